From an optimization exercise on the open Yosys and OpenROAD flow, aimed at small area, a short achievable clock period and few clock cycles; shortcuts taken in it are not production practice. At most, simulation tests tie the RTL to the original design; equivalence was not proved. Order is by start time. A run may have started before the one above it ended, and the first run may already hold edits. Not every run is shown, and edits may drop behaviour that the tests do not exercise. Only the layout flow was run in runs 1 and 6 to 10; the RTL was not checked for function there.

==> design.v <==
module mte_top (
    input  wire        clk,
    input  wire        rst,         
    input  wire        tick_en,     
    input  wire        clk_rdy,     
    input  wire        req_valid,
    output wire        req_ready,
    input  wire [47:0] req_word,
    output reg         rsp_valid,
    output reg  [2:0]  rsp_code,
    output reg  [31:0] rsp_data
);
    localparam [2:0] R_OK    = 3'd0, R_CFG  = 3'd1, R_HWI   = 3'd2, R_NOTI = 3'd3,
                     R_INTEG = 3'd4, R_BUS  = 3'd5, R_PROTO = 3'd6;
    localparam [2:0] E_IDLE = 3'd0, E_LO2 = 3'd1, E_WD1 = 3'd2, E_WD2 = 3'd3,
                     E_SL1  = 3'd4, E_RESP = 3'd5;
    function [22:0] div16;
        input [6:0]  r;
        input [15:0] x;
        reg   [6:0]  rr;
        reg   [7:0]  t;
        reg   [15:0] q;
        integer k;
        begin
            rr = r;
            for (k = 15; k >= 0; k = k - 1) begin
                t    = {rr, x[k]};
                q[k] = t >= 8'd125;
                rr   = q[k] ? t - 8'd125 : t[6:0];
            end
            div16 = {rr, q};
        end
    endfunction
    reg        run;
    reg [31:0] fin;
    reg [12:0] tsf;         
    reg        inexact;
    reg [12:0] pd;          
    reg        rx;          
    reg [3:0]  fcnt;
    reg        dvalid;      
    reg [31:0] cnt;
    reg        ovfp;
    reg [31:0] wrap;
    reg        wsat;
    reg        ovr;
    reg        pv0, pv1, pf0, pf1;
    reg [31:0] sw0, sw1, sc0, sc1;
    reg [22:0] qwr;
    reg [6:0]  r7r;
    reg [31:0] mslo;
    reg [6:0]  wkr;
    reg        l_ok, c_hi, c_lo, cport;
    reg        dsrc;        
    reg        dlo;         
    reg        dpend;       
    reg [2:0]  est;
    reg        ready_r;
    assign req_ready = ready_r;
    wire        acc   = req_valid & ready_r;
    wire        t_wr  = req_word[47];
    wire [1:0]  t_sz  = req_word[46:45];
    wire        t_rsv = req_word[44];
    wire [11:0] t_off = req_word[43:32];
    wire [31:0] t_dat = req_word[31:0];
    wire [3:0]  t_pg  = t_off[11:8];
    wire [2:0]  t_port = t_off[7:5];
    wire [4:0]  t_preg = t_off[4:0];
    wire [7:0]  t_greg = t_off[7:0];
    wire fmt_ok   = !t_rsv && t_sz == 2'd2 && t_off[1:0] == 2'd0;
    wire g_map    = t_pg == 4'd0 && t_greg <= 8'h1C;
    wire p_map    = t_pg == 4'd1 && t_port < 3'd2 && t_preg <= 5'h14;
    wire p        = t_port[0];
    wire g_cmd  = g_map && t_greg[4:2] == 3'd0;
    wire g_fin  = g_map && t_greg[4:2] == 3'd2;
    wire g_cnt  = g_map && t_greg[4:2] == 3'd6;
    wire g_wrap = g_map && t_greg[4:2] == 3'd7;
    wire q_req  = p_map && t_preg[4:2] == 3'd0;
    wire q_stat = p_map && t_preg[4:2] == 3'd1;
    wire wr_ok  = g_cmd | g_fin | q_req | g_cnt | g_wrap;
    wire rd_ok  = (g_map & !g_cmd) | (p_map & !q_req);
    wire legal  = fmt_ok && (g_map || p_map) && (t_wr ? wr_ok : rd_ok);
    wire pv = p ? pv1 : pv0;
    wire pf = p ? pf1 : pf0;
    wire cfg_bad = tsf == 13'd0;    
    wire op_init  = acc && legal && t_wr && g_cmd && t_dat == 32'd1;
    wire op_shut  = acc && legal && t_wr && g_cmd && t_dat == 32'd2;
    wire init_ok  = op_init && !run && !cfg_bad && clk_rdy;
    wire op_fin   = acc && legal && t_wr && g_fin;
    wire op_snap  = acc && legal && t_wr && q_req && run;
    wire op_wcnt  = acc && legal && t_wr && g_cnt && run;
    wire op_wwrap = acc && legal && t_wr && g_wrap && run;
    wire ms_rd    = acc && legal && !t_wr && p_map && t_preg[4:3] == 2'b10 && run && pv && !pf;
    wire ms_lo_rd = ms_rd && !t_preg[2];
    wire ms_hit   = cport == p && (t_preg[2] ? c_hi : (c_lo | est == E_LO2));
    wire ms_miss  = ms_rd && !ms_hit;
    wire [31:0] swc = cport ? sw1 : sw0;
    wire [31:0] scc = cport ? sc1 : sc0;
    wire [31:0] wsrc = dsrc ? swc : wrap;
    reg  [6:0]  d_r;
    reg  [15:0] d_x;
    always @(*) begin
        case (est)
            E_LO2:   begin d_r = wkr; d_x = scc[18:3]; end
            E_WD1:   begin d_r = 7'd0; d_x = {3'd0, wsrc[31:19]}; end
            E_WD2:   begin d_r = r7r; d_x = wsrc[18:3]; end
            E_SL1:   begin d_r = r7r; d_x = {swc[2:0], scc[31:19]}; end
            default: begin d_r = r7r; d_x = {wrap[2:0], cnt[31:19]}; end
        endcase
    end
    wire [22:0] d_o = div16(d_r, d_x);
    wire [6:0]  d_ro = d_o[22:16];
    wire [15:0] d_q  = d_o[15:0];
    reg [2:0]  nx_code;
    reg [31:0] nx_data;
    always @(*) begin
        nx_code = R_OK;
        nx_data = 32'd0;
        if (!legal) begin
            nx_code = R_BUS;
        end else if (t_wr) begin
            if (g_cmd) begin
                if (t_dat == 32'd1) begin
                    if (run)           nx_code = R_PROTO;
                    else if (cfg_bad)  nx_code = R_CFG;
                    else if (!clk_rdy) nx_code = R_HWI;
                end else if (t_dat != 32'd2) begin
                    nx_code = R_PROTO;
                end
            end else if (q_req | g_cnt | g_wrap) begin
                if (!run) nx_code = R_NOTI;
            end
        end else if (g_map) begin
            case (t_greg[4:2])
                3'd1: nx_data = {26'd0, inexact & run, ovr, wsat, ovfp, clk_rdy, run};
                3'd2: nx_data = fin;
                3'd3: nx_data = {19'd0, run ? tsf : 13'd0};
                3'd5: nx_data = {31'd0, run};
                3'd6: nx_data = cnt;
                3'd7: nx_data = wrap;
                default: nx_data = 32'd0;
            endcase
        end else if (q_stat) begin
            nx_data = {29'd0, pf, pv, 1'b0};
        end else begin
            if (!run)     nx_code = R_NOTI;
            else if (pf)  nx_code = R_INTEG;
            else if (!pv) nx_code = R_PROTO;
            else begin
                case (t_preg[4:2])
                    3'd2: nx_data = p ? sc1 : sc0;
                    3'd3: nx_data = p ? sw1 : sw0;
                    3'd4: nx_data = c_lo ? mslo : {mslo[31:16], d_q};
                    default: nx_data = {9'd0, qwr};
                endcase
            end
        end
    end
    always @(posedge clk) begin
        if (rst) begin
            rsp_valid <= 1'b0;
            rsp_code  <= 3'd0;
        end else if (est == E_RESP) begin
            rsp_valid <= 1'b1;
            rsp_code  <= R_OK;
        end else begin
            rsp_valid <= acc & !ms_miss;
            rsp_code  <= nx_code;
        end
        if (est == E_RESP)
            rsp_data <= dlo ? mslo : {9'd0, qwr};
        else
            rsp_data <= (nx_code == R_OK) ? nx_data : 32'd0;
    end
    wire clk_step = run && clk_rdy && tick_en;
    wire pd_one   = pd == 13'd1;
    wire tick     = clk_step && pd_one;
    wire cnt_ones = &cnt;
    wire wrap_ev  = tick && cnt_ones;
    wire acc_step = run && ovfp;
    wire w_change = acc_step | op_wwrap | init_ok | op_shut;
    wire [14:0] f_t   = {rx, pd, tsf[12]};
    wire        f_ge  = f_t >= 15'd15625;
    wire [14:0] f_s   = f_t - 15'd15625;
    wire [13:0] f_r   = f_ge ? f_s[13:0] : f_t[13:0];
    wire        f_busy = !run && !dvalid;
    reg [2:0] est_n;
    reg       l_ok_n;
    always @(*) begin
        est_n  = est;
        l_ok_n = l_ok & !w_change;
        case (est)
            E_IDLE, E_LO2: est_n = l_ok_n ? E_IDLE : E_WD1;
            E_WD1:   est_n = (!dsrc && w_change) ? E_WD1 : E_WD2;
            E_WD2:   est_n = (!dsrc && w_change) ? E_WD1 :
                             dsrc ? (dlo ? E_SL1 : E_RESP) : E_IDLE;
            E_SL1:   est_n = E_LO2;
            E_RESP:  est_n = l_ok_n ? E_IDLE : E_WD1;
            default: est_n = E_IDLE;
        endcase
        if (est == E_LO2 && dsrc)           
            est_n = E_RESP;
        if (est == E_WD2 && !dsrc && !w_change)
            l_ok_n = 1'b1;
        if (est == E_WD1 && dsrc)            
            l_ok_n = 1'b0;
        if (op_snap)
            est_n = (est == E_IDLE) ? E_LO2 : (l_ok_n ? E_IDLE : E_WD1);
        if (ms_miss)
            est_n = (ms_lo_rd && cport == p && c_hi) ? E_SL1 : E_WD1;
        if (rst) begin
            est_n  = E_WD1;
            l_ok_n = 1'b0;
        end
    end
    wire run_n    = rst ? 1'b0 : init_ok ? 1'b1 : op_shut ? 1'b0 : run;
    wire dpend_n  = !rst && (ms_miss || (dpend && est != E_RESP));
    wire dvalid_n = rst ? 1'b1 : op_fin ? 1'b0 : (f_busy && fcnt == 4'd13) ? 1'b1 : dvalid;
    integer i;
    always @(posedge clk) begin
        est     <= est_n;
        l_ok    <= l_ok_n;
        ready_r <= l_ok_n && (est_n == E_IDLE || est_n == E_LO2) && !dpend_n && (run_n || dvalid_n);
        dpend   <= dpend_n;
        if (rst) begin
            run <= 1'b0; fin <= 32'd0; tsf <= 13'd0; inexact <= 1'b0;
            cnt <= 32'd0; ovfp <= 1'b0; wrap <= 32'd0;
            wsat <= 1'b0; ovr <= 1'b0; fcnt <= 4'd0; dvalid <= 1'b1;
            pv0 <= 1'b0; pv1 <= 1'b0; pf0 <= 1'b0; pf1 <= 1'b0;
            c_hi <= 1'b0; c_lo <= 1'b0; dsrc <= 1'b0;
        end else begin
            if (f_busy) begin
                if (fcnt == 4'd0) begin
                    {rx, pd} <= {1'b0, fin[31:19]};
                    tsf      <= fin[18:6];
                    fcnt     <= 4'd1;
                end else begin
                    {rx, pd} <= f_r;
                    tsf      <= {tsf[11:0], f_ge};
                    if (fcnt == 4'd13) begin
                        inexact <= f_r != 14'd0 || fin[5:0] != 6'd0;
                        fcnt    <= 4'd0;
                    end else begin
                        fcnt <= fcnt + 4'd1;
                    end
                end
            end
            dvalid <= dvalid_n;
            if (clk_step)
                pd <= pd_one ? tsf : pd - 13'd1;
            if (tick)
                cnt <= cnt + 32'd1;
            if (wrap_ev) begin
                if (ovfp) ovr <= 1'b1;
                ovfp <= 1'b1;
            end
            if (acc_step) begin
                if (wrap == 32'hFFFFFFFF) wsat <= 1'b1;
                else                      wrap <= wrap + 32'd1;
                if (!wrap_ev) ovfp <= 1'b0;
            end
            if (op_fin)   begin fin <= t_dat; fcnt <= 4'd0; end
            if (op_wcnt)  cnt  <= t_dat;
            if (op_wwrap) wrap <= t_dat;
            if (op_snap) begin
                if (p) begin
                    sw1 <= wrap; sc1 <= cnt; pf1 <= wsat | ovr; pv1 <= !(wsat | ovr);
                end else begin
                    sw0 <= wrap; sc0 <= cnt; pf0 <= wsat | ovr; pv0 <= !(wsat | ovr);
                end
            end
            if (init_ok) begin
                run <= 1'b1;
                pd  <= tsf;
                cnt <= 32'd0;
            end
            if (op_shut)
                run <= 1'b0;
            if (init_ok || op_shut) begin
                ovfp <= 1'b0; wrap <= 32'd0; wsat <= 1'b0; ovr <= 1'b0;
                pv0 <= 1'b0; pv1 <= 1'b0; pf0 <= 1'b0; pf1 <= 1'b0;
            end
            case (est)
                E_LO2: begin mslo[15:0] <= d_q; c_lo <= 1'b1; end
                E_WD1: begin r7r <= d_ro; qwr[22:16] <= d_q[6:0]; c_hi <= 1'b0; end
                E_WD2: begin r7r <= d_ro; qwr[15:0] <= d_q; c_hi <= dsrc; end
                E_SL1: begin wkr <= d_ro; mslo[31:16] <= d_q; end
                default: ;
            endcase
            if (op_snap) begin
                cport <= p;
                c_hi  <= 1'b1;
                c_lo  <= 1'b0;
                dsrc  <= 1'b0;
                if (est == E_IDLE) begin
                    wkr   <= d_ro;
                    mslo[31:16] <= d_q;
                end
            end
            if (ms_miss) begin
                cport <= p;
                dsrc  <= 1'b1;
                dlo   <= ms_lo_rd;
                c_lo  <= 1'b0;
                if (!(cport == p && c_hi)) c_hi <= 1'b0;
            end
            if (est == E_RESP || (est == E_WD2 && !dsrc))
                dsrc <= 1'b0;
            if (init_ok || op_shut) begin
                c_hi <= 1'b0; c_lo <= 1'b0;
            end
        end
    end
endmodule
==> run.sh <==
#!/bin/bash
# synth_recipe.tcl (not shown) runs the flow's synth.tcl, then flattens the netlist and writes it again
# the make line also repeats each setting of config.mk as NAME=value (left out here)
make -C /OpenROAD-flow-scripts/flow DESIGN_CONFIG=/design/flow/config.mk WORK_HOME=/design/flow/orfs CLKGATE_MAP_FILE= SYNTH_SCRIPT=/design/flow/synth_recipe.tcl finish
==> config.mk <==
export PLATFORM = sky130hd
export DESIGN_NAME = mte_top
export DESIGN_NICKNAME = mte_top
export VERILOG_FILES = /design/flow/design.v
export SDC_FILE = /design/flow/constraint.sdc
export NUM_CORES = 4
export LEC_CHECK = 0
export CAP_MARGIN = 20
export CORE_MARGIN = 2
export CORE_UTILIZATION = 40
export SLEW_MARGIN = 20
==> constraint.sdc <==
create_clock -name core_clock -period 55.0 [get_ports {clk}]
set_input_delay 11.0000 -clock core_clock [delete_from_list [all_inputs] [get_ports {clk}]]
set_output_delay 11.0000 -clock core_clock [all_outputs]
set_load 0.01 [all_outputs]
==> results.toml, run 1 <==
[global_route]
gr_peak_layer = "met2"
gr-usage-met1_pct = 38.7
grt_start_max_net_pins = 68
grtUsageTotal_pct = 28.2
global_route.usage.met3_pct = 3.81
first_global_vias = 22500
wire_length_of_the_first_global_routing_pass_um = 143000
antenna_found_initial = 0
global_route.usage.met2_pct = 44.7
total_overflow_reported_by_the_global_router = 0

[critical_path]
path_delay_family = "compound AO/OA/AOI/OAI gates"
r2r_end = "wkr[1]"
path_max_fanout = 35
worst-setup-path-type = "reg -> reg"
worst_ep_required_time_ps = 55320
slowest_delay_ps = 740
worst_setup_path_start_kind = "flip-flop"
critical_path.most_common_cell = "sky130_fd_sc_hd__ha_1"
reg2regPathDepth = 95
cp.arrival_ps = 24580
r2r_slack_ps = 30740
worst_r2r_startpoint = "est[1]"
critPathCaptureType = "flip-flop"
crit_buf_inv = 15
worst_setup_path_startpoint = "est[1]"
worst_path_max_delay_cell = "sky130_fd_sc_hd__dfxtp_2"

[clocking]
numCtsBuffers = 46
clock_sink_count = 381
cts-resized-gates = 0
clock_latency_reported_for_the_late_side_of_the_worst_skew_pair_ps = 610
cts.clk_slew.worst_paths_ps = 60
cts.path.max_buffers = 3
post_cts.repair.setup_buffers = 0
cts_hold_buf = 0
clock_tree_from_tritoncts = "built"
h-tree-depth = 2
cts.root.buffer_cell = "sky130_fd_sc_hd__clkbuf_16"

[routing]
drt_iter0_markers = 2526
final_routed_wirelength_across_all_metal_layers_um = 95500
avgRoutedWirePerCell_um = 25.6
viasPerCell = 6.31
via_count = 23600
drtAntennaViolNets = 0
dr.pass1.iters = 6
detail_route.drc_violations = 0

[timing]
worst_pin_slew_ps = 1160
grt_setup_unrepaired = "false"
final_max_slew_viol_count = 0
timing.final.crit_period_ps = 24260
slew_headroom_pct = 21.8
max_clock_freq_ghz = 0.0412
final_setup_violation_count = 0
post-route-period-util_pct = 44.1
final-hold-violation-count = 0
finalClockSkew_ps = 37.4
totalNegativeSetupSlack_ps = 0

[hold_path]
holdPathStages = 2
hold_path_startpoint = "dpend"
hold-path-endpoint = "dpend"
timing.hold.worst.class = "reg -> reg"

[yosys]
number_of_synthesized_flops_with_an_enable_pin = 213
yosys-top-cells-count = "303 x sky130_fd_sc_hd__nand2_1, 279 x sky130_fd_sc_hd__nor2_1, 213 x sky130_fd_sc_hd__edfxtp_1"
postSynthAreaPerCell_um2 = 9.05
mappedNetlistNets = 2923
synth-async-reset-ratio_pct = 0
yosys_most_used_dff = "sky130_fd_sc_hd__edfxtp_1"
ys_top_cells_by_area = "sky130_fd_sc_hd__edfxtp_1 25%, sky130_fd_sc_hd__dfxtp_1 13%, sky130_fd_sc_hd__mux2i_1 5.6%"
synthesis.instances = 2828
netlist-cell-type-count = 141
synth.top_cell.area_share_pct = 25.0
ys_ff_latch = 381
yosysSeqAreaShare_pct = 38.1
synth.largest_area_cell = "sky130_fd_sc_hd__edfxtp_1"
yosys.cell_count.top_type = "sky130_fd_sc_hd__nand2_1"
synth.cell_area_um2 = 25600
yosysWarnings = 1

[placement]
gp_congestion = 0.942
portBuffers = 89
dp_hpwl_um = 71100

[cells_and_area]
insertedDiodeCount = 0
layout-area-overhead-vs-synth_pct = 13.3
share_of_post_route_cells_with_drive_strength_above_1_pct = 10.7
design.final.nets = 2948

[floorplanning]
die_area_um2 = 66000
die_width_um = 257
ioPinCount = 90
die_height_um = 257
initial_standard_cell_utilization_of_the_core_pct = 40.5
floorplan.rows = 92
coreArea_um2 = 63200

[flow_run]
timing.max_cap.violations = 0

[outcome]
outcome = "timing/DRC/antenna clean"
## kinds of logic (layout without fill, tap and decap cells)
kind of cell	after synthesis	after routing	share of synthesized area [%]
AND/OR/NAND/NOR	1000	1000	19.2
AO/OA/AOI/OAI	825	825	23.6
flip-flops	381	381	38.1
buffers and inverters	256	318	4.03
XOR/XNOR	131	131	4.54
adder cells (fa/ha/maj)	42	42	2.05
multiplexers	193	193	8.53
## metal layers
layer / up-vias / part of all wire (%) / wire [um]
li1: 10800 / - / -
met1: 11500 / 43 / 41100
met2: 1081 / 45 / 43400
met3: 174 / 7.4 / 7060
met4: 0 / 4.1 / 3950
met5: - / 0 / 0
## how the worst max path moves through the flow
stage	to	slack [ps]	depth (start not counted)
6_report	wkr[1]	30740	95
3_5_place_dp	wkr[1]	30720	94
3_3_place_gp	wkr[1]	31840	95
4_1_cts	wkr[1]	30610	94
5_1_grt	wkr[1]	28890	94
2_1_floorplan	wkr[1]	34680	100
## area by class of cell
class | count | area [um^2]
flip-flops and latches | 381 | 9760
clock buffers | 62 | 1330
fillers | 6033 | 34200
well taps | 846 | 1060
clock inverters | 23 | 309
multi-input cells | 2191 | 14900
inverters | 86 | 327
repair buffers | 147 | 1310
## stage by stage
step	cell area [um^2]	std cells	util, %	hold WS, ps	worst slack, ps
floorplan	25600	2828	-	424	34680
global placement	27300	3651	43.3	450	31840
detailed placement	27300	3651	43.3	463	30720
CTS	29000	3736	45.9	473	30610
global route	29000	3736	45.9	502	28890
finish	29000	3736	45.9	467	30740
## worst register-to-register path, delay by kind of cell, from the launching register on
| kind | cells | cell delay, ps |
|---|---|---|
| AOI/OAI and AO/OA | 28 | 8430 |
| xor gates and xnor gates | 15 | 4610 |
| adders and majority gates | 16 | 4850 |
| buffers and inverters | 15 | 1930 |
| DFF | 1 | 740 |
| and+or+nand+nor | 21 | 3450 |
## state kept, by name (all words and copies together), names as in the netlist, 3 cells and up
signal,count
cnt,32
fin,32
mslo,32
rsp_data,32
sc0,32
sc1,32
sw0,32
sw1,32
wrap,32
qwr,23
pd,13
tsf,13
r7r,7
wkr,7
fcnt,4
est,3
rsp_code,3
## placed cells by master (no fill, tap or decap), types with 29 or more instances in the layout
| cell type | synthesis | final |
|---|---|---|
| sky130_fd_sc_hd__edfxtp_1 | 213 | 213 |
| sky130_fd_sc_hd__mux2i_1 | 143 | 143 |
| sky130_fd_sc_hd__ha_1 | 42 | 42 |
| sky130_fd_sc_hd__o21ai_0 | 108 | 108 |
| sky130_fd_sc_hd__a221oi_1 | 32 | 32 |
| sky130_fd_sc_hd__nor4_1 | 35 | 34 |
| sky130_fd_sc_hd__clkbuf_16 | 0 | 48 |
| sky130_fd_sc_hd__o22ai_1 | 67 | 67 |
| sky130_fd_sc_hd__and2_1 | 29 | 29 |
| sky130_fd_sc_hd__inv_1 | 77 | 77 |
| sky130_fd_sc_hd__nand4_1 | 41 | 41 |
| sky130_fd_sc_hd__nor2_1 | 279 | 278 |
| sky130_fd_sc_hd__dfxtp_1 | 168 | 166 |
| sky130_fd_sc_hd__a31oi_1 | 29 | 29 |
| sky130_fd_sc_hd__buf_4 | 6 | 59 |
| sky130_fd_sc_hd__clkdlybuf4s50_1 | 0 | 85 |
| sky130_fd_sc_hd__xnor2_1 | 52 | 52 |
| sky130_fd_sc_hd__nand2_1 | 303 | 303 |
| sky130_fd_sc_hd__and3_1 | 49 | 48 |
| sky130_fd_sc_hd__a211oi_1 | 101 | 101 |
| sky130_fd_sc_hd__nand3_1 | 67 | 67 |
| sky130_fd_sc_hd__xor2_1 | 77 | 77 |
| sky130_fd_sc_hd__nor3_1 | 48 | 43 |
| sky130_fd_sc_hd__a21oi_1 | 181 | 181 |
Power of run 1 is left out: the tool's default activity adds up to more than one toggle a clock period on the data nets, which glitch-free logic cannot reach.
==> inputs of run 2 (changes only) <==
--- a/design.v
+++ b/design.v
@@ -13,21 +13,28 @@
     localparam [2:0] R_OK    = 3'd0, R_CFG  = 3'd1, R_HWI   = 3'd2, R_NOTI = 3'd3,
                      R_INTEG = 3'd4, R_BUS  = 3'd5, R_PROTO = 3'd6;
-    localparam [2:0] E_IDLE = 3'd0, E_LO2 = 3'd1, E_WD1 = 3'd2, E_WD2 = 3'd3,
-                     E_SL1  = 3'd4, E_RESP = 3'd5;
-    function [22:0] div16;
-        input [6:0]  r;
-        input [15:0] x;
-        reg   [6:0]  rr;
-        reg   [7:0]  t;
-        reg   [15:0] q;
-        integer k;
+    localparam [2:0] E_IDLE = 3'd0, E_LO2 = 3'd1, E_LO3 = 3'd2, E_LO4 = 3'd3,
+                     E_WD2  = 3'd4, E_WD3 = 3'd5, E_WD4 = 3'd6, E_SL1 = 3'd7;
+    function [14:0] div8;
+        input [6:0] r;
+        input [7:0] x;
+        reg   [6:0] rr, y, c;
+        reg   [7:0] q;
+        integer k, j;
         begin
             rr = r;
-            for (k = 15; k >= 0; k = k - 1) begin
-                t    = {rr, x[k]};
-                q[k] = t >= 8'd125;
-                rr   = q[k] ? t - 8'd125 : t[6:0];
+            for (k = 7; k >= 0; k = k - 1) begin
+                y    = {rr[5:0], x[k]};
+                q[k] = rr[6] | (&rr[5:1] & (rr[0] | x[k]));
+                c[0] = 1'b1;
+                c[1] = y[0];
+                c[2] = y[1] | y[0];
+                for (j = 3; j < 7; j = j + 1)
+                    c[j] = c[j-1] & y[j-1];
+                rr[0] = y[0] ^ q[k];
+                rr[1] = y[1] ^ (q[k] & ~y[0]);
+                for (j = 2; j < 7; j = j + 1)
+                    rr[j] = y[j] ^ (q[k] & c[j]);
             end
-            div16 = {rr, q};
+            div8 = {rr, q};
         end
     endfunction
@@ -47,7 +54,7 @@
     reg        pv0, pv1, pf0, pf1;
     reg [31:0] sw0, sw1, sc0, sc1;
-    reg [22:0] qwr;
+    reg [22:0] qwr;         
     reg [6:0]  r7r;
-    reg [31:0] mslo;
+    reg [31:0] mslo;        
     reg [6:0]  wkr;
     reg        l_ok, c_hi, c_lo, cport;
@@ -91,25 +98,33 @@
     wire op_wcnt  = acc && legal && t_wr && g_cnt && run;
     wire op_wwrap = acc && legal && t_wr && g_wrap && run;
-    wire ms_rd    = acc && legal && !t_wr && p_map && t_preg[4:3] == 2'b10 && run && pv && !pf;
-    wire ms_lo_rd = ms_rd && !t_preg[2];
-    wire ms_hit   = cport == p && (t_preg[2] ? c_hi : (c_lo | est == E_LO2));
-    wire ms_miss  = ms_rd && !ms_hit;
-    wire [31:0] swc = cport ? sw1 : sw0;
-    wire [31:0] scc = cport ? sc1 : sc0;
+    wire [14:0] a_o  = div8(r7r, {wrap[2:0], cnt[31:27]});
+    wire [31:0] swc  = cport ? sw1 : sw0;
+    wire [31:0] scc  = cport ? sc1 : sc0;
     wire [31:0] wsrc = dsrc ? swc : wrap;
-    reg  [6:0]  d_r;
-    reg  [15:0] d_x;
+    reg  [6:0]  b_r;
+    reg  [7:0]  b_x;
     always @(*) begin
         case (est)
-            E_LO2:   begin d_r = wkr; d_x = scc[18:3]; end
-            E_WD1:   begin d_r = 7'd0; d_x = {3'd0, wsrc[31:19]}; end
-            E_WD2:   begin d_r = r7r; d_x = wsrc[18:3]; end
-            E_SL1:   begin d_r = r7r; d_x = {swc[2:0], scc[31:19]}; end
-            default: begin d_r = r7r; d_x = {wrap[2:0], cnt[31:19]}; end
+            E_LO2:   begin b_r = wkr; b_x = scc[26:19]; end
+            E_LO3:   begin b_r = wkr; b_x = scc[18:11]; end
+            E_LO4:   begin b_r = wkr; b_x = scc[10:3]; end
+            E_WD2:   begin b_r = {2'd0, wsrc[31:27]}; b_x = wsrc[26:19]; end
+            E_WD3:   begin b_r = r7r; b_x = wsrc[18:11]; end
+            E_WD4:   begin b_r = r7r; b_x = wsrc[10:3]; end
+            default: begin b_r = r7r; b_x = {swc[2:0], scc[31:27]}; end
         endcase
     end
-    wire [22:0] d_o = div16(d_r, d_x);
-    wire [6:0]  d_ro = d_o[22:16];
-    wire [15:0] d_q  = d_o[15:0];
+    wire [14:0] b_o  = div8(b_r, b_x);
+    wire [6:0]  b_ro = b_o[14:8];
+    wire [7:0]  b_q  = b_o[7:0];
+    wire [31:0] lo_now = {mslo[23:0], b_q};         
+    wire [22:0] hi_now = {qwr[14:0], b_q};          
+    wire        lo_run = est == E_LO2 || est == E_LO3 || est == E_LO4;
+    wire ms_rd    = acc && legal && !t_wr && p_map && t_preg[4:3] == 2'b10 && run && pv && !pf;
+    wire ms_lo_rd = ms_rd && !t_preg[2];
+    wire ms_hit   = cport == p && (t_preg[2] ? c_hi : (c_lo | est == E_LO4));
+    wire ms_wait  = ms_lo_rd && cport == p && !c_lo && (est == E_LO2 || est == E_LO3);
+    wire ms_miss  = ms_rd && !ms_hit && !ms_wait;
+    wire emit     = dpend && (dlo ? est == E_LO4 : est == E_WD4);
     reg [2:0]  nx_code;
     reg [31:0] nx_data;
@@ -151,5 +166,5 @@
                     3'd2: nx_data = p ? sc1 : sc0;
                     3'd3: nx_data = p ? sw1 : sw0;
-                    3'd4: nx_data = c_lo ? mslo : {mslo[31:16], d_q};
+                    3'd4: nx_data = c_lo ? mslo : lo_now;
                     default: nx_data = {9'd0, qwr};
                 endcase
@@ -161,13 +176,13 @@
             rsp_valid <= 1'b0;
             rsp_code  <= 3'd0;
-        end else if (est == E_RESP) begin
+        end else if (emit) begin
             rsp_valid <= 1'b1;
             rsp_code  <= R_OK;
         end else begin
-            rsp_valid <= acc & !ms_miss;
+            rsp_valid <= acc & !ms_miss & !ms_wait;
             rsp_code  <= nx_code;
         end
-        if (est == E_RESP)
-            rsp_data <= dlo ? mslo : {9'd0, qwr};
+        if (emit)
+            rsp_data <= dlo ? lo_now : {9'd0, hi_now};
         else
             rsp_data <= (nx_code == R_OK) ? nx_data : 32'd0;
@@ -187,40 +202,47 @@
     reg [2:0] est_n;
     reg       l_ok_n;
+    reg       dpend_n;
     always @(*) begin
-        est_n  = est;
-        l_ok_n = l_ok & !w_change;
+        l_ok_n  = l_ok & !w_change;
+        dpend_n = dpend & !emit;
         case (est)
-            E_IDLE, E_LO2: est_n = l_ok_n ? E_IDLE : E_WD1;
-            E_WD1:   est_n = (!dsrc && w_change) ? E_WD1 : E_WD2;
-            E_WD2:   est_n = (!dsrc && w_change) ? E_WD1 :
-                             dsrc ? (dlo ? E_SL1 : E_RESP) : E_IDLE;
+            E_LO2:   est_n = E_LO3;
+            E_LO3:   est_n = E_LO4;
+            E_WD2:   est_n = E_WD3;
+            E_WD3:   est_n = E_WD4;
+            E_WD4:   est_n = (dsrc && dlo) ? E_SL1 : E_IDLE;
             E_SL1:   est_n = E_LO2;
-            E_RESP:  est_n = l_ok_n ? E_IDLE : E_WD1;
-            default: est_n = E_IDLE;
+            default: est_n = E_IDLE;     
         endcase
-        if (est == E_LO2 && dsrc)           
-            est_n = E_RESP;
-        if (est == E_WD2 && !dsrc && !w_change)
-            l_ok_n = 1'b1;
-        if (est == E_WD1 && dsrc)            
+        if (est == E_WD2 && dsrc)            
             l_ok_n = 1'b0;
+        if (est == E_WD4 && !dsrc && !w_change)
+            l_ok_n = 1'b1;
+        if (!dsrc && w_change && (est == E_WD2 || est == E_WD3 || est == E_WD4))
+            est_n = E_WD2;               
+        if (est_n == E_IDLE && !l_ok_n && !dpend_n)
+            est_n = E_WD2;
         if (op_snap)
-            est_n = (est == E_IDLE) ? E_LO2 : (l_ok_n ? E_IDLE : E_WD1);
-        if (ms_miss)
-            est_n = (ms_lo_rd && cport == p && c_hi) ? E_SL1 : E_WD1;
+            est_n = E_LO2;
+        if (ms_wait)
+            dpend_n = 1'b1;
+        if (ms_miss) begin
+            dpend_n = 1'b1;
+            est_n   = (ms_lo_rd && cport == p && c_hi) ? E_SL1 : E_WD2;
+        end
         if (rst) begin
-            est_n  = E_WD1;
-            l_ok_n = 1'b0;
+            est_n   = E_WD2;
+            l_ok_n  = 1'b0;
+            dpend_n = 1'b0;
         end
     end
     wire run_n    = rst ? 1'b0 : init_ok ? 1'b1 : op_shut ? 1'b0 : run;
-    wire dpend_n  = !rst && (ms_miss || (dpend && est != E_RESP));
     wire dvalid_n = rst ? 1'b1 : op_fin ? 1'b0 : (f_busy && fcnt == 4'd13) ? 1'b1 : dvalid;
-    integer i;
     always @(posedge clk) begin
         est     <= est_n;
         l_ok    <= l_ok_n;
-        ready_r <= l_ok_n && (est_n == E_IDLE || est_n == E_LO2) && !dpend_n && (run_n || dvalid_n);
         dpend   <= dpend_n;
+        ready_r <= l_ok_n && !dpend_n && (est_n == E_IDLE || est_n == E_LO2 ||
+                   est_n == E_LO3 || est_n == E_LO4) && (run_n || dvalid_n);
         if (rst) begin
             run <= 1'b0; fin <= 32'd0; tsf <= 13'd0; inexact <= 1'b0;
@@ -282,10 +304,15 @@
             end
             case (est)
-                E_LO2: begin mslo[15:0] <= d_q; c_lo <= 1'b1; end
-                E_WD1: begin r7r <= d_ro; qwr[22:16] <= d_q[6:0]; c_hi <= 1'b0; end
-                E_WD2: begin r7r <= d_ro; qwr[15:0] <= d_q; c_hi <= dsrc; end
-                E_SL1: begin wkr <= d_ro; mslo[31:16] <= d_q; end
+                E_LO2, E_LO3, E_SL1: begin wkr <= b_ro; mslo <= lo_now; end
+                E_LO4: begin mslo <= lo_now; c_lo <= 1'b1; end
+                E_WD2, E_WD3, E_WD4: begin r7r <= b_ro; qwr <= hi_now; end
                 default: ;
             endcase
+            if (est == E_WD2 && !dsrc)
+                c_hi <= 1'b0;
+            if (est == E_WD4 && dsrc)
+                c_hi <= 1'b1;
+            if (emit)
+                dsrc <= 1'b0;
             if (op_snap) begin
                 cport <= p;
@@ -293,18 +320,15 @@
                 c_lo  <= 1'b0;
                 dsrc  <= 1'b0;
-                if (est == E_IDLE) begin
-                    wkr   <= d_ro;
-                    mslo[31:16] <= d_q;
-                end
+                wkr   <= a_o[14:8];
+                mslo[7:0] <= a_o[7:0];
             end
             if (ms_miss) begin
                 cport <= p;
                 dsrc  <= 1'b1;
-                dlo   <= ms_lo_rd;
                 c_lo  <= 1'b0;
                 if (!(cport == p && c_hi)) c_hi <= 1'b0;
             end
-            if (est == E_RESP || (est == E_WD2 && !dsrc))
-                dsrc <= 1'b0;
+            if (ms_miss || ms_wait)
+                dlo <= ms_lo_rd;
             if (init_ok || op_shut) begin
                 c_hi <= 1'b0; c_lo <= 1'b0;
==> run 2 against run 1 <==
Clock-buffer cell count shrank 14. Non-clock buffer count decreased by 17. Die area down 8.4%. Highest routed layer is now met5. Clock skew down 15 ps. Register-to-register slack improved by 9300 ps. Critical path type is now in -> reg. Worst setup slack improved by 8700 ps. Global-route usage grew 0.27 points. Still clean. Worst hold slack better by 12 ps. Area after synthesis fell by 8.5%.
==> results.toml, run 2 <==
[critical_path]
critPathCaptureType = "flip-flop"
worst_setup_path_start_kind = "primary input"
worst_path_max_delay_cell = "sky130_fd_sc_hd__nand4_1"
slowest_delay_ps = 730
worst_r2r_startpoint = "est[0]"
path_delay_family = "simple AND/OR/NAND/NOR gates"
worst_ep_required_time_ps = 55210
r2r_slack_ps = 40000
r2r_end = "wkr[1]"
path_max_fanout = 64
reg2regPathDepth = 52
critical_path_cell_by_cell = "clkdlybuf4s50_1, buf_4, clkinv_1, nand4_1, nor3_1, a41oi_1, and3_1, nor4_1, nand2_1, nor2_1, nand4_1, nor3b_2, buf_4"
cp.arrival_ps = 15740
worst-setup-path-type = "in -> reg"
crit_buf_inv = 4

[yosys]
synth-async-reset-ratio_pct = 0
synth.cell_area_um2 = 23400
synthesis.instances = 2569
ys_ff_latch = 381
postSynthAreaPerCell_um2 = 9.11
yosys-top-cells-count = "315 x sky130_fd_sc_hd__nand2_1, 266 x sky130_fd_sc_hd__nor2_1, 213 x sky130_fd_sc_hd__edfxtp_1"
yosysWarnings = 1
synth.largest_area_cell = "sky130_fd_sc_hd__edfxtp_1"
yosys.cell_count.top_type = "sky130_fd_sc_hd__nand2_1"
synth.top_cell.area_share_pct = 27.3
number_of_synthesized_flops_with_an_enable_pin = 213
mappedNetlistNets = 2648
ys_top_cells_by_area = "sky130_fd_sc_hd__edfxtp_1 27%, sky130_fd_sc_hd__dfxtp_1 14%, sky130_fd_sc_hd__nand2_1 5.0%"
netlist-cell-type-count = 126
yosys_most_used_dff = "sky130_fd_sc_hd__edfxtp_1"
yosysSeqAreaShare_pct = 41.7

[clocking]
clock_sink_count = 381
clock_latency_reported_for_the_late_side_of_the_worst_skew_pair_ps = 610
h-tree-depth = 2
cts.root.buffer_cell = "sky130_fd_sc_hd__clkbuf_16"
cts.path.max_buffers = 3
numCtsBuffers = 43
cts.clk_slew.worst_paths_ps = 60
clock_tree_from_tritoncts = "built"
post_cts.repair.setup_buffers = 0
cts-resized-gates = 0
cts_hold_buf = 0

[timing]
final_setup_margin_ps = 39470
totalNegativeSetupSlack_ps = 0
worst_pin_slew_ps = 1130
post-route-period-util_pct = 28.2
timing.final.crit_period_ps = 15530
worst_hold_slack_ps = 479
slew_headroom_pct = 24.1
final_max_slew_viol_count = 0
final-hold-violation-count = 0
final_setup_violation_count = 0
max_clock_freq_ghz = 0.0644
grt_setup_unrepaired = "false"
finalClockSkew_ps = 22.0

[placement]
preCtsSetupSlack_ps = 39060
portBuffers = 89
dp_hpwl_um = 64900
gp_congestion = 0.969

[cells_and_area]
final.fill_count = 5526
design.final.nets = 2659
multi_input_comb_area_um2 = 12800
share_of_post_route_cells_with_drive_strength_above_1_pct = 10.3
layout-area-overhead-vs-synth_pct = 12.6
final_cell_mix = "315 x sky130_fd_sc_hd__nand2_1, 265 x sky130_fd_sc_hd__nor2_1, 213 x sky130_fd_sc_hd__edfxtp_1"
final_common_cell = "sky130_fd_sc_hd__nand2_1"
register_area_um2 = 9760

[floorplanning]
coreArea_um2 = 57800
ioPinCount = 90
die_width_um = 246
die_area_um2 = 60500
initial_standard_cell_utilization_of_the_core_pct = 40.5
die_height_um = 246
floorplan.rows = 88

[routing]
viasPerCell = 6.27
dr.pass1.iters = 5
final_routed_wirelength_across_all_metal_layers_um = 87600
drtAntennaViolNets = 0
drt_iter0_markers = 2645
avgRoutedWirePerCell_um = 25.9
detail_route.drc_violations = 0
via_count = 21200

[hold_path]
holdPathStages = 2
hold_path_startpoint = "fin[0]"
timing.hold.worst.class = "reg -> reg"
hold-path-endpoint = "fin[0]"

[global_route]
antenna_found_initial = 4
total_overflow_reported_by_the_global_router = 0
first_global_vias = 20100
wire_length_of_the_first_global_routing_pass_um = 129000
grtUsageTotal_pct = 28.4
grt_start_max_net_pins = 74

[outcome]
outcome = "timing/DRC/antenna clean"

[flow_run]
timing.max_cap.violations = 0
-- run 2: changes by cell type in the layout (fill, tap and decap cells not counted), moves of 20 or more --
| cell | delta |
|---|---|
| sky130_fd_sc_hd__inv_1 | -34 |
| sky130_fd_sc_hd__mux2i_1 | -43 |
| sky130_fd_sc_hd__a21oi_1 | +26 |
| sky130_fd_sc_hd__a211oi_1 | -20 |
| sky130_fd_sc_hd__xor2_1 | -20 |
| sky130_fd_sc_hd__mux2_2 | +24 |
| sky130_fd_sc_hd__o22ai_1 | -39 |
-- run 2: how the worst max path moves through the flow --
stage	depth (start not counted)	start	slack (ps)	to
5_1_grt	52	est[0]	38960	wkr[1]
3_3_place_gp	13	req_word[35]	39220	sc1[14]
3_5_place_dp	13	req_word[35]	39060	sw1[14]
4_1_cts	13	req_word[35]	39670	sc1[20]
6_report	13	req_word[35]	39470	sc1[20]
2_1_floorplan	11	req_word[41]	36590	sc1[0]
-- run 2: final cells by class --
cell class                 count  area share (%)
sequential                   381            37.0
multi-input combinational   1977            48.7
tap                          765            3.63
timing repair buffer         130            4.47
clock buffer                  48            4.19
clock inverter                32            1.32
inverter                      47           0.669
antenna                        1         0.00950
-- run 2: cells by family (layout without fill, tap and decap cells) --
group	after synthesis	after routing	synth area share, %
AOI/OAI and AO/OA	719	719	20.9
xor gates and xnor gates	117	117	4.41
buffers and inverters	211	257	3.73
adders and majority gates	29	29	1.52
muxes	170	170	8.39
other	0	1	0
DFF	381	381	41.7
and+or+nand+nor	942	942	19.4
-- run 2: worst min-delay path: stages (launching register included) --
cell	delay, ps
sky130_fd_sc_hd__dfxtp_1	320
sky130_fd_sc_hd__nand2_1	60
sky130_fd_sc_hd__a21oi_1	50
-- run 2: routing by layer --
layer | GRT usage, % | vias to the layer above | share of wire (%)
met5 | 0 | - | 0.051
li1 | - | 9618 | -
met3 | 7.44 | 176 | 11
met1 | 37.7 | 10300 | 41
met2 | 44.4 | 1104 | 44
met4 | 10.5 | 8 | 3.9
-- run 2: per-stage QoR --
stage	cells	instance area, um^2	utilization [%]
final	3381	26400	45.6
after floorplan	2569	23400	-
after global routing	3380	26400	45.6
after global placement	3300	24900	43.1
after detailed placement	3300	24900	43.1
after CTS	3380	26400	45.6
Testbench counts for the RTL of run 2, summed over its fixed seeds: cycles 13,598.
Power of run 2 is not shown: the default activity estimate is doubtful for this run.
==> inputs of run 3 (changes only) <==
--- a/config.mk
+++ b/config.mk
@@ -6,4 +6,5 @@
 export NUM_CORES = 4
 export LEC_CHECK = 0
+export ABC_AREA = 1
 export CAP_MARGIN = 20
 export CORE_MARGIN = 2
==> run 3 against run 2 <==
Area after synthesis shrank 4.0%. First-iteration DRC count grew 13%. Wire length grew 15%. Die area shrank 4.0%. Global-route usage grew 5.7 points. Critical endpoint is now wrap[0]. Final cell count grew 12%.
==> results.toml, run 3 <==
[timing]
final-hold-violation-count = 0
post-route-period-util_pct = 33.8
finalClockSkew_ps = 25.1
grt_setup_unrepaired = "false"
slew_headroom_pct = 23.1
timing.final.crit_period_ps = 18590
totalNegativeSetupSlack_ps = 0
max_clock_freq_ghz = 0.0538
worst_pin_slew_ps = 1120
final_max_slew_viol_count = 0
final_setup_violation_count = 0

[critical_path]
worst-setup-path-type = "in -> reg"
worst_ep_required_time_ps = 55500
path_max_fanout = 44
critical_path.most_common_cell = "sky130_fd_sc_hd__nor2_1"
worst_setup_path_start_kind = "primary input"
critPathCaptureType = "flip-flop"
slowest_delay_ps = 920
cp.arrival_ps = 19090
path_delay_family = "buffers and inverters"
worst_path_max_delay_cell = "sky130_fd_sc_hd__clkinv_1"
crit_buf_inv = 8
critical_path_cell_by_cell = "clkdlybuf4s50_1, nand2_1, nor2_1, inv_1, o21ai_4, buf_4, nor2_1, nor3_1, nand4_1, nand2_1, nor2_1, inv_1, nor2_1, nand2_1, inv_1, nor2_1, clkinv_1, nor2_1, clkinv_1, buf_4, a211oi_1"

[placement]
dp_hpwl_um = 77100
gp_congestion = 1.02
portBuffers = 89
dpl_cell_area_um2 = 24300

[clocking]
clock_tree_from_tritoncts = "built"
cts.root.buffer_cell = "sky130_fd_sc_hd__clkbuf_16"
cts.path.max_buffers = 3
clock_latency_reported_for_the_late_side_of_the_worst_skew_pair_ps = 590
clock_sink_count = 381
h-tree-depth = 2
numCtsBuffers = 45
cts-resized-gates = 0
post_cts.repair.setup_buffers = 0
cts.clk_slew.worst_paths_ps = 60
cts_hold_buf = 0

[yosys]
yosysSeqAreaShare_pct = 43.4
mappedNetlistNets = 3019
ys_top_cells_by_area = "sky130_fd_sc_hd__edfxtp_1 28%, sky130_fd_sc_hd__dfxtp_1 15%, sky130_fd_sc_hd__nand2_1 11%"
yosysWarnings = 1
synth.largest_area_cell = "sky130_fd_sc_hd__edfxtp_1"
postSynthAreaPerCell_um2 = 7.64
number_of_synthesized_flops_with_an_enable_pin = 213
synth.cell_area_um2 = 22500
synthesis.instances = 2940
yosys_most_used_dff = "sky130_fd_sc_hd__edfxtp_1"
ys_ff_latch = 381
yosys-top-cells-count = "631 x sky130_fd_sc_hd__nand2_1, 357 x sky130_fd_sc_hd__inv_1, 328 x sky130_fd_sc_hd__nor2_1"
synth.top_cell.area_share_pct = 28.5
synth-async-reset-ratio_pct = 0
yosys.cell_count.top_type = "sky130_fd_sc_hd__nand2_1"
netlist-cell-type-count = 67

[global_route]
grtUsageTotal_pct = 34.2
antenna_found_initial = 8
wire_length_of_the_first_global_routing_pass_um = 142000
first_global_vias = 20600
total_overflow_reported_by_the_global_router = 0
grt_start_max_net_pins = 65

[floorplanning]
die_height_um = 241
initial_standard_cell_utilization_of_the_core_pct = 40.6
floorplan.rows = 86
ioPinCount = 90
die_area_um2 = 58100
die_width_um = 241
coreArea_um2 = 55300

[flow_run]
timing.max_cap.violations = 0

[routing]
drtAntennaViolNets = 0
viasPerCell = 5.92
dr.pass1.iters = 6
avgRoutedWirePerCell_um = 26.4
final_routed_wirelength_across_all_metal_layers_um = 100000
via_count = 22500
drt_iter0_markers = 2984
detail_route.drc_violations = 0

[cells_and_area]
layout-area-overhead-vs-synth_pct = 15.2
final_common_cell = "sky130_fd_sc_hd__nand2_1"
final_design_area_excluding_fillers_um2 = 25900
final_cell_mix = "631 x sky130_fd_sc_hd__nand2_1, 357 x sky130_fd_sc_hd__inv_1, 321 x sky130_fd_sc_hd__nor2_1"
share_of_post_route_cells_with_drive_strength_above_1_pct = 6.64
design.final.nets = 3086
finalCoreUtilization_pct = 46.8

[outcome]
outcome = "timing/DRC/antenna clean"

[hold_path]
timing.hold.worst.class = "reg -> reg"
-- run 3: changes by cell type after synthesis, moves of 47 or more --
| cell | change |
|---|---|
| sky130_fd_sc_hd__nor2_1 | +62 |
| sky130_fd_sc_hd__mux2_2 | -52 |
| sky130_fd_sc_hd__inv_1 | +314 |
| sky130_fd_sc_hd__o21ai_0 | +134 |
| sky130_fd_sc_hd__nand2_1 | +316 |
| sky130_fd_sc_hd__mux2i_1 | -89 |
| sky130_fd_sc_hd__a21oi_1 | -47 |
| sky130_fd_sc_hd__a211oi_1 | -48 |
-- run 3: area by class of cell --
class,instances,area [um^2]
tap,748,936
inverter,382,1430
timing repair buffer,138,1270
clock inverter,23,235
antenna,6,15.0
fill,5564,29400
sequential,381,9760
multi-input combinational,2059,10900
clock buffer,60,1340
-- run 3: cell families after synthesis --
group / Yosys count / synth area share (%)
buffers and inverters: 500 / 8.44
xor gates and xnor gates: 98 / 3.89
muxes: 11 / 0.490
and+or+nand+nor: 1221 / 22.9
adders and majority gates: 26 / 1.45
AOI/OAI and AO/OA: 703 / 19.4
DFF: 381 / 43.4
-- run 3: metal layers --
layer  up-vias  GRT usage, %  share of wire [%]
met4         0          18.7                6.0
met3       221          6.35                 10
met1     10800          45.7                 41
met2      1283          52.2                 44
met5         -             0                  0
li1      10200             -                  -
-- run 3: through the flow --
step           hold slack, ps  worst slack (ps)  std cells
6_report                  452             36410       3797
5_1_grt                   455             35790       3792
4_1_cts                   449             36610       3790
3_5_place_dp              434             36030       3707
3_3_place_gp              435             36330       3707
2_1_floorplan             424             38750       2940
-- run 3: path summary, 6_finish.rpt --
check	from	to	slack, ps	cells past startpoint
setup / recovery	req_word[34]	wrap[0]	36410	21
hold / removal	qwr[2]	qwr[10]	450	0
setup reg to reg	est[2]	wkr[1]	43710	60
hold reg to reg	qwr[2]	qwr[10]	450	0
Power of run 3 is not shown: the default activity estimate is doubtful for this run.
==> inputs of run 4 (changes only) <==
==> design.v (replaced) <==
module mte_top (
    input  wire        clk,
    input  wire        rst,         
    input  wire        tick_en,     
    input  wire        clk_rdy,     
    input  wire        req_valid,
    output wire        req_ready,
    input  wire [47:0] req_word,
    output reg         rsp_valid,
    output reg  [2:0]  rsp_code,
    output reg  [31:0] rsp_data
);
    localparam [2:0] R_OK    = 3'd0, R_CFG  = 3'd1, R_HWI   = 3'd2, R_NOTI = 3'd3,
                     R_INTEG = 3'd4, R_BUS  = 3'd5, R_PROTO = 3'd6;
    localparam [2:0] E_IDLE = 3'd0, E_LO2 = 3'd1, E_LO3 = 3'd2, E_LO4 = 3'd3,
                     E_WD2  = 3'd4, E_WD3 = 3'd5, E_WD4 = 3'd6, E_SL1 = 3'd7;
    function [8:0] st4;
        input [6:0] r;
        input [1:0] v;
        reg   [8:0] t;
        reg         ge1, ge2, ge3;
        begin
            t   = {r, v};
            ge1 = t >= 9'd125;
            ge2 = t >= 9'd250;
            ge3 = t >= 9'd375;
            st4 = ge3 ? {t[6:0] + 7'd9, 2'd3} :
                  ge2 ? {t[6:0] + 7'd6, 2'd2} :
                  ge1 ? {t[6:0] + 7'd3, 2'd1} : {t[6:0], 2'd0};
        end
    endfunction
    function [14:0] div8;
        input [6:0] r;
        input [7:0] x;
        reg   [6:0] rr;
        reg   [7:0] q;
        reg   [8:0] s;
        integer k;
        begin
            rr = r;
            for (k = 3; k >= 0; k = k - 1) begin
                s = st4(rr, x[2*k+1 -: 2]);
                q[2*k+1 -: 2] = s[1:0];
                rr = s[8:2];
            end
            div8 = {rr, q};
        end
    endfunction
    reg        run;
    reg [31:0] fin;
    reg [12:0] tsf;         
    reg        inexact;
    reg [12:0] pd;          
    reg        rx;          
    reg [3:0]  fcnt;
    reg        dvalid;      
    reg [31:0] cnt;
    reg        ovfp;
    reg [31:0] wrap;
    reg        wsat;
    reg        ovr;
    reg        pv0, pv1, pf0, pf1;
    reg [31:0] sw0, sw1, sc0, sc1;
    reg [22:0] qwr;         
    reg [6:0]  r7r;
    reg [31:0] mslo;        
    reg [6:0]  wkr;
    reg        l_ok, c_hi, c_lo, cport;
    reg        dsrc;        
    reg        dlo;         
    reg        dpend;       
    reg [2:0]  est;
    reg        ready_r;
    assign req_ready = ready_r;
    reg         rst_q, tick_q, rdy_q, acc;
    reg  [47:0] word_q;
    always @(posedge clk) begin
        rst_q  <= rst;
        tick_q <= tick_en;
        rdy_q  <= clk_rdy;
        acc    <= req_valid & ready_r & !rst;
        word_q <= req_word;
    end
    wire        t_wr  = word_q[47];
    wire [11:0] t_off = word_q[43:32];
    wire [31:0] t_dat = word_q[31:0];
    wire [2:0]  t_idx = t_off[4:2];
    wire        p     = t_off[5];
    wire fmt_ok = !word_q[44] && word_q[46:45] == 2'd2 && t_off[1:0] == 2'd0;
    wire g_map  = t_off[11:5] == 7'd0;
    wire p_map  = t_off[11:6] == 6'b000100 && !(t_idx[2] && t_idx[1]);
    wire g_w    = fmt_ok && g_map && t_wr;             
    wire g_r    = fmt_ok && g_map && !t_wr;            
    wire p_w    = fmt_ok && p_map && t_wr;
    wire p_r    = fmt_ok && p_map && !t_wr;
    wire wr_cmd  = g_w && t_idx == 3'd0;
    wire wr_fin  = g_w && t_idx == 3'd2;
    wire wr_cnt  = g_w && t_idx == 3'd6;
    wire wr_wrap = g_w && t_idx == 3'd7;
    wire wr_snap = p_w && t_idx == 3'd0;
    wire rd_g    = g_r && t_idx != 3'd0;               
    wire rd_pst  = p_r && t_idx == 3'd1;
    wire rd_res  = p_r && t_idx[2:1] != 2'b00;         
    wire legal   = wr_cmd | wr_fin | wr_cnt | wr_wrap | wr_snap | rd_g | rd_pst | rd_res;
    wire pv = p ? pv1 : pv0;
    wire pf = p ? pf1 : pf0;
    wire cfg_bad = tsf == 13'd0;    
    wire dat1    = t_dat == 32'd1;
    wire dat2    = t_dat == 32'd2;
    wire op_init  = acc && wr_cmd && dat1;
    wire op_shut  = acc && wr_cmd && dat2;
    wire init_ok  = op_init && !run && !cfg_bad && rdy_q;
    wire op_fin   = acc && wr_fin;
    wire op_snap  = acc && wr_snap && run;
    wire op_wcnt  = acc && wr_cnt && run;
    wire op_wwrap = acc && wr_wrap && run;
    wire res_ok   = rd_res && run && pv && !pf;        
    wire [31:0] swc  = cport ? sw1 : sw0;
    wire [31:0] scc  = cport ? sc1 : sc0;
    wire [31:0] wsrc = dsrc ? swc : wrap;
    reg  [6:0]  b_r;
    reg  [7:0]  b_x;
    always @(*) begin
        case (est)
            E_LO2:   begin b_r = wkr; b_x = scc[26:19]; end
            E_LO3:   begin b_r = wkr; b_x = scc[18:11]; end
            E_LO4:   begin b_r = wkr; b_x = scc[10:3]; end
            E_WD2:   begin b_r = {2'd0, wsrc[31:27]}; b_x = wsrc[26:19]; end
            E_WD3:   begin b_r = r7r; b_x = wsrc[18:11]; end
            E_WD4:   begin b_r = r7r; b_x = wsrc[10:3]; end
            E_SL1:   begin b_r = r7r; b_x = {swc[2:0], scc[31:27]}; end
            default: begin b_r = r7r; b_x = {wrap[2:0], cnt[31:27]}; end   
        endcase
    end
    wire [14:0] b_o  = div8(b_r, b_x);
    wire [6:0]  b_ro = b_o[14:8];
    wire [7:0]  b_q  = b_o[7:0];
    wire [31:0] lo_now = {mslo[23:0], b_q};         
    wire [22:0] hi_now = {qwr[14:0], b_q};          
    wire ms_lo_rd = acc && res_ok && t_idx == 3'd4;
    wire ms_hi_rd = acc && res_ok && t_idx == 3'd5;
    wire lo_hit   = cport == p && (c_lo | est == E_LO4);
    wire hi_hit   = cport == p && c_hi;
    wire ms_wait  = ms_lo_rd && cport == p && !c_lo &&
                    (est == E_SL1 || est == E_LO2 || est == E_LO3);
    wire ms_miss  = (ms_lo_rd && !lo_hit && !ms_wait) || (ms_hi_rd && !hi_hit);
    wire emit     = dpend && (dlo ? est == E_LO4 : est == E_WD4);
    reg [2:0] nx_code;
    always @(*) begin
        nx_code = R_OK;
        if (!legal)
            nx_code = R_BUS;
        else if (wr_cmd) begin
            if (dat1) begin
                if (run)           nx_code = R_PROTO;
                else if (cfg_bad)  nx_code = R_CFG;
                else if (!rdy_q) nx_code = R_HWI;
            end else if (!dat2)
                nx_code = R_PROTO;
        end else if (wr_snap | wr_cnt | wr_wrap) begin
            if (!run) nx_code = R_NOTI;
        end else if (rd_res) begin
            if (!run)     nx_code = R_NOTI;
            else if (pf)  nx_code = R_INTEG;
            else if (!pv) nx_code = R_PROTO;
        end
    end
    wire [31:0] nx_data =
          ({32{rd_g && t_idx == 3'd1}} & {26'd0, inexact & run, ovr, wsat, ovfp, rdy_q, run})
        | ({32{rd_g && t_idx == 3'd2}} & fin)
        | ({32{rd_g && t_idx == 3'd3 && run}} & {19'd0, tsf})
        | ({32{rd_g && t_idx == 3'd5}} & {31'd0, run})
        | ({32{rd_g && t_idx == 3'd6}} & cnt)
        | ({32{rd_g && t_idx == 3'd7}} & wrap)
        | ({32{rd_pst}} & {29'd0, pf, pv, 1'b0})
        | ({32{res_ok && t_idx == 3'd2}} & (p ? sc1 : sc0))
        | ({32{res_ok && t_idx == 3'd3}} & (p ? sw1 : sw0))
        | ({32{res_ok && t_idx == 3'd4}} & (c_lo ? mslo : lo_now))
        | ({32{res_ok && t_idx == 3'd5}} & {9'd0, qwr});
    always @(posedge clk) begin
        if (rst_q || rst) begin          
            rsp_valid <= 1'b0;
            rsp_code  <= 3'd0;
        end else if (emit) begin
            rsp_valid <= 1'b1;
            rsp_code  <= R_OK;
        end else begin
            rsp_valid <= acc & !ms_miss & !ms_wait;
            rsp_code  <= nx_code;
        end
        if (emit)
            rsp_data <= dlo ? lo_now : {9'd0, hi_now};
        else
            rsp_data <= nx_data;
    end
    wire clk_step = run && rdy_q && tick_q;
    wire pd_one   = pd == 13'd1;
    wire tick     = clk_step && pd_one;
    wire cnt_ones = &cnt;
    wire wrap_ev  = tick && cnt_ones;
    wire acc_step = run && ovfp;
    wire w_change = acc_step | op_wwrap | init_ok | op_shut;
    wire [14:0] f_t   = {rx, pd, tsf[12]};
    wire        f_ge  = f_t >= 15'd15625;
    wire [14:0] f_s   = f_t - 15'd15625;
    wire [13:0] f_r   = f_ge ? f_s[13:0] : f_t[13:0];
    wire        f_busy = !run && !dvalid;
    reg [2:0] est_n;
    reg       l_ok_n;
    reg       dpend_n;
    always @(*) begin
        l_ok_n  = l_ok & !w_change;
        dpend_n = dpend & !emit;
        case (est)
            E_LO2:   est_n = E_LO3;
            E_LO3:   est_n = E_LO4;
            E_WD2:   est_n = E_WD3;
            E_WD3:   est_n = E_WD4;
            E_WD4:   est_n = (dsrc && dlo) ? E_SL1 : E_IDLE;
            E_SL1:   est_n = E_LO2;
            default: est_n = E_IDLE;     
        endcase
        if (est == E_WD2 && dsrc)            
            l_ok_n = 1'b0;
        if (est == E_WD4 && !dsrc && !w_change)
            l_ok_n = 1'b1;
        if (!dsrc && w_change && (est == E_WD2 || est == E_WD3 || est == E_WD4))
            est_n = E_WD2;               
        if (est_n == E_IDLE && !l_ok_n && !dpend_n)
            est_n = E_WD2;
        if (op_snap)                     
            est_n = (est == E_IDLE) ? E_LO2 : E_SL1;
        if (ms_wait)
            dpend_n = 1'b1;
        if (ms_miss) begin
            dpend_n = 1'b1;
            est_n   = (ms_lo_rd && cport == p && c_hi) ? E_SL1 : E_WD2;
        end
        if (rst_q) begin
            est_n   = E_WD2;
            l_ok_n  = 1'b0;
            dpend_n = 1'b0;
        end
    end
    wire run_n    = rst_q ? 1'b0 : init_ok ? 1'b1 : op_shut ? 1'b0 : run;
    wire dvalid_n = rst_q ? 1'b1 : op_fin ? 1'b0 : (f_busy && fcnt == 4'd13) ? 1'b1 : dvalid;
    reg cport_n, c_lo_n, c_hi_n, dsrc_n, dlo_n;
    always @(*) begin
        cport_n = cport; c_lo_n = c_lo; c_hi_n = c_hi; dsrc_n = dsrc; dlo_n = dlo;
        if (est == E_LO4)          c_lo_n = 1'b1;
        if (est == E_WD2 && !dsrc) c_hi_n = 1'b0;
        if (est == E_WD4 && dsrc)  c_hi_n = 1'b1;
        if (emit)                  dsrc_n = 1'b0;
        if (op_snap) begin
            cport_n = p; c_hi_n = 1'b1; c_lo_n = 1'b0; dsrc_n = 1'b0;
        end
        if (ms_miss) begin
            cport_n = p; dsrc_n = 1'b1; c_lo_n = 1'b0;
            if (!(cport == p && c_hi)) c_hi_n = 1'b0;
        end
        if (ms_miss || ms_wait)    dlo_n = ms_lo_rd;
        if (init_ok || op_shut) begin
            c_hi_n = 1'b0; c_lo_n = 1'b0;
        end
        if (rst_q) begin
            c_hi_n = 1'b0; c_lo_n = 1'b0; dsrc_n = 1'b0;
        end
    end
    wire   l_ok2 = (l_ok_n || (est_n == E_WD4 && !dsrc_n)) && !wrap_ev;
    reg    ok2;
    always @(*) begin
        case (est_n)
            E_IDLE, E_LO4:       ok2 = l_ok2;       
            E_SL1, E_LO2, E_LO3: ok2 = l_ok2 && !dpend_n;
            E_WD4:               ok2 = !dsrc_n && !dpend_n && !wrap_ev;
            default:             ok2 = 1'b0;
        endcase
    end
    wire [2:0] r_idx   = req_word[36:34];
    wire       raw_cfw = req_word[47] && req_word[43:37] == 7'd0 &&
                         (r_idx == 3'd0 || r_idx == 3'd2 || r_idx == 3'd7);
    wire       raw_msr = !req_word[47] && req_word[43:38] == 6'b000100 && r_idx[2:1] == 2'b10;
    wire       raw_hit = cport_n == req_word[37] &&
                         (r_idx[0] ? c_hi_n : (c_lo_n || est_n == E_LO4));
    wire       risky   = req_valid && ready_r && (raw_cfw || (raw_msr && !raw_hit));
    wire       ready_n = !rst && ok2 && (run_n || dvalid_n) && !risky;
    always @(posedge clk) begin
        est     <= est_n;
        l_ok    <= l_ok_n;
        dpend   <= dpend_n;
        ready_r <= ready_n;
        cport   <= cport_n;
        c_lo    <= c_lo_n;
        c_hi    <= c_hi_n;
        dsrc    <= dsrc_n;
        dlo     <= dlo_n;
        if (rst_q) begin
            run <= 1'b0; fin <= 32'd0; tsf <= 13'd0; inexact <= 1'b0;
            cnt <= 32'd0; ovfp <= 1'b0; wrap <= 32'd0;
            wsat <= 1'b0; ovr <= 1'b0; fcnt <= 4'd0; dvalid <= 1'b1;
            pv0 <= 1'b0; pv1 <= 1'b0; pf0 <= 1'b0; pf1 <= 1'b0;
        end else begin
            if (f_busy) begin
                if (fcnt == 4'd0) begin
                    {rx, pd} <= {1'b0, fin[31:19]};
                    tsf      <= fin[18:6];
                    fcnt     <= 4'd1;
                end else begin
                    {rx, pd} <= f_r;
                    tsf      <= {tsf[11:0], f_ge};
                    if (fcnt == 4'd13) begin
                        inexact <= f_r != 14'd0 || fin[5:0] != 6'd0;
                        fcnt    <= 4'd0;
                    end else begin
                        fcnt <= fcnt + 4'd1;
                    end
                end
            end
            dvalid <= dvalid_n;
            if (clk_step)
                pd <= pd_one ? tsf : pd - 13'd1;
            if (tick)
                cnt <= cnt + 32'd1;
            if (wrap_ev) begin
                if (ovfp) ovr <= 1'b1;
                ovfp <= 1'b1;
            end
            if (acc_step) begin
                if (wrap == 32'hFFFFFFFF) wsat <= 1'b1;
                else                      wrap <= wrap + 32'd1;
                if (!wrap_ev) ovfp <= 1'b0;
            end
            if (op_fin)   begin fin <= t_dat; fcnt <= 4'd0; end
            if (op_wcnt)  cnt  <= t_dat;
            if (op_wwrap) wrap <= t_dat;
            if (op_snap) begin
                if (p) begin
                    sw1 <= wrap; sc1 <= cnt; pf1 <= wsat | ovr; pv1 <= !(wsat | ovr);
                end else begin
                    sw0 <= wrap; sc0 <= cnt; pf0 <= wsat | ovr; pv0 <= !(wsat | ovr);
                end
            end
            if (init_ok) begin
                run <= 1'b1;
                pd  <= tsf;
                cnt <= 32'd0;
            end
            if (op_shut)
                run <= 1'b0;
            if (init_ok || op_shut) begin
                ovfp <= 1'b0; wrap <= 32'd0; wsat <= 1'b0; ovr <= 1'b0;
                pv0 <= 1'b0; pv1 <= 1'b0; pf0 <= 1'b0; pf1 <= 1'b0;
            end
            case (est)
                E_LO2, E_LO3, E_SL1: begin wkr <= b_ro; mslo <= lo_now; end
                E_LO4: mslo <= lo_now;
                E_WD2, E_WD3, E_WD4: begin r7r <= b_ro; qwr <= hi_now; end
                default: ;
            endcase
            if (op_snap && est == E_IDLE) begin
                wkr       <= b_ro;
                mslo[7:0] <= b_q;
            end
        end
    end
endmodule
==> run 4 against run 3 <==
Still clean. Core utilization down 0.53 points. Wire length down 5.6%. Register-to-register slack better by 3100 ps. Global-route usage down 3.8 points. Sequential share of layout area up 1.8 points. Clock skew up 11 ps. Worst hold slack worse by 4.8 ps. Maximum frequency up 49%. Area after synthesis up 6.1%. Non-clock buffer count down 4. Critical path depth down 20. Critical endpoint is now req_ready. Largest cell class unchanged. Highest routed layer is now met5.
==> results.toml, run 4 <==
[global_route]
wire_length_of_the_first_global_routing_pass_um = 138000
first_global_vias = 20800
antenna_found_initial = 5
grtUsageTotal_pct = 30.3
total_overflow_reported_by_the_global_router = 0
grt_start_max_net_pins = 72

[floorplanning]
coreArea_um2 = 59000
ioPinCount = 90
die_width_um = 248
initial_standard_cell_utilization_of_the_core_pct = 40.4
floorplan.rows = 89
die_area_um2 = 61600
die_height_um = 248

[yosys]
postSynthAreaPerCell_um2 = 8.03
synth.largest_area_cell = "sky130_fd_sc_hd__edfxtp_1"
ys_top_cells_by_area = "sky130_fd_sc_hd__edfxtp_1 27%, sky130_fd_sc_hd__dfxtp_1 19%, sky130_fd_sc_hd__nand2_1 10%"
yosysSeqAreaShare_pct = 45.3
yosysWarnings = 1
yosys.cell_count.top_type = "sky130_fd_sc_hd__nand2_1"
yosys-top-cells-count = "646 x sky130_fd_sc_hd__nand2_1, 294 x sky130_fd_sc_hd__inv_1, 266 x sky130_fd_sc_hd__nor2_1"
synthesis.instances = 2970
synth.cell_area_um2 = 23800
yosys_most_used_dff = "sky130_fd_sc_hd__dfxtp_1"
synth.top_cell.area_share_pct = 26.7
ys_ff_latch = 433
number_of_synthesized_flops_with_an_enable_pin = 212
synth-async-reset-ratio_pct = 0
mappedNetlistNets = 3059
netlist-cell-type-count = 66

[timing]
final_max_slew_viol_count = 0
timing.final.crit_period_ps = 12470
finalClockSkew_ps = 36.3
final_setup_violation_count = 0
totalNegativeSetupSlack_ps = 0
final-hold-violation-count = 0
slew_headroom_pct = 21.5
post-route-period-util_pct = 22.7
grt_setup_unrepaired = "false"
max_clock_freq_ghz = 0.0802
worst_pin_slew_ps = 1150

[critical_path]
path_delay_family = "buffers and inverters"
worst_ep_required_time_ps = 44000
critical_path_cell_by_cell = "clkdlybuf4s50_1"
slowest_delay_ps = 530
crit_buf_inv = 1
path_max_fanout = 2
worst_path_max_delay_cell = "sky130_fd_sc_hd__clkdlybuf4s50_1"
cp.arrival_ps = 1470
worst_setup_path_start_kind = "flip-flop"
critPathCaptureType = "output pin"
worst-setup-path-type = "reg -> out"

[clocking]
cts-resized-gates = 0
clock_latency_reported_for_the_late_side_of_the_worst_skew_pair_ps = 620
numCtsBuffers = 50
post_cts.repair.setup_buffers = 0
clock_tree_from_tritoncts = "built"
cts_hold_buf = 0
cts.clk_slew.worst_paths_ps = 70
clock_sink_count = 433
cts.root.buffer_cell = "sky130_fd_sc_hd__clkbuf_16"
h-tree-depth = 2
cts.path.max_buffers = 3

[flow_run]
timing.max_cap.violations = 0

[cells_and_area]
final.fill_count = 5808
insertedDiodeCount = 0
share_of_post_route_cells_with_drive_strength_above_1_pct = 8.93
final_cell_mix = "646 x sky130_fd_sc_hd__nand2_1, 294 x sky130_fd_sc_hd__inv_1, 257 x sky130_fd_sc_hd__nor2_1"
final_design_area_excluding_fillers_um2 = 27300
max_flop_register = "word_q"
design.final.nets = 3136
final_common_cell = "sky130_fd_sc_hd__nand2_1"
largest_register_ff_count = 48
layout-area-overhead-vs-synth_pct = 14.5

[placement]
gp_congestion = 0.988
dpl_cell_area_um2 = 25600
dp_hpwl_um = 70500
portBuffers = 89

[routing]
detail_route.drc_violations = 0
viasPerCell = 5.89
dr.pass1.iters = 6
drtAntennaViolNets = 0
drt_iter0_markers = 3068
final_routed_wirelength_across_all_metal_layers_um = 94700
via_count = 22700
avgRoutedWirePerCell_um = 24.5

[outcome]
outcome = "timing/DRC/antenna clean"

[hold_path]
timing.hold.worst.class = "reg -> reg"
-- run 4: cell count changes after synthesis, moves of 17 or more --
| cell | change |
|---|---|
| sky130_fd_sc_hd__nand4_1 | -17 |
| sky130_fd_sc_hd__nor2_1 | -62 |
| sky130_fd_sc_hd__inv_1 | -63 |
| sky130_fd_sc_hd__o22ai_1 | -24 |
| sky130_fd_sc_hd__dfxtp_1 | +53 |
| sky130_fd_sc_hd__nand2_2 | +18 |
| sky130_fd_sc_hd__nand3_1 | +26 |
| sky130_fd_sc_hd__o21ai_0 | -43 |
| sky130_fd_sc_hd__a21oi_1 | +44 |
| sky130_fd_sc_hd__o221ai_1 | +33 |
-- run 4: worst paths after layout --
| kind | start | endpoint | slack [ps] | cells after the start |
|---|---|---|---|---|
| worst max-delay path | ready_r | req_ready | 42530 | 1 |
| worst min-delay path | qwr[2] | qwr[10] | 450 | 0 |
| worst max register to register | est[2] | r7r[6] | 46810 | 48 |
| worst min register to register | qwr[2] | qwr[10] | 450 | 0 |
-- run 4: kinds of logic (layout without fill, tap and decap cells) --
kind of cell             after synthesis  in the layout  share of synthesized area, %
AND/OR/NAND/NOR                     1262           1262                          23.8
buffers and inverters                440            559                          7.11
multiplexers                          27             27                          1.13
XOR/XNOR                              97             97                          3.56
AO/OA/AOI/OAI                        675            675                          17.2
adder cells (fa/ha/maj)               36             36                          1.89
flip-flops                           433            433                          45.3
-- run 4: layout make-up --
class | instances | area (um^2) | area share [%]
clock buffer | 70 | 1450 | 5.32
timing repair buffer | 134 | 1230 | 4.50
clock inverter | 24 | 200 | 0.733
inverter | 331 | 1250 | 4.58
multi-input combinational | 2097 | 11400 | 41.8
sequential | 433 | 10800 | 39.5
tap | 773 | 967 | 3.54
-- run 4: layer usage --
layer,GRT usage (%),part of all wire (%),up-vias
met5,0,0.014,-
met4,13.0,4.8,2
met3,6.92,11,210
met2,43.2,41,1321
met1,43.8,43,10900
li1,-,-,10300
-- run 4: metrics by stage --
| step | std cells | util (%) | setup WS (ps) | hold WS [ps] |
|---|---|---|---|---|
| 3_3_place_gp | 3768 | 43.4 | 41980 | 434 |
| 3_5_place_dp | 3768 | 43.4 | 42000 | 435 |
| 2_1_floorplan | 2970 | - | 43230 | 424 |
| 5_1_grt | 3862 | 46.3 | 42490 | 458 |
| 4_1_cts | 3862 | 46.2 | 42500 | 449 |
| 6_report | 3862 | 46.3 | 42530 | 447 |
Testbench counts for the RTL of run 4, summed over its fixed seeds: cycles 14,000.
Power of run 4 is not shown: the default activity estimate is doubtful for this run.
==> inputs of run 5 (changes only) <==
--- a/config.mk
+++ b/config.mk
@@ -6,5 +6,4 @@
 export NUM_CORES = 4
 export LEC_CHECK = 0
-export ABC_AREA = 1
 export CAP_MARGIN = 20
 export CORE_MARGIN = 2
==> run 5 against run 4 <==
Final cell count is 18% lower. Register-to-register slack got worse by 3000 ps. Flip-flop and latch count unchanged. Clock-buffer cell count fell by 2. Area after synthesis fell by 3.6%. Global-route usage shrank 4.8 points. Die area fell by 3.5%. Wire length shrank 18%. Critical path type unchanged. Maximum frequency decreased by 0.22%. Clock skew up 7.3 ps. Non-clock buffer count down 11. Worst setup slack got worse by 28 ps.
==> results.toml, run 5 <==
[outcome]
outcome = "timing/DRC/antenna clean"

[critical_path]
worst_setup_path_start_kind = "flip-flop"
r2r_end = "r7r[5]"
worst_path_max_delay_cell = "sky130_fd_sc_hd__clkdlybuf4s50_1"
path_max_fanout = 2
path_delay_family = "buffers and inverters"
slowest_delay_ps = 560
worst_r2r_startpoint = "cport"
reg2regPathDepth = 35
worst_ep_required_time_ps = 44000
r2r_slack_ps = 43790
worst-setup-path-type = "reg -> out"
critical_path_cell_by_cell = "clkdlybuf4s50_1"
crit_buf_inv = 1
cp.arrival_ps = 1500
critPathCaptureType = "output pin"

[yosys]
yosys-top-cells-count = "263 x sky130_fd_sc_hd__nor2_1, 253 x sky130_fd_sc_hd__nand2_1, 221 x sky130_fd_sc_hd__dfxtp_1"
yosysSeqAreaShare_pct = 47.0
yosysWarnings = 1
yosys_most_used_dff = "sky130_fd_sc_hd__dfxtp_1"
netlist-cell-type-count = 103
number_of_synthesized_flops_with_an_enable_pin = 212
synthesis.instances = 2351
ys_top_cells_by_area = "sky130_fd_sc_hd__edfxtp_1 28%, sky130_fd_sc_hd__dfxtp_1 19%, sky130_fd_sc_hd__nor2_1 4.3%"
ys_ff_latch = 433
synth-async-reset-ratio_pct = 0
postSynthAreaPerCell_um2 = 9.77
mappedNetlistNets = 2440
synth.top_cell.area_share_pct = 27.7
synth.cell_area_um2 = 23000
synth.largest_area_cell = "sky130_fd_sc_hd__edfxtp_1"
yosys.cell_count.top_type = "sky130_fd_sc_hd__nor2_1"

[flow_run]
timing.max_cap.violations = 0

[timing]
grt_setup_unrepaired = "false"
final_setup_violation_count = 0
max_clock_freq_ghz = 0.0800
worst_hold_slack_ps = 469
totalNegativeSetupSlack_ps = 0
post-route-period-util_pct = 22.7
finalClockSkew_ps = 43.6
worst_pin_slew_ps = 1050
final_setup_margin_ps = 42500
final_max_slew_viol_count = 0
slew_headroom_pct = 29.4
final-hold-violation-count = 0
timing.final.crit_period_ps = 12500

[routing]
viasPerCell = 6.10
dr.pass1.iters = 6
drt_iter0_markers = 2355
drtAntennaViolNets = 0
via_count = 19300
final_routed_wirelength_across_all_metal_layers_um = 77400
detail_route.drc_violations = 0
avgRoutedWirePerCell_um = 24.4

[cells_and_area]
final_cell_mix = "257 x sky130_fd_sc_hd__nor2_1, 251 x sky130_fd_sc_hd__nand2_1, 215 x sky130_fd_sc_hd__dfxtp_1"
insertedDiodeCount = 0
design.final.nets = 2463
layout-area-overhead-vs-synth_pct = 13.9
final_common_cell = "sky130_fd_sc_hd__nor2_1"
max_flop_register = "word_q"
largest_register_ff_count = 48
final_design_area_excluding_fillers_um2 = 26200
share_of_post_route_cells_with_drive_strength_above_1_pct = 9.90

[floorplanning]
die_width_um = 244
ioPinCount = 90
die_area_um2 = 59400
floorplan.rows = 87
initial_standard_cell_utilization_of_the_core_pct = 40.6
die_height_um = 244
coreArea_um2 = 56600

[clocking]
cts_hold_buf = 0
post_cts.repair.setup_buffers = 0
clock_sink_count = 433
cts.clk_slew.worst_paths_ps = 60
h-tree-depth = 2
numCtsBuffers = 48
clock_latency_reported_for_the_late_side_of_the_worst_skew_pair_ps = 620
clock_tree_from_tritoncts = "built"
cts.path.max_buffers = 3
cts-resized-gates = 0
cts.root.buffer_cell = "sky130_fd_sc_hd__clkbuf_16"

[placement]
gp_congestion = 0.911
portBuffers = 89
preCtsSetupSlack_ps = 42360
dpl_cell_area_um2 = 24500
dp_hpwl_um = 55600

[global_route]
antenna_found_initial = 0
first_global_vias = 18500
wire_length_of_the_first_global_routing_pass_um = 116000
grtUsageTotal_pct = 25.5
grt_start_max_net_pins = 67
total_overflow_reported_by_the_global_router = 0

[hold_path]
hold-path-endpoint = "acc"
hold_path_startpoint = "ready_r"
holdPathStages = 2
timing.hold.worst.class = "reg -> reg"
==> run 5: cell types whose count changed after synthesis, sizes merged, moves of 32 or more <==
| cell | delta |
|---|---|
| inv | -279 |
| mux2i | +65 |
| xnor2 | +40 |
| mux2 | +32 |
| nand2 | -440 |
| a211oi | +66 |
| nand3 | -72 |
| o21ai | -155 |
==> run 5: worst max-delay path by stage <==
stage	to	depth (start not counted)	slack, ps	startpoint
6_report	req_ready	1	42500	ready_r
5_1_grt	req_ready	1	42440	ready_r
4_1_cts	req_ready	1	42470	ready_r
3_5_place_dp	ready_r	6	42360	req_word[36]
3_3_place_gp	ready_r	6	42300	req_word[36]
2_1_floorplan	ready_r	5	42980	req_word[47]
==> run 5: layout make-up <==
class	instances	area [um^2]
Tap cell	756	946
Multi-Input combinational cell	1723	11500
Sequential cell	433	10800
Clock inverter	22	241
Inverter	45	170
Clock buffer	68	1410
Timing Repair Buffer	123	1150
Fill cell	5331	30400
==> run 5: metal layers <==
metal	GRT usage (%)	share of wire [%]	vias up
li1	-	-	8848
met4	8.18	3.3	0
met1	34.9	42	9429
met2	40.8	46	917
met3	4.59	8.5	129
met5	0	0	-
==> run 5: stage by stage <==
step,util (%),cells
floorplan,-,2351
global placement,43.3,3080
detailed placement,43.3,3080
CTS,46.2,3170
global route,46.2,3170
finish,46.2,3170
==> run 5: logic make-up (layout without fill, tap and decap cells) <==
family          Yosys count  in the layout  synth area share (%)
compound gates          630            630                  19.3
xor+xnor                108            108                  4.15
fa+ha+maj                36             36                  1.96
buf+inv                 195            258                  3.41
flops                   433            433                  47.0
mux                     152            152                  8.32
simple gates            797            797                  15.9
Power of run 5 is not shown: the default activity estimate is doubtful for this run.
==> inputs of run 6 (changes only) <==
--- a/design.v
+++ b/design.v
@@ -73,6 +73,11 @@
     reg        ready_r;
     assign req_ready = ready_r;
-    reg         rst_q, tick_q, rdy_q, acc;
-    reg  [47:0] word_q;
+    wire        i_fmt  = !req_word[44] && req_word[46:45] == 2'd2 && req_word[33:32] == 2'd0;
+    wire        i_g    = req_word[43:37] == 7'd0;
+    wire        i_p    = req_word[43:38] == 6'b000100;
+    reg         rst_q, tick_q, rdy_q, acc, snap_q;
+    reg         t_wr, fmt_ok, g_page, p_page, p;
+    reg  [2:0]  t_idx;
+    reg  [31:0] t_dat;
     always @(posedge clk) begin
         rst_q  <= rst;
@@ -80,14 +85,16 @@
         rdy_q  <= clk_rdy;
         acc    <= req_valid & ready_r & !rst;
-        word_q <= req_word;
+        snap_q <= req_valid & ready_r & !rst & req_word[47] & i_fmt & i_p &
+                  req_word[36:34] == 3'd0;
+        t_wr   <= req_word[47];
+        fmt_ok <= i_fmt;
+        g_page <= i_g;
+        p_page <= i_p;
+        p      <= req_word[37];
+        t_idx  <= req_word[36:34];
+        t_dat  <= req_word[31:0];
     end
-    wire        t_wr  = word_q[47];
-    wire [11:0] t_off = word_q[43:32];
-    wire [31:0] t_dat = word_q[31:0];
-    wire [2:0]  t_idx = t_off[4:2];
-    wire        p     = t_off[5];
-    wire fmt_ok = !word_q[44] && word_q[46:45] == 2'd2 && t_off[1:0] == 2'd0;
-    wire g_map  = t_off[11:5] == 7'd0;
-    wire p_map  = t_off[11:6] == 6'b000100 && !(t_idx[2] && t_idx[1]);
+    wire g_map  = g_page;
+    wire p_map  = p_page && !(t_idx[2] && t_idx[1]);
     wire g_w    = fmt_ok && g_map && t_wr;             
     wire g_r    = fmt_ok && g_map && !t_wr;            
@@ -112,5 +119,5 @@
     wire init_ok  = op_init && !run && !cfg_bad && rdy_q;
     wire op_fin   = acc && wr_fin;
-    wire op_snap  = acc && wr_snap && run;
+    wire op_snap  = snap_q && run;
     wire op_wcnt  = acc && wr_cnt && run;
     wire op_wwrap = acc && wr_wrap && run;
@@ -132,4 +139,7 @@
             default: begin b_r = r7r; b_x = {wrap[2:0], cnt[31:27]}; end   
         endcase
+        if (op_snap) begin               
+            b_r = r7r; b_x = {wrap[2:0], cnt[31:27]};                    
+        end
     end
     wire [14:0] b_o  = div8(b_r, b_x);
@@ -179,14 +189,9 @@
         | ({32{res_ok && t_idx == 3'd5}} & {9'd0, qwr});
     always @(posedge clk) begin
-        if (rst_q || rst) begin          
+        if (rst_q || rst)                
             rsp_valid <= 1'b0;
-            rsp_code  <= 3'd0;
-        end else if (emit) begin
-            rsp_valid <= 1'b1;
-            rsp_code  <= R_OK;
-        end else begin
-            rsp_valid <= acc & !ms_miss & !ms_wait;
-            rsp_code  <= nx_code;
-        end
+        else
+            rsp_valid <= emit | (acc & !ms_miss & !ms_wait);
+        rsp_code <= emit ? R_OK : nx_code;
         if (emit)
             rsp_data <= dlo ? lo_now : {9'd0, hi_now};
@@ -229,6 +234,6 @@
         if (est_n == E_IDLE && !l_ok_n && !dpend_n)
             est_n = E_WD2;
-        if (op_snap)                     
-            est_n = (est == E_IDLE) ? E_LO2 : E_SL1;
+        if (op_snap)
+            est_n = E_LO2;
         if (ms_wait)
             dpend_n = 1'b1;
@@ -248,5 +253,5 @@
     always @(*) begin
         cport_n = cport; c_lo_n = c_lo; c_hi_n = c_hi; dsrc_n = dsrc; dlo_n = dlo;
-        if (est == E_LO4)          c_lo_n = 1'b1;
+        if (est == E_LO4 && !op_snap) c_lo_n = 1'b1;
         if (est == E_WD2 && !dsrc) c_hi_n = 1'b0;
         if (est == E_WD4 && dsrc)  c_hi_n = 1'b1;
@@ -352,5 +357,5 @@
                 pv0 <= 1'b0; pv1 <= 1'b0; pf0 <= 1'b0; pf1 <= 1'b0;
             end
-            case (est)
+            if (!op_snap) case (est)
                 E_LO2, E_LO3, E_SL1: begin wkr <= b_ro; mslo <= lo_now; end
                 E_LO4: mslo <= lo_now;
@@ -358,5 +363,5 @@
                 default: ;
             endcase
-            if (op_snap && est == E_IDLE) begin
+            if (op_snap) begin
                 wkr       <= b_ro;
                 mslo[7:0] <= b_q;
==> run 6 against run 5 <==
Global-route usage increased by 2.6 points. Clock-buffer cell count decreased by 2. Critical endpoint unchanged. Register-to-register slack got worse by 770 ps.
==> results.toml, run 6 <==
[placement]
gp_congestion = 0.932
post-place-cells = 3161
dp_hpwl_um = 62800
portBuffers = 89

[critical_path]
worstSetupPathDepth = 1
worst_setup_path_start_kind = "flip-flop"
slowest_delay_ps = 550
reg2regPathDepth = 36
worst_path_max_delay_cell = "sky130_fd_sc_hd__clkdlybuf4s50_1"
worst_ep_required_time_ps = 44000
critical_path_cell_by_cell = "clkdlybuf4s50_1"
worst_setup_path_startpoint = "ready_r"
path_delay_family = "buffers and inverters"
path_max_fanout = 3
worst-setup-path-type = "reg -> out"
r2r_end = "wkr[6]"
crit_path_end = "req_ready"
r2r_slack_ps = 43020
critPathCaptureType = "output pin"
worst_r2r_startpoint = "cport"
cp.arrival_ps = 1510
crit_buf_inv = 1

[timing]
totalNegativeSetupSlack_ps = 0
final_setup_violation_count = 0
final-hold-violation-count = 0
grt_setup_unrepaired = "false"
final_max_slew_viol_count = 0
slew_headroom_pct = 24.2
worst_pin_slew_ps = 1130
max_clock_freq_ghz = 0.0799
timing.final.crit_period_ps = 12510
finalClockSkew_ps = 60.9
post-route-period-util_pct = 22.8

[outcome]
outcome = "timing/DRC/antenna clean"

[cells_and_area]
share_of_post_route_cells_with_drive_strength_above_1_pct = 9.93
insertedDiodeCount = 0
final_common_cell = "sky130_fd_sc_hd__nand2_1"
design.final.nets = 2536
finalCoreUtilization_pct = 46.3
final_cell_mix = "236 x sky130_fd_sc_hd__nand2_1, 212 x sky130_fd_sc_hd__edfxtp_1, 210 x sky130_fd_sc_hd__nor2_1, 210 x sky130_fd_sc_hd__dfxtp_1, 154 x sky130_fd_sc_hd__a21oi_1"
layout-area-overhead-vs-synth_pct = 14.0
finish.cell_count_without_fillers = 3252

[floorplanning]
initial_standard_cell_utilization_of_the_core_pct = 40.6
die_width_um = 247
ioPinCount = 90
die_height_um = 247
die_area_um2 = 60800
floorplan.rows = 88
coreArea_um2 = 57900

[yosys]
synth.top_cell.area_share_pct = 27.1
number_of_synthesized_flops_with_an_enable_pin = 212
ys_ff_latch = 426
mappedNetlistNets = 2514
yosys_most_used_dff = "sky130_fd_sc_hd__dfxtp_1"
yosysSeqAreaShare_pct = 45.3
synth.cell_area_um2 = 23500
synth.largest_area_cell = "sky130_fd_sc_hd__edfxtp_1"
yosysWarnings = 1
yosys-top-cells-count = "237 x sky130_fd_sc_hd__nand2_1, 214 x sky130_fd_sc_hd__dfxtp_1, 212 x sky130_fd_sc_hd__edfxtp_1"
netlist-cell-type-count = 114
ys_top_cells_by_area = "sky130_fd_sc_hd__edfxtp_1 27%, sky130_fd_sc_hd__dfxtp_1 18%, sky130_fd_sc_hd__mux2i_1 6.3%"
synth-async-reset-ratio_pct = 0
postSynthAreaPerCell_um2 = 9.70
yosys.cell_count.top_type = "sky130_fd_sc_hd__nand2_1"
synthesis.instances = 2425

[clocking]
h-tree-depth = 2
cts.clk_slew.worst_paths_ps = 60
cts.root.buffer_cell = "sky130_fd_sc_hd__clkbuf_16"
numCtsBuffers = 48
clock_tree_from_tritoncts = "built"
cts_hold_buf = 0
cts-resized-gates = 0
cts.path.max_buffers = 3
clock_sink_count = 426
clock_latency_reported_for_the_late_side_of_the_worst_skew_pair_ps = 630
post_cts.repair.setup_buffers = 0

[global_route]
wire_length_of_the_first_global_routing_pass_um = 127000
first_global_vias = 19000
gr_peak_layer = "met1"
antenna_found_initial = 3
total_overflow_reported_by_the_global_router = 0
grt_start_max_net_pins = 66
gr-usage-met1_pct = 41.4
global_route.usage.met3_pct = 6.22
global_route.usage.met2_pct = 39.9
grtUsageTotal_pct = 28.0

[routing]
viasPerCell = 6.32
avgRoutedWirePerCell_um = 26.7
dr.pass1.iters = 6
detail_route.drc_violations = 0
drtAntennaViolNets = 0
final_routed_wirelength_across_all_metal_layers_um = 86700
drt_iter0_markers = 2653
via_count = 20600

[hold_path]
timing.hold.worst.class = "reg -> reg"

[flow_run]
timing.max_cap.violations = 0
[run 6: cell types whose count changed after synthesis, sizes merged, moves of 20 or more]
cell   delta
nor2     -51
nor3     +23
a22oi    +20
a21oi    -42
mux4     -24
o22ai    +32
o21ai    +30
mux2i    +56
[run 6: per-stage QoR]
step,setup WS (ps),area [um^2],hold slack [ps]
final,42490,26800,474
after global routing,42390,26800,493
after CTS,42460,26800,476
after floorplan,42760,23500,424
after global placement,42140,25100,456
after detailed placement,42230,25100,465
[run 6: final cells by class]
type                    instances  area [um^2]
clock inverters                24          332
inverters                      47          179
flip-flops and latches        426        10700
clock buffers                  66         1410
well taps                     765          957
fillers                      5480        31100
multi-input cells            1789        12100
repair buffers                135         1240
[run 6: cell families (layout without fill, tap and decap cells)]
family          Yosys count  count (layout)  synth area share, %
flops                   426             426                 45.3
xor+xnor                 99              99                 3.78
compound gates          700             700                 21.1
mux                     188             188                 8.40
simple gates            766             766                 15.7
buf+inv                 210             272                 3.76
fa+ha+maj                36              36                 1.91
[run 6: worst min-delay path by stage]
stage	to	slack, ps	startpoint	cells after the start
after floorplan	sw0[2]	420	wrap[2]	0
after global placement	fin[1]	460	fin[1]	2
after detailed placement	qwr[19]	460	qwr[11]	0
after CTS	acc	480	ready_r	2
after global routing	qwr[21]	490	qwr[13]	0
final	acc	470	ready_r	2
[run 6: per-layer routing]
layer	vias up	wire [um]
met5	-	27
met4	4	3260
met3	150	9080
met2	1105	36000
met1	10100	38300
li1	9238	-
[run 6: worst reg2reg max path, delay by kind of cell, from the launching register on]
kind                       cells  cell delay (ps)
xor gates and xnor gates       3             1340
adders and majority gates      4             1380
buffers and inverters          4             1310
and+or+nand+nor                7             1520
AOI/OAI and AO/OA             16             4900
muxes                          2              510
DFF                            1              790
Power of run 6 is not shown: the default activity estimate is doubtful for this run.
==> inputs of run 7 (changes only) <==
--- a/design.v
+++ b/design.v
@@ -72,4 +72,7 @@
     reg [2:0]  est;
     reg        ready_r;
+    reg [15:0] spq;         
+    reg [6:0]  spr;         
+    reg [1:0]  spl;         
     assign req_ready = ready_r;
     wire        i_fmt  = !req_word[44] && req_word[46:45] == 2'd2 && req_word[33:32] == 2'd0;
@@ -137,8 +140,16 @@
             E_WD4:   begin b_r = r7r; b_x = wsrc[10:3]; end
             E_SL1:   begin b_r = r7r; b_x = {swc[2:0], scc[31:27]}; end
-            default: begin b_r = r7r; b_x = {wrap[2:0], cnt[31:27]}; end   
+            default: if (spl == 2'd1) begin                          
+                         b_r = spr; b_x = cnt[26:19];
+                     end else begin
+                         b_r = r7r; b_x = {wrap[2:0], cnt[31:27]};
+                     end
         endcase
         if (op_snap) begin               
-            b_r = r7r; b_x = {wrap[2:0], cnt[31:27]};                    
+            if (spl == 2'd2) begin
+                b_r = spr; b_x = cnt[18:11];
+            end else begin
+                b_r = r7r; b_x = {wrap[2:0], cnt[31:27]};
+            end
         end
     end
@@ -235,5 +246,5 @@
             est_n = E_WD2;
         if (op_snap)
-            est_n = E_LO2;
+            est_n = (spl == 2'd2) ? E_LO4 : E_LO2;
         if (ms_wait)
             dpend_n = 1'b1;
@@ -290,5 +301,10 @@
     wire       risky   = req_valid && ready_r && (raw_cfw || (raw_msr && !raw_hit));
     wire       ready_n = !rst && ok2 && (run_n || dvalid_n) && !risky;
+    wire sp_lost = rst_q || !l_ok || w_change || op_wcnt || init_ok ||
+                   (tick && &cnt[18:0]);
+    wire [1:0] spl_n = sp_lost ? 2'd0 :
+                       (est == E_IDLE && !op_snap && spl != 2'd2) ? spl + 2'd1 : spl;
     always @(posedge clk) begin
+        spl     <= spl_n;
         est     <= est_n;
         l_ok    <= l_ok_n;
@@ -364,6 +380,11 @@
             endcase
             if (op_snap) begin
-                wkr       <= b_ro;
-                mslo[7:0] <= b_q;
+                wkr <= b_ro;
+                if (spl == 2'd2) mslo[23:0] <= {spq, b_q};
+                else             mslo[7:0]  <= b_q;
+            end
+            if (est == E_IDLE && !op_snap && spl != 2'd2) begin
+                spq <= {spq[7:0], b_q};
+                spr <= b_ro;
             end
         end
==> run 7 against run 6 <==
Still clean. First-iteration DRC count decreased by 12%. Die area grew 4.8%. Clock-buffer cell count rose by 4. Via count increased by 2.2%. Final cell count is 3.8% higher. Cell area rose by 4.7%. Critical endpoint unchanged.
==> results.toml, run 7 <==
[outcome]
outcome = "timing/DRC/antenna clean"

[routing]
detail_route.drc_violations = 0
avgRoutedWirePerCell_um = 25.3
drt_iter0_markers = 2332
drtAntennaViolNets = 0
viasPerCell = 6.23
via_count = 21000
final_routed_wirelength_across_all_metal_layers_um = 85600
dr.pass1.iters = 7

[clocking]
numCtsBuffers = 50
cts.clk_slew.worst_paths_ps = 60
h-tree-depth = 2
cts.root.buffer_cell = "sky130_fd_sc_hd__clkbuf_16"
clock_sink_count = 451
cts-resized-gates = 0
cts.path.max_buffers = 3
post_cts.repair.setup_buffers = 0
cts_hold_buf = 0
clock_latency_reported_for_the_late_side_of_the_worst_skew_pair_ps = 620
clock_tree_from_tritoncts = "built"

[cells_and_area]
finalCoreUtilization_pct = 45.7
layout-area-overhead-vs-synth_pct = 13.7
share_of_post_route_cells_with_drive_strength_above_1_pct = 8.93
insertedDiodeCount = 0
final_common_cell = "sky130_fd_sc_hd__nand2_1"
design.final.nets = 2635
final_cell_mix = "252 x sky130_fd_sc_hd__nand2_1, 235 x sky130_fd_sc_hd__edfxtp_1, 234 x sky130_fd_sc_hd__nor2_1"

[yosys]
yosysWarnings = 1
yosysSeqAreaShare_pct = 46.1
yosys-top-cells-count = "253 x sky130_fd_sc_hd__nand2_1, 235 x sky130_fd_sc_hd__edfxtp_1, 235 x sky130_fd_sc_hd__nor2_1"
ys_top_cells_by_area = "sky130_fd_sc_hd__edfxtp_1 29%, sky130_fd_sc_hd__dfxtp_1 18%, sky130_fd_sc_hd__mux2i_1 8.8%"
yosys.cell_count.top_type = "sky130_fd_sc_hd__nand2_1"
yosys_most_used_dff = "sky130_fd_sc_hd__edfxtp_1"
synth.top_cell.area_share_pct = 28.6
postSynthAreaPerCell_um2 = 9.82
synth.cell_area_um2 = 24700
netlist-cell-type-count = 117
ys_ff_latch = 451
mappedNetlistNets = 2606
synth-async-reset-ratio_pct = 0
number_of_synthesized_flops_with_an_enable_pin = 235
synthesis.instances = 2515
synth.largest_area_cell = "sky130_fd_sc_hd__edfxtp_1"

[floorplanning]
die_area_um2 = 63700
initial_standard_cell_utilization_of_the_core_pct = 40.2
die_height_um = 252
die_width_um = 252
ioPinCount = 90
coreArea_um2 = 61400
floorplan.rows = 91

[global_route]
grtUsageTotal_pct = 26.3
first_global_vias = 19600
antenna_found_initial = 9
grt_start_max_net_pins = 66
wire_length_of_the_first_global_routing_pass_um = 127000
total_overflow_reported_by_the_global_router = 0

[critical_path]
crit_buf_inv = 1
worst_path_max_delay_cell = "sky130_fd_sc_hd__clkdlybuf4s50_1"
worst_setup_path_start_kind = "flip-flop"
critPathCaptureType = "output pin"
slowest_delay_ps = 540
worst_ep_required_time_ps = 44000
worst_setup_path_startpoint = "ready_r"
path_delay_family = "buffers and inverters"
worst_r2r_startpoint = "cport"
path_max_fanout = 3
worst-setup-path-type = "reg -> out"
cp.arrival_ps = 1500
critical_path_cell_by_cell = "clkdlybuf4s50_1"

[hold_path]
hold_path_startpoint = "spq[0]"
timing.hold.worst.class = "reg -> reg"

[timing]
final_setup_violation_count = 0
worst_pin_slew_ps = 1090
finalClockSkew_ps = 30.1
grt_setup_unrepaired = "false"
final_max_slew_viol_count = 0
totalNegativeSetupSlack_ps = 0
slew_headroom_pct = 26.7
worst_hold_slack_ps = 449
post-route-period-util_pct = 22.7
max_clock_freq_ghz = 0.0800
final-hold-violation-count = 0
timing.final.crit_period_ps = 12500

[placement]
portBuffers = 89
dp_hpwl_um = 61600
gp_congestion = 0.930

[flow_run]
timing.max_cap.violations = 0
[run 7: cell count changes in the layout (fill, tap and decap cells not counted), moves of 12 or more]
cell	change
sky130_fd_sc_hd__mux2i_1	+68
sky130_fd_sc_hd__o22ai_1	-36
sky130_fd_sc_hd__a21oi_1	+32
sky130_fd_sc_hd__nor3_1	-27
sky130_fd_sc_hd__nor2_1	+24
sky130_fd_sc_hd__edfxtp_1	+23
sky130_fd_sc_hd__a22oi_1	-20
sky130_fd_sc_hd__o21ai_0	+18
sky130_fd_sc_hd__mux2_2	-17
sky130_fd_sc_hd__nand2_1	+16
sky130_fd_sc_hd__a2111oi_0	+14
sky130_fd_sc_hd__nor2b_1	-13
sky130_fd_sc_hd__o221ai_1	+12
[run 7: area by class of cell]
cell class,instances,area [um^2]
tap,790,988
inverter,59,226
clock inverter,24,283
clock buffer,70,1480
timing repair buffer,144,1300
multi-input combinational,1838,12400
sequential,451,11400
fill,5703,33300
[run 7: path summary, 6_finish.rpt]
path	endpoint	slack [ps]	cells after the start
setup / recovery	req_ready	42500	1
hold / removal	spq[8]	450	0
setup reg to reg	r7r[0]	44420	29
hold reg to reg	spq[8]	450	0
[run 7: kinds of logic (layout without fill, tap and decap cells)]
group	count (synthesis)	in the layout	share of synthesized area, %
AND/OR/NAND/NOR	786	786	15.2
multiplexers	233	233	9.53
AO/OA/AOI/OAI	674	674	19.6
buffers and inverters	226	297	3.86
XOR/XNOR	107	107	3.83
adder cells (fa/ha/maj)	38	38	1.93
flip-flops	451	451	46.1
[run 7: worst reg2reg max path: cells and delay by family (launching register included)]
kind | cells | cell delay [ps]
xor+xnor | 3 | 1300
fa+ha+maj | 3 | 600
flops | 1 | 660
simple gates | 4 | 1370
compound gates | 14 | 4780
mux | 1 | 320
buf+inv | 4 | 1210
[run 7: through the flow]
stage | instances | instance area, um^2 | setup WS [ps]
global route | 3376 | 28100 | 42440
detailed placement | 3282 | 26300 | 42220
global placement | 3282 | 26300 | 42220
floorplan | 2515 | 24700 | 42800
CTS | 3376 | 28100 | 42480
finish | 3376 | 28100 | 42500
[run 7: per-layer routing]
| metal | global-route usage [%] | vias to the layer above | wire (um) |
|---|---|---|---|
| met3 | 5.26 | 184 | 7700 |
| met2 | 39.9 | 1037 | 37500 |
| met1 | 36.8 | 10300 | 36900 |
| met5 | 0 | - | 45 |
| met4 | 10.1 | 6 | 3410 |
| li1 | - | 9491 | - |
Power of run 7 is not shown: the default activity estimate is doubtful for this run.
==> inputs of run 8 (changes only) <==
--- a/design.v
+++ b/design.v
@@ -72,7 +72,4 @@
     reg [2:0]  est;
     reg        ready_r;
-    reg [15:0] spq;         
-    reg [6:0]  spr;         
-    reg [1:0]  spl;         
     assign req_ready = ready_r;
     wire        i_fmt  = !req_word[44] && req_word[46:45] == 2'd2 && req_word[33:32] == 2'd0;
@@ -140,16 +137,8 @@
             E_WD4:   begin b_r = r7r; b_x = wsrc[10:3]; end
             E_SL1:   begin b_r = r7r; b_x = {swc[2:0], scc[31:27]}; end
-            default: if (spl == 2'd1) begin                          
-                         b_r = spr; b_x = cnt[26:19];
-                     end else begin
-                         b_r = r7r; b_x = {wrap[2:0], cnt[31:27]};
-                     end
+            default: begin b_r = r7r; b_x = {wrap[2:0], cnt[31:27]}; end   
         endcase
         if (op_snap) begin               
-            if (spl == 2'd2) begin
-                b_r = spr; b_x = cnt[18:11];
-            end else begin
-                b_r = r7r; b_x = {wrap[2:0], cnt[31:27]};
-            end
+            b_r = r7r; b_x = {wrap[2:0], cnt[31:27]};                    
         end
     end
@@ -246,5 +235,5 @@
             est_n = E_WD2;
         if (op_snap)
-            est_n = (spl == 2'd2) ? E_LO4 : E_LO2;
+            est_n = E_LO2;
         if (ms_wait)
             dpend_n = 1'b1;
@@ -301,10 +290,5 @@
     wire       risky   = req_valid && ready_r && (raw_cfw || (raw_msr && !raw_hit));
     wire       ready_n = !rst && ok2 && (run_n || dvalid_n) && !risky;
-    wire sp_lost = rst_q || !l_ok || w_change || op_wcnt || init_ok ||
-                   (tick && &cnt[18:0]);
-    wire [1:0] spl_n = sp_lost ? 2'd0 :
-                       (est == E_IDLE && !op_snap && spl != 2'd2) ? spl + 2'd1 : spl;
     always @(posedge clk) begin
-        spl     <= spl_n;
         est     <= est_n;
         l_ok    <= l_ok_n;
@@ -380,11 +364,6 @@
             endcase
             if (op_snap) begin
-                wkr <= b_ro;
-                if (spl == 2'd2) mslo[23:0] <= {spq, b_q};
-                else             mslo[7:0]  <= b_q;
-            end
-            if (est == E_IDLE && !op_snap && spl != 2'd2) begin
-                spq <= {spq[7:0], b_q};
-                spr <= b_ro;
+                wkr       <= b_ro;
+                mslo[7:0] <= b_q;
             end
         end
==> flow/run.sh (new file) <==
#!/bin/bash
# The standard layout (standard.sh: the standard synthesis and ORFS steps),
# with one change: the buffer that buffer_ports puts on every input and output
# port is sky130_fd_sc_hd__buf_4 instead of the one it picks by default.
# make's full output goes to flow_make.log here; ORFS keeps each step's log
# under orfs/logs/.
set -euo pipefail
bash standard.sh 'BUFFER_PORTS_ARGS=-buffer_cell sky130_fd_sc_hd__buf_4' finish > flow_make.log 2>&1
==> standard.sh (new file) <==
#!/bin/bash
# synth_recipe.tcl (not shown) runs the flow's synth.tcl, then flattens the netlist and writes it again
# the make line also repeats each setting of config.mk as NAME=value (left out here)
make -C /OpenROAD-flow-scripts/flow DESIGN_CONFIG=/design/flow/config.mk WORK_HOME=/design/flow/orfs CLKGATE_MAP_FILE= SYNTH_SCRIPT=/design/flow/synth_recipe.tcl "${@:-finish}"
removed: run.sh
==> run 8 against run 7 <==
Critical endpoint unchanged. Critical path depth unchanged. Via count fell by 1.7%. Final cell count fell by 3.6%.
==> results.toml, run 8 <==
[timing]
post-route-period-util_pct = 22.0
worst_hold_slack_ps = 475
final-hold-violation-count = 0
slew_headroom_pct = 22.7
timing.final.crit_period_ps = 12110
max_clock_freq_ghz = 0.0826
totalNegativeSetupSlack_ps = 0
final_max_slew_viol_count = 0
grt_setup_unrepaired = "false"
final_setup_violation_count = 0
finalClockSkew_ps = 37.9
worst_pin_slew_ps = 1160

[yosys]
synth.largest_area_cell = "sky130_fd_sc_hd__edfxtp_1"
yosys-top-cells-count = "237 x sky130_fd_sc_hd__nand2_1, 214 x sky130_fd_sc_hd__dfxtp_1, 212 x sky130_fd_sc_hd__edfxtp_1"
mappedNetlistNets = 2514
synthesis.instances = 2425
postSynthAreaPerCell_um2 = 9.70
netlist-cell-type-count = 114
synth.cell_area_um2 = 23500
ys_top_cells_by_area = "sky130_fd_sc_hd__edfxtp_1 27%, sky130_fd_sc_hd__dfxtp_1 18%, sky130_fd_sc_hd__mux2i_1 6.3%"
yosysSeqAreaShare_pct = 45.3
yosys_most_used_dff = "sky130_fd_sc_hd__dfxtp_1"
synth.top_cell.area_share_pct = 27.1
ys_ff_latch = 426
synth-async-reset-ratio_pct = 0
yosysWarnings = 1
number_of_synthesized_flops_with_an_enable_pin = 212
yosys.cell_count.top_type = "sky130_fd_sc_hd__nand2_1"

[routing]
drt_iter0_markers = 2863
avgRoutedWirePerCell_um = 26.6
detail_route.drc_violations = 0
dr.pass1.iters = 8
viasPerCell = 6.35
via_count = 20700
final_routed_wirelength_across_all_metal_layers_um = 86600
drtAntennaViolNets = 0

[hold_path]
hold_path_startpoint = "ready_r"
holdPathStages = 2
hold-path-endpoint = "acc"
timing.hold.worst.class = "reg -> reg"

[clocking]
post_cts.repair.setup_buffers = 0
clock_latency_reported_for_the_late_side_of_the_worst_skew_pair_ps = 640
clock_sink_count = 426
numCtsBuffers = 48
cts_hold_buf = 0
cts-resized-gates = 0
h-tree-depth = 2
cts.clk_slew.worst_paths_ps = 60
cts.root.buffer_cell = "sky130_fd_sc_hd__clkbuf_16"
cts.path.max_buffers = 3
clock_tree_from_tritoncts = "built"

[global_route]
total_overflow_reported_by_the_global_router = 0
wire_length_of_the_first_global_routing_pass_um = 127000
grtUsageTotal_pct = 28.0
grt_start_max_net_pins = 66
antenna_found_initial = 2
first_global_vias = 19000

[critical_path]
worst_r2r_startpoint = "cport"
path_max_fanout = 3
path_delay_family = "flip-flops"
worst_setup_path_start_kind = "flip-flop"
r2r_end = "r7r[6]"
slowest_delay_ps = 370
crit_buf_inv = 1
cp.arrival_ps = 1110
worst-setup-path-type = "reg -> out"
critical_path_cell_by_cell = "buf_4"
critPathCaptureType = "output pin"
worst_ep_required_time_ps = 44000
reg2regPathDepth = 37
worst_path_max_delay_cell = "sky130_fd_sc_hd__dfxtp_1"
r2r_slack_ps = 43360

[floorplanning]
die_area_um2 = 60800
floorplan.rows = 88
die_width_um = 247
initial_standard_cell_utilization_of_the_core_pct = 40.6
ioPinCount = 90
coreArea_um2 = 57900
die_height_um = 247

[outcome]
outcome = "timing/DRC/antenna clean"

[cells_and_area]
register_area_um2 = 10700
layout-area-overhead-vs-synth_pct = 12.5
share_of_post_route_cells_with_drive_strength_above_1_pct = 13.1
final_cell_mix = "236 x sky130_fd_sc_hd__nand2_1, 212 x sky130_fd_sc_hd__edfxtp_1, 210 x sky130_fd_sc_hd__nor2_1, 210 x sky130_fd_sc_hd__dfxtp_1, 153 x sky130_fd_sc_hd__a21oi_1"
final.fill_count = 5526
multi_input_comb_area_um2 = 12100
design.final.nets = 2537
final_common_cell = "sky130_fd_sc_hd__nand2_1"

[placement]
portBuffers = 89
gp_congestion = 0.950
dp_hpwl_um = 62200

[flow_run]
timing.max_cap.violations = 0
## run 8: cell count changes in the layout (fill, tap and decap cells not counted), sizes merged, moves of 23 or more
cell,delta
a21oi,-31
buf,+81
clkdlybuf4s50,-89
edfxtp,-23
mux2i,-68
nor2,-25
nor3,+27
o22ai,+36
## run 8: logic make-up after synthesis
logic type	share of synthesized area, %
buffers and inverters	3.76
DFF	45.3
xor gates and xnor gates	3.78
muxes	8.40
AOI/OAI and AO/OA	21.1
and+or+nand+nor	15.7
adders and majority gates	1.91
## run 8: how the worst max path moves through the flow
stage / from / end / cells after the start
2_1_floorplan: req_word[38] / ready_r / 7
3_3_place_gp: req_word[38] / ready_r / 8
3_5_place_dp: req_word[38] / ready_r / 8
4_1_cts: ready_r / req_ready / 1
5_1_grt: cport / r7r[6] / 37
6_report: ready_r / req_ready / 1
## run 8: cell type report
type / count / area share, %
multi-input cells: 1789 / 45.5
flip-flops and latches: 426 / 40.2
clock buffers: 72 / 5.29
repair buffers: 136 / 3.86
well taps: 765 / 3.61
clock inverters: 18 / 0.765
inverters: 47 / 0.676
diodes: 2 / 0.0189
## run 8: stage by stage
| stage | area (um^2) | cells | util, % | worst slack, ps |
|---|---|---|---|---|
| after global placement | 24900 | 3163 | 42.9 | 42450 |
| final | 26500 | 3255 | 45.7 | 42890 |
| after floorplan | 23500 | 2425 | - | 42760 |
| after global routing | 26500 | 3253 | 45.7 | 42740 |
| after CTS | 26500 | 3253 | 45.7 | 42870 |
| after detailed placement | 24900 | 3163 | 42.9 | 42510 |
## run 8: metal layers
layer  wire, um  vias to the layer above  global-route usage (%)
li1           -                     9240                       -
met1      37700                    10100                    41.0
met2      35700                     1180                    39.2
met3       9880                      178                    7.30
met4       3290                        0                    9.92
met5          0                        -                       0
Power of run 8 is not shown: the default activity estimate is doubtful for this run.
==> inputs of run 9 (changes only) <==
--- a/design.v
+++ b/design.v
@@ -72,4 +72,7 @@
     reg [2:0]  est;
     reg        ready_r;
+    reg [15:0] spq;         
+    reg [6:0]  spr;         
+    reg [1:0]  spl;         
     assign req_ready = ready_r;
     wire        i_fmt  = !req_word[44] && req_word[46:45] == 2'd2 && req_word[33:32] == 2'd0;
@@ -137,8 +140,16 @@
             E_WD4:   begin b_r = r7r; b_x = wsrc[10:3]; end
             E_SL1:   begin b_r = r7r; b_x = {swc[2:0], scc[31:27]}; end
-            default: begin b_r = r7r; b_x = {wrap[2:0], cnt[31:27]}; end   
+            default: if (spl == 2'd1) begin                          
+                         b_r = spr; b_x = cnt[26:19];
+                     end else begin
+                         b_r = r7r; b_x = {wrap[2:0], cnt[31:27]};
+                     end
         endcase
         if (op_snap) begin               
-            b_r = r7r; b_x = {wrap[2:0], cnt[31:27]};                    
+            if (spl == 2'd2) begin
+                b_r = spr; b_x = cnt[18:11];
+            end else begin
+                b_r = r7r; b_x = {wrap[2:0], cnt[31:27]};
+            end
         end
     end
@@ -235,5 +246,5 @@
             est_n = E_WD2;
         if (op_snap)
-            est_n = E_LO2;
+            est_n = (spl == 2'd2) ? E_LO4 : E_LO2;
         if (ms_wait)
             dpend_n = 1'b1;
@@ -290,5 +301,10 @@
     wire       risky   = req_valid && ready_r && (raw_cfw || (raw_msr && !raw_hit));
     wire       ready_n = !rst && ok2 && (run_n || dvalid_n) && !risky;
+    wire sp_lost = rst_q || !l_ok || w_change || op_wcnt || init_ok ||
+                   (tick && &cnt[18:0]);
+    wire [1:0] spl_n = sp_lost ? 2'd0 :
+                       (est == E_IDLE && !op_snap && spl != 2'd2) ? spl + 2'd1 : spl;
     always @(posedge clk) begin
+        spl     <= spl_n;
         est     <= est_n;
         l_ok    <= l_ok_n;
@@ -364,6 +380,11 @@
             endcase
             if (op_snap) begin
-                wkr       <= b_ro;
-                mslo[7:0] <= b_q;
+                wkr <= b_ro;
+                if (spl == 2'd2) mslo[23:0] <= {spq, b_q};
+                else             mslo[7:0]  <= b_q;
+            end
+            if (est == E_IDLE && !op_snap && spl != 2'd2) begin
+                spq <= {spq[7:0], b_q};
+                spr <= b_ro;
             end
         end
==> run.sh (new file) <==
#!/bin/bash
# synth_recipe.tcl (not shown) runs the flow's synth.tcl, then flattens the netlist and writes it again
# the make line also repeats each setting of config.mk as NAME=value (left out here)
make -C /OpenROAD-flow-scripts/flow DESIGN_CONFIG=/design/flow/config.mk WORK_HOME=/design/flow/orfs CLKGATE_MAP_FILE= SYNTH_SCRIPT=/design/flow/synth_recipe.tcl finish
--- a/config.mk
+++ b/config.mk
@@ -9,3 +9,4 @@
 export CORE_MARGIN = 2
 export CORE_UTILIZATION = 40
+export CTS_BUF_LIST = sky130_fd_sc_hd__clkbuf_4
 export SLEW_MARGIN = 20
removed: flow/run.sh
removed: standard.sh
==> run 9 against run 8 <==
Synthesized cell count increased by 3.7%. Worst setup slack got worse by 700 ps. Final cell count increased by 7.6%. Non-clock buffer count increased by 8. Critical path depth stayed put. Cell area grew 5.2%. Flip-flop and latch count is 25 higher. Critical path type unchanged. Clock skew rose by 37 ps. Core utilization fell by 0.35 points. Register-to-register slack gained 1100 ps.
==> results.toml, run 9 <==
[timing]
slew_headroom_pct = 25.3
grt_setup_unrepaired = "false"
worst_pin_slew_ps = 1110
finalClockSkew_ps = 74.6
final_setup_violation_count = 0
final_max_slew_viol_count = 0
timing.final.crit_period_ps = 12810
post-route-period-util_pct = 23.3
final-hold-violation-count = 0
max_clock_freq_ghz = 0.0781
totalNegativeSetupSlack_ps = 0

[yosys]
synth.largest_area_cell = "sky130_fd_sc_hd__edfxtp_1"
netlist-cell-type-count = 117
yosys-top-cells-count = "253 x sky130_fd_sc_hd__nand2_1, 235 x sky130_fd_sc_hd__edfxtp_1, 235 x sky130_fd_sc_hd__nor2_1"
ys_ff_latch = 451
synth-async-reset-ratio_pct = 0
postSynthAreaPerCell_um2 = 9.82
synth.top_cell.area_share_pct = 28.6
yosys.cell_count.top_type = "sky130_fd_sc_hd__nand2_1"
mappedNetlistNets = 2606
yosys_most_used_dff = "sky130_fd_sc_hd__edfxtp_1"
synthesis.instances = 2515
yosysSeqAreaShare_pct = 46.1
synth.cell_area_um2 = 24700
yosysWarnings = 1
ys_top_cells_by_area = "sky130_fd_sc_hd__edfxtp_1 29%, sky130_fd_sc_hd__dfxtp_1 18%, sky130_fd_sc_hd__mux2i_1 8.8%"
number_of_synthesized_flops_with_an_enable_pin = 235

[placement]
portBuffers = 89
dp_hpwl_um = 61600
gp_congestion = 0.930

[cells_and_area]
layout-area-overhead-vs-synth_pct = 12.8
design.final.nets = 2703
register_area_um2 = 11400
final.fill_count = 5782
final_cell_mix = "252 x sky130_fd_sc_hd__nand2_1, 235 x sky130_fd_sc_hd__edfxtp_1, 234 x sky130_fd_sc_hd__nor2_1"
final_common_cell = "sky130_fd_sc_hd__nand2_1"
multi_input_comb_area_um2 = 12400
share_of_post_route_cells_with_drive_strength_above_1_pct = 12.4

[global_route]
antenna_found_initial = 10
total_overflow_reported_by_the_global_router = 0
grt_start_max_net_pins = 66
grtUsageTotal_pct = 26.5
wire_length_of_the_first_global_routing_pass_um = 128000
first_global_vias = 20100

[critical_path]
crit_buf_inv = 1
cp.arrival_ps = 1810
path_max_fanout = 3
worst_path_max_delay_cell = "sky130_fd_sc_hd__clkdlybuf4s50_1"
worst-setup-path-type = "reg -> out"
path_delay_family = "buffers and inverters"
worst_ep_required_time_ps = 44000
worst_setup_path_start_kind = "flip-flop"
critPathCaptureType = "output pin"
slowest_delay_ps = 540
critical_path_cell_by_cell = "clkdlybuf4s50_1"

[flow_run]
timing.max_cap.violations = 0

[routing]
viasPerCell = 6.14
via_count = 21500
detail_route.drc_violations = 0
final_routed_wirelength_across_all_metal_layers_um = 86000
dr.pass1.iters = 6
drt_iter0_markers = 2472
avgRoutedWirePerCell_um = 24.6
drtAntennaViolNets = 0

[outcome]
outcome = "timing/DRC/antenna clean"

[clocking]
numCtsBuffers = 118
clock_sink_count = 451
h-tree-depth = 3
post_cts.repair.setup_buffers = 0
clock_latency_reported_for_the_late_side_of_the_worst_skew_pair_ps = 920
cts_hold_buf = 0
cts-resized-gates = 0
cts.path.max_buffers = 3
cts.clk_slew.worst_paths_ps = 70
clock_tree_from_tritoncts = "built"
cts.root.buffer_cell = "sky130_fd_sc_hd__clkbuf_4"

[floorplanning]
coreArea_um2 = 61400
ioPinCount = 90
die_height_um = 252
initial_standard_cell_utilization_of_the_core_pct = 40.2
die_width_um = 252
die_area_um2 = 63700
floorplan.rows = 91

[hold_path]
timing.hold.worst.class = "reg -> reg"
run 9: layout make-up:
class | count | share of cell area, %
Multi-Input combinational cell | 1838 | 44.5
Sequential cell | 451 | 40.9
Clock buffer | 177 | 4.77
Timing Repair Buffer | 144 | 4.68
Tap cell | 790 | 3.55
Inverter | 59 | 0.813
Clock inverter | 41 | 0.728
Antenna cell | 2 | 0.0180
run 9: logic make-up (layout without fill, tap and decap cells):
kind of cell    count (synthesis)  after routing  share of synthesized area [%]
compound gates                674            674                           19.6
flops                         451            451                           46.1
other cells                     0              2                              0
fa+ha+maj                      38             38                           1.93
buf+inv                       226            421                           3.86
mux                           233            233                           9.53
simple gates                  786            786                           15.2
xor+xnor                      107            107                           3.83
run 9: worst paths after layout:
path,startpoint,to,slack (ps),cells past startpoint
max,ready_r,req_ready,42190,1
min,spq[0],spq[8],440,0
max reg2reg,cport,r7r[0],44450,29
min reg2reg,spq[0],spq[8],440,0
run 9: routing by layer:
metal	wire, um	track usage (%)
met1	36100	36.2
met2	38100	40.3
met3	8460	6.17
met4	3280	11.4
met5	48	0
run 9: through the flow:
stage / instance area, um^2 / hold WS [ps] / cells / utilization [%] / setup slack [ps]
floorplan: 24700 / 424 / 2515 / - / 42800
global placement: 26300 / 431 / 3282 / 42.9 / 42220
detailed placement: 26300 / 434 / 3282 / 42.9 / 42220
CTS: 27800 / 444 / 3500 / 45.4 / 42110
global route: 27800 / 453 / 3501 / 45.4 / 42090
finish: 27800 / 440 / 3502 / 45.4 / 42190
Power of run 9 is not shown: the default activity estimate is doubtful for this run.
==> inputs of run 10 (changes only) <==
==> flow/run.sh (new file) <==
#!/bin/bash
# The standard layout (standard.sh: the standard synthesis and ORFS steps),
# with one change: the buffer that buffer_ports puts on every input and output
# port is sky130_fd_sc_hd__buf_2 instead of the one it picks by default.
# make's full output goes to flow_make.log here; ORFS keeps each step's log
# under orfs/logs/.
set -euo pipefail
bash standard.sh 'BUFFER_PORTS_ARGS=-buffer_cell sky130_fd_sc_hd__buf_2' finish > flow_make.log 2>&1
==> standard.sh (new file) <==
#!/bin/bash
# synth_recipe.tcl (not shown) runs the flow's synth.tcl, then flattens the netlist and writes it again
# the make line also repeats each setting of config.mk as NAME=value (left out here)
make -C /OpenROAD-flow-scripts/flow DESIGN_CONFIG=/design/flow/config.mk WORK_HOME=/design/flow/orfs CLKGATE_MAP_FILE= SYNTH_SCRIPT=/design/flow/synth_recipe.tcl "${@:-finish}"
removed: run.sh
==> run 10 against run 9 <==
Still clean. First-iteration DRC count shrank 0.36%. Core utilization shrank 0.69 points. Register-to-register slack lost 90 ps. Via count is essentially flat. Wire length grew 0.59%. Synthesized cell count is the same.
==> results.toml, run 10 <==
[outcome]
outcome = "timing/DRC/antenna clean"

[floorplanning]
ioPinCount = 90
die_width_um = 252
floorplan.rows = 91
die_area_um2 = 63700
die_height_um = 252
coreArea_um2 = 61400
initial_standard_cell_utilization_of_the_core_pct = 40.2

[routing]
dr.pass1.iters = 6
via_count = 21500
detail_route.drc_violations = 0
drt_iter0_markers = 2463
drtAntennaViolNets = 0
final_routed_wirelength_across_all_metal_layers_um = 86500
avgRoutedWirePerCell_um = 24.7
viasPerCell = 6.15

[placement]
portBuffers = 89
dp_hpwl_um = 61100
preCtsSetupSlack_ps = 42560
gp_congestion = 0.918

[critical_path]
critical_path_cell_by_cell = "buf_2"
r2r_end = "spr[0]"
crit_buf_inv = 1
worst_ep_required_time_ps = 44000
slowest_delay_ps = 340
path_max_fanout = 3
worst_setup_path_start_kind = "flip-flop"
worst_r2r_startpoint = "est[2]"
worst-setup-path-type = "reg -> out"
critPathCaptureType = "output pin"
reg2regPathDepth = 29
r2r_slack_ps = 44360
path_delay_family = "flip-flops"
cp.arrival_ps = 1390
worst_path_max_delay_cell = "sky130_fd_sc_hd__dfxtp_1"

[global_route]
grt_start_max_net_pins = 66
total_overflow_reported_by_the_global_router = 0
wire_length_of_the_first_global_routing_pass_um = 129000
grtUsageTotal_pct = 26.7
antenna_found_initial = 6
first_global_vias = 20300

[cells_and_area]
design.final.nets = 2701
final_common_cell = "sky130_fd_sc_hd__nand2_1"
share_of_post_route_cells_with_drive_strength_above_1_pct = 15.6
final_cell_mix = "252 x sky130_fd_sc_hd__nand2_1, 235 x sky130_fd_sc_hd__edfxtp_1, 234 x sky130_fd_sc_hd__nor2_1"
final.fill_count = 5822
layout-area-overhead-vs-synth_pct = 11.1

[hold_path]
hold_path_startpoint = "qwr[10]"
timing.hold.worst.class = "reg -> reg"
holdPathStages = 0
hold-path-endpoint = "qwr[18]"

[yosys]
synth-async-reset-ratio_pct = 0
synth.largest_area_cell = "sky130_fd_sc_hd__edfxtp_1"
yosysSeqAreaShare_pct = 46.1
number_of_synthesized_flops_with_an_enable_pin = 235
ys_ff_latch = 451
synth.top_cell.area_share_pct = 28.6
synthesis.instances = 2515
postSynthAreaPerCell_um2 = 9.82
yosys-top-cells-count = "253 x sky130_fd_sc_hd__nand2_1, 235 x sky130_fd_sc_hd__edfxtp_1, 235 x sky130_fd_sc_hd__nor2_1"
yosys_most_used_dff = "sky130_fd_sc_hd__edfxtp_1"
synth.cell_area_um2 = 24700
mappedNetlistNets = 2606
ys_top_cells_by_area = "sky130_fd_sc_hd__edfxtp_1 29%, sky130_fd_sc_hd__dfxtp_1 18%, sky130_fd_sc_hd__mux2i_1 8.8%"
yosysWarnings = 1
yosys.cell_count.top_type = "sky130_fd_sc_hd__nand2_1"
netlist-cell-type-count = 117

[clocking]
clock_sink_count = 451
numCtsBuffers = 120
cts-resized-gates = 0
cts.root.buffer_cell = "sky130_fd_sc_hd__clkbuf_4"
cts.path.max_buffers = 3
cts_hold_buf = 0
h-tree-depth = 3
clock_latency_reported_for_the_late_side_of_the_worst_skew_pair_ps = 910
post_cts.repair.setup_buffers = 0
clock_tree_from_tritoncts = "built"
cts.clk_slew.worst_paths_ps = 70

[timing]
totalNegativeSetupSlack_ps = 0
final_setup_violation_count = 0
timing.final.crit_period_ps = 12390
post-route-period-util_pct = 22.5
worst_pin_slew_ps = 1070
max_clock_freq_ghz = 0.0807
slew_headroom_pct = 28.0
final-hold-violation-count = 0
final_max_slew_viol_count = 0
finalClockSkew_ps = 98.9
grt_setup_unrepaired = "false"
final_setup_margin_ps = 42610

[flow_run]
timing.max_cap.violations = 0
[run 10: through the flow]
step	hold slack, ps	instance area, um^2	utilization (%)	std cells
after floorplan	424	24700	-	2515
after detailed placement	436	25800	42.1	3277
after global placement	436	25800	42.1	3277
after CTS	452	27400	44.7	3495
after global routing	460	27400	44.7	3497
final	442	27400	44.7	3499
[run 10: metal layers]
layer	GRT usage, %	routed length (um)
met1	36.8	36700
met2	39.9	37600
met3	6.17	8730
met4	12.1	3400
met5	0	57
[run 10: how the worst max path moves through the flow]
stage | slack, ps | endpoint | from | cells after the start
detailed placement | 42560 | ready_r | req_word[38] | 8
finish | 42610 | req_ready | ready_r | 1
CTS | 42550 | req_ready | ready_r | 1
floorplan | 42800 | ready_r | req_word[38] | 7
global route | 42530 | req_ready | ready_r | 1
global placement | 42560 | ready_r | req_word[38] | 8
[run 10: final cells by class]
| class | instances | area, um^2 | share of cell area (%) |
|---|---|---|---|
| Multi-Input combinational cell | 1838 | 12400 | 45.2 |
| Sequential cell | 451 | 11400 | 41.5 |
| Clock buffer | 175 | 1310 | 4.79 |
| Timing Repair Buffer | 140 | 826 | 3.01 |
| Inverter | 59 | 226 | 0.826 |
| Clock inverter | 43 | 273 | 0.995 |
| Tap cell | 790 | 988 | 3.60 |
| Antenna cell | 3 | 7.51 | 0.0274 |
[run 10: cells by family (layout without fill, tap and decap cells)]
logic type / Yosys count / count (layout) / synth area share [%]
flip-flops: 451 / 451 / 46.1
AND/OR/NAND/NOR: 786 / 786 / 15.2
XOR/XNOR: 107 / 107 / 3.83
buffers and inverters: 226 / 417 / 3.86
AO/OA/AOI/OAI: 674 / 674 / 19.6
adder cells (fa/ha/maj): 38 / 38 / 1.93
other: 0 / 3 / 0
multiplexers: 233 / 233 / 9.53
Power of run 10 is not shown: the default activity estimate is doubtful for this run.
==> inputs of run 11 (changes only) <==
--- a/design.v
+++ b/design.v
@@ -15,34 +15,23 @@
     localparam [2:0] E_IDLE = 3'd0, E_LO2 = 3'd1, E_LO3 = 3'd2, E_LO4 = 3'd3,
                      E_WD2  = 3'd4, E_WD3 = 3'd5, E_WD4 = 3'd6, E_SL1 = 3'd7;
-    function [8:0] st4;
-        input [6:0] r;
-        input [1:0] v;
-        reg   [8:0] t;
-        reg         ge1, ge2, ge3;
-        begin
-            t   = {r, v};
-            ge1 = t >= 9'd125;
-            ge2 = t >= 9'd250;
-            ge3 = t >= 9'd375;
-            st4 = ge3 ? {t[6:0] + 7'd9, 2'd3} :
-                  ge2 ? {t[6:0] + 7'd6, 2'd2} :
-                  ge1 ? {t[6:0] + 7'd3, 2'd1} : {t[6:0], 2'd0};
-        end
-    endfunction
     function [14:0] div8;
         input [6:0] r;
         input [7:0] x;
-        reg   [6:0] rr;
+        reg   [7:0] a;
+        reg   [9:0] s1;
+        reg   [2:0] a2;
+        reg   [7:0] s2;
+        reg         c;
         reg   [7:0] q;
-        reg   [8:0] s;
-        integer k;
+        reg   [6:0] m;
         begin
-            rr = r;
-            for (k = 3; k >= 0; k = k - 1) begin
-                s = st4(rr, x[2*k+1 -: 2]);
-                q[2*k+1 -: 2] = s[1:0];
-                rr = s[8:2];
-            end
-            div8 = {rr, q};
+            a  = {r, x[7]};
+            s1 = {1'b0, a, 1'b0} + {2'b0, a} + {3'b0, x[6:0]};
+            a2 = s1[9:7];
+            s2 = {1'b0, s1[6:0]} + {4'b0, a2, 1'b0} + {5'b0, a2};
+            c  = s2 >= 8'd125;
+            q  = a + {5'b0, a2} + {7'b0, c};
+            m  = c ? s2[6:0] + 7'd3 : s2[6:0];
+            div8 = {m, q};
         end
     endfunction
==> run.sh (new file) <==
#!/bin/bash
# synth_recipe.tcl (not shown) runs the flow's synth.tcl, then flattens the netlist and writes it again
# the make line also repeats each setting of config.mk as NAME=value (left out here)
make -C /OpenROAD-flow-scripts/flow DESIGN_CONFIG=/design/flow/config.mk WORK_HOME=/design/flow/orfs CLKGATE_MAP_FILE= SYNTH_SCRIPT=/design/flow/synth_recipe.tcl finish
--- a/config.mk
+++ b/config.mk
@@ -9,4 +9,3 @@
 export CORE_MARGIN = 2
 export CORE_UTILIZATION = 40
-export CTS_BUF_LIST = sky130_fd_sc_hd__clkbuf_4
 export SLEW_MARGIN = 20
removed: flow/run.sh
removed: standard.sh
==> run 11 against run 10 <==
Still clean on timing, DRC and antenna. First-iteration DRC count rose by 4.2%. Synthesized cell count is 10% lower. Via count down 11%. Register-to-register slack improved by 1500 ps. Worst setup slack got worse by 88 ps. Cell area decreased by 3.5%. Area after synthesis fell by 6.4%.
==> results.toml, run 11 <==
[outcome]
outcome = "timing/DRC/antenna clean"

[routing]
detail_route.drc_violations = 0
drtAntennaViolNets = 0
via_count = 19200
avgRoutedWirePerCell_um = 26.6
final_routed_wirelength_across_all_metal_layers_um = 82400
drt_iter0_markers = 2567
dr.pass1.iters = 9
viasPerCell = 6.21

[critical_path]
reg2regPathDepth = 35
slowest_delay_ps = 540
worst-setup-path-type = "reg -> out"
path_max_fanout = 2
cp.arrival_ps = 1470
r2r_slack_ps = 45900
critical_path_cell_by_cell = "clkdlybuf4s50_1"
worst_r2r_startpoint = "est[2]"
worst_path_max_delay_cell = "sky130_fd_sc_hd__clkdlybuf4s50_1"
critPathCaptureType = "output pin"
worst_setup_path_start_kind = "flip-flop"
r2r_end = "rsp_data[3]"
worst_ep_required_time_ps = 44000
path_delay_family = "buffers and inverters"
crit_buf_inv = 1

[cells_and_area]
final_common_cell = "sky130_fd_sc_hd__nand2_1"
design.final.nets = 2388
layout-area-overhead-vs-synth_pct = 14.5
register_area_um2 = 11400
share_of_post_route_cells_with_drive_strength_above_1_pct = 10.1
insertedDiodeCount = 0
final_cell_mix = "242 x sky130_fd_sc_hd__nand2_1, 235 x sky130_fd_sc_hd__edfxtp_1, 212 x sky130_fd_sc_hd__dfxtp_1"
final.fill_count = 5317
multi_input_comb_area_um2 = 11000

[timing]
slew_headroom_pct = 19.2
final_setup_violation_count = 0
finalClockSkew_ps = 38.2
post-route-period-util_pct = 22.7
max_clock_freq_ghz = 0.0802
totalNegativeSetupSlack_ps = 0
final-hold-violation-count = 0
timing.final.crit_period_ps = 12470
grt_setup_unrepaired = "false"
final_max_slew_viol_count = 0
worst_pin_slew_ps = 1210

[yosys]
post_synthesis_share_of_cell_area_spent_on_full_adders_half_adders_and_majority_gates_pct = 2.60
yosys-top-cells-count = "242 x sky130_fd_sc_hd__nand2_1, 235 x sky130_fd_sc_hd__edfxtp_1, 216 x sky130_fd_sc_hd__dfxtp_1"
yosys-mux-area-fraction_pct = 8.99
yosysWarnings = 1
ys_top_cells_by_area = "sky130_fd_sc_hd__edfxtp_1 31%, sky130_fd_sc_hd__dfxtp_1 19%, sky130_fd_sc_hd__mux2i_1 4.9%"
synth.largest_area_cell = "sky130_fd_sc_hd__edfxtp_1"
synth_compound_area_share_pct = 16.9
mappedNetlistNets = 2350
yosys.cell_count.top_type = "sky130_fd_sc_hd__nand2_1"
number_of_synthesized_flops_with_an_enable_pin = 235
netlist-cell-type-count = 83
ys_ff_latch = 451
postSynthAreaPerCell_um2 = 10.3
synth-async-reset-ratio_pct = 0
synth.top_cell.area_share_pct = 30.5
synth_comb_area_leader = "compound AO/OA/AOI/OAI gates"
yosysSeqAreaShare_pct = 49.2
synthesis.instances = 2252
synth_simple_gate_area_share_pct = 14.7
yosys_most_used_dff = "sky130_fd_sc_hd__edfxtp_1"
synth_xor_xnor_area_share_pct = 4.06
synth.cell_area_um2 = 23100

[global_route]
antenna_found_initial = 6
wire_length_of_the_first_global_routing_pass_um = 122000
grt_start_max_net_pins = 66
global_route.usage.met2_pct = 41.1
gr_peak_layer = "met2"
global_route.usage.met3_pct = 6.23
total_overflow_reported_by_the_global_router = 0
gr-usage-met1_pct = 37.4
grtUsageTotal_pct = 27.4
first_global_vias = 18200

[clocking]
post_cts.repair.setup_buffers = 0
numCtsBuffers = 49
clock_sink_count = 451
cts.path.max_buffers = 3
cts-resized-gates = 0
clock_tree_from_tritoncts = "built"
clock_latency_reported_for_the_late_side_of_the_worst_skew_pair_ps = 630
cts_hold_buf = 0
cts.root.buffer_cell = "sky130_fd_sc_hd__clkbuf_16"
cts.clk_slew.worst_paths_ps = 60
h-tree-depth = 2

[floorplanning]
initial_standard_cell_utilization_of_the_core_pct = 40.3
coreArea_um2 = 57400
die_width_um = 244
ioPinCount = 90
die_area_um2 = 59700
die_height_um = 244
floorplan.rows = 88

[hold_path]
hold_path_startpoint = "spq[4]"
hold-path-endpoint = "spq[12]"
timing.hold.worst.class = "reg -> reg"
holdPathStages = 0

[placement]
gp_congestion = 0.928
dp_hpwl_um = 58800
portBuffers = 89

[flow_run]
timing.max_cap.violations = 0
[run 11: cell types whose count changed in the layout (fill, tap and decap cells not counted), moves of 19 or more]
cell	previous run	this run
sky130_fd_sc_hd__clkbuf_4	175	4
sky130_fd_sc_hd__mux2i_1	216	112
sky130_fd_sc_hd__clkdlybuf4s50_1	0	89
sky130_fd_sc_hd__buf_2	89	2
sky130_fd_sc_hd__a21oi_1	186	122
sky130_fd_sc_hd__clkbuf_16	0	53
sky130_fd_sc_hd__nor2_1	234	188
sky130_fd_sc_hd__mux4_2	0	34
sky130_fd_sc_hd__a222oi_1	0	29
sky130_fd_sc_hd__clkinv_1	27	3
sky130_fd_sc_hd__o221ai_1	28	4
sky130_fd_sc_hd__a211oi_1	81	103
sky130_fd_sc_hd__a22oi_1	24	45
sky130_fd_sc_hd__nor2b_1	8	27
[run 11: cell type report]
type	count	area share, %
flip-flops and latches	451	43.0
multi-input cells	1606	41.6
clock buffers	65	5.35
repair buffers	144	4.91
well taps	765	3.62
clock inverters	26	0.997
inverters	38	0.539
[run 11: cells by family (layout without fill, tap and decap cells)]
logic type | after synthesis | after routing
and+or+nand+nor | 716 | 716
AOI/OAI and AO/OA | 575 | 575
DFF | 451 | 451
buffers and inverters | 195 | 273
muxes | 163 | 163
xor gates and xnor gates | 107 | 107
adders and majority gates | 45 | 45
[run 11: how the worst max path moves through the flow]
stage | to | slack [ps] | start | cells past startpoint
after floorplan | ready_r | 42550 | req_word[38] | 7
after global placement | ready_r | 41940 | req_word[38] | 8
after detailed placement | ready_r | 41910 | req_word[38] | 8
after CTS | rsp_data[20] | 42500 | rsp_data[20] | 1
after global routing | ready_r | 42340 | req_word[38] | 8
final | req_ready | 42530 | ready_r | 1
[run 11: per-layer routing]
metal | vias to the layer above | wire length, um
li1 | 8539 | -
met5 | - | 59
met2 | 1056 | 35400
met3 | 227 | 8570
met4 | 10 | 4350
met1 | 9376 | 34000
[run 11: per-stage QoR]
step | hold slack (ps) | std cells | area [um^2] | util (%) | setup WS [ps]
4_1_cts | 450 | 3094 | 26500 | 46.1 | 42500
5_1_grt | 463 | 3095 | 26500 | 46.1 | 42340
3_5_place_dp | 436 | 3003 | 24800 | 43.2 | 41910
6_report | 451 | 3095 | 26500 | 46.1 | 42530
3_3_place_gp | 429 | 3002 | 24800 | 43.2 | 41940
2_1_floorplan | 424 | 2252 | 23100 | - | 42550
[run 11: worst reg2reg max path: cells and delay by family (launching register included)]
kind | cells | cell delay [ps]
and+or+nand+nor | 10 | 2200
AOI/OAI and AO/OA | 10 | 2110
xor gates and xnor gates | 5 | 1480
buffers and inverters | 3 | 780
DFF | 1 | 300
adders and majority gates | 7 | 2080
Testbench counts for the RTL of run 11, summed over its fixed seeds: cycles 12,534.
Power of run 11 is not shown: the default activity estimate is doubtful for this run.
==> inputs of run 12 (changes only) <==
--- a/design.v
+++ b/design.v
@@ -273,4 +273,8 @@
     end
     wire   l_ok2 = (l_ok_n || (est_n == E_WD4 && !dsrc_n)) && !wrap_ev;
+    wire   hit0l = !cport_n && (c_lo_n || est_n == E_LO4);
+    wire   hit1l =  cport_n && (c_lo_n || est_n == E_LO4);
+    wire   hit0h = !cport_n && c_hi_n;
+    wire   hit1h =  cport_n && c_hi_n;
     reg    ok2;
     always @(*) begin
@@ -282,10 +286,10 @@
         endcase
     end
-    wire [2:0] r_idx   = req_word[36:34];
-    wire       raw_cfw = req_word[47] && req_word[43:37] == 7'd0 &&
-                         (r_idx == 3'd0 || r_idx == 3'd2 || r_idx == 3'd7);
-    wire       raw_msr = !req_word[47] && req_word[43:38] == 6'b000100 && r_idx[2:1] == 2'b10;
-    wire       raw_hit = cport_n == req_word[37] &&
-                         (r_idx[0] ? c_hi_n : (c_lo_n || est_n == E_LO4));
+    wire       raw_cfw = req_word[47] && !req_word[40] &&                   
+                         ((!req_word[36] && !req_word[34]) ||
+                          (req_word[36] && req_word[35] && req_word[34]));
+    wire       raw_hit = req_word[37] ? (req_word[34] ? hit1h : hit1l)
+                                      : (req_word[34] ? hit0h : hit0l);
+    wire       raw_msr = !req_word[47] && req_word[40] && req_word[36] && !req_word[35];
     wire       risky   = req_valid && ready_r && (raw_cfw || (raw_msr && !raw_hit));
     wire       ready_n = !rst && ok2 && (run_n || dvalid_n) && !risky;
==> flow/run.sh (new file) <==
#!/bin/bash
# The standard layout (standard.sh: the standard synthesis and ORFS steps),
# with one change: the buffer that buffer_ports puts on every input and output
# port is sky130_fd_sc_hd__buf_2 instead of the one it picks by default.
# make's full output goes to flow_make.log here; ORFS keeps each step's log
# under orfs/logs/.
set -euo pipefail
bash standard.sh 'BUFFER_PORTS_ARGS=-buffer_cell sky130_fd_sc_hd__buf_2' finish > flow_make.log 2>&1
==> standard.sh (new file) <==
#!/bin/bash
# synth_recipe.tcl (not shown) runs the flow's synth.tcl, then flattens the netlist and writes it again
# the make line also repeats each setting of config.mk as NAME=value (left out here)
make -C /OpenROAD-flow-scripts/flow DESIGN_CONFIG=/design/flow/config.mk WORK_HOME=/design/flow/orfs CLKGATE_MAP_FILE= SYNTH_SCRIPT=/design/flow/synth_recipe.tcl "${@:-finish}"
removed: run.sh
==> run 12 against run 11 <==
Wire length is 5.3% higher. Still clean on timing, DRC and antenna. Final cell count increased by 2.1%. Cell area is 0.22% lower. Critical path depth stayed put. Clock-buffer cell count rose by 11. Maximum frequency is 0.74% higher. Register-to-register slack lost 510 ps. Die area grew 0.52%. Area after synthesis rose by 0.53%. Global-route usage is 0.80 points higher. Clock skew grew 8.0 ps. Worst hold slack gained 1.1 ps.
==> results.toml, run 12 <==
[critical_path]
cp.arrival_ps = 1380
worst_setup_path_start_kind = "flip-flop"
worst_ep_required_time_ps = 44000
critPathCaptureType = "output pin"
crit_buf_inv = 1
worst_r2r_startpoint = "est[0]"
r2r_end = "spq[7]"
slowest_delay_ps = 590
path_delay_family = "flip-flops"
worst_path_max_delay_cell = "sky130_fd_sc_hd__dfxtp_1"
path_max_fanout = 2
worst-setup-path-type = "reg -> out"
r2r_slack_ps = 45390
critical_path_cell_by_cell = "buf_2"
reg2regPathDepth = 30

[routing]
viasPerCell = 6.19
dr.pass1.iters = 5
drtAntennaViolNets = 0
route.met2.wl_um = 37000
final_routed_wirelength_across_all_metal_layers_um = 86800
via_count = 19600
avgRoutedWirePerCell_um = 27.4
highest_layer = "met4"
detail_route.drc_violations = 0
wl_met3_um = 9760
drt_iter0_markers = 2753
m1WireLength_um = 35800

[timing]
worst_pin_slew_ps = 1060
max_clock_freq_ghz = 0.0808
totalNegativeSetupSlack_ps = 0
final_setup_margin_ps = 42620
post-route-period-util_pct = 22.5
final-hold-violation-count = 0
finalClockSkew_ps = 46.2
final_max_slew_viol_count = 0
timing.final.crit_period_ps = 12380
grt_setup_unrepaired = "false"
final_setup_violation_count = 0
slew_headroom_pct = 28.3

[global_route]
wire_length_of_the_first_global_routing_pass_um = 124000
grt_start_max_net_pins = 66
grtUsageTotal_pct = 28.2
antenna_found_initial = 4
total_overflow_reported_by_the_global_router = 0
first_global_vias = 17700

[floorplanning]
die_area_um2 = 60000
die_width_um = 245
die_height_um = 245
ioPinCount = 90
coreArea_um2 = 57600
floorplan.rows = 88
initial_standard_cell_utilization_of_the_core_pct = 40.3

[clocking]
clock_tree_from_tritoncts = "built"
clock_latency_reported_for_the_late_side_of_the_worst_skew_pair_ps = 620
cts.root.buffer_cell = "sky130_fd_sc_hd__clkbuf_16"
cts-resized-gates = 0
clock_sink_count = 451
cts_hold_buf = 0
post_cts.repair.setup_buffers = 0
cts.path.max_buffers = 3
h-tree-depth = 2
numCtsBuffers = 50
cts.clk_slew.worst_paths_ps = 60

[outcome]
outcome = "timing/DRC/antenna clean"

[yosys]
yosys.cell_count.top_type = "sky130_fd_sc_hd__edfxtp_1"
yosys-top-cells-count = "235 x sky130_fd_sc_hd__edfxtp_1, 220 x sky130_fd_sc_hd__nor2_1, 218 x sky130_fd_sc_hd__nand2_1"
synth.top_cell.area_share_pct = 30.4
yosysSeqAreaShare_pct = 49.0
yosys_most_used_dff = "sky130_fd_sc_hd__edfxtp_1"
synthesis.instances = 2295
ys_top_cells_by_area = "sky130_fd_sc_hd__edfxtp_1 30%, sky130_fd_sc_hd__dfxtp_1 19%, sky130_fd_sc_hd__mux2i_1 9.3%"
mappedNetlistNets = 2393
postSynthAreaPerCell_um2 = 10.1
synth.cell_area_um2 = 23200
synth.largest_area_cell = "sky130_fd_sc_hd__edfxtp_1"
yosysWarnings = 1
netlist-cell-type-count = 84
ys_ff_latch = 451
number_of_synthesized_flops_with_an_enable_pin = 235
synth-async-reset-ratio_pct = 0

[cells_and_area]
register_area_um2 = 11400
insertedDiodeCount = 0
finalCoreUtilization_pct = 45.9
final_cell_mix = "235 x sky130_fd_sc_hd__edfxtp_1, 219 x sky130_fd_sc_hd__nor2_1, 218 x sky130_fd_sc_hd__nand2_1"
final_common_cell = "sky130_fd_sc_hd__edfxtp_1"
final.fill_count = 5421
share_of_post_route_cells_with_drive_strength_above_1_pct = 12.8
layout-area-overhead-vs-synth_pct = 13.7
design.final.nets = 2452
multi_input_comb_area_um2 = 11100

[placement]
preCtsSetupSlack_ps = 42710
portBuffers = 89
dp_hpwl_um = 62900
gp_congestion = 0.980

[flow_run]
timing.max_cap.violations = 0

[hold_path]
hold-path-endpoint = "spq[13]"
hold_path_startpoint = "spq[5]"
timing.hold.worst.class = "reg -> reg"
holdPathStages = 0
run 12: metrics by stage:
| stage | cell area (um^2) | cells | hold WS [ps] |
|---|---|---|---|
| finish | 26400 | 3161 | 452 |
| global route | 26400 | 3161 | 457 |
| CTS | 26400 | 3161 | 454 |
| detailed placement | 24600 | 3067 | 435 |
| global placement | 24600 | 3067 | 432 |
| floorplan | 23200 | 2295 | 420 |
run 12: layout make-up:
class | instances | area share, %
multi-input cells | 1646 | 42.2
clock buffers | 76 | 5.93
clock inverters | 18 | 0.829
well taps | 765 | 3.62
flip-flops and latches | 451 | 43.1
repair buffers | 158 | 3.65
inverters | 47 | 0.668
run 12: worst max-delay path by stage:
stage                             from   endpoint  slack [ps]  cells after the start
after floorplan           req_word[38]     snap_q       43010                      3
after global placement    req_word[44]     snap_q       42700                      4
after detailed placement  req_word[44]     snap_q       42710                      4
after CTS                      ready_r  req_ready       42660                      1
after global routing           ready_r  req_ready       42590                      1
final                          ready_r  req_ready       42620                      1
run 12: logic make-up after synthesis:
kind of cell,count (synthesis),synth area share [%]
and+or+nand+nor,708,14.6
AOI/OAI and AO/OA,544,15.8
xor gates and xnor gates,107,4.03
buffers and inverters,198,3.33
muxes,241,10.6
DFF,451,49.0
adders and majority gates,46,2.63
run 12: routing by layer:
| metal | GRT usage, % | vias to the layer above |
|---|---|---|
| met5 | 0 | - |
| met4 | 12.5 | 0 |
| met3 | 6.80 | 173 |
| met2 | 41.1 | 1178 |
| met1 | 39.5 | 9529 |
| li1 | - | 8673 |
Testbench counts for the RTL of run 12, summed over its fixed seeds: cycles 12,534.
Power of run 12 is not shown: the default activity estimate is doubtful for this run.
==> inputs of run 13 (changes only) <==
--- a/design.v
+++ b/design.v
@@ -273,8 +273,4 @@
     end
     wire   l_ok2 = (l_ok_n || (est_n == E_WD4 && !dsrc_n)) && !wrap_ev;
-    wire   hit0l = !cport_n && (c_lo_n || est_n == E_LO4);
-    wire   hit1l =  cport_n && (c_lo_n || est_n == E_LO4);
-    wire   hit0h = !cport_n && c_hi_n;
-    wire   hit1h =  cport_n && c_hi_n;
     reg    ok2;
     always @(*) begin
@@ -286,10 +282,10 @@
         endcase
     end
-    wire       raw_cfw = req_word[47] && !req_word[40] &&                   
-                         ((!req_word[36] && !req_word[34]) ||
-                          (req_word[36] && req_word[35] && req_word[34]));
-    wire       raw_hit = req_word[37] ? (req_word[34] ? hit1h : hit1l)
-                                      : (req_word[34] ? hit0h : hit0l);
-    wire       raw_msr = !req_word[47] && req_word[40] && req_word[36] && !req_word[35];
+    wire [2:0] r_idx   = req_word[36:34];
+    wire       raw_cfw = req_word[47] && req_word[43:37] == 7'd0 &&
+                         (r_idx == 3'd0 || r_idx == 3'd2 || r_idx == 3'd7);
+    wire       raw_msr = !req_word[47] && req_word[43:38] == 6'b000100 && r_idx[2:1] == 2'b10;
+    wire       raw_hit = cport_n == req_word[37] &&
+                         (r_idx[0] ? c_hi_n : (c_lo_n || est_n == E_LO4));
     wire       risky   = req_valid && ready_r && (raw_cfw || (raw_msr && !raw_hit));
     wire       ready_n = !rst && ok2 && (run_n || dvalid_n) && !risky;
==> run 13 against run 12 <==
Register-to-register slack improved by 400 ps. Via count fell by 1.7%. First-iteration DRC count is 11% lower. Global-route usage is 1.2 points lower. Worst setup slack improved by 160 ps. Wire length decreased by 5.7%. Highest routed layer is now met5.
==> results.toml, run 13 <==
[outcome]
outcome = "timing/DRC/antenna clean"

[cells_and_area]
final_common_cell = "sky130_fd_sc_hd__nand2_1"
final_design_area_excluding_fillers_um2 = 26000
share_of_post_route_cells_with_drive_strength_above_1_pct = 13.5
layout-area-overhead-vs-synth_pct = 12.3
final_cell_mix = "242 x sky130_fd_sc_hd__nand2_1, 235 x sky130_fd_sc_hd__edfxtp_1, 212 x sky130_fd_sc_hd__dfxtp_1"
design.final.nets = 2387

[routing]
drtAntennaViolNets = 0
avgRoutedWirePerCell_um = 26.4
drt_iter0_markers = 2439
detail_route.drc_violations = 0
viasPerCell = 6.21
highest_layer = "met5"
route.met2.wl_um = 35800
via_count = 19200
dr.pass1.iters = 9
m1WireLength_um = 33400
wl_met3_um = 9390
final_routed_wirelength_across_all_metal_layers_um = 81800

[global_route]
grt_start_max_net_pins = 66
grtUsageTotal_pct = 26.9
antenna_found_initial = 2
wire_length_of_the_first_global_routing_pass_um = 120000
first_global_vias = 17800
total_overflow_reported_by_the_global_router = 0

[critical_path]
r2r_end = "rsp_data[4]"
reg2regPathDepth = 36
crit_path_end = "ready_r"
r2r_slack_ps = 45790
critPathCaptureType = "flip-flop"
worst_setup_path_startpoint = "req_word[38]"
slowest_delay_ps = 370
worst_setup_path_start_kind = "primary input"
worst_path_max_delay_cell = "sky130_fd_sc_hd__nor4b_1"
worst-setup-path-type = "in -> reg"
critical_path_cell_by_cell = "buf_2, nor4_1, nor4b_1, o211ai_1, a21o_1, nor3_1, a2111o_1, a2111oi_2"
worst_ep_required_time_ps = 55460
cp.arrival_ps = 12680
path_max_fanout = 2
worst_r2r_startpoint = "est[2]"

[yosys]
postSynthAreaPerCell_um2 = 10.3
yosysWarnings = 1
ys_ff_latch = 451
mappedNetlistNets = 2350
ys_top_cells_by_area = "sky130_fd_sc_hd__edfxtp_1 31%, sky130_fd_sc_hd__dfxtp_1 19%, sky130_fd_sc_hd__mux2i_1 4.9%"
yosysSeqAreaShare_pct = 49.2
synth.cell_area_um2 = 23100
synthesis.instances = 2252
yosys_most_used_dff = "sky130_fd_sc_hd__edfxtp_1"
synth.largest_area_cell = "sky130_fd_sc_hd__edfxtp_1"
netlist-cell-type-count = 83
yosys.cell_count.top_type = "sky130_fd_sc_hd__nand2_1"
yosys-top-cells-count = "242 x sky130_fd_sc_hd__nand2_1, 235 x sky130_fd_sc_hd__edfxtp_1, 216 x sky130_fd_sc_hd__dfxtp_1"
number_of_synthesized_flops_with_an_enable_pin = 235
synth.top_cell.area_share_pct = 30.5
synth-async-reset-ratio_pct = 0

[timing]
final_setup_violation_count = 0
slew_headroom_pct = 17.9
final-hold-violation-count = 0
final_max_slew_viol_count = 0
finalClockSkew_ps = 36.6
worst_pin_slew_ps = 1230
totalNegativeSetupSlack_ps = 0
timing.final.crit_period_ps = 12220
max_clock_freq_ghz = 0.0818
grt_setup_unrepaired = "false"
post-route-period-util_pct = 22.2

[flow_run]
timing.max_cap.violations = 0

[clocking]
cts-resized-gates = 0
cts.path.max_buffers = 3
clock_sink_count = 451
cts.root.buffer_cell = "sky130_fd_sc_hd__clkbuf_16"
h-tree-depth = 2
cts.clk_slew.worst_paths_ps = 60
clock_tree_from_tritoncts = "built"
post_cts.repair.setup_buffers = 0
cts_hold_buf = 0
clock_latency_reported_for_the_late_side_of_the_worst_skew_pair_ps = 610
numCtsBuffers = 49

[placement]
dp_hpwl_um = 58500
portBuffers = 89
gp_congestion = 0.942
dpl_cell_area_um2 = 24300

[floorplanning]
ioPinCount = 90
floorplan.rows = 88
initial_standard_cell_utilization_of_the_core_pct = 40.3
coreArea_um2 = 57400
die_area_um2 = 59700
die_height_um = 244
die_width_um = 244

[hold_path]
timing.hold.worst.class = "reg -> reg"
==> run 13: cell count changes after synthesis, moves of 22 or more <==
cell | before | now
sky130_fd_sc_hd__a222oi_1 | 2 | 29
sky130_fd_sc_hd__nand2_1 | 218 | 242
sky130_fd_sc_hd__o21ai_0 | 84 | 108
sky130_fd_sc_hd__o221ai_1 | 36 | 4
sky130_fd_sc_hd__o22ai_1 | 31 | 9
sky130_fd_sc_hd__nor2_1 | 220 | 190
sky130_fd_sc_hd__a22oi_1 | 17 | 45
sky130_fd_sc_hd__mux2i_1 | 215 | 112
sky130_fd_sc_hd__mux4_2 | 2 | 34
sky130_fd_sc_hd__a211oi_1 | 81 | 103
==> run 13: cell type report <==
| class | count | area, um^2 |
|---|---|---|
| repair buffers | 143 | 851 |
| flip-flops and latches | 451 | 11400 |
| clock inverters | 17 | 118 |
| well taps | 765 | 957 |
| diodes | 2 | 5.00 |
| clock buffers | 73 | 1490 |
| inverters | 38 | 143 |
| multi-input cells | 1606 | 11000 |
| fillers | 5304 | 31400 |
==> run 13: critical path, delay by kind of cell <==
| family | cells | cell delay (ps) |
|---|---|---|
| buf+inv | 1 | 90 |
| simple gates | 3 | 930 |
| compound gates | 4 | 650 |
==> run 13: kinds of logic after synthesis <==
kind of cell             after synthesis  share of synthesized area, %
adder cells (fa/ha/maj)               45                          2.60
AO/OA/AOI/OAI                        575                          16.9
buffers and inverters                195                          3.48
flip-flops                           451                          49.2
multiplexers                         163                          8.99
AND/OR/NAND/NOR                      716                          14.7
XOR/XNOR                             107                          4.06
==> run 13: worst min path at each step <==
stage	start	endpoint	cells after the start
3_5_place_dp	spq[0]	spq[8]	0
5_1_grt	spq[1]	spq[9]	0
6_report	spq[1]	spq[9]	0
2_1_floorplan	wrap[14]	sw0[14]	0
4_1_cts	spq[3]	spq[11]	0
3_3_place_gp	spq[4]	spq[12]	0
==> run 13: per-stage QoR <==
stage	utilization (%)	std cells	hold slack, ps	worst slack (ps)
2_1_floorplan	-	2252	424	42550
3_3_place_gp	42.4	3003	432	42280
3_5_place_dp	42.4	3003	436	42160
4_1_cts	45.2	3093	447	42770
5_1_grt	45.2	3093	465	42630
6_report	45.2	3095	454	42780
==> run 13: per-layer routing <==
layer | vias to the layer above | GRT usage, %
li1 | 8555 | -
met1 | 9366 | 37.4
met2 | 1113 | 40.6
met3 | 184 | 6.49
met4 | 2 | 10.2
met5 | - | 0
Testbench counts for the RTL of run 13, summed over its fixed seeds: cycles 12,534.
Power of run 13 is not shown: the default activity estimate is doubtful for this run.
==> inputs of run 14 (changes only) <==
--- a/design.v
+++ b/design.v
@@ -273,4 +273,8 @@
     end
     wire   l_ok2 = (l_ok_n || (est_n == E_WD4 && !dsrc_n)) && !wrap_ev;
+    wire   hit0l = !cport_n && (c_lo_n || est_n == E_LO4);
+    wire   hit1l =  cport_n && (c_lo_n || est_n == E_LO4);
+    wire   hit0h = !cport_n && c_hi_n;
+    wire   hit1h =  cport_n && c_hi_n;
     reg    ok2;
     always @(*) begin
@@ -282,10 +286,10 @@
         endcase
     end
-    wire [2:0] r_idx   = req_word[36:34];
-    wire       raw_cfw = req_word[47] && req_word[43:37] == 7'd0 &&
-                         (r_idx == 3'd0 || r_idx == 3'd2 || r_idx == 3'd7);
-    wire       raw_msr = !req_word[47] && req_word[43:38] == 6'b000100 && r_idx[2:1] == 2'b10;
-    wire       raw_hit = cport_n == req_word[37] &&
-                         (r_idx[0] ? c_hi_n : (c_lo_n || est_n == E_LO4));
+    wire       raw_cfw = req_word[47] && !req_word[40] &&                   
+                         ((!req_word[36] && !req_word[34]) ||
+                          (req_word[36] && req_word[35] && req_word[34]));
+    wire       raw_hit = req_word[37] ? (req_word[34] ? hit1h : hit1l)
+                                      : (req_word[34] ? hit0h : hit0l);
+    wire       raw_msr = !req_word[47] && req_word[40] && req_word[36] && !req_word[35];
     wire       risky   = req_valid && ready_r && (raw_cfw || (raw_msr && !raw_hit));
     wire       ready_n = !rst && ok2 && (run_n || dvalid_n) && !risky;
--- a/config.mk
+++ b/config.mk
@@ -9,3 +9,5 @@
 export CORE_MARGIN = 2
 export CORE_UTILIZATION = 40
+export CTS_CLUSTER_DIAMETER = 60
+export CTS_CLUSTER_SIZE = 22
 export SLEW_MARGIN = 20
==> run 14 against run 13 <==
Clock-buffer cell count down 30. Flip-flop and latch count did not move. Largest cell class unchanged. Register-to-register slack lost 420 ps. Critical path depth decreased by 7. Core utilization about the same. Area after synthesis is 0.53% higher. Final cell count grew 1.4%. Worst hold slack better by 4.3 ps. First-iteration DRC count increased by 13%.
==> results.toml, run 14 <==
[outcome]
outcome = "timing/DRC/antenna clean"

[yosys]
yosys-top-cells-count = "235 x sky130_fd_sc_hd__edfxtp_1, 220 x sky130_fd_sc_hd__nor2_1, 218 x sky130_fd_sc_hd__nand2_1"
synth.top_cell.area_share_pct = 30.4
synth.largest_area_cell = "sky130_fd_sc_hd__edfxtp_1"
netlist-cell-type-count = 84
mappedNetlistNets = 2393
postSynthAreaPerCell_um2 = 10.1
ys_top_cells_by_area = "sky130_fd_sc_hd__edfxtp_1 30%, sky130_fd_sc_hd__dfxtp_1 19%, sky130_fd_sc_hd__mux2i_1 9.3%"
ys_ff_latch = 451
synthesis.instances = 2295
synth.cell_area_um2 = 23200
yosysWarnings = 1
yosysSeqAreaShare_pct = 49.0
number_of_synthesized_flops_with_an_enable_pin = 235
yosys_most_used_dff = "sky130_fd_sc_hd__edfxtp_1"
synth-async-reset-ratio_pct = 0
yosys.cell_count.top_type = "sky130_fd_sc_hd__edfxtp_1"

[critical_path]
slowest_delay_ps = 590
path_delay_family = "flip-flops"
cp.arrival_ps = 1390
worst_setup_path_start_kind = "flip-flop"
critical_path_cell_by_cell = "buf_2"
worst_ep_required_time_ps = 44000
worst_path_max_delay_cell = "sky130_fd_sc_hd__dfxtp_1"
critPathCaptureType = "output pin"
crit_buf_inv = 1
worst-setup-path-type = "reg -> out"
path_max_fanout = 2

[floorplanning]
initial_standard_cell_utilization_of_the_core_pct = 40.3
ioPinCount = 90
coreArea_um2 = 57600
die_area_um2 = 60000
floorplan.rows = 88
die_width_um = 245
die_height_um = 245

[clocking]
clock_tree_from_tritoncts = "built"
numCtsBuffers = 39
h-tree-depth = 2
clock_latency_reported_for_the_late_side_of_the_worst_skew_pair_ps = 610
cts-resized-gates = 0
cts.root.buffer_cell = "sky130_fd_sc_hd__clkbuf_16"
cts_hold_buf = 0
clock_sink_count = 451
cts.path.max_buffers = 3
cts.clk_slew.worst_paths_ps = 90
post_cts.repair.setup_buffers = 0

[placement]
post-place-cells = 3067
preCtsSetupSlack_ps = 42710
dp_hpwl_um = 62900
portBuffers = 89
gp_congestion = 0.980

[flow_run]
timing.max_cap.violations = 0

[cells_and_area]
layout-area-overhead-vs-synth_pct = 12.1
design.final.nets = 2441
multi_input_comb_area_um2 = 11100
register_area_um2 = 11400
final_common_cell = "sky130_fd_sc_hd__edfxtp_1"
final.fill_count = 5440
final_cell_mix = "235 x sky130_fd_sc_hd__edfxtp_1, 219 x sky130_fd_sc_hd__nor2_1, 218 x sky130_fd_sc_hd__nand2_1"
finish.cell_count_without_fillers = 3139
insertedDiodeCount = 0
share_of_post_route_cells_with_drive_strength_above_1_pct = 12.4

[hold_path]
timing.hold.worst.class = "reg -> reg"

[timing]
final_setup_margin_ps = 42610
grt_setup_unrepaired = "false"
final_setup_violation_count = 0
slew_headroom_pct = 28.3
finalClockSkew_ps = 35.6
totalNegativeSetupSlack_ps = 0
post-route-period-util_pct = 22.5
worst_pin_slew_ps = 1050
timing.final.crit_period_ps = 12390
max_clock_freq_ghz = 0.0807
final_max_slew_viol_count = 0
final-hold-violation-count = 0

[routing]
drtAntennaViolNets = 0
avgRoutedWirePerCell_um = 27.5
detail_route.drc_violations = 0
viasPerCell = 6.21
dr.pass1.iters = 6
final_routed_wirelength_across_all_metal_layers_um = 86200
via_count = 19500
drt_iter0_markers = 2768

[global_route]
grt_start_max_net_pins = 66
wire_length_of_the_first_global_routing_pass_um = 123000
first_global_vias = 17700
total_overflow_reported_by_the_global_router = 0
antenna_found_initial = 4
grtUsageTotal_pct = 28.0
run 14: final timing paths:
path                               from   endpoint  cells after the start  slack, ps
worst max register to register   est[0]     spq[7]                     30      45370
worst min-delay path             spq[4]    spq[12]                      0        460
worst max-delay path            ready_r  req_ready                      1      42610
worst min register to register   spq[4]    spq[12]                      0        460
run 14: logic make-up after synthesis:
kind of cell	after synthesis	synth area share, %
buffers and inverters	198	3.33
AND/OR/NAND/NOR	708	14.6
flip-flops	451	49.0
AO/OA/AOI/OAI	544	15.8
multiplexers	241	10.6
XOR/XNOR	107	4.03
adder cells (fa/ha/maj)	46	2.63
run 14: area by class of cell:
class / instances / share of cell area (%)
clock inverter: 29 / 1.31
timing repair buffer: 158 / 3.70
multi-input combinational: 1646 / 42.8
sequential: 451 / 43.7
inverter: 47 / 0.678
tap: 765 / 3.68
clock buffer: 43 / 4.09
run 14: through the flow:
stage               cell area (um^2)  util, %  hold WS, ps
global route                   26000     45.2          462
finish                         26000     45.2          458
CTS                            26000     45.2          456
floorplan                      23200        -          420
detailed placement             24600     42.8          435
global placement               24600     42.7          432
run 14: routing by layer:
metal  global-route usage [%]  wire length [um]  vias up
met5                        0                25        -
met4                     11.9              4020        4
met3                     6.70             10100      173
met2                     40.6             36600     1175
met1                     39.7             35500     9475
li1                         -                 -     8664
Testbench counts for the RTL of run 14, summed over its fixed seeds: cycles 12,534.
Power of run 14 is not shown: the default activity estimate is doubtful for this run.
==> inputs of run 15 (changes only) <==
--- a/design.v
+++ b/design.v
@@ -273,8 +273,4 @@
     end
     wire   l_ok2 = (l_ok_n || (est_n == E_WD4 && !dsrc_n)) && !wrap_ev;
-    wire   hit0l = !cport_n && (c_lo_n || est_n == E_LO4);
-    wire   hit1l =  cport_n && (c_lo_n || est_n == E_LO4);
-    wire   hit0h = !cport_n && c_hi_n;
-    wire   hit1h =  cport_n && c_hi_n;
     reg    ok2;
     always @(*) begin
@@ -286,10 +282,10 @@
         endcase
     end
-    wire       raw_cfw = req_word[47] && !req_word[40] &&                   
-                         ((!req_word[36] && !req_word[34]) ||
-                          (req_word[36] && req_word[35] && req_word[34]));
-    wire       raw_hit = req_word[37] ? (req_word[34] ? hit1h : hit1l)
-                                      : (req_word[34] ? hit0h : hit0l);
-    wire       raw_msr = !req_word[47] && req_word[40] && req_word[36] && !req_word[35];
+    wire [2:0] r_idx   = req_word[36:34];
+    wire       raw_cfw = req_word[47] && req_word[43:37] == 7'd0 &&
+                         (r_idx == 3'd0 || r_idx == 3'd2 || r_idx == 3'd7);
+    wire       raw_msr = !req_word[47] && req_word[43:38] == 6'b000100 && r_idx[2:1] == 2'b10;
+    wire       raw_hit = cport_n == req_word[37] &&
+                         (r_idx[0] ? c_hi_n : (c_lo_n || est_n == E_LO4));
     wire       risky   = req_valid && ready_r && (raw_cfw || (raw_msr && !raw_hit));
     wire       ready_n = !rst && ok2 && (run_n || dvalid_n) && !risky;
==> run 15 against run 14 <==
Synthesized cell count decreased by 1.9%. Wire length decreased by 4.9%. Non-clock buffer count decreased by 15. Cell area decreased by 0.78%.
==> results.toml, run 15 <==
[outcome]
outcome = "timing/DRC/antenna clean"

[clocking]
cts.root.buffer_cell = "sky130_fd_sc_hd__clkbuf_16"
cts.path.max_buffers = 3
numCtsBuffers = 41
clock_tree_from_tritoncts = "built"
post_cts.repair.setup_buffers = 0
cts_hold_buf = 0
cts.clk_slew.worst_paths_ps = 90
clock_latency_reported_for_the_late_side_of_the_worst_skew_pair_ps = 620
h-tree-depth = 2
cts-resized-gates = 0
clock_sink_count = 451

[routing]
m1WireLength_um = 34200
final_routed_wirelength_across_all_metal_layers_um = 82000
drtAntennaViolNets = 0
via_count = 19300
highest_layer = "met5"
viasPerCell = 6.25
wl_met3_um = 8610
drt_iter0_markers = 2523
detail_route.drc_violations = 0
dr.pass1.iters = 8
avgRoutedWirePerCell_um = 26.6
route.met2.wl_um = 35700

[critical_path]
critPathCaptureType = "flip-flop"
path_max_fanout = 2
worst_setup_path_start_kind = "primary input"
worst_ep_required_time_ps = 55460
worst-setup-path-type = "in -> reg"
cp.arrival_ps = 12690

[timing]
final-hold-violation-count = 0
post-route-period-util_pct = 22.2
totalNegativeSetupSlack_ps = 0
slew_headroom_pct = 14.8
worst_hold_slack_ps = 458
final_setup_margin_ps = 42770
grt_setup_unrepaired = "false"
timing.final.crit_period_ps = 12230
worst_pin_slew_ps = 1280
max_clock_freq_ghz = 0.0818
final_max_slew_viol_count = 0
finalClockSkew_ps = 43.4
final_setup_violation_count = 0

[cells_and_area]
final.fill_count = 5317
layout-area-overhead-vs-synth_pct = 11.8
final_common_cell = "sky130_fd_sc_hd__nand2_1"
share_of_post_route_cells_with_drive_strength_above_1_pct = 13.7
finish.cell_count_without_fillers = 3080
final_cell_mix = "242 x sky130_fd_sc_hd__nand2_1, 235 x sky130_fd_sc_hd__edfxtp_1, 212 x sky130_fd_sc_hd__dfxtp_1"
design.final.nets = 2379

[yosys]
synth-async-reset-ratio_pct = 0
synth.cell_area_um2 = 23100
postSynthAreaPerCell_um2 = 10.3
synth.largest_area_cell = "sky130_fd_sc_hd__edfxtp_1"
netlist-cell-type-count = 83
yosys_most_used_dff = "sky130_fd_sc_hd__edfxtp_1"
synth.top_cell.area_share_pct = 30.5
number_of_synthesized_flops_with_an_enable_pin = 235
yosysSeqAreaShare_pct = 49.2
yosys.cell_count.top_type = "sky130_fd_sc_hd__nand2_1"
yosysWarnings = 1
yosys-top-cells-count = "242 x sky130_fd_sc_hd__nand2_1, 235 x sky130_fd_sc_hd__edfxtp_1, 216 x sky130_fd_sc_hd__dfxtp_1"
ys_top_cells_by_area = "sky130_fd_sc_hd__edfxtp_1 31%, sky130_fd_sc_hd__dfxtp_1 19%, sky130_fd_sc_hd__mux2i_1 4.9%"
mappedNetlistNets = 2350
synthesis.instances = 2252
ys_ff_latch = 451

[global_route]
total_overflow_reported_by_the_global_router = 0
antenna_found_initial = 4
wire_length_of_the_first_global_routing_pass_um = 120000
first_global_vias = 17700
grtUsageTotal_pct = 26.9
grt_start_max_net_pins = 66

[placement]
gp_congestion = 0.942
dp_hpwl_um = 58500
preCtsSetupSlack_ps = 42160
portBuffers = 89
post-place-cells = 3003

[floorplanning]
ioPinCount = 90
coreArea_um2 = 57400
die_width_um = 244
initial_standard_cell_utilization_of_the_core_pct = 40.3
floorplan.rows = 88
die_height_um = 244
die_area_um2 = 59700

[flow_run]
timing.max_cap.violations = 0

[hold_path]
timing.hold.worst.class = "reg -> reg"
## run 15: layout make-up
class / count / area [um^2] / area share [%]
Sequential cell: 451 / 11400 / 44.1
Multi-Input combinational cell: 1606 / 11000 / 42.6
Clock buffer: 45 / 1090 / 4.23
Tap cell: 765 / 957 / 3.71
Timing Repair Buffer: 143 / 851 / 3.29
Clock inverter: 31 / 385 / 1.49
Inverter: 38 / 143 / 0.552
Antenna cell: 1 / 2.50 / 0.00969
## run 15: metrics by stage
stage	instance area, um^2	util [%]
finish	25800	45.0
global route	25800	45.0
CTS	25800	45.0
detailed placement	24300	42.4
global placement	24300	42.4
floorplan	23100	-
## run 15: worst paths after layout
path | from | endpoint | slack [ps] | depth (start not counted)
worst max-delay path | req_word[38] | ready_r | 42770 | 8
worst min register to register | spq[7] | spq[15] | 460 | 0
worst min-delay path | spq[7] | spq[15] | 460 | 0
worst max register to register | est[2] | rsp_data[4] | 45610 | 36
## run 15: critical path, stage by stage
cell and delay, ps:
sky130_fd_sc_hd__buf_2 90, sky130_fd_sc_hd__nor4_1 330, sky130_fd_sc_hd__nor4b_1 380, sky130_fd_sc_hd__o211ai_1 190, sky130_fd_sc_hd__a21o_1 210, sky130_fd_sc_hd__nor3_1 240
sky130_fd_sc_hd__a2111o_1 210, sky130_fd_sc_hd__a2111oi_2 50
## run 15: cells by family (layout without fill, tap and decap cells)
| family | count (synthesis) | in the layout | synth area share [%] |
|---|---|---|---|
| and+or+nand+nor | 716 | 716 | 14.7 |
| AOI/OAI and AO/OA | 575 | 575 | 16.9 |
| DFF | 451 | 451 | 49.2 |
| buffers and inverters | 195 | 257 | 3.48 |
| muxes | 163 | 163 | 8.99 |
| xor gates and xnor gates | 107 | 107 | 4.06 |
| adders and majority gates | 45 | 45 | 2.60 |
| other | 0 | 1 | 0 |
## run 15: layer usage
layer,up-vias,global-route usage (%)
met1,9487,37.6
li1,8538,-
met3,180,6.31
met4,6,10.9
met2,1046,40.1
met5,-,0
Testbench counts for the RTL of run 15, summed over its fixed seeds: cycles 12,534.
Power of run 15 is not shown: the default activity estimate is doubtful for this run.
==> inputs of run 16 (changes only) <==
--- a/design.v
+++ b/design.v
@@ -273,4 +273,8 @@
     end
     wire   l_ok2 = (l_ok_n || (est_n == E_WD4 && !dsrc_n)) && !wrap_ev;
+    wire   hit0l = !cport_n && (c_lo_n || est_n == E_LO4);
+    wire   hit1l =  cport_n && (c_lo_n || est_n == E_LO4);
+    wire   hit0h = !cport_n && c_hi_n;
+    wire   hit1h =  cport_n && c_hi_n;
     reg    ok2;
     always @(*) begin
@@ -282,10 +286,10 @@
         endcase
     end
-    wire [2:0] r_idx   = req_word[36:34];
-    wire       raw_cfw = req_word[47] && req_word[43:37] == 7'd0 &&
-                         (r_idx == 3'd0 || r_idx == 3'd2 || r_idx == 3'd7);
-    wire       raw_msr = !req_word[47] && req_word[43:38] == 6'b000100 && r_idx[2:1] == 2'b10;
-    wire       raw_hit = cport_n == req_word[37] &&
-                         (r_idx[0] ? c_hi_n : (c_lo_n || est_n == E_LO4));
+    wire       raw_cfw = req_word[47] && !req_word[40] &&                   
+                         ((!req_word[36] && !req_word[34]) ||
+                          (req_word[36] && req_word[35] && req_word[34]));
+    wire       raw_hit = req_word[37] ? (req_word[34] ? hit1h : hit1l)
+                                      : (req_word[34] ? hit0h : hit0l);
+    wire       raw_msr = !req_word[47] && req_word[40] && req_word[36] && !req_word[35];
     wire       risky   = req_valid && ready_r && (raw_cfw || (raw_msr && !raw_hit));
     wire       ready_n = !rst && ok2 && (run_n || dvalid_n) && !risky;
--- a/config.mk
+++ b/config.mk
@@ -8,5 +8,5 @@
 export CAP_MARGIN = 20
 export CORE_MARGIN = 2
-export CORE_UTILIZATION = 40
+export CORE_UTILIZATION = 55
 export CTS_CLUSTER_DIAMETER = 60
 export CTS_CLUSTER_SIZE = 22
==> run 16 against run 15 <==
Final cell count is 5.4% lower. Sequential share of layout area increased by 0.26 points. Clock-buffer cell count is 5 lower. Synthesized cell count is 1.9% higher. Still clean on timing, DRC and antenna. Die area fell by 26%. Worst setup slack gained 160 ps. Worst hold slack better by 3.4 ps. Maximum frequency grew 1.3%. Wire length grew 3.1%. Cell area decreased by 0.57%.
==> results.toml, run 16 <==
[clocking]
cts.root.buffer_cell = "sky130_fd_sc_hd__clkbuf_16"
cts.path.max_buffers = 3
post_cts.repair.setup_buffers = 0
clock_tree_from_tritoncts = "built"
numCtsBuffers = 37
cts.clk_slew.worst_paths_ps = 80
h-tree-depth = 2
clock_latency_reported_for_the_late_side_of_the_worst_skew_pair_ps = 590
cts-resized-gates = 0
cts_hold_buf = 0
clock_sink_count = 451

[timing]
final_setup_margin_ps = 42940
final-hold-violation-count = 0
worst_pin_slew_ps = 1090
finalClockSkew_ps = 24.6
grt_setup_unrepaired = "false"
totalNegativeSetupSlack_ps = 0
max_clock_freq_ghz = 0.0829
timing.final.crit_period_ps = 12060
final_max_slew_viol_count = 0
post-route-period-util_pct = 21.9
slew_headroom_pct = 26.6
final_setup_violation_count = 0

[routing]
drt_iter0_markers = 2730
avgRoutedWirePerCell_um = 29.0
final_routed_wirelength_across_all_metal_layers_um = 84500
drtAntennaViolNets = 0
via_count = 19600
dr.pass1.iters = 6
viasPerCell = 6.72
detail_route.drc_violations = 0

[cells_and_area]
final_cell_mix = "235 x sky130_fd_sc_hd__edfxtp_1, 219 x sky130_fd_sc_hd__nor2_1, 218 x sky130_fd_sc_hd__nand2_1"
share_of_post_route_cells_with_drive_strength_above_1_pct = 12.4
final_common_cell = "sky130_fd_sc_hd__edfxtp_1"
layout-area-overhead-vs-synth_pct = 10.6
design.final.nets = 2443

[yosys]
yosys-top-cells-count = "235 x sky130_fd_sc_hd__edfxtp_1, 220 x sky130_fd_sc_hd__nor2_1, 218 x sky130_fd_sc_hd__nand2_1"
yosys.cell_count.top_type = "sky130_fd_sc_hd__edfxtp_1"
yosysWarnings = 1
synth.cell_area_um2 = 23200
mappedNetlistNets = 2393
number_of_synthesized_flops_with_an_enable_pin = 235
ys_ff_latch = 451
synth.top_cell.area_share_pct = 30.4
yosysSeqAreaShare_pct = 49.0
synth.largest_area_cell = "sky130_fd_sc_hd__edfxtp_1"
synth-async-reset-ratio_pct = 0
ys_top_cells_by_area = "sky130_fd_sc_hd__edfxtp_1 30%, sky130_fd_sc_hd__dfxtp_1 19%, sky130_fd_sc_hd__mux2i_1 9.3%"
synthesis.instances = 2295
postSynthAreaPerCell_um2 = 10.1
netlist-cell-type-count = 84
yosys_most_used_dff = "sky130_fd_sc_hd__edfxtp_1"

[placement]
dp_hpwl_um = 61400
portBuffers = 89
preCtsSetupSlack_ps = 42750
gp_congestion = 0.980

[global_route]
wire_length_of_the_first_global_routing_pass_um = 122000
first_global_vias = 17800
grtUsageTotal_pct = 38.0
grt_start_max_net_pins = 66
total_overflow_reported_by_the_global_router = 0
antenna_found_initial = 6

[critical_path]
worst-setup-path-type = "reg -> out"
slowest_delay_ps = 350
crit_buf_inv = 1
cp.arrival_ps = 1060
worst_path_max_delay_cell = "sky130_fd_sc_hd__dfxtp_1"
worst_ep_required_time_ps = 44000
path_max_fanout = 2
critPathCaptureType = "output pin"
critical_path_cell_by_cell = "buf_2"
path_delay_family = "flip-flops"
worst_setup_path_start_kind = "flip-flop"

[floorplanning]
coreArea_um2 = 41900
ioPinCount = 90
floorplan.rows = 75
die_width_um = 210
die_area_um2 = 43900
initial_standard_cell_utilization_of_the_core_pct = 55.5
die_height_um = 210

[outcome]
outcome = "timing/DRC/antenna clean"

[hold_path]
timing.hold.worst.class = "reg -> reg"

[flow_run]
timing.max_cap.violations = 0
-- run 16: changes by cell type after synthesis, moves of 27 or more --
cell and delta:
sky130_fd_sc_hd__nor2_1 +30, sky130_fd_sc_hd__mux4_2 -32, sky130_fd_sc_hd__o221ai_1 +32, sky130_fd_sc_hd__a22oi_1 -28, sky130_fd_sc_hd__a222oi_1 -27, sky130_fd_sc_hd__mux2i_1 +103
-- run 16: cells by family (layout without fill, tap and decap cells) --
logic type,count (synthesis),in the layout,synth area share [%]
and+or+nand+nor,708,708,14.6
adders and majority gates,46,46,2.63
buffers and inverters,198,276,3.33
other,0,1,0
xor gates and xnor gates,107,107,4.03
AOI/OAI and AO/OA,544,544,15.8
muxes,241,241,10.6
DFF,451,451,49.0
-- run 16: final timing paths --
check	startpoint	to	slack [ps]	cells past startpoint
worst max register to register	est[2]	rsp_data[7]	45420	29
worst min-delay path	spq[0]	spq[8]	460	0
worst min register to register	spq[0]	spq[8]	460	0
worst max-delay path	ready_r	req_ready	42940	1
-- run 16: cell type report --
type | instances | area (um^2)
Antenna cell | 1 | 2.50
Clock buffer | 40 | 1000
Clock inverter | 27 | 314
Fill cell | 3587 | 16200
Inverter | 47 | 176
Multi-Input combinational cell | 1646 | 11100
Sequential cell | 451 | 11400
Tap cell | 539 | 674
Timing Repair Buffer | 162 | 993
-- run 16: per-layer routing --
metal	part of all wire, %	global-route usage, %	up-vias
met3	11	8.14	228
li1	-	-	8656
met5	0.063	0	-
met2	43	56.0	1170
met4	5.6	18.1	8
met1	40	53.7	9520
-- run 16: metrics by stage --
| step | instance area (um^2) | instances | utilization (%) | hold WS (ps) |
|---|---|---|---|---|
| global route | 25700 | 2912 | 61.4 | 460 |
| floorplan | 23200 | 2295 | - | 420 |
| detailed placement | 24400 | 2845 | 58.2 | 437 |
| finish | 25700 | 2913 | 61.4 | 461 |
| global placement | 24400 | 2845 | 58.2 | 427 |
| CTS | 25700 | 2912 | 61.3 | 457 |
Testbench counts for the RTL of run 16, summed over its fixed seeds: cycles 12,534.
Power of run 16 is not shown: the default activity estimate is doubtful for this run.
==> inputs of run 17 (changes only) <==
--- a/config.mk
+++ b/config.mk
@@ -8,5 +8,5 @@
 export CAP_MARGIN = 20
 export CORE_MARGIN = 2
-export CORE_UTILIZATION = 55
+export CORE_UTILIZATION = 70
 export CTS_CLUSTER_DIAMETER = 60
 export CTS_CLUSTER_SIZE = 22
==> run 17 against run 16 <==
Via count grew 3.5%. First-iteration DRC count grew 23%. Non-clock buffer count shrank 15. Area after synthesis is the same. Sequential share of layout area grew 0.70 points. Critical path type unchanged. Clock-buffer cell count grew 1. Synthesized cell count is the same.
==> results.toml, run 17 <==
[critical_path]
slowest_delay_ps = 360
critical_path_cell_by_cell = "buf_2"
path_max_fanout = 2
critPathCaptureType = "output pin"
worst_path_max_delay_cell = "sky130_fd_sc_hd__dfxtp_1"
crit_buf_inv = 1
worst_setup_path_start_kind = "flip-flop"
cp.arrival_ps = 1040
path_delay_family = "flip-flops"
worst-setup-path-type = "reg -> out"
worst_ep_required_time_ps = 44000

[timing]
final-hold-violation-count = 0
worst_pin_slew_ps = 1130
post-route-period-util_pct = 21.9
grt_setup_unrepaired = "false"
totalNegativeSetupSlack_ps = 0
max_clock_freq_ghz = 0.0831
final_max_slew_viol_count = 0
final_setup_violation_count = 0
timing.final.crit_period_ps = 12040
finalClockSkew_ps = 38.5
slew_headroom_pct = 24.6

[cells_and_area]
share_of_post_route_cells_with_drive_strength_above_1_pct = 11.4
final_cell_mix = "235 x sky130_fd_sc_hd__edfxtp_1, 219 x sky130_fd_sc_hd__nor2_1, 218 x sky130_fd_sc_hd__nand2_1"
final_design_area_excluding_fillers_um2 = 25300
final.fill_count = 2174
layout-area-overhead-vs-synth_pct = 8.84
design.final.nets = 2426
final_common_cell = "sky130_fd_sc_hd__edfxtp_1"

[global_route]
wire_length_of_the_first_global_routing_pass_um = 116000
total_overflow_reported_by_the_global_router = 0
grtUsageTotal_pct = 46.1
first_global_vias = 18100
grt_start_max_net_pins = 66
antenna_found_initial = 1

[yosys]
yosys.cell_count.top_type = "sky130_fd_sc_hd__edfxtp_1"
synth.largest_area_cell = "sky130_fd_sc_hd__edfxtp_1"
yosysWarnings = 1
postSynthAreaPerCell_um2 = 10.1
synth-async-reset-ratio_pct = 0
yosys-top-cells-count = "235 x sky130_fd_sc_hd__edfxtp_1, 220 x sky130_fd_sc_hd__nor2_1, 218 x sky130_fd_sc_hd__nand2_1"
yosysSeqAreaShare_pct = 49.0
ys_ff_latch = 451
mappedNetlistNets = 2393
ys_top_cells_by_area = "sky130_fd_sc_hd__edfxtp_1 30%, sky130_fd_sc_hd__dfxtp_1 19%, sky130_fd_sc_hd__mux2i_1 9.3%"
synthesis.instances = 2295
netlist-cell-type-count = 84
synth.top_cell.area_share_pct = 30.4
synth.cell_area_um2 = 23200
number_of_synthesized_flops_with_an_enable_pin = 235
yosys_most_used_dff = "sky130_fd_sc_hd__edfxtp_1"

[placement]
dp_hpwl_um = 58300
portBuffers = 89
dpl_cell_area_um2 = 24100
gp_congestion = 1.10

[floorplanning]
coreArea_um2 = 32600
die_width_um = 186
ioPinCount = 90
die_height_um = 186
die_area_um2 = 34700
floorplan.rows = 66
initial_standard_cell_utilization_of_the_core_pct = 71.2

[clocking]
post_cts.repair.setup_buffers = 0
numCtsBuffers = 35
cts.root.buffer_cell = "sky130_fd_sc_hd__clkbuf_16"
cts.clk_slew.worst_paths_ps = 80
cts-resized-gates = 0
h-tree-depth = 2
clock_tree_from_tritoncts = "built"
clock_sink_count = 451
clock_latency_reported_for_the_late_side_of_the_worst_skew_pair_ps = 550
cts.path.max_buffers = 3
cts_hold_buf = 0

[routing]
drtAntennaViolNets = 0
detail_route.drc_violations = 0
dr.pass1.iters = 7
final_routed_wirelength_across_all_metal_layers_um = 81000
via_count = 20300
drt_iter0_markers = 3359
viasPerCell = 7.25
avgRoutedWirePerCell_um = 29.0

[hold_path]
timing.hold.worst.class = "reg -> reg"

[flow_run]
timing.max_cap.violations = 0

[outcome]
outcome = "timing/DRC/antenna clean"
run 17: final timing paths:
check	slack (ps)	end	start	depth (start not counted)
worst min register to register	460	spq[8]	spq[0]	0
worst min-delay path	460	spq[8]	spq[0]	0
worst max register to register	44870	rsp_data[7]	cport	30
worst max-delay path	42960	req_ready	ready_r	1
run 17: cell families after synthesis:
kind of cell	after synthesis	synth area share, %
DFF	451	49.0
muxes	241	10.6
xor gates and xnor gates	107	4.03
and+or+nand+nor	708	14.6
AOI/OAI and AO/OA	544	15.8
adders and majority gates	46	2.63
buffers and inverters	198	3.33
run 17: layout make-up:
type,instances,area (um^2),area share (%)
inverters,47,176,0.698
multi-input cells,1646,11100,44.0
diodes,1,2.50,0.00990
flip-flops and latches,451,11400,45.0
well taps,442,553,2.19
clock inverters,20,220,0.871
repair buffers,147,881,3.48
clock buffers,41,941,3.72
run 17: stage by stage:
stage	std cells	utilization, %	setup slack (ps)	hold slack, ps
3_5_place_dp	2733	73.9	42550	431
6_report	2795	77.5	42960	459
5_1_grt	2794	77.5	42920	470
2_1_floorplan	2295	-	43010	420
3_3_place_gp	2733	73.9	42570	428
4_1_cts	2794	77.5	42960	452
run 17: metal layers:
layer | vias to the layer above | share of wire, % | wire length [um] | track usage [%]
met2 | 1744 | 42 | 33800 | 67.3
li1 | 8634 | - | - | -
met1 | 9503 | 35 | 28200 | 59.1
met4 | 0 | 7.3 | 5880 | 24.5
met5 | - | 0 | 0 | 0
met3 | 383 | 16 | 13100 | 18.1
Power of run 17 is not shown: the default activity estimate is doubtful for this run.

==> afterwards: timing with drivers on the ports <==
Ports are ideal in the flow. The routed layouts listed here were re-timed in OpenROAD. Step 1 assumes that a clkbuf_16 drives the clock port and a buf_2 every other input. Step 2 moves the port delays by t, midway between the first and last clock arrival at a register: inputs arrive t later, outputs are due t later. That takes back most of the time a late clock gives input paths. a / b / c = ideal / step 1 / step 2; a / b = the first two.
run | shift t [ns] | setup WS [ns] | hold slack, ns | slew at the worst register clock pin (ns)
run 1 | 0.650 | 30.740 / 30.740 / 30.740 | 0.467 / 0.467 / 0.467 | 0.06 / 0.06
run 2 | 0.651 | 39.470 / 39.505 / 38.854 | 0.479 / 0.479 / 0.479 | 0.07 / 0.07
run 3 | 0.639 | 36.412 / 36.327 / 35.687 | 0.452 / 0.452 / 0.452 | 0.07 / 0.07
run 4 | 0.657 | 42.526 / 42.472 / 42.118 | 0.447 / 0.447 / 0.447 | 0.07 / 0.07
run 5 | 0.649 | 42.498 / 42.443 / 42.355 | 0.469 / 0.469 / 0.469 | 0.06 / 0.06
run 6 | 0.666 | 42.487 / 42.423 / 42.231 | 0.474 / 0.474 / 0.474 | 0.07 / 0.07
run 7 | 0.662 | 42.501 / 42.444 / 42.207 | 0.449 / 0.449 / 0.449 | 0.06 / 0.06
run 8 | 0.684 | 42.887 / 42.821 / 42.495 | 0.475 / 0.475 / 0.475 | 0.06 / 0.06
run 9 | 0.937 | 42.190 / 42.134 / 42.244 | 0.440 / 0.440 / 0.440 | 0.08 / 0.08
run 10 | 0.920 | 42.615 / 42.560 / 42.624 | 0.442 / 0.442 / 0.442 | 0.07 / 0.07
run 11 | 0.675 | 42.527 / 42.462 / 41.892 | 0.451 / 0.451 / 0.451 | 0.07 / 0.07
run 12 | 0.656 | 42.619 / 42.556 / 42.601 | 0.452 / 0.452 / 0.452 | 0.07 / 0.07
run 13 | 0.643 | 42.779 / 42.817 / 42.173 | 0.454 / 0.454 / 0.454 | 0.07 / 0.07
run 14 | 0.655 | 42.610 / 42.547 / 42.608 | 0.458 / 0.458 / 0.458 | 0.09 / 0.09
run 15 | 0.657 | 42.773 / 42.816 / 42.160 | 0.458 / 0.458 / 0.458 | 0.10 / 0.10
run 16 | 0.633 | 42.936 / 42.877 / 42.710 | 0.461 / 0.461 / 0.461 | 0.09 / 0.09
run 17 | 0.585 | 42.964 / 42.909 / 42.539 | 0.459 / 0.459 / 0.459 | 0.09 / 0.09
After both steps every run listed still meets setup and hold. The setup slack of run 3, which loses most, moves by -0.085 ns with the drivers and by -0.725 ns with both steps.
